Context: an optimization exercise on an open-source flow, tuned for small area. The choices shown serve that exercise and are no tape-out recipe.
Where RTL was checked, it was by simulation tests only, not by an equivalence proof against the original.
Runs are listed by start time; runs that overlapped did not see each other's results, and the first one shown may already differ from the original design.
Not every run is shown, and edits may drop behaviour that the tests do not exercise.
Function not checked in runs 16, 18 and 19: the RTL went through the layout flow alone.
Power is estimated from default activity; no workload was simulated.

==> design.v <==
module idxfp (
    input             clk,
    input             rst,             
    input             reset_capable,   
    input             poll,
    input      [31:0] now,
    output            busy,
    input             rx_avail,
    input       [7:0] rx_data,
    output            rx_pop,
    output            rdr_rst_n,
    output            ev_read,
    output            ev_remove,
    output     [39:0] ev_tag,
    input             cfg_req,
    input             cfg_we,
    input       [1:0] cfg_addr,
    input      [31:0] cfg_wdata,
    output     [31:0] cfg_rdata
);
    localparam [31:0] WAIT_RESET = 32'd1000;
    localparam [4:0]  DRAIN_MAX  = 5'd16;
    localparam [7:0] B_STX = 8'h02;
    localparam [7:0] B_ETX = 8'h03;
    localparam [7:0] B_LF  = 8'h0A;
    localparam [7:0] B_CR  = 8'h0D;
    localparam [1:0] P_IDLE    = 2'd0;
    localparam [1:0] P_SETTLED = 2'd1;
    localparam [1:0] P_AWAIT   = 2'd2;
    localparam [1:0] S_IDLE  = 2'd0;
    localparam [1:0] S_DRAIN = 2'd1;
    localparam [1:0] S_PSM   = 2'd2;
    localparam [1:0] S_END   = 2'd3;
    localparam E_CHK = 0;
    localparam E_FRM = 1;
    localparam E_HEX = 2;
    localparam E_OVF = 3;
    reg  [1:0]  state;
    reg  [4:0]  n;           
    reg         seen;        
    reg  [39:0] cur;         
    reg  [31:0] now_q;       
    reg  [7:0]  fb [0:5];
    reg  [3:0]  hold;
    reg  [3:0]  ncnt;
    reg         fd_err;
    reg         in_frame;
    reg  [1:0]  pstate;
    reg  [32:0] deadline;
    reg  [39:0] last_tag;
    reg  [31:0] wait_r;
    reg  [1:0]  ev_en;
    reg  [3:0]  errstat;
    reg         rdr_rst_n_q;
    reg         ev_read_q;
    reg         ev_remove_q;
    reg  [39:0] ev_tag_q;
    reg  [31:0] cfg_rdata_q;
    wire       is_stx  = (rx_data == B_STX);
    wire       is_etx  = (rx_data == B_ETX);
    wire       is_pad  = (rx_data == B_CR) || (rx_data == B_LF);
    wire       is_hexd = (rx_data >= 8'h30) && (rx_data <= 8'h39);
    wire       is_hexl = (rx_data >= 8'h41) && (rx_data <= 8'h46);
    wire       is_hex  = is_hexd || is_hexl;
    wire       is_inv  = !(is_stx || is_etx || is_pad || is_hex);
    wire [3:0] nib     = is_hexd ? rx_data[3:0] : (rx_data[3:0] + 4'd9);
    wire [7:0] fb_xor  = fb[0] ^ fb[1] ^ fb[2] ^ fb[3] ^ fb[4];
    wire       chk_ok  = (fb_xor == fb[5]);
    assign busy      = (state != S_IDLE);
    assign rx_pop    = (state == S_DRAIN) && rx_avail && (n < DRAIN_MAX);
    assign rdr_rst_n = rdr_rst_n_q;
    assign ev_read   = ev_read_q;
    assign ev_remove = ev_remove_q;
    assign ev_tag    = ev_tag_q;
    assign cfg_rdata = cfg_rdata_q;
    integer i;
    always @(posedge clk) begin
        if (rst) begin
            state       <= S_IDLE;
            n           <= 5'd0;
            seen        <= 1'b0;
            cur         <= 40'd0;
            now_q       <= 32'd0;
            for (i = 0; i < 6; i = i + 1)
                fb[i] <= 8'd0;
            hold        <= 4'd0;
            ncnt        <= 4'd0;
            fd_err      <= 1'b1;
            in_frame    <= 1'b0;
            pstate      <= P_IDLE;
            deadline    <= 33'd0;
            last_tag    <= 40'd0;
            wait_r      <= WAIT_RESET;
            ev_en       <= 2'd0;
            errstat     <= 4'd0;
            rdr_rst_n_q <= 1'b1;
            ev_read_q   <= 1'b0;
            ev_remove_q <= 1'b0;
            ev_tag_q    <= 40'd0;
            cfg_rdata_q <= 32'd0;
        end else begin
            ev_read_q   <= 1'b0;
            ev_remove_q <= 1'b0;
            rdr_rst_n_q <= 1'b1;
            case (state)
            S_IDLE: begin
                if (poll) begin
                    now_q <= now;
                    n     <= 5'd0;
                    seen  <= 1'b0;
                    state <= S_DRAIN;
                end else if (cfg_req) begin
                    if (cfg_we) begin
                        case (cfg_addr)
                        2'd0: wait_r  <= cfg_wdata;
                        2'd1: ev_en   <= cfg_wdata[1:0];
                        2'd2: errstat <= errstat & ~cfg_wdata[3:0];
                        default: ;
                        endcase
                    end else begin
                        case (cfg_addr)
                        2'd0:    cfg_rdata_q <= wait_r;
                        2'd1:    cfg_rdata_q <= {30'd0, ev_en};
                        2'd2:    cfg_rdata_q <= {28'd0, errstat};
                        default: cfg_rdata_q <= 32'd0;
                        endcase
                    end
                end
            end
            S_DRAIN: begin
                if (rx_pop) begin
                    n <= n + 5'd1;
                    if (is_stx) begin
                        if (in_frame)
                            errstat[E_FRM] <= 1'b1;
                        ncnt     <= 4'd0;
                        fd_err   <= 1'b0;
                        in_frame <= 1'b1;
                    end else if (is_etx) begin
                        if (!fd_err) begin
                            if (chk_ok) begin
                                seen <= 1'b1;
                                cur  <= {fb[0], fb[1], fb[2], fb[3], fb[4]};
                            end else if (in_frame) begin
                                errstat[E_CHK] <= 1'b1;
                            end
                        end
                        in_frame <= 1'b0;
                    end else if (is_hex) begin
                        if (!fd_err) begin
                            if (ncnt == 4'd12) begin
                                fd_err <= 1'b1;
                                if (in_frame)
                                    errstat[E_OVF] <= 1'b1;
                            end else if (!ncnt[0]) begin
                                hold <= nib;
                                ncnt <= ncnt + 4'd1;
                            end else begin
                                fb[ncnt[3:1]] <= {hold, nib};
                                ncnt <= ncnt + 4'd1;
                            end
                        end
                    end else if (is_inv) begin
                        if (!fd_err) begin
                            fd_err <= 1'b1;
                            if (in_frame)
                                errstat[E_HEX] <= 1'b1;
                        end
                    end
                end else begin
                    state <= S_PSM;
                end
            end
            S_PSM: begin
                if (seen) begin
                    last_tag <= cur;
                    if (!reset_capable) begin
                        ev_read_q <= ev_en[0];
                        ev_tag_q  <= cur;
                        pstate    <= P_SETTLED;
                    end else begin
                        if (pstate != P_AWAIT) begin
                            ev_read_q <= ev_en[0];
                            ev_tag_q  <= cur;
                        end
                        rdr_rst_n_q <= 1'b0;
                        pstate      <= P_AWAIT;
                        deadline    <= {1'b0, now_q} + {1'b0, wait_r};
                    end
                end else begin
                    if (reset_capable && (pstate == P_AWAIT) &&
                        ({1'b0, now_q} >= deadline)) begin
                        ev_remove_q <= ev_en[1];
                        ev_tag_q    <= last_tag;
                        pstate      <= P_IDLE;
                    end
                end
                state <= S_END;
            end
            S_END: begin
                state <= S_IDLE;
            end
            endcase
        end
    end
endmodule
==> run.sh <==
#!/bin/bash
# synth_recipe.tcl (not shown) runs the flow's synth.tcl, then flattens the netlist and writes it again
# the make line also repeats each setting of config.mk as NAME=value (left out here)
make -C /OpenROAD-flow-scripts/flow DESIGN_CONFIG=/design/flow/config.mk WORK_HOME=/design/flow/orfs CLKGATE_MAP_FILE= SYNTH_SCRIPT=/design/flow/synth_recipe.tcl finish
==> config.mk <==
export PLATFORM = sky130hd
export DESIGN_NAME = idxfp
export DESIGN_NICKNAME = idxfp
export VERILOG_FILES = /design/flow/design.v
export SDC_FILE = /design/flow/constraint.sdc
export NUM_CORES = 4
export LEC_CHECK = 0
export CAP_MARGIN = 20
export CORE_MARGIN = 2
export CORE_UTILIZATION = 40
export SLEW_MARGIN = 20
==> constraint.sdc <==
create_clock -name core_clock -period 8.0 [get_ports {clk}]
set_input_delay 1.6000 -clock core_clock [delete_from_list [all_inputs] [get_ports {clk}]]
set_output_delay 1.6000 -clock core_clock [all_outputs]
set_load 0.01 [all_outputs]
==> impl_metrics.csv, run 1 <==
group,metric,value,unit
clocking,cts_resized,0,
clocking,cts_setup_buffers,0,
sta,worst_pin_slew,998.9,ps
synthesis,synthesis.instances,1858,
synthesis,syn_area,0.01647,sq mm
worst_setup_path,regToRegSetupSlack,4400,ps
worst_setup_path,critPathMaxStageDelay,580,ps
placed_design,pre_cts_slack,2942,ps
synthesis,synth.area.top_cells,"dfxtp_1 (34%), edfxtp_1 (8.8%), mux2i_1 (8.0%)",
worst_setup_path,path_class,"in2out",
route,vias,13360,
pwr,seq_power_share,41.3,%
min_path,hold-path-cell-count,2,
min_path,hp-class,"reg2reg",
route,drtIter0Drc,698,
die,core_area,0.04074,sq mm
pwr,peakVddDrop,160.1,uV
clocking,clock_latency,530,ps
synthesis,synth_top_area_share,33.80,%
sta,clock.fmax,210.9,MHz
placed_design,placed_cells,2444,
global_route,grt_start_max_net_pins,113,
pwr,p_switching,1229,uW
synthesis,syn_nets,2017,
route,dr.pass1.iters,6,
synthesis,synth_warnings,1,
sta,finalCriticalPeriod,4741,ps
final_layout,fin_nets,2111,
route,final_antenna_net_count,0,
synthesis,synth_xor_area_share,3.617,%
synthesis,synthAdderAreaFrac,5.972,%
synthesis,async_reset_ff_share,0,%
placed_design,gp_congestion,0.8379,
synthesis,synth_compound_area_share,17.39,%
synthesis,ys_seq_area_share,42.55,%
sta,fin_worst_skew,14.45,ps
synthesis,synth_edf_count,48,
clocking,cts_tree,"done",
global_route,grt_antenna_before_repair,1,
pwr,clock_power_share,40.7,%
final_layout,drive_above_1_share,6.916,%
synthesis,synthMuxAreaShare,8.031,%
worst_setup_path,crit_path_frequent_cell,"clkdlybuf4s50_1",
route,drt-wirelength-per-cell,16.94,um
placed_design,dp_hpwl,29.30,mm
sta,hold_viol,0,
clocking,cts_max_level,2,
synthesis,synth.avg_cell_area,8.863,sq um
worst_setup_path,worstReg2RegStart,"now_q[10]",
global_route,grt_first_pass_wirelength,68.86,mm
die,start_util,40.42,%
worst_setup_path,cp_data_required_time,6400,ps
pwr,leakage,0.007494,uW
clocking,holdBufCountCts,0,
sta,rsz0062_at_grt,"no",
route,drc,0,
clocking,clkTransAtPathRegs,60,ps
final_layout,final_cell_mix,"nand2_1 (339), dfxtp_1 (277), a21oi_1 (188)",
run_status,status,"no timing/DRC/antenna violations",
sta,final.setup.tns,0,ps
pwr,power,4292,uW
sta,slew_headroom,33.41,%
worst_setup_path,critPathArrivalTime,3140,ps
final_layout,layout_commonest_cell,"nand2_1",
sta,slew_violations,0,
pwr,share_comb_of_total_power,18.0,%
route,routed_wl,42.59,mm
synthesis,synth_comb_area_leader,"simple AND/OR/NAND/NOR gates",
worst_setup_path,timing.rr.end,"ev_tag_q[26]",
synthesis,synth_cell_types,75,
synthesis,synth-main-ff-cell,"dfxtp_1",
sta,period_share,59.26,%
worst_setup_path,reg2reg_depth,10,
pwr,p_int,3063,uW
global_route,grt_pass1_vias,12810,
placed_design,port_buffers,157,
sta,worst_slack,3259,ps
final_layout,synthToLayoutAreaGrowth,19.12,%
clocking,cts.sinks,326,
synthesis,synth-simple-area-share,17.97,%
clocking,root_buffer,"clkbuf_16",
global_route,grt_overflow,0,
final_layout,fin_util,48.15,%
sta,finalSetupViolations,0,
synthesis,synth_largest_area_cell,"dfxtp_1",
min_path,hold_start,"cfg_rdata_q[15]",
global_route,track_usage,20.12,%
die,ioPinCount,158,
die,die_h,206.9,um
synthesis,ys_ff_latch,326,
worst_setup_path,critical_path.max_fanout,7,
pwr,sw_frac_of_total,28.63,%
worst_setup_path,cpMaxStageDelayCell,"clkdlybuf4s50_1",
die,fp-row-count,74,
route,viasPerCell,5.315,
die,die_w,206.9,um
pwr,power_density,218.8,mW/mm^2
clocking,cts_buffers,38,
worst_setup_path,start_kind,"input pin",
min_path,worst_hold_path.endpoint,"cfg_rdata_q[15]",
worst_setup_path,path_cells,"clkdlybuf4s50_1 > nand3b_1 > inv_1 > clkdlybuf4s50_1",
clocking,clockBufferDepth,3,
die,die-area,0.04281,sq mm
final_layout,stdcell_count,2514,
worst_setup_path,end_kind,"output pin",
job,maxCapViolCount,0,
## per-layer routing
layer / global-route usage (%) / wire [um] / up-vias
li1: - / - / 6711
met1: 29.85 / 21260 / 6285
met2: 30.21 / 18190 / 309
met3: 3.407 / 2383 / 58
met4: 4.939 / 760 / 0
met5: 0 / 0 / -
## power groups by stage
stage | logic, uW | clock network [uW] | registers [uW]
after floorplan | 558 | 0 | 1790
after global placement | 761 | 0 | 1810
after detailed placement | 774 | 0 | 1810
after CTS | 778 | 1790 | 1770
after global routing | 863 | 1850 | 1780
final | 772 | 1750 | 1770
## Yosys cell counts, types with 9 or more instances
cell type,n
inv_1,65
ha_1,77
nand3_1,43
nand2b_1,18
nor2_1,159
nand4_1,14
a21oi_1,188
clkbuf_1,99
a211oi_1,14
or3_1,13
nor3_1,25
a221oi_2,39
xnor2_1,49
dfxtp_1,278
a22o_1,39
a21o_1,28
nand2_1,339
edfxtp_1,48
nand3b_1,9
xor2_1,19
o21ai_0,28
mux2i_1,131
## critical path, delay by kind of cell
kind | cells | cell delay, ps
buffers and inverters | 3 | 1310
and+or+nand+nor | 1 | 220
## worst max-delay path by stage
stage	from	to	slack, ps	cells past startpoint
detailed placement	rx_data[0]	fb[2][0]	2940	10
floorplan	rx_data[1]	fb[2][0]	4080	10
finish	rx_avail	rx_pop	3260	4
global placement	rx_data[0]	fb[4][5]	3090	11
global route	rx_data[0]	fb[2][6]	3150	10
CTS	rx_avail	rx_pop	3260	4
## sequential cells by signal (all words and copies together), names as in the netlist
| register | flops |
|---|---|
| wait_r | 32 |
| rdr_rst_n_q | 1 |
| last_tag | 40 |
| pstate | 2 |
| fd_err | 1 |
| ev_en | 2 |
| hold | 4 |
| now_q | 32 |
| fb | 48 |
| deadline | 33 |
| n | 5 |
| in_frame | 1 |
| cur | 40 |
| cfg_rdata_q | 32 |
| ev_tag_q | 40 |
| ev_read_q | 1 |
| ev_remove_q | 1 |
| seen | 1 |
| ncnt | 4 |
| state | 2 |
| errstat | 4 |
## cell families after synthesis
| group | count (synthesis) |
|---|---|
| XOR/XNOR | 68 |
| flip-flops | 326 |
| AND/OR/NAND/NOR | 673 |
| multiplexers | 132 |
| buffers and inverters | 183 |
| AO/OA/AOI/OAI | 398 |
| adder cells (fa/ha/maj) | 78 |
## per-stage QoR
step / cell area (sq um) / hold WS, ps
final: 19620 / 448.4
after global routing: 19610 / 466.3
after CTS: 19610 / 452.8
after detailed placement: 18370 / 443.4
after global placement: 18360 / 438.4
after floorplan: 16470 / 431.9
## final cells by class
cell class / count / area [sq um]
multi-input combinational: 1349 / 8763
timing repair buffer: 172 / 1689
clock inverter: 12 / 147.6
inverter: 65 / 244.0
fill: 3898 / 21120
antenna: 1 / 2.502
tap: 532 / 665.6
sequential: 326 / 7010
clock buffer: 57 / 1094
==> inputs of run 2 (changes only) <==
==> design.v (replaced) <==
module idxfp (
    input             clk,
    input             rst,             
    input             reset_capable,   
    input             poll,
    input      [31:0] now,
    output            busy,
    input             rx_avail,
    input       [7:0] rx_data,
    output            rx_pop,
    output            rdr_rst_n,
    output            ev_read,
    output            ev_remove,
    output     [39:0] ev_tag,
    input             cfg_req,
    input             cfg_we,
    input       [1:0] cfg_addr,
    input      [31:0] cfg_wdata,
    output     [31:0] cfg_rdata
);
    localparam [31:0] WAIT_RESET = 32'd1000;
    localparam E_CHK = 0;
    localparam E_FRM = 1;
    localparam E_HEX = 2;
    localparam E_OVF = 3;
    reg         busy_q;      
    reg  [4:0]  n;           
    reg         seen;        
    reg  [31:0] now_q;       
    reg  [7:0]  fb [0:5];
    reg  [3:0]  hold;
    reg  [3:0]  ncnt;
    reg         fd_err;
    reg         in_frame;
    reg         await;       
    reg  [32:0] deadline;
    reg  [39:0] last_tag;    
    reg  [31:0] wait_r;
    reg  [1:0]  ev_en;
    reg  [3:0]  errstat;
    reg  [1:0]  raddr;       
    wire       is_stx  = (rx_data == 8'h02);
    wire       is_etx  = (rx_data == 8'h03);
    wire       is_pad  = (rx_data == 8'h0D) || (rx_data == 8'h0A);
    wire       is_hexd = (rx_data[7:4] == 4'h3) && (rx_data[3:0] <= 4'h9);
    wire       is_hexl = (rx_data[7:4] == 4'h4) && (rx_data[3:0] != 4'h0) &&
                         (rx_data[3:0] <= 4'h6);
    wire       is_hex  = is_hexd || is_hexl;
    wire       is_inv  = !(is_stx || is_etx || is_pad || is_hex);
    wire [3:0] nib     = is_hexd ? rx_data[3:0] : (rx_data[3:0] + 4'd9);
    wire [7:0] fb_xor  = fb[0] ^ fb[1] ^ fb[2] ^ fb[3] ^ fb[4];
    wire       chk_ok  = (fb_xor == fb[5]);
    wire       pop     = busy_q && rx_avail && !n[4];
    wire       psm     = busy_q && !pop;
    wire       ge      = ({1'b0, now_q} >= deadline);
    assign busy      = busy_q;
    assign rx_pop    = pop;
    assign ev_tag    = last_tag;
    assign ev_read   = psm && seen && ev_en[0] && !(reset_capable && await);
    assign ev_remove = psm && !seen && reset_capable && await && ge && ev_en[1];
    assign rdr_rst_n = !(psm && seen && reset_capable);
    assign cfg_rdata = (raddr == 2'd0) ? wait_r :
                       (raddr == 2'd1) ? {30'd0, ev_en} :
                       (raddr == 2'd2) ? {28'd0, errstat} : 32'd0;
    integer i;
    always @(posedge clk) begin
        raddr <= cfg_addr;
        if (rst) begin
            busy_q      <= 1'b0;
            for (i = 0; i < 6; i = i + 1)
                fb[i] <= 8'd0;
            fd_err      <= 1'b1;
            in_frame    <= 1'b0;
            await       <= 1'b0;
            wait_r      <= WAIT_RESET;
            ev_en       <= 2'd0;
            errstat     <= 4'd0;
        end else if (!busy_q) begin
            if (poll) begin
                now_q  <= now;
                n      <= 5'd0;
                seen   <= 1'b0;
                busy_q <= 1'b1;
            end else if (cfg_req && cfg_we) begin
                case (cfg_addr)
                2'd0: wait_r  <= cfg_wdata;
                2'd1: ev_en   <= cfg_wdata[1:0];
                2'd2: errstat <= errstat & ~cfg_wdata[3:0];
                default: ;
                endcase
            end
        end else if (pop) begin
            n <= n + 5'd1;
            if (is_stx) begin
                if (in_frame)
                    errstat[E_FRM] <= 1'b1;
                ncnt     <= 4'd0;
                fd_err   <= 1'b0;
                in_frame <= 1'b1;
            end else if (is_etx) begin
                if (!fd_err) begin
                    if (chk_ok) begin
                        seen     <= 1'b1;
                        last_tag <= {fb[0], fb[1], fb[2], fb[3], fb[4]};
                    end else if (in_frame) begin
                        errstat[E_CHK] <= 1'b1;
                    end
                end
                in_frame <= 1'b0;
            end else if (is_hex) begin
                if (!fd_err) begin
                    if (ncnt == 4'd12) begin
                        fd_err <= 1'b1;
                        if (in_frame)
                            errstat[E_OVF] <= 1'b1;
                    end else if (!ncnt[0]) begin
                        hold <= nib;
                        ncnt <= ncnt + 4'd1;
                    end else begin
                        fb[ncnt[3:1]] <= {hold, nib};
                        ncnt <= ncnt + 4'd1;
                    end
                end
            end else if (is_inv) begin
                if (!fd_err) begin
                    fd_err <= 1'b1;
                    if (in_frame)
                        errstat[E_HEX] <= 1'b1;
                end
            end
        end else begin
            busy_q <= 1'b0;
            if (seen) begin
                if (reset_capable) begin
                    await    <= 1'b1;
                    deadline <= {1'b0, now_q} + {1'b0, wait_r};
                end
            end else if (ge) begin
                await <= 1'b0;
            end
        end
    end
endmodule
==> impl_metrics.csv, run 2 <==
group,metric,value,unit
final_layout,fin_nets,1269,
synthesis,synth.avg_cell_area,11.15,sq um
sta,rsz0062_at_grt,"no",
final_layout,regArea,0.005896,sq mm
die,start_util,40.71,%
sta,final.setup.tns,0,ps
route,dr.pass1.iters,5,
route,drc,0,
pwr,peakVddDrop,165.6,uV
clocking,root_buffer,"clkbuf_16",
synthesis,synth_edf_count,167,
route,vias,7444,
die,die-area,0.02784,sq mm
clocking,clockBufferDepth,3,
clocking,cts_setup_buffers,0,
sta,hold_viol,0,
synthesis,syn_area,0.01061,sq mm
synthesis,synth_cell_types,62,
final_layout,drive_above_1_share,5.212,%
sta,slew_headroom,37.00,%
sta,slew_violations,0,
route,final_antenna_net_count,0,
final_layout,n_antenna_cell,0,
job,maxCapViolCount,0,
die,fp-row-count,59,
synthesis,synthesis.instances,951,
synthesis,ys_ff_latch,211,
clocking,cts_tree,"done",
global_route,grt_overflow,0,
placed_design,gp_congestion,0.8626,
clocking,cts.sinks,211,
worst_setup_path,critical_path.max_fanout,7,
die,ioPinCount,158,
final_layout,largest_register,"fb",
synthesis,synth_warnings,1,
clocking,cts_max_level,1,
sta,finalSetupViolations,0,
synthesis,synth-main-ff-cell,"edfxtp_1",
final_layout,fillCellCount,2326,
sta,period_share,63.07,%
synthesis,synth.area.top_cells,"edfxtp_1 (47%), ha_1 (8.4%), dfxtp_1 (8.3%)",
final_layout,reg_top3,"fb: 48 flops, last_tag: 40 flops, deadline: 33 flops",
route,drt-wirelength-per-cell,16.62,um
clocking,clock_latency,520,ps
worst_setup_path,critPathArrivalTime,3450,ps
min_path,hp-class,"reg2reg",
pwr,leakage,0.005072,uW
final_layout,layout_commonest_cell,"edfxtp_1",
synthesis,async_reset_ff_share,0,%
die,die_h,166.8,um
global_route,grt_pass1_vias,7237,
die,core_area,0.02606,sq mm
synthesis,yosys-top-cells-count,"edfxtp_1 (167), nand2_1 (101), a21oi_1 (74), ha_1 (71), nor2_1 (71)",
route,viasPerCell,5.074,
placed_design,dp_hpwl,18.37,mm
global_route,grt_first_pass_wirelength,38.18,mm
route,drtIter0Drc,385,
sta,worst_pin_slew,936.4,ps
synthesis,ys_seq_area_share,55.58,%
synthesis,syn_nets,1104,
clocking,cts_buffers,24,
worst_setup_path,end_kind,"output pin",
run_status,status,"no timing/DRC/antenna violations",
final_layout,final_cell_mix,"edfxtp_1 (167), clkdlybuf4s50_1 (156), nand2_1 (101)",
worst_setup_path,cp_data_required_time,6400,ps
clocking,holdBufCountCts,0,
global_route,grt_start_max_net_pins,57,
worst_setup_path,start_kind,"input pin",
final_layout,fin_util,51.21,%
sta,fin_worst_skew,14.97,ps
placed_design,port_buffers,157,
global_route,track_usage,17.19,%
synthesis,yosysMostFrequentCell,"edfxtp_1",
sta,finalCriticalPeriod,5046,ps
worst_setup_path,path_class,"in2out",
synthesis,synth_largest_area_cell,"edfxtp_1",
final_layout,largest_reg_flops,48,
final_layout,synthToLayoutAreaGrowth,25.81,%
final_layout,multi_input_area,0.004414,sq mm
sta,clock.fmax,198.2,MHz
clocking,cts_resized,0,
clocking,clkTransAtPathRegs,60,ps
pwr,power_density,186.8,mW/mm^2
global_route,grt_antenna_before_repair,3,
route,routed_wl,24.39,mm
die,die_w,166.8,um
synthesis,synth_top_area_share,47.28,%
-- run 2: metrics by stage --
stage / hold slack (ps) / instance area, sq um / total power (uW) / setup slack (ps) / instances
floorplan: 442.0 / 10610 / 1353 / 1740 / 951
global placement: 460.0 / 12560 / 1441 / 2956 / 1425
detailed placement: 457.9 / 12560 / 1443 / 2867 / 1425
CTS: 471.5 / 13340 / 2522 / 2965 / 1467
global route: 479.0 / 13350 / 2575 / 2842 / 1467
finish: 468.5 / 13350 / 2493 / 2954 / 1467
-- run 2: final timing paths --
kind                                      to  depth (start not counted)     start  slack [ps]
worst max register to register      fb[4][0]                          7    busy_q        4630
worst min register to register  last_tag[13]                          0  fb[3][5]         470
worst min-delay path            last_tag[13]                          0  fb[3][5]         470
worst max-delay path                  rx_pop                          5  rx_avail        2950
-- run 2: cell families (layout without fill, tap and decap cells) --
logic type / Yosys count / after routing / share of synthesized area [%]
DFF: 211 / 211 / 55.58
adders and majority gates: 72 / 72 / 8.563
xor gates and xnor gates: 74 / 74 / 6.110
and+or+nand+nor: 324 / 324 / 15.09
muxes: 7 / 7 / 0.6606
AOI/OAI and AO/OA: 179 / 179 / 10.89
buffers and inverters: 84 / 265 / 3.114
-- run 2: power by group --
group | switching, uW | internal [uW]
logic | 96.8 | 95.6
registers | 18.9 | 1210
clock network | 421 | 654
-- run 2: cell type report --
| class | count | share of cell area, % |
|---|---|---|
| Inverter | 59 | 1.659 |
| Clock inverter | 13 | 1.097 |
| Tap cell | 335 | 3.141 |
| Clock buffer | 29 | 4.716 |
| Timing Repair Buffer | 164 | 12.13 |
| Multi-Input combinational cell | 656 | 33.08 |
| Sequential cell | 211 | 44.18 |
-- run 2: worst max-delay path, cell delays in order --
cell and delay, ps:
clkdlybuf4s50_1 470, nand2b_1 170, or2_2 400, inv_1 200
clkdlybuf4s50_1 600
-- run 2: metal layers --
layer  global-route usage (%)  part of all wire, %  routed length [um]
met5                        0                 0.14                  34
met4                    4.535                  2.1                 512
met3                    3.565                  5.7                1400
met2                    29.04                   47               11410
met1                    22.54                   45               11030
==> inputs of run 3 (changes only) <==
--- a/design.v
+++ b/design.v
@@ -25,7 +25,8 @@
     localparam E_OVF = 3;
     reg         busy_q;      
-    reg  [4:0]  n;           
+    reg  [5:0]  cnt;         
     reg         seen;        
     reg  [31:0] now_q;       
+    reg         cy;          
     reg  [7:0]  fb [0:5];
     reg  [3:0]  hold;
@@ -51,13 +52,22 @@
     wire [7:0] fb_xor  = fb[0] ^ fb[1] ^ fb[2] ^ fb[3] ^ fb[4];
     wire       chk_ok  = (fb_xor == fb[5]);
-    wire       pop     = busy_q && rx_avail && !n[4];
-    wire       psm     = busy_q && !pop;
-    wire       ge      = ({1'b0, now_q} >= deadline);
+    wire       drain   = busy_q && (cnt[5:4] == 2'b00);
+    wire       last    = cnt[5] && cnt[4];             
+    wire       psm     = last && cnt[0];               
+    wire       serial  = busy_q && (cnt[5] || cnt[4]) && !psm;
+    wire       pop     = drain && rx_avail;
+    wire       upd     = seen && reset_capable;        
+    wire       a_bit   = now_q[0] && !last;
+    wire       b_bit   = upd ? (wait_r[0] && !last) : !deadline[0];
+    wire       c_in    = (cnt == 6'd16) ? !upd : cy;
+    wire       s_bit   = a_bit ^ b_bit ^ c_in;
+    wire       c_out   = (a_bit & b_bit) | (a_bit & c_in) | (b_bit & c_in);
+    wire       ge      = cy;                           
     assign busy      = busy_q;
     assign rx_pop    = pop;
     assign ev_tag    = last_tag;
     assign ev_read   = psm && seen && ev_en[0] && !(reset_capable && await);
-    assign ev_remove = psm && !seen && reset_capable && await && ge && ev_en[1];
-    assign rdr_rst_n = !(psm && seen && reset_capable);
+    assign ev_remove = psm && !seen && await && ge && ev_en[1];
+    assign rdr_rst_n = !(psm && upd);
     assign cfg_rdata = (raddr == 2'd0) ? wait_r :
                        (raddr == 2'd1) ? {30'd0, ev_en} :
@@ -66,4 +76,12 @@
     always @(posedge clk) begin
         raddr <= cfg_addr;
+        now_q <= poll ? {now[15:0], now[31:16]} : {now_q[0], now_q[31:1]};
+        cnt   <= busy_q ? cnt + 6'd1 : 6'd0;
+        if (serial) begin
+            cy       <= c_out;
+            deadline <= {upd ? s_bit : deadline[0], deadline[32:1]};
+            if (!last)
+                wait_r <= {wait_r[0], wait_r[31:1]};
+        end
         if (rst) begin
             busy_q      <= 1'b0;
@@ -78,6 +96,4 @@
         end else if (!busy_q) begin
             if (poll) begin
-                now_q  <= now;
-                n      <= 5'd0;
                 seen   <= 1'b0;
                 busy_q <= 1'b1;
@@ -91,5 +107,4 @@
             end
         end else if (pop) begin
-            n <= n + 5'd1;
             if (is_stx) begin
                 if (in_frame)
@@ -129,14 +144,7 @@
                 end
             end
-        end else begin
+        end else if (psm) begin
             busy_q <= 1'b0;
-            if (seen) begin
-                if (reset_capable) begin
-                    await    <= 1'b1;
-                    deadline <= {1'b0, now_q} + {1'b0, wait_r};
-                end
-            end else if (ge) begin
-                await <= 1'b0;
-            end
+            await  <= seen ? reset_capable : (await && !ge);
         end
     end
==> impl_metrics.csv, run 3 <==
group,metric,value,unit
clocking,cts_buffers,23,
synthesis,synth_edf_count,131,
worst_setup_path,critPathArrivalTime,3040,ps
final_layout,reg_top3,"fb: 48 flops, last_tag: 40 flops, deadline: 33 flops",
final_layout,layout_commonest_cell,"clkdlybuf4s50_1",
worst_setup_path,critical_path.max_fanout,8,
global_route,grt_start_max_net_pins,65,
pwr,peakVddDrop,169.9,uV
final_layout,drive_above_1_share,12.40,%
worst_setup_path,critPathMaxStageDelay,600,ps
route,viasPerCell,4.928,
pwr,leakage,0.004302,uW
clocking,cts_resized,0,
synthesis,async_reset_ff_share,0,%
synthesis,synth.avg_cell_area,13.16,sq um
clocking,cts_max_level,1,
worst_setup_path,path_class,"in2out",
synthesis,synthesis.instances,673,
route,vias,5554,
synthesis,synth_largest_area_cell,"edfxtp_1",
die,ioPinCount,158,
route,drc,0,
sta,finalSetupViolations,0,
worst_setup_path,cp_data_required_time,6400,ps
synthesis,syn_area,0.008855,sq mm
sta,slew_headroom,33.34,%
synthesis,synth_cell_types,63,
synthesis,synth.area.top_cells,"edfxtp_1 (44%), dfxtp_1 (19%), mux2_2 (4.5%)",
placed_design,place_area,0.01068,sq mm
sta,slew_violations,0,
synthesis,ys_seq_area_share,62.96,%
die,start_util,40.70,%
route,drt-met1-wl,7.946,mm
placed_design,port_buffers,157,
worst_setup_path,cpMaxStageDelayCell,"clkdlybuf4s50_1",
final_layout,fin_nets,921,
die,fp-row-count,54,
worst_setup_path,cp_num_buf_inv,3,
final_layout,design_area,0.01143,sq mm
global_route,grt_first_pass_wirelength,29.30,mm
synthesis,yosys-top-cells-count,"edfxtp_1 (131), dfxtp_1 (82), nor2_1 (73), and2_1 (56), mux2i_1 (37)",
clocking,clockBufferDepth,3,
route,drt-wirelength-per-cell,16.36,um
sta,rsz0062_at_grt,"no",
synthesis,yosysMostFrequentCell,"edfxtp_1",
final_layout,synthToLayoutAreaGrowth,29.08,%
route,top_layer,"met4",
route,final_antenna_net_count,0,
pwr,power_density,209.3,mW/mm^2
synthesis,synth_warnings,1,
pwr,power,2393,uW
die,die-area,0.02334,sq mm
route,met2_length,9.040,mm
route,routed_wl,18.44,mm
clocking,holdBufCountCts,0,
clocking,root_buffer,"clkbuf_16",
worst_setup_path,end_kind,"output pin",
placed_design,gp_congestion,0.7970,
worst_setup_path,crit_path_frequent_cell,"clkdlybuf4s50_1",
sta,finalCriticalPeriod,4644,ps
global_route,track_usage,15.36,%
run_status,status,"no timing/DRC/antenna violations",
synthesis,synth_top_area_share,44.43,%
final_layout,largest_reg_flops,48,
route,drtIter0Drc,317,
synthesis,synth-main-ff-cell,"edfxtp_1",
global_route,grt_pass1_vias,5635,
sta,worst_pin_slew,996.3,ps
die,core_area,0.02176,sq mm
clocking,clkTransAtPathRegs,60,ps
sta,final.setup.tns,0,ps
min_path,hp-class,"reg2reg",
final_layout,largest_register,"fb",
clocking,cts.sinks,213,
clocking,clock_latency,500,ps
global_route,grt_antenna_before_repair,0,
final_layout,fillCellCount,1874,
die,die_h,152.8,um
clocking,cts_tree,"done",
final_layout,n_antenna_cell,0,
route,dr.pass1.iters,4,
sta,clock.fmax,215.3,MHz
sta,fin_worst_skew,12.34,ps
worst_setup_path,start_kind,"input pin",
job,maxCapViolCount,0,
route,met3_wirelength,976,um
synthesis,syn_nets,763,
clocking,cts_setup_buffers,0,
sta,period_share,58.05,%
synthesis,ys_ff_latch,213,
worst_setup_path,path_delay_family,"buffers and inverters",
die,die_w,152.8,um
sta,hold_viol,0,
global_route,grt_overflow,0,
worst_setup_path,path_cells,"clkdlybuf4s50_1 > nand4bb_4 > clkinv_1 > clkdlybuf4s50_1",
placed_design,dp_hpwl,13.18,mm
final_layout,final_cell_mix,"clkdlybuf4s50_1 (156), edfxtp_1 (131), dfxtp_1 (82)",
[run 3: changes by cell type after synthesis, sizes merged, moves of 19 or more]
| cell | previous run | this run |
|---|---|---|
| mux2 | 0 | 35 |
| dfxtp | 44 | 82 |
| mux2i | 7 | 37 |
| o21ai | 28 | 9 |
| inv | 59 | 14 |
| a211oi | 4 | 30 |
| a21o | 22 | 2 |
| xnor2 | 67 | 25 |
| ha | 71 | 8 |
| nand2 | 104 | 18 |
| edfxtp | 167 | 131 |
| a21oi | 74 | 17 |
[run 3: area by class of cell]
cell class / count / area (sq um) / share of cell area [%]
flip-flops and latches: 213 / 5575 / 48.78
well taps: 280 / 350.3 / 3.065
multi-input cells: 415 / 3085 / 27.00
repair buffers: 163 / 1612 / 14.10
inverters: 15 / 56.30 / 0.4926
clock buffers: 32 / 649.4 / 5.681
clock inverters: 9 / 101.3 / 0.8867
[run 3: routing by layer]
metal  vias up  GRT usage [%]
met5         -              0
li1       2737              -
met2       145          26.33
met3        34          3.385
met4         0          4.541
met1      2638          19.57
[run 3: worst paths after layout]
path	cells after the start	endpoint	from	slack, ps
worst min-delay path	0	deadline[16]	deadline[17]	420
worst max register to register	6	fb[2][6]	ncnt[0]	5130
worst min register to register	0	deadline[16]	deadline[17]	420
worst max-delay path	4	rx_pop	rx_avail	3360
[run 3: worst register-to-register path, delay by kind of cell, from the launching register on]
| kind | cells | cell delay [ps] |
|---|---|---|
| compound gates | 1 | 710 |
| fa+ha+maj | 1 | 220 |
| buf+inv | 1 | 170 |
| flops | 1 | 460 |
| simple gates | 3 | 980 |
[run 3: per-stage QoR]
stage | setup WS (ps) | std cells | utilization, % | hold slack (ps)
final | 3356 | 1127 | 52.54 | 418.2
after global routing | 3262 | 1127 | 52.54 | 437.0
after CTS | 3349 | 1127 | 52.54 | 420.8
after detailed placement | 3120 | 1086 | 49.09 | 405.1
after global placement | 3314 | 1086 | 49.09 | 402.6
after floorplan | 4142 | 673 | - | 400.3
[run 3: power breakdown]
part / total [uW] / switching (uW) / leakage [uW] / internal, uW
logic: 140 / 55.3 / 0.00201 / 84.6
registers: 1210 / 17.3 / 0.00192 / 1190
clock network: 1050 / 415 / 0.000369 / 632
[run 3: cells by family after synthesis]
group                    count (synthesis)  synth area share [%]
AND/OR/NAND/NOR                        215                 13.11
flip-flops                             213                 62.96
AO/OA/AOI/OAI                           77                 6.599
multiplexers                            72                 8.634
buffers and inverters                   45                 2.247
XOR/XNOR                                42                 5.087
adder cells (fa/ha/maj)                  9                 1.357
==> inputs of run 4 (changes only) <==
--- a/design.v
+++ b/design.v
@@ -37,5 +37,5 @@
     reg  [32:0] deadline;
     reg  [39:0] last_tag;    
-    reg  [31:0] wait_r;
+    reg  [31:0] wait_n;      
     reg  [1:0]  ev_en;
     reg  [3:0]  errstat;
@@ -58,6 +58,6 @@
     wire       pop     = drain && rx_avail;
     wire       upd     = seen && reset_capable;        
-    wire       a_bit   = now_q[0] && !last;
-    wire       b_bit   = upd ? (wait_r[0] && !last) : !deadline[0];
+    wire       a_bit   = (now_q[0] ^ cnt[0]) && !last;
+    wire       b_bit   = upd ? (!wait_n[0] && !last) : !deadline[0];
     wire       c_in    = (cnt == 6'd16) ? !upd : cy;
     wire       s_bit   = a_bit ^ b_bit ^ c_in;
@@ -70,11 +70,17 @@
     assign ev_remove = psm && !seen && await && ge && ev_en[1];
     assign rdr_rst_n = !(psm && upd);
-    assign cfg_rdata = (raddr == 2'd0) ? wait_r :
+    assign cfg_rdata = (raddr == 2'd0) ? ~wait_n :
                        (raddr == 2'd1) ? {30'd0, ev_en} :
                        (raddr == 2'd2) ? {28'd0, errstat} : 32'd0;
+    wire       fb_wr   = pop && is_hex && !fd_err && (ncnt != 4'd12) && ncnt[0];
+    wire [7:0] fb_d    = rst ? 8'd0 : {hold, nib};
     integer i;
+    always @(posedge clk)
+        for (i = 0; i < 6; i = i + 1)
+            if (rst || (fb_wr && ncnt[3:1] == i))
+                fb[i] <= fb_d;
     always @(posedge clk) begin
         raddr <= cfg_addr;
-        now_q <= poll ? {now[15:0], now[31:16]} : {now_q[0], now_q[31:1]};
+        now_q <= poll ? {now[15:0], now[31:16]} : ~{now_q[0], now_q[31:1]};
         cnt   <= busy_q ? cnt + 6'd1 : 6'd0;
         if (serial) begin
@@ -82,14 +88,12 @@
             deadline <= {upd ? s_bit : deadline[0], deadline[32:1]};
             if (!last)
-                wait_r <= {wait_r[0], wait_r[31:1]};
+                wait_n <= {wait_n[0], wait_n[31:1]};
         end
         if (rst) begin
             busy_q      <= 1'b0;
-            for (i = 0; i < 6; i = i + 1)
-                fb[i] <= 8'd0;
             fd_err      <= 1'b1;
             in_frame    <= 1'b0;
             await       <= 1'b0;
-            wait_r      <= WAIT_RESET;
+            wait_n      <= ~WAIT_RESET;
             ev_en       <= 2'd0;
             errstat     <= 4'd0;
@@ -100,5 +104,5 @@
             end else if (cfg_req && cfg_we) begin
                 case (cfg_addr)
-                2'd0: wait_r  <= cfg_wdata;
+                2'd0: wait_n  <= ~cfg_wdata;
                 2'd1: ev_en   <= cfg_wdata[1:0];
                 2'd2: errstat <= errstat & ~cfg_wdata[3:0];
@@ -133,5 +137,4 @@
                         ncnt <= ncnt + 4'd1;
                     end else begin
-                        fb[ncnt[3:1]] <= {hold, nib};
                         ncnt <= ncnt + 4'd1;
                     end
==> flow/run.sh (new file) <==
#!/bin/bash
set -e
export BUFFER_PORTS_ARGS="-buffer_cell sky130_fd_sc_hd__buf_1"
bash standard.sh > standard.log 2>&1
==> standard.sh (new file) <==
#!/bin/bash
# synth_recipe.tcl (not shown) runs the flow's synth.tcl, then flattens the netlist and writes it again
# the make line also repeats each setting of config.mk as NAME=value (left out here)
make -C /OpenROAD-flow-scripts/flow DESIGN_CONFIG=/design/flow/config.mk WORK_HOME=/design/flow/orfs CLKGATE_MAP_FILE= SYNTH_SCRIPT=/design/flow/synth_recipe.tcl "${@:-finish}"
removed: run.sh
==> impl_metrics.csv, run 4 <==
group,metric,value,unit
final_layout,largest_reg_flops,48,
final_layout,largest_register,"fb",
route,drc,0,
route,viasPerCell,4.753,
min_path,hold_start,"now_q[31]",
sta,slew_violations,0,
die,ioPinCount,158,
die,core_area,0.02082,sq mm
sta,final.setup.tns,0,ps
worst_setup_path,reg2reg_depth,6,
route,final_antenna_net_count,0,
worst_setup_path,critPathArrivalTime,2380,ps
sta,finalCriticalPeriod,3980,ps
synthesis,synth_warnings,2,
synthesis,synth-main-ff-cell,"edfxtp_1",
synthesis,yosys-top-cells-count,"edfxtp_1 (131), nand2_1 (117), dfxtp_1 (82), o21ai_0 (65), nor2_1 (56)",
pwr,p_switching,504.3,uW
route,dr.pass1.iters,4,
clocking,clockBufferDepth,3,
worst_setup_path,worstReg2RegStart,"fb[2][3]",
clocking,cts_buffers,23,
pwr,power_density,241.1,mW/mm^2
route,drtIter0Drc,273,
min_path,hp-class,"reg2reg",
worst_setup_path,cp_num_buf_inv,2,
worst_setup_path,cp_data_required_time,6400,ps
min_path,hold-path-cell-count,1,
global_route,grt_start_max_net_pins,68,
final_layout,fin_util,48.47,%
die,die_w,149.0,um
final_layout,layout_commonest_cell,"buf_1",
die,start_util,40.41,%
final_layout,multi_input_area,0.002705,sq mm
sta,period_share,49.75,%
synthesis,yosysMostFrequentCell,"edfxtp_1",
placed_design,port_buffers,157,
final_layout,n_antenna_cell,0,
worst_setup_path,critical_path.max_fanout,8,
final_layout,final_cell_mix,"buf_1 (156), edfxtp_1 (131), nand2_1 (117)",
sta,rsz0062_at_grt,"no",
synthesis,ys_seq_area_share,66.26,%
pwr,seq_power_share,50.2,%
clocking,clkTransAtPathRegs,60,ps
die,fp-row-count,53,
worst_setup_path,end_kind,"output pin",
route,routed_wl,16.64,mm
global_route,track_usage,15.22,%
job,maxCapViolCount,0,
clocking,clock_latency,510,ps
worst_setup_path,path_cells,"buf_1 > and4bb_2 > buf_1",
global_route,grt_first_pass_wirelength,26.88,mm
final_layout,fillCellCount,1912,
route,drt-wirelength-per-cell,14.70,um
pwr,p_int,1929,uW
pwr,sw_frac_of_total,20.72,%
synthesis,synth.area.top_cells,"edfxtp_1 (47%), dfxtp_1 (20%), nand2_1 (5.2%)",
final_layout,drive_above_1_share,10.04,%
synthesis,syn_area,0.008414,sq mm
sta,finalSetupViolations,0,
run_status,status,"no timing/DRC/antenna violations",
worst_setup_path,regToRegSetupSlack,4930,ps
sta,fin_worst_skew,10.94,ps
worst_setup_path,timing.rr.end,"last_tag[0]",
synthesis,synth.avg_cell_area,12.28,sq um
sta,hold_viol,0,
global_route,grt_antenna_before_repair,0,
synthesis,async_reset_ff_share,0,%
global_route,grt_overflow,0,
sta,worst_pin_slew,1000,ps
synthesis,synth_edf_count,131,
worst_setup_path,start_kind,"input pin",
synthesis,ys_ff_latch,213,
clocking,cts_resized,0,
pwr,clock_power_share,44.3,%
final_layout,synthToLayoutAreaGrowth,19.96,%
global_route,grt_pass1_vias,5100,
sta,clock.fmax,251.3,MHz
synthesis,syn_nets,776,
die,die_h,149.0,um
min_path,worst_hold_path.endpoint,"now_q[30]",
final_layout,regArea,0.005575,sq mm
clocking,root_buffer,"clkbuf_16",
route,vias,5380,
synthesis,synthesis.instances,685,
synthesis,synth_top_area_share,46.75,%
worst_setup_path,crit_path_frequent_cell,"buf_1",
worst_setup_path,path_delay_family,"buffers and inverters",
placed_design,gp_congestion,0.7869,
clocking,cts_max_level,1,
clocking,cts.sinks,213,
synthesis,synth_cell_types,50,
die,die-area,0.02221,sq mm
worst_setup_path,cpMaxStageDelayCell,"and4bb_2",
clocking,cts_tree,"done",
pwr,share_comb_of_total_power,5.5,%
placed_design,pre_cts_slack,3554,ps
worst_setup_path,path_class,"in2out",
worst_setup_path,critPathMaxStageDelay,390,ps
clocking,holdBufCountCts,0,
final_layout,reg_top3,"fb: 48 flops, last_tag: 40 flops, deadline: 33 flops",
placed_design,dp_hpwl,11.21,mm
pwr,leakage,0.003379,uW
sta,slew_headroom,32.59,%
sta,holdWs,403.6,ps
pwr,peakVddDrop,142.7,uV
sta,worst_slack,4020,ps
final_layout,fin_nets,933,
clocking,cts_setup_buffers,0,
synthesis,synth_largest_area_cell,"edfxtp_1",
run 4: cell count changes in the layout (fill, tap and decap cells not counted), sizes merged, moves of 17 or more:
cell / before / now
buf: 7 / 164
clkdlybuf4s50: 156 / 0
nand2: 18 / 117
nor2: 73 / 56
mux2i: 37 / 0
o21ai: 9 / 65
and2: 60 / 6
a211oi: 30 / 8
run 4: metrics by stage:
| stage | total power, uW | std cells | area (sq um) |
|---|---|---|---|
| after detailed placement | 1380 | 1090 | 9298 |
| after global placement | 1378 | 1090 | 9298 |
| final | 2434 | 1132 | 10090 |
| after CTS | 2463 | 1130 | 10070 |
| after global routing | 2528 | 1132 | 10090 |
| after floorplan | 1330 | 685 | 8414 |
run 4: kinds of logic (layout without fill, tap and decap cells):
| logic type | Yosys count | in the layout | synth area share (%) |
|---|---|---|---|
| flip-flops | 213 | 213 | 66.26 |
| adder cells (fa/ha/maj) | 10 | 10 | 1.576 |
| XOR/XNOR | 43 | 43 | 5.784 |
| multiplexers | 29 | 29 | 3.881 |
| AO/OA/AOI/OAI | 109 | 109 | 7.911 |
| buffers and inverters | 43 | 215 | 1.978 |
| AND/OR/NAND/NOR | 238 | 238 | 12.61 |
run 4: worst max-delay path by stage:
stage | startpoint | endpoint | slack [ps] | cells past startpoint
global placement | rx_data[5] | last_tag[31] | 3610 | 6
floorplan | rx_data[5] | last_tag[0] | 2990 | 6
CTS | rx_avail | rx_pop | 4010 | 3
global route | rx_data[0] | fb[3][1] | 3870 | 7
finish | rx_avail | rx_pop | 4020 | 3
detailed placement | rx_data[0] | fb[3][7] | 3550 | 7
run 4: routing by layer:
layer	up-vias	global-route usage (%)	wire length (um)
li1	2728	-	-
met1	2476	20.52	7635
met2	151	24.26	7482
met3	25	4.526	1198
met4	0	3.762	321
met5	-	0	0
run 4: power groups by stage:
| stage | combinational, uW | clock (uW) | sequential (uW) |
|---|---|---|---|
| after CTS | 135 | 1110 | 1220 |
| after global routing | 149 | 1150 | 1230 |
| final | 133 | 1080 | 1220 |
| after detailed placement | 134 | 0 | 1250 |
| after global placement | 132 | 0 | 1250 |
| after floorplan | 92.6 | 0 | 1240 |
run 4: area by class of cell:
type                    instances  area share (%)
clock inverters                13           1.686
clock buffers                  27           5.950
flip-flops and latches        213           55.24
inverters                      10          0.3719
multi-input cells             429           26.80
well taps                     275           3.409
repair buffers                165           6.545
==> inputs of run 5 (changes only) <==
==> run.sh (new file) <==
#!/bin/bash
# synth_recipe.tcl (not shown) runs the flow's synth.tcl, then flattens the netlist and writes it again
# the make line also repeats each setting of config.mk as NAME=value (left out here)
make -C /OpenROAD-flow-scripts/flow DESIGN_CONFIG=/design/flow/config.mk WORK_HOME=/design/flow/orfs CLKGATE_MAP_FILE= SYNTH_SCRIPT=/design/flow/synth_recipe.tcl finish
removed: flow/run.sh
removed: standard.sh
==> impl_metrics.csv, run 5 <==
group,metric,value,unit
worst_setup_path,start_kind,"input pin",
worst_setup_path,critPathArrivalTime,3070,ps
sta,finalSetupViolations,0,
synthesis,synth_edf_count,131,
clocking,cts_setup_buffers,0,
route,viasPerCell,4.873,
die,ioPinCount,158,
synthesis,synth_xor_area_share,5.784,%
route,dr.pass1.iters,4,
sta,slew_headroom,30.73,%
global_route,grt_start_max_net_pins,68,
clocking,cts_resized,0,
final_layout,final_cell_mix,"clkdlybuf4s50_1 (156), edfxtp_1 (131), nand2_1 (117)",
sta,holdWs,404.4,ps
placed_design,gp_congestion,0.7931,
route,drt-wirelength-per-cell,15.65,um
route,vias,5507,
sta,rsz0062_at_grt,"no",
synthesis,synth-simple-area-share,12.61,%
pwr,power_density,216.4,mW/mm^2
pwr,sw_frac_of_total,20.31,%
die,die_w,149.0,um
sta,final.setup.tns,0,ps
synthesis,synthAdderAreaFrac,1.576,%
clocking,cts_tree,"done",
placed_design,placed_cells,1089,
synthesis,synth_cell_types,50,
clocking,clockBufferDepth,3,
clocking,holdBufCountCts,0,
synthesis,synth.area.top_cells,"edfxtp_1 (47%), dfxtp_1 (20%), nand2_1 (5.2%)",
sta,slew_violations,0,
clocking,cts.sinks,213,
min_path,hold_start,"now_q[20]",
pwr,p_switching,483.6,uW
worst_setup_path,critPathLaunch,"rx_avail",
final_layout,n_antenna_cell,0,
die,die-area,0.02221,sq mm
final_layout,drive_above_1_share,9.708,%
synthesis,ys_ff_latch,213,
final_layout,largest_register,"fb",
die,fp-row-count,53,
worst_setup_path,reg2reg_depth,6,
sta,clock.fmax,213.9,MHz
route,final_antenna_net_count,0,
worst_setup_path,regToRegSetupSlack,4820,ps
synthesis,synthMuxAreaShare,3.881,%
placed_design,dp_hpwl,12.33,mm
route,routed_wl,17.68,mm
clocking,cts_max_level,1,
clocking,root_buffer,"clkbuf_16",
placed_design,port_buffers,157,
synthesis,synth_largest_area_cell,"edfxtp_1",
worst_setup_path,worstSetupEndpoint,"rx_pop",
worst_setup_path,cp_data_required_time,6400,ps
synthesis,synth.avg_cell_area,12.28,sq um
synthesis,syn_nets,776,
global_route,grt_first_pass_wirelength,28.15,mm
synthesis,synth_warnings,2,
pwr,seq_power_share,51.3,%
final_layout,synthToLayoutAreaGrowth,30.80,%
synthesis,synthesis.instances,685,
pwr,power,2381,uW
pwr,leakage,0.003758,uW
worst_setup_path,path_class,"in2out",
synthesis,yosys-top-cells-count,"edfxtp_1 (131), nand2_1 (117), dfxtp_1 (82), o21ai_0 (65), nor2_1 (56)",
sta,period_share,58.43,%
final_layout,reg_top3,"fb: 48 flops, last_tag: 40 flops, deadline: 33 flops",
worst_setup_path,timing.rr.end,"last_tag[17]",
global_route,track_usage,15.84,%
final_layout,layout_commonest_cell,"clkdlybuf4s50_1",
clocking,clkTransAtPathRegs,60,ps
pwr,peakVddDrop,135.7,uV
route,drc,0,
synthesis,syn_area,0.008414,sq mm
synthesis,synth_top_area_share,46.75,%
sta,fin_worst_skew,9.686,ps
synthesis,ys_seq_area_share,66.26,%
pwr,clock_power_share,41.9,%
die,core_area,0.02082,sq mm
synthesis,synth_compound_area_share,7.911,%
sta,worst_pin_slew,1028,ps
clocking,cts_buffers,22,
clocking,clock_latency,500,ps
die,start_util,40.41,%
run_status,status,"no timing/DRC/antenna violations",
pwr,share_comb_of_total_power,6.8,%
global_route,grt_antenna_before_repair,0,
synthesis,async_reset_ff_share,0,%
min_path,hp-class,"reg2reg",
worst_setup_path,worstReg2RegStart,"fb[2][6]",
worst_setup_path,end_kind,"output pin",
pwr,p_int,1898,uW
job,maxCapViolCount,0,
global_route,grt_pass1_vias,5481,
worst_setup_path,critical_path.max_fanout,8,
final_layout,stdcell_count,1130,
sta,finalCriticalPeriod,4674,ps
die,die_h,149.0,um
sta,hold_viol,0,
synthesis,yosysMostFrequentCell,"edfxtp_1",
synthesis,synth_comb_area_leader,"simple AND/OR/NAND/NOR gates",
global_route,grt_overflow,0,
final_layout,fin_nets,930,
synthesis,synth-main-ff-cell,"edfxtp_1",
final_layout,largest_reg_flops,48,
route,drtIter0Drc,251,
-- run 5: cell count changes in the layout (fill, tap and decap cells not counted), sizes merged --
cell           before  now
clkbuf             28   35
inv                12   11
clkinv              6    2
clkdlybuf4s50       0  156
bufinv              4    1
buf               164    7
-- run 5: final cells by class --
class | count | area [sq um]
clock buffer | 35 | 666.9
clock inverter | 5 | 52.55
fill | 1783 | 9817
inverter | 10 | 37.54
multi-input combinational | 429 | 2705
sequential | 213 | 5575
tap | 275 | 344.1
timing repair buffer | 163 | 1624
-- run 5: through the flow --
stage | cell area, sq um | util [%] | setup slack, ps
2_1_floorplan | 8414 | - | 2987
3_3_place_gp | 10270 | 49.30 | 3316
3_5_place_dp | 10270 | 49.30 | 3079
4_1_cts | 10990 | 52.76 | 3339
5_1_grt | 11010 | 52.85 | 3274
6_report | 11010 | 52.85 | 3326
-- run 5: how the worst min path moves through the flow --
| stage | endpoint | slack, ps | cells past startpoint |
|---|---|---|---|
| 2_1_floorplan | now_q[0] | 390 | 1 |
| 3_3_place_gp | now_q[4] | 390 | 1 |
| 3_5_place_dp | now_q[1] | 400 | 1 |
| 4_1_cts | now_q[5] | 410 | 1 |
| 5_1_grt | now_q[1] | 420 | 1 |
| 6_report | now_q[19] | 400 | 1 |
-- run 5: worst max-delay path: stages --
cell and delay [ps]:
clkdlybuf4s50_1 490, and4bb_2 340, clkdlybuf4s50_1 640
-- run 5: power groups by stage --
stage	registers [uW]	clock network (uW)	logic, uW
2_1_floorplan	1240	0	92.6
3_3_place_gp	1250	0	158
3_5_place_dp	1250	0	162
4_1_cts	1220	1030	163
5_1_grt	1230	1070	177
6_report	1220	997	161
-- run 5: logic make-up after synthesis --
| group | after synthesis |
|---|---|
| compound gates | 109 |
| xor+xnor | 43 |
| fa+ha+maj | 10 |
| buf+inv | 43 |
| flops | 213 |
| mux | 29 |
| simple gates | 238 |
-- run 5: metal layers --
layer | track usage, % | up-vias | wire length [um] | part of all wire (%)
met1 | 20.27 | 2558 | 7585 | 43
met4 | 5.857 | 0 | 541 | 3.1
met2 | 25.18 | 187 | 8047 | 46
li1 | - | 2722 | - | -
met5 | 0 | - | 0 | 0
met3 | 5.229 | 40 | 1509 | 8.5
==> inputs of run 6 (changes only) <==
==> flow/run.sh (new file) <==
#!/bin/bash
set -e
export BUFFER_PORTS_ARGS="-buffer_cell sky130_fd_sc_hd__buf_1"
export CTS_ARGS="-sink_clustering_enable -repair_clock_nets -dont_use_dummy_load -buf_list sky130_fd_sc_hd__clkbuf_8"
bash standard.sh > standard.log 2>&1
==> standard.sh (new file) <==
#!/bin/bash
# synth_recipe.tcl (not shown) runs the flow's synth.tcl, then flattens the netlist and writes it again
# the make line also repeats each setting of config.mk as NAME=value (left out here)
make -C /OpenROAD-flow-scripts/flow DESIGN_CONFIG=/design/flow/config.mk WORK_HOME=/design/flow/orfs CLKGATE_MAP_FILE= SYNTH_SCRIPT=/design/flow/synth_recipe.tcl "${@:-finish}"
removed: run.sh
==> impl_metrics.csv, run 6 <==
group,metric,value,unit
die,die_h,149.0,um
clocking,cts_resized,0,
sta,hold_viol,0,
route,drt-wirelength-per-cell,14.76,um
worst_setup_path,cp_num_buf_inv,2,
die,ioPinCount,158,
final_layout,fin_util,47.22,%
synthesis,synth.area.top_cells,"edfxtp_1 (47%), dfxtp_1 (20%), nand2_1 (5.2%)",
global_route,grt_pass1_vias,5232,
placed_design,dp_hpwl,11.21,mm
pwr,leakage,0.003271,uW
worst_setup_path,critical_path.max_fanout,8,
min_path,hp-class,"reg2reg",
worst_setup_path,reg2reg_depth,6,
final_layout,final_cell_mix,"buf_1 (156), edfxtp_1 (131), nand2_1 (117)",
sta,rsz0062_at_grt,"no",
final_layout,drive_above_1_share,10.54,%
synthesis,synth-main-ff-cell,"edfxtp_1",
worst_setup_path,path_class,"in2out",
worst_setup_path,path_cells,"buf_1 > and4bb_2 > buf_1",
worst_setup_path,cp_data_required_time,6400,ps
synthesis,synth_warnings,2,
job,maxCapViolCount,0,
pwr,power_density,216.4,mW/mm^2
synthesis,yosys-top-cells-count,"edfxtp_1 (131), nand2_1 (117), dfxtp_1 (82), o21ai_0 (65), nor2_1 (56)",
final_layout,fillCellCount,1929,
clocking,holdBufCountCts,0,
synthesis,syn_nets,776,
synthesis,synth.avg_cell_area,12.28,sq um
route,final_antenna_net_count,0,
clocking,clkTransAtPathRegs,60,ps
sta,clock.fmax,250.3,MHz
sta,worst_pin_slew,1012,ps
synthesis,yosysMostFrequentCell,"edfxtp_1",
worst_setup_path,path_delay_family,"buffers and inverters",
pwr,peakVddDrop,112.3,uV
clocking,cts.sinks,213,
die,fp-row-count,53,
worst_setup_path,critPathMaxStageDelay,390,ps
clocking,root_buffer,"clkbuf_8",
clocking,cts_buffers,37,
sta,final.setup.tns,0,ps
global_route,grt_overflow,0,
die,die-area,0.02221,sq mm
die,start_util,40.41,%
clocking,clock_latency,510,ps
route,vias,5414,
sta,period_share,49.93,%
worst_setup_path,cpMaxStageDelayCell,"and4bb_2",
die,core_area,0.02082,sq mm
final_layout,synthToLayoutAreaGrowth,16.85,%
sta,worst_slack,4005,ps
global_route,grt_start_max_net_pins,68,
synthesis,syn_area,0.008414,sq mm
synthesis,synth_cell_types,50,
clocking,cts_max_level,2,
worst_setup_path,crit_path_frequent_cell,"buf_1",
sta,fin_worst_skew,46.28,ps
route,drtIter0Drc,209,
synthesis,synth_top_area_share,46.75,%
sta,slew_headroom,31.79,%
global_route,grt_antenna_before_repair,0,
placed_design,pre_cts_slack,3554,ps
worst_setup_path,end_kind,"output pin",
placed_design,gp_congestion,0.7869,
placed_design,port_buffers,157,
synthesis,ys_seq_area_share,66.26,%
global_route,track_usage,15.36,%
route,drc,0,
final_layout,largest_reg_flops,48,
route,routed_wl,16.67,mm
sta,slew_violations,0,
clocking,cts_setup_buffers,0,
clocking,cts_tree,"done",
synthesis,synth_largest_area_cell,"edfxtp_1",
route,dr.pass1.iters,4,
min_path,hold-path-cell-count,1,
sta,finalCriticalPeriod,3995,ps
global_route,grt_first_pass_wirelength,26.97,mm
worst_setup_path,start_kind,"input pin",
die,die_w,149.0,um
worst_setup_path,critPathArrivalTime,2390,ps
clocking,clockBufferDepth,3,
final_layout,reg_top3,"fb: 48 flops, last_tag: 40 flops, deadline: 33 flops",
route,viasPerCell,4.795,
synthesis,synth_edf_count,131,
pwr,power,2127,uW
worst_setup_path,cp.depth,3,
synthesis,async_reset_ff_share,0,%
final_layout,largest_register,"fb",
synthesis,synthesis.instances,685,
final_layout,fin_nets,947,
run_status,status,"no timing/DRC/antenna violations",
final_layout,n_antenna_cell,0,
final_layout,layout_commonest_cell,"buf_1",
sta,finalSetupViolations,0,
synthesis,ys_ff_latch,213,
==> run 6: cell counts after synthesis <==
Identical to the previous run, type by type.
==> run 6: stage by stage <==
stage	hold WS, ps	area (sq um)	std cells
floorplan	388.2	8414	685
global placement	390.0	9298	1090
detailed placement	398.7	9298	1090
CTS	401.2	9807	1127
global route	412.5	9832	1129
finish	398.8	9832	1129
==> run 6: layer usage <==
layer	up-vias	routed length (um)	GRT usage (%)
li1	2733	-	-
met1	2495	7706	20.44
met2	159	7460	24.10
met3	27	1196	4.771
met4	0	302	4.905
met5	-	0	0
==> run 6: path summary, 6_finish.rpt <==
path	end	startpoint	slack (ps)
max reg2reg	last_tag[22]	fb[2][6]	4950
min	now_q[10]	now_q[11]	400
max	rx_pop	rx_avail	4010
min reg2reg	now_q[10]	now_q[11]	400
==> run 6: power by group <==
group / switching [uW] / internal (uW) / total, uW
Clock: 363 / 407 / 771
Combinational: 69.1 / 64.0 / 133
Sequential: 20.9 / 1200 / 1220
Total: 453 / 1670 / 2130
==> run 6: layout make-up <==
type	instances	area, sq um	area share [%]
Multi-Input combinational cell	429	2705	27.51
Inverter	10	37.54	0.3818
Timing Repair Buffer	165	660.6	6.719
Tap cell	275	344.1	3.500
Clock buffer	37	509.2	5.179
Sequential cell	213	5575	56.71
==> run 6: logic make-up (layout without fill, tap and decap cells) <==
family / after synthesis / count (layout) / synth area share, %
adder cells (fa/ha/maj): 10 / 10 / 1.576
AND/OR/NAND/NOR: 238 / 238 / 12.61
multiplexers: 29 / 29 / 3.881
buffers and inverters: 43 / 212 / 1.978
AO/OA/AOI/OAI: 109 / 109 / 7.911
flip-flops: 213 / 213 / 66.26
XOR/XNOR: 43 / 43 / 5.784
==> run 6: worst register-to-register path, stage by stage, from the launching register on <==
cell,delay (ps)
edfxtp_1,430
xnor2_1,190
xnor3_1,410
nor4_1,760
nand4_1,290
nor2_4,400
buf_12,250
==> inputs of run 7 (changes only) <==
==> flow/run.sh (replaced) <==
#!/bin/bash
set -e
export BUFFER_PORTS_ARGS="-buffer_cell sky130_fd_sc_hd__buf_1"
export CTS_ARGS="-sink_clustering_enable -repair_clock_nets -dont_use_dummy_load -buf_list sky130_fd_sc_hd__clkbuf_4 -sink_clustering_size 20"
bash standard.sh > standard.log 2>&1
==> impl_metrics.csv, run 7 <==
group,metric,value,unit
run_status,status,"no timing/DRC/antenna violations",
worst_setup_path,reg2reg_depth,6,
synthesis,synth_warnings,2,
clocking,root_buffer,"clkbuf_4",
synthesis,synthMuxAreaShare,3.881,%
worst_setup_path,path_class,"in2out",
sta,fin_worst_skew,70.08,ps
min_path,hp-class,"reg2reg",
clocking,cts_tree,"done",
pwr,seq_power_share,60.5,%
synthesis,ys_ff_latch,213,
synthesis,synth_largest_area_cell,"edfxtp_1",
sta,period_share,49.75,%
sta,slew_violations,0,
final_layout,largest_register,"fb",
pwr,leakage,0.003254,uW
die,core_area,0.02082,sq mm
synthesis,synth-simple-area-share,12.61,%
final_layout,synthToLayoutAreaGrowth,15.64,%
die,ioPinCount,158,
synthesis,ys_seq_area_share,66.26,%
synthesis,synth_top_area_share,46.75,%
pwr,share_comb_of_total_power,6.6,%
worst_setup_path,critPathArrivalTime,2380,ps
synthesis,syn_area,0.008414,sq mm
clocking,cts_buffers,54,
route,final_antenna_net_count,0,
worst_setup_path,path_cells,"buf_1 > and4bb_2 > buf_1",
die,start_util,40.41,%
global_route,grt_first_pass_wirelength,27.29,mm
synthesis,yosysMostFrequentCell,"edfxtp_1",
sta,hold_viol,0,
global_route,grt_overflow,0,
synthesis,synth_comb_area_leader,"simple AND/OR/NAND/NOR gates",
synthesis,synth_compound_area_share,7.911,%
pwr,power_density,207.8,mW/mm^2
worst_setup_path,end_kind,"output pin",
sta,slew_headroom,31.51,%
clocking,clkTransAtPathRegs,60,ps
sta,clock.fmax,251.3,MHz
final_layout,fin_nets,964,
final_layout,final_cell_mix,"buf_1 (156), edfxtp_1 (131), nand2_1 (117)",
route,routed_wl,16.77,mm
synthesis,synth.area.top_cells,"edfxtp_1 (47%), dfxtp_1 (20%), nand2_1 (5.2%)",
sta,finalSetupViolations,0,
sta,rsz0062_at_grt,"no",
synthesis,syn_nets,776,
die,die-area,0.02221,sq mm
min_path,hold_start,"now_q[28]",
synthesis,synth.avg_cell_area,12.28,sq um
worst_setup_path,path_delay_family,"buffers and inverters",
placed_design,gp_congestion,0.7869,
clocking,cts_max_level,2,
final_layout,design_area,0.009731,sq mm
die,die_h,149.0,um
synthesis,synthesis.instances,685,
clocking,clock_latency,640,ps
worst_setup_path,critical_path.max_fanout,8,
synthesis,synth_xor_area_share,5.784,%
synthesis,async_reset_ff_share,0,%
min_path,worst_hold_path.endpoint,"now_q[27]",
pwr,clock_power_share,33.0,%
job,maxCapViolCount,0,
pwr,peakVddDrop,86.02,uV
final_layout,drive_above_1_share,12.28,%
route,vias,5522,
clocking,cts.sinks,213,
global_route,grt_pass1_vias,5342,
route,drtIter0Drc,252,
global_route,grt_start_max_net_pins,68,
pwr,p_int,1570,uW
clocking,holdBufCountCts,0,
synthesis,synth-main-ff-cell,"edfxtp_1",
route,dr.pass1.iters,4,
final_layout,largest_reg_flops,48,
die,die_w,149.0,um
placed_design,place_area,0.009298,sq mm
worst_setup_path,start_kind,"input pin",
min_path,hold-path-cell-count,1,
synthesis,synth_cell_types,50,
worst_setup_path,cp_num_buf_inv,2,
sta,final.setup.tns,0,ps
synthesis,synthAdderAreaFrac,1.576,%
die,fp-row-count,53,
worst_setup_path,critPathMaxStageDelay,380,ps
pwr,sw_frac_of_total,22.36,%
final_layout,layout_commonest_cell,"buf_1",
final_layout,reg_top3,"fb: 48 flops, last_tag: 40 flops, deadline: 33 flops",
global_route,track_usage,15.58,%
route,drt-wirelength-per-cell,14.62,um
route,viasPerCell,4.814,
synthesis,yosys-top-cells-count,"edfxtp_1 (131), nand2_1 (117), dfxtp_1 (82), o21ai_0 (65), nor2_1 (56)",
global_route,grt_antenna_before_repair,1,
clocking,cts_setup_buffers,0,
final_layout,fillCellCount,1951,
worst_setup_path,worstReg2RegStart,"fb[2][3]",
placed_design,dp_hpwl,11.21,mm
worst_setup_path,crit_path_frequent_cell,"buf_1",
worst_setup_path,regToRegSetupSlack,4900,ps
worst_setup_path,timing.rr.end,"last_tag[16]",
synthesis,synth_edf_count,131,
placed_design,port_buffers,157,
pwr,p_switching,452.1,uW
clocking,cts_resized,0,
route,drc,0,
sta,finalCriticalPeriod,3980,ps
sta,worst_pin_slew,1016,ps
worst_setup_path,cpMaxStageDelayCell,"and4bb_2",
worst_setup_path,cp_data_required_time,6400,ps
clocking,clockBufferDepth,3,
-- run 7: changes by cell type in the layout (fill, tap and decap cells not counted), sizes merged --
cell    change
clkbuf     +17
diode       +1
-- run 7: cells by family after synthesis --
family,Yosys count
AOI/OAI and AO/OA,109
xor gates and xnor gates,43
buffers and inverters,43
muxes,29
DFF,213
adders and majority gates,10
and+or+nand+nor,238
-- run 7: worst register-to-register path, delay by kind of cell, from the launching register on --
family / cells / cell delay (ps)
buffers and inverters: 1 / 250
XOR/XNOR: 2 / 640
AND/OR/NAND/NOR: 3 / 1410
flip-flops: 1 / 430
-- run 7: metal layers --
layer / up-vias / GRT usage, % / share of wire [%]
met5: - / 0 / 0
met1: 2519 / 20.29 / 45
met3: 29 / 5.596 / 8.6
met4: 0 / 5.619 / 1.7
li1: 2790 / - / -
met2: 184 / 24.08 / 45
-- run 7: final cells by class --
cell class	instances	area [sq um]	share of cell area, %
Sequential cell	213	5575	57.30
Multi-Input combinational cell	429	2705	27.80
Timing Repair Buffer	165	660.6	6.789
Clock buffer	54	405.4	4.166
Tap cell	275	344.1	3.536
Inverter	10	37.54	0.3858
Antenna cell	1	2.502	0.02572
-- run 7: worst max path at each step --
stage	endpoint	cells past startpoint	startpoint
global route	rx_pop	3	rx_avail
finish	rx_pop	3	rx_avail
floorplan	last_tag[0]	6	rx_data[5]
global placement	last_tag[31]	6	rx_data[5]
detailed placement	fb[3][7]	7	rx_data[0]
CTS	rx_pop	3	rx_avail
-- run 7: power by group through the flow --
| stage | Combinational, uW | Clock, uW | Sequential (uW) |
|---|---|---|---|
| after floorplan | 92.6 | 0 | 1240 |
| after global placement | 132 | 0 | 1250 |
| after detailed placement | 134 | 0 | 1250 |
| after CTS | 135 | 703 | 1220 |
| after global routing | 149 | 755 | 1230 |
| final | 133 | 667 | 1220 |
-- run 7: stage by stage --
stage	worst slack, ps	hold slack (ps)	cells	total power (uW)	utilization, %
after floorplan	2987	388.2	685	1330	-
after global placement	3612	390.0	1090	1378	44.65
after detailed placement	3554	398.7	1090	1380	44.65
after CTS	4011	376.4	1144	2061	46.60
after global routing	3968	398.5	1147	2131	46.73
final	4020	371.6	1147	2022	46.73
==> inputs of run 8 (changes only) <==
==> flow/run.sh (replaced) <==
#!/bin/bash
set -e
export BUFFER_PORTS_ARGS="-buffer_cell sky130_fd_sc_hd__buf_1"
export CTS_ARGS="-sink_clustering_enable -repair_clock_nets -dont_use_dummy_load -buf_list sky130_fd_sc_hd__clkbuf_8 -sink_clustering_size 16 -sink_clustering_max_diameter 60"
bash standard.sh > standard.log 2>&1
==> impl_metrics.csv, run 8 <==
group,metric,value,unit
worst_setup_path,regToRegSetupSlack,4920,ps
final_layout,largest_register,"fb",
global_route,grt_pass1_vias,5069,
synthesis,async_reset_ff_share,0,%
worst_setup_path,start_kind,"input pin",
sta,clock.fmax,250.8,MHz
worst_setup_path,worstReg2RegStart,"fb[2][3]",
clocking,cts_tree,"done",
worst_setup_path,critical_path.max_fanout,8,
pwr,power_density,199.2,mW/mm^2
sta,final.setup.tns,0,ps
run_status,status,"no timing/DRC/antenna violations",
clocking,clockBufferDepth,3,
final_layout,fin_nets,931,
sta,slew_violations,0,
final_layout,stdcell_count,1113,
global_route,track_usage,15.05,%
route,drc,0,
synthesis,synth_warnings,2,
synthesis,synthesis.instances,685,
placed_design,gp_congestion,0.7869,
route,final_antenna_net_count,0,
die,fp-row-count,53,
final_layout,reg_top3,"fb: 48 flops, last_tag: 40 flops, deadline: 33 flops",
final_layout,regArea,0.005575,sq mm
die,die_w,149.0,um
sta,hold_viol,0,
clocking,holdBufCountCts,0,
synthesis,synth.area.top_cells,"edfxtp_1 (47%), dfxtp_1 (20%), nand2_1 (5.2%)",
final_layout,final_cell_mix,"buf_1 (156), edfxtp_1 (131), nand2_1 (117)",
sta,slew_headroom,31.74,%
clocking,clock_latency,510,ps
clocking,clkTransAtPathRegs,90,ps
sta,worst_pin_slew,1013,ps
global_route,grt_start_max_net_pins,68,
global_route,grt_antenna_before_repair,0,
clocking,cts_resized,0,
worst_setup_path,path_class,"in2out",
synthesis,ys_seq_area_share,66.26,%
final_layout,design_area,0.009612,sq mm
final_layout,multi_input_area,0.002705,sq mm
sta,rsz0062_at_grt,"no",
sta,period_share,49.85,%
worst_setup_path,cp_num_buf_inv,2,
die,start_util,40.41,%
min_path,hp-class,"reg2reg",
synthesis,synth_edf_count,131,
worst_setup_path,cpMaxStageDelayCell,"and4bb_2",
worst_setup_path,end_kind,"output pin",
die,core_area,0.02082,sq mm
final_layout,largest_reg_flops,48,
sta,finalCriticalPeriod,3988,ps
placed_design,port_buffers,157,
die,die_h,149.0,um
route,dr.pass1.iters,4,
synthesis,synth-main-ff-cell,"edfxtp_1",
final_layout,synthToLayoutAreaGrowth,14.23,%
route,viasPerCell,4.801,
synthesis,syn_nets,776,
worst_setup_path,critPathMaxStageDelay,390,ps
clocking,cts_max_level,1,
final_layout,n_antenna_cell,0,
worst_setup_path,timing.rr.end,"last_tag[1]",
placed_design,dp_hpwl,11.21,mm
sta,holdWs,354.4,ps
pwr,leakage,0.003156,uW
synthesis,synth_cell_types,50,
worst_setup_path,path_cells,"buf_1 > and4bb_2 > buf_1",
synthesis,synth_largest_area_cell,"edfxtp_1",
final_layout,drive_above_1_share,8.831,%
min_path,worst_hold_path.endpoint,"now_q[10]",
synthesis,yosysMostFrequentCell,"edfxtp_1",
synthesis,yosys-top-cells-count,"edfxtp_1 (131), nand2_1 (117), dfxtp_1 (82), o21ai_0 (65), nor2_1 (56)",
worst_setup_path,cp_data_required_time,6400,ps
synthesis,ys_ff_latch,213,
worst_setup_path,crit_path_frequent_cell,"buf_1",
route,drtIter0Drc,260,
worst_setup_path,reg2reg_depth,6,
final_layout,layout_commonest_cell,"buf_1",
placed_design,placed_cells,1090,
route,drt-wirelength-per-cell,14.76,um
global_route,grt_first_pass_wirelength,26.65,mm
worst_setup_path,critPathArrivalTime,2390,ps
sta,finalSetupViolations,0,
synthesis,syn_area,0.008414,sq mm
job,maxCapViolCount,0,
global_route,grt_overflow,0,
die,die-area,0.02221,sq mm
clocking,cts_buffers,21,
final_layout,fillCellCount,1942,
min_path,hold-path-cell-count,1,
clocking,cts.sinks,213,
pwr,power,1915,uW
synthesis,synth_top_area_share,46.75,%
sta,fin_worst_skew,40.81,ps
pwr,peakVddDrop,106.1,uV
worst_setup_path,path_delay_family,"buffers and inverters",
die,ioPinCount,158,
clocking,cts_setup_buffers,0,
route,vias,5344,
clocking,root_buffer,"clkbuf_8",
route,routed_wl,16.43,mm
placed_design,place_area,0.009298,sq mm
synthesis,synth.avg_cell_area,12.28,sq um
min_path,hold_start,"now_q[11]",
-- run 8: cell counts after synthesis --
No cell type changed its count.
-- run 8: cell type report --
type	instances	share of cell area, %
clock buffers	21	3.007
inverters	10	0.3905
multi-input cells	429	28.14
repair buffers	165	6.873
well taps	275	3.580
flip-flops and latches	213	58.01
-- run 8: worst reg2reg max path: stages, from the launching register on --
cell      delay [ps]
edfxtp_1         450
xnor2_1          200
xnor3_1          450
nor4_1           720
nand4_1          310
nor2_4           390
buf_12           250
-- run 8: cells by family (layout without fill, tap and decap cells) --
family / Yosys count / after routing / share of synthesized area [%]
simple gates: 238 / 238 / 12.61
flops: 213 / 213 / 66.26
compound gates: 109 / 109 / 7.911
xor+xnor: 43 / 43 / 5.784
buf+inv: 43 / 196 / 1.978
mux: 29 / 29 / 3.881
fa+ha+maj: 10 / 10 / 1.576
-- run 8: worst max path at each step --
stage | from | to | depth (start not counted)
6_report | rx_avail | rx_pop | 3
4_1_cts | rx_avail | rx_pop | 3
2_1_floorplan | rx_data[5] | last_tag[0] | 6
3_5_place_dp | rx_data[0] | fb[3][7] | 7
3_3_place_gp | rx_data[5] | last_tag[31] | 6
5_1_grt | rx_data[0] | fb[3][1] | 7
-- run 8: where the power goes --
part	internal [uW]	total, uW	switching (uW)
Clock	234	561	327
Sequential	1200	1220	21.0
Combinational	64.0	133	68.9
-- run 8: layer usage --
layer  part of all wire, %  routed length, um  global-route usage [%]
met2                    45               7327                   24.10
met1                    47               7701                   20.52
met5                     0                  0                       0
met4                   1.8                301                   3.619
met3                   6.7               1102                   4.067
-- run 8: metrics by stage --
stage,worst slack [ps],util (%)
2_1_floorplan,2987,-
3_3_place_gp,3612,44.65
3_5_place_dp,3554,44.65
4_1_cts,4011,46.04
5_1_grt,3872,46.16
6_report,4012,46.16
==> inputs of run 9 (changes only) <==
==> flow/run.sh (replaced) <==
#!/bin/bash
set -e
export BUFFER_PORTS_ARGS="-buffer_cell sky130_fd_sc_hd__buf_1"
export CTS_ARGS="-sink_clustering_enable -repair_clock_nets -dont_use_dummy_load -buf_list sky130_fd_sc_hd__clkbuf_16 -sink_clustering_size 32 -sink_clustering_max_diameter 80"
bash standard.sh > standard.log 2>&1
==> impl_metrics.csv, run 9 <==
group,metric,value,unit
global_route,grt.busiest_layer,"met2",
min_path,hold-path-cell-count,1,
placed_design,placed_cells,1090,
pwr,power_density,199.6,mW/mm^2
worst_setup_path,regToRegSetupSlack,4950,ps
clocking,cts_setup_buffers,0,
worst_setup_path,end_kind,"output pin",
global_route,met3_usage,3.914,%
final_layout,layout_commonest_cell,"buf_1",
die,ioPinCount,158,
clocking,cts.sinks,213,
sta,finalCriticalPeriod,4006,ps
worst_setup_path,start_kind,"input pin",
die,core_area,0.02082,sq mm
route,drt-wirelength-per-cell,14.79,um
worst_setup_path,crit_path_frequent_cell,"buf_1",
route,drc,0,
synthesis,synth_top_area_share,46.75,%
clocking,clkTransAtPathRegs,110,ps
worst_setup_path,critPathMaxStageDelay,400,ps
route,routed_wl,16.31,mm
global_route,grt_start_max_net_pins,68,
synthesis,synth_cell_types,50,
global_route,grt_first_pass_wirelength,26.25,mm
worst_setup_path,path_class,"in2out",
pwr,leakage,0.003141,uW
route,viasPerCell,4.827,
final_layout,synthToLayoutAreaGrowth,14.07,%
sta,hold_viol,0,
placed_design,dp_hpwl,11.21,mm
sta,slew_violations,0,
global_route,met2_usage,23.89,%
route,final_antenna_net_count,0,
min_path,hp-class,"reg2reg",
clocking,holdBufCountCts,0,
worst_setup_path,path_cells,"buf_1 > and4bb_2 > buf_1",
clocking,cts_resized,0,
clocking,root_buffer,"clkbuf_16",
global_route,track_usage,14.82,%
worst_setup_path,reg2reg_depth,6,
synthesis,synth-simple-area-share,12.61,%
synthesis,synth_comb_area_leader,"simple AND/OR/NAND/NOR gates",
die,die_w,149.0,um
die,die-area,0.02221,sq mm
final_layout,fin_util,46.09,%
global_route,groute.layer.met1.usage,20.44,%
sta,holdWs,398.7,ps
final_layout,largest_register,"fb",
synthesis,synth.area.top_cells,"edfxtp_1 (47%), dfxtp_1 (20%), nand2_1 (5.2%)",
sta,clock.fmax,249.6,MHz
final_layout,stdcell_count,1103,
global_route,grt_overflow,0,
worst_setup_path,cpMaxStageDelayCell,"and4bb_2",
min_path,worst_hold_path.endpoint,"now_q[30]",
min_path,hold_start,"now_q[31]",
synthesis,ys_seq_area_share,66.26,%
route,dr.pass1.iters,4,
clocking,cts_max_level,1,
clocking,clockBufferDepth,3,
die,fp-row-count,53,
worst_setup_path,timing.rr.end,"last_tag[30]",
final_layout,final_cell_mix,"buf_1 (156), edfxtp_1 (131), nand2_1 (117)",
synthesis,synth-main-ff-cell,"edfxtp_1",
synthesis,ys_ff_latch,213,
final_layout,drive_above_1_share,7.729,%
synthesis,synth_largest_area_cell,"edfxtp_1",
worst_setup_path,worstReg2RegStart,"fb[2][3]",
sta,worst_pin_slew,1010,ps
synthesis,yosysMostFrequentCell,"edfxtp_1",
worst_setup_path,critical_path.max_fanout,8,
placed_design,gp_congestion,0.7869,
synthesis,synth.avg_cell_area,12.28,sq um
clocking,clock_latency,480,ps
final_layout,largest_reg_flops,48,
sta,finalSetupViolations,0,
route,vias,5324,
synthesis,syn_nets,776,
clocking,cts_tree,"done",
final_layout,fin_nets,921,
final_layout,n_antenna_cell,0,
synthesis,synth_xor_area_share,5.784,%
synthesis,yosys-top-cells-count,"edfxtp_1 (131), nand2_1 (117), dfxtp_1 (82), o21ai_0 (65), nor2_1 (56)",
job,maxCapViolCount,0,
die,start_util,40.41,%
synthesis,synthMuxAreaShare,3.881,%
pwr,power,1915,uW
sta,fin_worst_skew,68.98,ps
die,die_h,149.0,um
placed_design,port_buffers,157,
synthesis,synth_edf_count,131,
clocking,cts_buffers,11,
run_status,status,"no timing/DRC/antenna violations",
sta,rsz0062_at_grt,"no",
synthesis,syn_area,0.008414,sq mm
route,drtIter0Drc,293,
sta,period_share,50.07,%
sta,final.setup.tns,0,ps
synthesis,synthesis.instances,685,
pwr,peakVddDrop,101.7,uV
final_layout,reg_top3,"fb: 48 flops, last_tag: 40 flops, deadline: 33 flops",
global_route,grt_pass1_vias,4968,
synthesis,synthAdderAreaFrac,1.576,%
sta,slew_headroom,31.92,%
worst_setup_path,cp_data_required_time,6400,ps
synthesis,synth_warnings,2,
worst_setup_path,critPathArrivalTime,2410,ps
global_route,grt_antenna_before_repair,0,
final_layout,fillCellCount,1936,
synthesis,async_reset_ff_share,0,%
synthesis,synth_compound_area_share,7.911,%
-- run 9: cells by family (layout without fill, tap and decap cells) --
logic type | after synthesis | in the layout
DFF | 213 | 213
xor gates and xnor gates | 43 | 43
muxes | 29 | 29
and+or+nand+nor | 238 | 238
adders and majority gates | 10 | 10
AOI/OAI and AO/OA | 109 | 109
buffers and inverters | 43 | 186
-- run 9: power by group --
part	total (uW)	switching [uW]	internal [uW]
Clock	562	313	248
Combinational	133	69.4	64.0
Sequential	1220	20.8	1200
Total	1920	404	1510
-- run 9: cell type report --
class	instances	area (sq um)	area share (%)
well taps	275	344.1	3.585
multi-input cells	429	2705	28.18
repair buffers	165	660.6	6.883
inverters	10	37.54	0.3911
clock buffers	11	275.3	2.868
flip-flops and latches	213	5575	58.09
-- run 9: through the flow --
stage               setup WS [ps]  area (sq um)
global placement             3612          9298
CTS                          4011          9573
floorplan                    2987          8414
detailed placement           3554          9298
global route                 3794          9598
finish                       3994          9598
-- run 9: how the worst max path moves through the flow --
stage,from,to
2_1_floorplan,rx_data[5],last_tag[0]
3_3_place_gp,rx_data[5],last_tag[31]
3_5_place_dp,rx_data[0],fb[3][7]
4_1_cts,rx_avail,rx_pop
5_1_grt,rx_data[0],fb[3][1]
6_report,rx_avail,rx_pop
-- run 9: metal layers --
| metal | routed length (um) | part of all wire, % | vias to the layer above |
|---|---|---|---|
| met1 | 7640 | 47 | 2486 |
| met2 | 7357 | 45 | 137 |
| met3 | 1128 | 6.9 | 15 |
| li1 | - | - | 2686 |
| met5 | 0 | 0 | - |
| met4 | 184 | 1.1 | 0 |
-- run 9: critical path, delay by kind of cell --
family        cells  cell delay [ps]
buf+inv           2              410
simple gates      1              400
==> inputs of run 10 (changes only) <==
--- a/design.v
+++ b/design.v
@@ -37,5 +37,6 @@
     reg  [32:0] deadline;
     reg  [39:0] last_tag;    
-    reg  [31:0] wait_n;      
+    reg  [31:0] wait_r;      
+    reg         wdflt;       
     reg  [1:0]  ev_en;
     reg  [3:0]  errstat;
@@ -54,10 +55,12 @@
     wire       drain   = busy_q && (cnt[5:4] == 2'b00);
     wire       last    = cnt[5] && cnt[4];             
-    wire       psm     = last && cnt[0];               
+    wire       psm     = busy_q && last && cnt[0];     
     wire       serial  = busy_q && (cnt[5] || cnt[4]) && !psm;
     wire       pop     = drain && rx_avail;
     wire       upd     = seen && reset_capable;        
     wire       a_bit   = (now_q[0] ^ cnt[0]) && !last;
-    wire       b_bit   = upd ? (!wait_n[0] && !last) : !deadline[0];
+    wire [4:0] k       = {cnt[5], cnt[3:0]};          
+    wire       w_bit   = wdflt ? WAIT_RESET[k] : wait_r[k];
+    wire       b_bit   = upd ? (w_bit && !last) : !deadline[0];
     wire       c_in    = (cnt == 6'd16) ? !upd : cy;
     wire       s_bit   = a_bit ^ b_bit ^ c_in;
@@ -70,5 +73,5 @@
     assign ev_remove = psm && !seen && await && ge && ev_en[1];
     assign rdr_rst_n = !(psm && upd);
-    assign cfg_rdata = (raddr == 2'd0) ? ~wait_n :
+    assign cfg_rdata = (raddr == 2'd0) ? (wdflt ? WAIT_RESET : wait_r) :
                        (raddr == 2'd1) ? {30'd0, ev_en} :
                        (raddr == 2'd2) ? {28'd0, errstat} : 32'd0;
@@ -84,10 +87,7 @@
         now_q <= poll ? {now[15:0], now[31:16]} : ~{now_q[0], now_q[31:1]};
         cnt   <= busy_q ? cnt + 6'd1 : 6'd0;
-        if (serial) begin
-            cy       <= c_out;
+        cy    <= c_out;
+        if (serial)
             deadline <= {upd ? s_bit : deadline[0], deadline[32:1]};
-            if (!last)
-                wait_n <= {wait_n[0], wait_n[31:1]};
-        end
         if (rst) begin
             busy_q      <= 1'b0;
@@ -95,5 +95,5 @@
             in_frame    <= 1'b0;
             await       <= 1'b0;
-            wait_n      <= ~WAIT_RESET;
+            wdflt       <= 1'b1;
             ev_en       <= 2'd0;
             errstat     <= 4'd0;
@@ -104,5 +104,8 @@
             end else if (cfg_req && cfg_we) begin
                 case (cfg_addr)
-                2'd0: wait_n  <= ~cfg_wdata;
+                2'd0: begin
+                    wait_r <= cfg_wdata;
+                    wdflt  <= 1'b0;
+                end
                 2'd1: ev_en   <= cfg_wdata[1:0];
                 2'd2: errstat <= errstat & ~cfg_wdata[3:0];
==> flow/run.sh (replaced) <==
#!/bin/bash
set -e
export BUFFER_PORTS_ARGS="-buffer_cell sky130_fd_sc_hd__buf_1"
export CTS_ARGS="-sink_clustering_enable -repair_clock_nets -dont_use_dummy_load -buf_list sky130_fd_sc_hd__clkbuf_8 -sink_clustering_size 16 -sink_clustering_max_diameter 60"
bash standard.sh > standard.log 2>&1
==> impl_metrics.csv, run 10 <==
group,metric,value,unit
final_layout,layout_commonest_cell,"edfxtp_1",
sta,fin_worst_skew,24.37,ps
worst_setup_path,end_kind,"output pin",
synthesis,synth_compound_area_share,7.481,%
final_layout,fin_util,46.69,%
clocking,holdBufCountCts,0,
final_layout,drive_above_1_share,6.098,%
placed_design,port_buffers,157,
pwr,power_density,199.7,mW/mm^2
synthesis,synth_warnings,2,
route,final_antenna_net_count,0,
final_layout,final_cell_mix,"edfxtp_1 (162), buf_1 (156), dfxtp_1 (52)",
worst_setup_path,reg2reg_depth,7,
global_route,track_usage,15.19,%
clocking,cts_tree,"done",
sta,finalCriticalPeriod,3932,ps
clocking,root_buffer,"clkbuf_8",
global_route,grt_pass1_vias,5026,
synthesis,synth_xor_area_share,5.551,%
job,maxCapViolCount,0,
pwr,peakVddDrop,124.4,uV
final_layout,largest_reg_flops,48,
synthesis,yosys-top-cells-count,"edfxtp_1 (162), dfxtp_1 (52), nand2_1 (50), o21ai_0 (39)",
sta,clock.fmax,254.3,MHz
synthesis,synth.avg_cell_area,14.34,sq um
synthesis,synth_edf_count,162,
synthesis,synth-main-ff-cell,"edfxtp_1",
worst_setup_path,cpMaxStageDelayCell,"or2_2",
pwr,leakage,0.003178,uW
clocking,cts.sinks,214,
worst_setup_path,path_cells,"buf_1 > nand2_1 > or2_2 > buf_1",
synthesis,synth.area.top_cells,"edfxtp_1 (58%), dfxtp_1 (12%), xnor2_1 (2.5%)",
placed_design,pre_cts_slack,3717,ps
clocking,cts_buffers,17,
min_path,hold-path-cell-count,1,
synthesis,syn_area,0.008363,sq mm
run_status,status,"no timing/DRC/antenna violations",
sta,slew_violations,0,
route,routed_wl,16.69,mm
min_path,hp-class,"reg2reg",
worst_setup_path,critPathArrivalTime,2330,ps
die,die_h,148.6,um
worst_setup_path,critical_path.max_fanout,4,
sta,slew_headroom,34.68,%
route,drtIter0Drc,302,
sta,worst_slack,4068,ps
synthesis,async_reset_ff_share,0,%
synthesis,synth-simple-area-share,10.59,%
route,dr.pass1.iters,5,
final_layout,fin_nets,831,
clocking,clkTransAtPathRegs,100,ps
global_route,grt_overflow,0,
synthesis,synth_largest_area_cell,"edfxtp_1",
route,viasPerCell,4.926,
placed_design,dp_hpwl,11.95,mm
synthesis,yosysMostFrequentCell,"edfxtp_1",
sta,hold_viol,0,
clocking,clock_latency,500,ps
die,die_w,148.6,um
synthesis,synthMuxAreaShare,2.409,%
worst_setup_path,crit_path_frequent_cell,"buf_1",
placed_design,gp_congestion,0.8193,
synthesis,synth_cell_types,61,
clocking,cts_setup_buffers,0,
worst_setup_path,path_class,"in2out",
sta,worst_pin_slew,979.9,ps
worst_setup_path,start_kind,"input pin",
synthesis,ys_ff_latch,214,
sta,finalSetupViolations,0,
global_route,grt_start_max_net_pins,66,
route,drc,0,
global_route,grt_antenna_before_repair,0,
clocking,clockBufferDepth,3,
route,drt-wirelength-per-cell,16.54,um
final_layout,reg_top3,"fb: 48 flops, last_tag: 40 flops, deadline: 33 flops",
worst_setup_path,cp_data_required_time,6400,ps
clocking,cts_max_level,1,
clocking,cts_resized,0,
die,ioPinCount,158,
synthesis,synthesis.instances,583,
final_layout,largest_register,"fb",
final_layout,synthToLayoutAreaGrowth,13.69,%
die,die-area,0.02208,sq mm
worst_setup_path,critPathMaxStageDelay,330,ps
synthesis,ys_seq_area_share,70.62,%
final_layout,fillCellCount,1845,
sta,rsz0062_at_grt,"no",
synthesis,synth_top_area_share,58.17,%
global_route,grt_first_pass_wirelength,26.47,mm
route,vias,4970,
die,start_util,41.07,%
sta,period_share,49.15,%
synthesis,syn_nets,674,
die,fp-row-count,52,
synthesis,synth_comb_area_leader,"simple AND/OR/NAND/NOR gates",
die,core_area,0.02036,sq mm
synthesis,synthAdderAreaFrac,1.586,%
sta,final.setup.tns,0,ps
[run 10: cell types whose count changed after synthesis, sizes merged, moves of 10 or more]
cell / before / now
edfxtp: 131 / 162
and2: 6 / 29
o21ai: 65 / 39
mux2i: 0 / 10
nand2: 117 / 50
dfxtp: 82 / 52
mux2: 29 / 3
nor2: 56 / 29
[run 10: where the power goes]
part           leakage (uW)  switching, uW  total (uW)  internal [uW]
Combinational       0.00112           70.7         140           69.7
Clock              0.000122            312         504            192
Sequential          0.00193           23.9        1250           1230
[run 10: cell type report]
class | instances | area [sq um] | share of cell area [%]
Clock buffer | 17 | 234.0 | 2.461
Tap cell | 270 | 337.8 | 3.553
Multi-Input combinational cell | 332 | 2335 | 24.56
Antenna cell | 1 | 2.502 | 0.02632
Timing Repair Buffer | 163 | 648.1 | 6.817
Inverter | 12 | 45.04 | 0.4737
Sequential cell | 214 | 5906 | 62.11
[run 10: cell families after synthesis]
kind of cell	after synthesis
DFF	214
and+or+nand+nor	169
AOI/OAI and AO/OA	95
xor gates and xnor gates	42
buffers and inverters	37
muxes	16
adders and majority gates	10
[run 10: layer usage]
metal  share of wire, %  vias to the layer above  wire length (um)  GRT usage [%]
met4                2.4                        0               399          4.095
met1                 45                     2335              7515          20.72
li1                   -                     2427                 -              -
met5                  0                        -                 0              0
met2                 45                      182              7525          24.21
met3                7.5                       26              1247          4.080
[run 10: metrics by stage]
stage	instances	power, uW	cell area, sq um	hold slack [ps]
3_5_place_dp	990	1421	9251	403.1
3_3_place_gp	990	1417	9251	394.2
2_1_floorplan	583	1370	8363	387.5
4_1_cts	1007	1928	9485	413.2
6_report	1009	1899	9508	411.4
5_1_grt	1008	1984	9505	425.9
[run 10: path summary, 6_finish.rpt]
check	start	to	slack, ps
worst min register to register	now_q[14]	now_q[13]	410
worst min-delay path	now_q[14]	now_q[13]	410
worst max register to register	fb[1][1]	last_tag[27]	4940
worst max-delay path	reset_capable	rdr_rst_n	4070
[run 10: worst max-delay path, delay by kind of cell]
| family | cells | cell delay (ps) |
|---|---|---|
| and+or+nand+nor | 2 | 460 |
| buffers and inverters | 2 | 270 |
==> inputs of run 11 (changes only) <==
==> flow/run.sh (replaced) <==
#!/bin/bash
# The standard layout (standard.sh), with three changes:
#  - synthesis is ORFS's, run by standard.sh, except that ABC maps the logic
#    between the registers with an area-oriented script (flow/area.abc, put in
#    place of abc_speed.script in a copy of ORFS's scripts); the registers
#    come out as in the standard synthesis;
#  - port buffers use the smallest buffer (buf_1);
#  - the clock tree uses clkbuf_8 sink buffers over clusters of at most 16
#    flip-flops, and no dummy loads.
set -euo pipefail
export BUFFER_PORTS_ARGS="-buffer_cell sky130_fd_sc_hd__buf_1"
export CTS_ARGS="-sink_clustering_enable -repair_clock_nets -dont_use_dummy_load -buf_list sky130_fd_sc_hd__clkbuf_8 -sink_clustering_size 16 -sink_clustering_max_diameter 60"
rm -rf scripts_area
cp -r "$FLOW_HOME/scripts" scripts_area
cp flow/area.abc scripts_area/abc_speed.script
SCRIPTS_DIR=$PWD/scripts_area bash standard.sh synth > synth.log 2>&1
bash standard.sh finish > standard.log 2>&1
==> flow/area.abc (new file) <==
&get -n
&st
&deepsyn -T 60
&nf -a -R 1000
&put
==> impl_metrics.csv, run 11 <==
group,metric,value,unit
run_status,status,"no timing/DRC/antenna violations",
clocking,cts_resized,0,
worst_setup_path,start_kind,"flop",
synthesis,synth.area.top_cells,"edfxtp_1 (60%), dfxtp_1 (13%), mux2i_1 (3.8%)",
worst_setup_path,critical_path.max_fanout,25,
die,die_w,146.4,um
route,drtIter0Drc,255,
die,start_util,40.48,%
clocking,holdBufCountCts,0,
synthesis,ys_seq_area_share,72.79,%
synthesis,synth.avg_cell_area,14.49,sq um
worst_setup_path,cp_data_required_time,6400,ps
global_route,grt_overflow,0,
placed_design,gp_congestion,0.8606,
clocking,root_buffer,"clkbuf_8",
final_layout,final_cell_mix,"edfxtp_1 (162), buf_1 (156), dfxtp_1 (52)",
job,maxCapViolCount,0,
synthesis,synth-main-ff-cell,"edfxtp_1",
worst_setup_path,critPathLaunch,"raddr[1]",
synthesis,synth_largest_area_cell,"edfxtp_1",
route,drt-wirelength-per-cell,15.71,um
placed_design,pre_cts_slack,3647,ps
die,die-area,0.02144,sq mm
clocking,clockBufferDepth,3,
final_layout,layout_commonest_cell,"edfxtp_1",
clocking,cts_max_level,1,
final_layout,fin_nets,832,
worst_setup_path,timing.rr.end,"deadline[32]",
sta,hold_viol,0,
clocking,clkTransAtPathRegs,100,ps
synthesis,yosys-top-cells-count,"edfxtp_1 (162), dfxtp_1 (52), nor2_1 (47), clkinv_1 (46)",
die,core_area,0.02004,sq mm
global_route,grt_first_pass_wirelength,25.46,mm
synthesis,synthesis.instances,560,
worst_setup_path,end_kind,"output pin",
worst_setup_path,critPathArrivalTime,2330,ps
route,vias,4811,
synthesis,synth_edf_count,162,
synthesis,async_reset_ff_share,0,%
synthesis,synth_cell_types,43,
sta,finalSetupViolations,0,
final_layout,reg_top3,"fb: 48 flops, last_tag: 40 flops, deadline: 33 flops",
die,fp-row-count,52,
sta,final.setup.tns,0,ps
clocking,cts_tree,"done",
sta,clock.fmax,254.4,MHz
sta,period_share,49.13,%
sta,worst_pin_slew,904.9,ps
placed_design,port_buffers,157,
pwr,power_density,203.7,mW/mm^2
synthesis,synth_top_area_share,59.96,%
global_route,grt_pass1_vias,4971,
sta,slew_headroom,39.68,%
die,die_h,146.4,um
final_layout,largest_register,"fb",
route,final_antenna_net_count,0,
route,viasPerCell,4.768,
synthesis,ys_ff_latch,214,
route,routed_wl,15.85,mm
clocking,cts_setup_buffers,0,
clocking,cts.sinks,214,
sta,fin_worst_skew,78.82,ps
worst_setup_path,worstReg2RegStart,"cnt[0]",
worst_setup_path,path_cells,"or2_0 > nor2_2 > a22o_1 > buf_1",
worst_setup_path,path_class,"reg2out",
sta,worst_slack,4070,ps
sta,finalCriticalPeriod,3930,ps
worst_setup_path,worstSetupEndpoint,"cfg_rdata[2]",
pwr,leakage,0.003091,uW
sta,slew_violations,0,
synthesis,syn_nets,651,
clocking,cts_buffers,18,
worst_setup_path,cpMaxStageDelayCell,"nor2_2",
global_route,grt_antenna_before_repair,0,
worst_setup_path,critPathMaxStageDelay,700,ps
pwr,peakVddDrop,160.8,uV
synthesis,syn_area,0.008113,sq mm
final_layout,synthToLayoutAreaGrowth,15.07,%
min_path,hp-class,"reg2reg",
global_route,track_usage,14.73,%
worst_setup_path,regToRegSetupSlack,4820,ps
final_layout,drive_above_1_share,3.654,%
synthesis,synth_warnings,2,
die,ioPinCount,158,
route,dr.pass1.iters,5,
final_layout,largest_reg_flops,48,
route,drc,0,
sta,holdWs,362.4,ps
global_route,grt_start_max_net_pins,42,
placed_design,dp_hpwl,11.39,mm
final_layout,n_antenna_cell,0,
sta,rsz0062_at_grt,"no",
synthesis,yosysMostFrequentCell,"edfxtp_1",
clocking,clock_latency,510,ps
worst_setup_path,reg2reg_depth,9,
## run 11: cell count changes after synthesis, sizes merged, moves of 6 or more
cell | previous run | this run
buf | 6 | 0
o21ai | 39 | 11
a21oi | 16 | 10
mux2i | 10 | 31
inv | 12 | 0
clkinv | 0 | 46
xor2 | 11 | 18
clkbuf | 19 | 0
nor2 | 29 | 47
xnor3 | 7 | 0
nand2 | 50 | 31
a222oi | 0 | 7
## run 11: area by class of cell
class / instances / area, sq um
fill: 1872 / 10700
sequential: 214 / 5906
multi-input combinational: 300 / 2051
timing repair buffer: 161 / 620.6
tap: 270 / 337.8
clock buffer: 18 / 247.7
inverter: 46 / 172.7
## run 11: worst max-delay path, delay by kind of cell (launching register included)
family	cells	cell delay [ps]
simple gates	2	1070
buf+inv	1	190
compound gates	1	260
flops	1	330
## run 11: kinds of logic (layout without fill, tap and decap cells)
logic type | count (synthesis) | in the layout | synth area share (%)
AO/OA/AOI/OAI | 55 | 55 | 4.766
XOR/XNOR | 45 | 45 | 4.858
adder cells (fa/ha/maj) | 10 | 10 | 1.635
buffers and inverters | 46 | 225 | 2.128
flip-flops | 214 | 214 | 72.79
multiplexers | 34 | 34 | 4.241
AND/OR/NAND/NOR | 156 | 156 | 9.577
## run 11: where the power goes
group	switching (uW)	total, uW	internal, uW
logic	70.2	130	59.6
clock network	315	518	202
registers	22.8	1250	1230
total	408	1900	1490
## run 11: per-stage QoR
step                cell area, sq um  cells  utilization (%)  power [uW]
floorplan                       8113    560                -        1355
global placement                9085    991            45.34        1406
detailed placement              9087    991            45.35        1411
CTS                             9335   1009            46.58        1931
global route                    9335   1009            46.58        1982
finish                          9335   1009            46.58        1901
## run 11: worst min-delay path by stage
stage	start	end	slack, ps	cells past startpoint
final	deadline[26]	deadline[25]	360	0
after global routing	deadline[26]	deadline[25]	370	0
after CTS	deadline[26]	deadline[25]	360	0
after detailed placement	now_q[2]	now_q[1]	390	1
after global placement	now_q[15]	now_q[14]	390	1
after floorplan	now_q[1]	now_q[0]	390	1
## run 11: metal layers
metal | GRT usage, % | up-vias | share of wire (%)
met3 | 4.000 | 28 | 7.0
met1 | 19.18 | 2267 | 44
met2 | 24.72 | 152 | 47
met4 | 3.544 | 0 | 2.0
li1 | - | 2364 | -
met5 | 0 | - | 0
==> inputs of run 12 (changes only) <==
==> flow/area.abc (replaced) <==
&get -n
&st
&syn2
&dch -f
&nf -a -R 1000
&st
&syn2
&dch -f
&nf -a -R 1000
&put
strash
dch -f
amap
strash
dch -f
amap
topo
==> impl_metrics.csv, run 12 <==
group,metric,value,unit
final_layout,drive_above_1_share,3.704,%
clocking,cts_tree,"done",
die,ioPinCount,158,
sta,finalSetupViolations,0,
worst_setup_path,reg2reg_depth,9,
global_route,grt_overflow,0,
final_layout,fin_util,47.35,%
die,core_area,0.01953,sq mm
sta,worst_pin_slew,1002,ps
worst_setup_path,critical_path.max_fanout,5,
die,fp-row-count,51,
worst_setup_path,cp_data_required_time,8230,ps
route,vias,5138,
sta,final.setup.tns,0,ps
worst_setup_path,path_class,"in2reg",
route,met2_length,7.077,mm
clocking,cts_resized,0,
placed_design,port_buffers,157,
clocking,cts.sinks,214,
die,start_util,40.98,%
synthesis,synth_edf_count,162,
sta,rsz0062_at_grt,"no",
clocking,clkTransAtPathRegs,90,ps
final_layout,fin_nets,903,
pwr,power_density,204.0,mW/mm^2
sta,finalCriticalPeriod,4244,ps
final_layout,regArea,0.005906,sq mm
final_layout,multi_input_area,0.001973,sq mm
final_layout,reg_top3,"fb: 48 flops, last_tag: 40 flops, deadline: 33 flops",
synthesis,synth_largest_area_cell,"edfxtp_1",
final_layout,layout_commonest_cell,"edfxtp_1",
pwr,sw_frac_of_total,21.92,%
synthesis,ys_seq_area_share,73.80,%
global_route,grt_pass1_vias,4872,
job,maxCapViolCount,0,
final_layout,final_cell_mix,"edfxtp_1 (162), buf_1 (156), nor2_1 (92)",
synthesis,synthesis.instances,627,
route,met3_wirelength,1.155,mm
min_path,hp-class,"reg2reg",
min_path,hold-path-cell-count,1,
worst_setup_path,start_kind,"input pin",
final_layout,synthToLayoutAreaGrowth,15.53,%
clocking,clock_latency,510,ps
clocking,holdBufCountCts,0,
sta,hold_viol,0,
pwr,p_switching,413.5,uW
pwr,peakVddDrop,141.7,uV
clocking,cts_setup_buffers,0,
worst_setup_path,critPathArrivalTime,4470,ps
clocking,clockBufferDepth,3,
route,drc,0,
sta,slew_headroom,32.51,%
pwr,power,1886,uW
clocking,root_buffer,"clkbuf_8",
pwr,share_comb_of_total_power,5.7,%
placed_design,placed_cells,1057,
synthesis,async_reset_ff_share,0,%
clocking,cts_max_level,1,
die,die-area,0.02115,sq mm
global_route,track_usage,14.92,%
global_route,grt_first_pass_wirelength,25.64,mm
sta,fin_worst_skew,39.62,ps
route,drt-wirelength-per-cell,14.79,um
sta,clock.fmax,235.7,MHz
synthesis,syn_area,0.008003,sq mm
route,viasPerCell,4.780,
synthesis,syn_nets,718,
route,drt-met1-wl,7.387,mm
final_layout,n_antenna_cell,0,
synthesis,yosysMostFrequentCell,"edfxtp_1",
placed_design,gp_congestion,0.8203,
synthesis,ys_ff_latch,214,
pwr,seq_power_share,66.5,%
route,final_antenna_net_count,0,
placed_design,dp_hpwl,11.26,mm
pwr,p_int,1473,uW
worst_setup_path,end_kind,"flop",
route,routed_wl,15.90,mm
final_layout,largest_register,"fb",
run_status,status,"no timing/DRC/antenna violations",
clocking,cts_buffers,18,
synthesis,synth.avg_cell_area,12.76,sq um
die,die_w,145.4,um
synthesis,synth_cell_types,35,
synthesis,yosys-top-cells-count,"edfxtp_1 (162), nor2_1 (92), a21oi_1 (55), o21ai_0 (54), dfxtp_1 (52)",
final_layout,fillCellCount,1876,
final_layout,largest_reg_flops,48,
synthesis,synth_warnings,2,
sta,slew_violations,0,
route,dr.pass1.iters,5,
die,die_h,145.4,um
pwr,leakage,0.002975,uW
synthesis,synth-main-ff-cell,"edfxtp_1",
sta,period_share,53.04,%
synthesis,synth_top_area_share,60.79,%
final_layout,stdcell_count,1075,
route,top_layer,"met4",
global_route,grt_antenna_before_repair,0,
synthesis,synth.area.top_cells,"edfxtp_1 (61%), dfxtp_1 (13%), nor2_1 (4.3%)",
pwr,clock_power_share,27.8,%
global_route,grt_start_max_net_pins,67,
route,drtIter0Drc,259,
[run 12: changes by cell type after synthesis, moves of 17 or more]
| cell | previous run | this run |
|---|---|---|
| and2_0 | 25 | 0 |
| xor2_1 | 18 | 1 |
| nor2b_1 | 12 | 34 |
| a21oi_1 | 10 | 55 |
| xnor2_1 | 27 | 0 |
| nand2_1 | 31 | 51 |
| nor2_1 | 47 | 92 |
| o21ai_0 | 11 | 54 |
| mux2i_1 | 31 | 0 |
[run 12: cell families (layout without fill, tap and decap cells)]
logic type	after synthesis	in the layout	synth area share, %
buf+inv	37	220	1.735
xor+xnor	1	1	0.1095
fa+ha+maj	10	10	1.657
simple gates	213	213	11.84
compound gates	152	152	10.87
flops	214	214	73.80
[run 12: critical path, stage by stage]
cell and delay (ps):
buf_1 200, clkinv_1 180, ha_1 230, a211oi_1 260, a41oi_1 190, nand2b_1 210
or3_1 340, or3_1 380, o21ai_0 580, buf_2 290
[run 12: metrics by stage]
step	area [sq um]	hold slack, ps	setup WS (ps)
6_report	9245	390.6	3756
5_1_grt	9245	422.4	3513
4_1_cts	9245	398.2	3544
3_5_place_dp	8997	398.6	3034
3_3_place_gp	8985	393.6	3159
2_1_floorplan	8003	388.2	2310
[run 12: per-layer routing]
| metal | track usage [%] | vias up |
|---|---|---|
| li1 | - | 2642 |
| met1 | 20.39 | 2317 |
| met2 | 24.03 | 159 |
| met3 | 3.950 | 20 |
| met4 | 3.529 | 0 |
| met5 | 0 | - |
[run 12: worst paths after layout]
| path | start | endpoint | slack (ps) |
|---|---|---|---|
| worst max-delay path | rx_data[0] | fb[0][7] | 3760 |
| worst min-delay path | now_q[5] | now_q[4] | 390 |
| worst max register to register | cnt[1] | deadline[32] | 4650 |
| worst min register to register | now_q[5] | now_q[4] | 390 |
[run 12: cell type report]
type / instances / area share, %
tap: 265 / 3.586
timing repair buffer: 165 / 7.010
multi-input combinational: 376 / 21.34
sequential: 214 / 63.88
inverter: 37 / 1.502
clock buffer: 18 / 2.680
[run 12: power groups by stage]
stage / Clock, uW / Sequential [uW] / Combinational, uW
final: 525 / 1250 / 107
after global routing: 586 / 1260 / 124
after detailed placement: 0 / 1280 / 108
after global placement: 0 / 1280 / 106
after CTS: 548 / 1260 / 109
after floorplan: 0 / 1270 / 64.9
==> inputs of run 13 (changes only) <==
--- a/config.mk
+++ b/config.mk
@@ -8,4 +8,5 @@
 export CAP_MARGIN = 20
 export CORE_MARGIN = 2
-export CORE_UTILIZATION = 40
+export CORE_UTILIZATION = 65
+export PLACE_DENSITY = 0.8
 export SLEW_MARGIN = 20
==> impl_metrics.csv, run 13 <==
group,metric,value,unit
pwr,leakage,0.002957,uW
placed_design,port_buffers,157,
clocking,cts_max_level,1,
worst_setup_path,crit_path_frequent_cell,"or3_1",
clocking,cts_tree,"done",
global_route,grt_overflow,0,
synthesis,synth_cell_types,35,
clocking,cts_resized,0,
die,die_w,115.0,um
route,dr.pass1.iters,5,
clocking,clockBufferDepth,3,
final_layout,fin_nets,900,
global_route,track_usage,23.29,%
worst_setup_path,path_delay_family,"compound AO/OA/AOI/OAI gates",
route,drtIter0Drc,427,
route,top_layer,"met4",
sta,finalCriticalPeriod,4352,ps
final_layout,final_cell_mix,"edfxtp_1 (162), buf_1 (156), nor2_1 (92)",
worst_setup_path,end_kind,"flop",
global_route,grt_pass1_vias,5009,
synthesis,synth.avg_cell_area,12.76,sq um
route,final_antenna_net_count,0,
die,fp-row-count,40,
final_layout,synthToLayoutAreaGrowth,13.29,%
die,core_area,0.01201,sq mm
worst_setup_path,start_kind,"input pin",
die,die_h,115.0,um
route,drc,0,
synthesis,synth_edf_count,162,
die,die-area,0.01322,sq mm
route,drt-met1-wl,6.354,mm
global_route,grt_start_max_net_pins,67,
sta,hold_viol,0,
synthesis,ys_seq_area_share,73.80,%
clocking,cts_setup_buffers,0,
synthesis,synthesis.instances,627,
worst_setup_path,cp_num_buf_inv,2,
clocking,cts.sinks,214,
placed_design,dp_hpwl,11.00,mm
sta,finalSetupViolations,0,
synthesis,synth_top_area_share,60.79,%
worst_setup_path,cpMaxStageDelayCell,"o21ai_0",
route,viasPerCell,5.610,
final_layout,largest_reg_flops,48,
route,routed_wl,15.38,mm
pwr,peakVddDrop,147.9,uV
final_layout,fin_util,75.48,%
worst_setup_path,cp_data_required_time,8100,ps
final_layout,largest_register,"fb",
worst_setup_path,critical_path.max_fanout,8,
clocking,holdBufCountCts,0,
worst_setup_path,path_class,"in2reg",
placed_design,gp_congestion,0.8518,
job,maxCapViolCount,0,
pwr,power_density,205.0,mW/mm^2
run_status,status,"no timing/DRC/antenna violations",
sta,rsz0062_at_grt,"no",
synthesis,syn_area,0.008003,sq mm
sta,slew_headroom,33.78,%
synthesis,synth_largest_area_cell,"edfxtp_1",
final_layout,n_antenna_cell,0,
sta,fin_worst_skew,25.27,ps
worst_setup_path,path_cells,"buf_1 > clkinv_1 > ha_1 > a211oi_1 > a41oi_1 > nand2b_1 > or3_1 > or3_1 > o21ai_0",
route,met2_length,7.549,mm
worst_setup_path,critPathArrivalTime,4460,ps
global_route,grt_first_pass_wirelength,24.02,mm
sta,clock.fmax,229.8,MHz
clocking,root_buffer,"clkbuf_8",
synthesis,yosysMostFrequentCell,"edfxtp_1",
die,ioPinCount,158,
sta,slew_violations,0,
synthesis,syn_nets,718,
synthesis,synth-main-ff-cell,"edfxtp_1",
die,start_util,66.62,%
clocking,cts_buffers,17,
final_layout,layout_commonest_cell,"edfxtp_1",
synthesis,synth_warnings,2,
worst_setup_path,critPathMaxStageDelay,770,ps
sta,worst_pin_slew,982.9,ps
sta,period_share,54.40,%
synthesis,ys_ff_latch,214,
final_layout,drive_above_1_share,3.346,%
clocking,clock_latency,490,ps
synthesis,yosys-top-cells-count,"edfxtp_1 (162), nor2_1 (92), a21oi_1 (55), o21ai_0 (54), dfxtp_1 (52)",
synthesis,async_reset_ff_share,0,%
sta,final.setup.tns,0,ps
clocking,clkTransAtPathRegs,90,ps
synthesis,synth.area.top_cells,"edfxtp_1 (61%), dfxtp_1 (13%), nor2_1 (4.3%)",
route,vias,5352,
route,drt-wirelength-per-cell,16.12,um
global_route,grt_antenna_before_repair,0,
min_path,hp-class,"reg2reg",
route,met3_wirelength,1.189,mm
final_layout,reg_top3,"fb: 48 flops, last_tag: 40 flops, deadline: 33 flops",
## run 13: through the flow
| step | cell area (sq um) | hold WS, ps | instances | setup WS [ps] | total power, uW |
|---|---|---|---|---|---|
| after detailed placement | 8822 | 400.8 | 935 | 3119 | 1388 |
| after CTS | 9056 | 403.7 | 952 | 3652 | 1874 |
| final | 9066 | 401.7 | 954 | 3648 | 1859 |
| after global routing | 9066 | 423.8 | 954 | 3449 | 1930 |
| after global placement | 8822 | 392.9 | 935 | 3321 | 1379 |
| after floorplan | 8003 | 388.2 | 627 | 2310 | 1334 |
## run 13: report_power, final
group / total, uW / internal [uW] / switching [uW] / leakage, uW
Combinational: 107 / 40.4 / 66.7 / 0.000901
Clock: 496 / 192 / 304 / 0.000122
Sequential: 1260 / 1230 / 26.9 / 0.00193
## run 13: area by class of cell
class,count,area (sq um)
inverters,37,138.9
clock buffers,17,234.0
well taps,147,183.9
fillers,806,2945
repair buffers,163,630.6
multi-input cells,376,1973
flip-flops and latches,214,5906
## run 13: kinds of logic (layout without fill, tap and decap cells)
group,after synthesis,after routing,share of synthesized area [%]
AND/OR/NAND/NOR,213,213,11.84
adder cells (fa/ha/maj),10,10,1.657
XOR/XNOR,1,1,0.1095
AO/OA/AOI/OAI,152,152,10.87
flip-flops,214,214,73.80
buffers and inverters,37,217,1.735
## run 13: final timing paths
| kind | end | cells past startpoint | startpoint | slack (ps) |
|---|---|---|---|---|
| min | now_q[21] | 1 | now_q[22] | 400 |
| min reg2reg | now_q[21] | 1 | now_q[22] | 400 |
| max reg2reg | deadline[32] | 9 | cnt[1] | 4570 |
| max | fb[1][1] | 9 | rx_data[1] | 3650 |
## run 13: routing by layer
metal | track usage [%] | vias to the layer above
li1 | - | 2634
met1 | 30.45 | 2447
met2 | 39.92 | 237
met3 | 5.324 | 34
met4 | 6.104 | 0
met5 | 0 | -
==> inputs of run 14 (changes only) <==
--- a/flow/run.sh
+++ b/flow/run.sh
@@ -10,5 +10,5 @@
 set -euo pipefail
 export BUFFER_PORTS_ARGS="-buffer_cell sky130_fd_sc_hd__buf_1"
-export CTS_ARGS="-sink_clustering_enable -repair_clock_nets -dont_use_dummy_load -buf_list sky130_fd_sc_hd__clkbuf_8 -sink_clustering_size 16 -sink_clustering_max_diameter 60"
+export CTS_ARGS="-sink_clustering_enable -repair_clock_nets -dont_use_dummy_load -buf_list sky130_fd_sc_hd__clkbuf_4 -sink_clustering_size 10 -sink_clustering_max_diameter 40"
 rm -rf scripts_area
 cp -r "$FLOW_HOME/scripts" scripts_area
==> impl_metrics.csv, run 14 <==
group,metric,value,unit
worst_setup_path,worstReg2RegStart,"cnt[1]",
synthesis,yosysMostFrequentCell,"edfxtp_1",
final_layout,final_cell_mix,"edfxtp_1 (162), buf_1 (156), nor2_1 (92)",
global_route,grt_antenna_before_repair,0,
global_route,grt_pass1_vias,5136,
route,final_antenna_net_count,0,
worst_setup_path,critPathMaxStageDelay,810,ps
sta,period_share,53.20,%
synthesis,synth_warnings,2,
die,fp-row-count,40,
clocking,cts_max_level,1,
synthesis,synth.avg_cell_area,12.76,sq um
sta,slew_headroom,30.85,%
synthesis,yosys-top-cells-count,"edfxtp_1 (162), nor2_1 (92), a21oi_1 (55), o21ai_0 (54), dfxtp_1 (52)",
min_path,hold_start,"now_q[15]",
route,drc,0,
final_layout,synthToLayoutAreaGrowth,12.84,%
final_layout,layout_commonest_cell,"edfxtp_1",
route,vias,5387,
sta,finalCriticalPeriod,4256,ps
sta,final.setup.tns,0,ps
placed_design,port_buffers,157,
synthesis,synth.area.top_cells,"edfxtp_1 (61%), dfxtp_1 (13%), nor2_1 (4.3%)",
final_layout,fillCellCount,824,
route,dr.pass1.iters,5,
synthesis,synth_edf_count,162,
final_layout,n_antenna_cell,0,
min_path,hp-class,"reg2reg",
clocking,clock_latency,600,ps
worst_setup_path,cp_data_required_time,8200,ps
placed_design,placed_cells,935,
die,die_w,115.0,um
pwr,power_density,201.8,mW/mm^2
synthesis,synth_top_area_share,60.79,%
sta,slew_violations,0,
synthesis,synthesis.instances,627,
final_layout,stdcell_count,963,
route,routed_wl,15.40,mm
worst_setup_path,cpMaxStageDelayCell,"o21ai_0",
worst_setup_path,path_class,"in2reg",
clocking,cts.sinks,214,
synthesis,syn_nets,718,
clocking,clockBufferDepth,3,
placed_design,dp_hpwl,11.00,mm
route,drt-wirelength-per-cell,15.99,um
sta,finalSetupViolations,0,
run_status,status,"no timing/DRC/antenna violations",
clocking,cts_tree,"done",
global_route,track_usage,23.49,%
global_route,grt_overflow,0,
synthesis,synth_largest_area_cell,"edfxtp_1",
route,drtIter0Drc,408,
die,ioPinCount,158,
die,start_util,66.62,%
clocking,cts_resized,0,
global_route,grt_first_pass_wirelength,24.36,mm
worst_setup_path,crit_path_frequent_cell,"or3_1",
sta,fin_worst_skew,63.13,ps
pwr,leakage,0.002955,uW
job,maxCapViolCount,0,
pwr,peakVddDrop,126.8,uV
global_route,grt_start_max_net_pins,67,
placed_design,gp_congestion,0.8518,
sta,rsz0062_at_grt,"no",
clocking,cts_buffers,27,
clocking,root_buffer,"clkbuf_4",
route,viasPerCell,5.594,
worst_setup_path,critical_path.max_fanout,8,
worst_setup_path,start_kind,"input pin",
die,die-area,0.01322,sq mm
die,core_area,0.01201,sq mm
synthesis,async_reset_ff_share,0,%
clocking,clkTransAtPathRegs,100,ps
synthesis,syn_area,0.008003,sq mm
synthesis,ys_ff_latch,214,
worst_setup_path,path_cells,"buf_1 > clkinv_1 > ha_1 > a211oi_1 > a41oi_1 > nand2b_1 > or3_1 > or3_1 > o21ai_0",
sta,hold_viol,0,
die,die_h,115.0,um
pwr,power,1823,uW
synthesis,ys_seq_area_share,73.80,%
synthesis,synth_cell_types,35,
sta,clock.fmax,235.0,MHz
worst_setup_path,critPathArrivalTime,4460,ps
synthesis,synth-main-ff-cell,"edfxtp_1",
clocking,cts_setup_buffers,0,
worst_setup_path,end_kind,"flop",
clocking,holdBufCountCts,0,
final_layout,largest_reg_flops,48,
final_layout,fin_nets,909,
final_layout,reg_top3,"fb: 48 flops, last_tag: 40 flops, deadline: 33 flops",
final_layout,largest_register,"fb",
final_layout,drive_above_1_share,4.412,%
sta,worst_pin_slew,1026,ps
worst_setup_path,critPathLaunch,"rx_data[1]",
[run 14: logic make-up (layout without fill, tap and decap cells)]
family          count (synthesis)  in the layout  share of synthesized area [%]
compound gates                152            152                          10.87
xor+xnor                        1              1                         0.1095
fa+ha+maj                      10             10                          1.657
buf+inv                        37            226                          1.735
flops                         214            214                          73.80
simple gates                  213            213                          11.84
[run 14: where the power goes]
| part | switching, uW | internal (uW) |
|---|---|---|
| Clock | 305 | 155 |
| Sequential | 27.1 | 1230 |
| Combinational | 66.6 | 40.2 |
[run 14: layout make-up]
| type | count | area [sq um] | area share [%] |
|---|---|---|---|
| flip-flops and latches | 214 | 5906 | 65.40 |
| multi-input cells | 376 | 1973 | 21.85 |
| repair buffers | 162 | 625.6 | 6.928 |
| clock buffers | 27 | 202.7 | 2.245 |
| well taps | 147 | 183.9 | 2.037 |
| inverters | 37 | 138.9 | 1.538 |
[run 14: final timing paths]
path,to,slack [ps],cells past startpoint
worst min-delay path,now_q[14],370,1
worst max register to register,deadline[32],4590,9
worst min register to register,now_q[14],370,1
worst max-delay path,fb[1][6],3740,9
[run 14: per-stage QoR]
step           worst slack (ps)  hold WS (ps)  cell area (sq um)  util [%]
5_1_grt                    3425         398.5               9030     75.18
6_report                   3744         366.5               9030     75.18
3_3_place_gp               3321         392.9               8822     73.45
2_1_floorplan              2310         388.2               8003         -
4_1_cts                    3721         372.2               9025     75.14
3_5_place_dp               3119         400.8               8822     73.45
[run 14: routing by layer]
layer	GRT usage, %	up-vias	wire length, um
li1	-	2664	-
met1	31.03	2459	6370
met2	39.69	238	7542
met3	5.535	26	1227
met4	6.426	0	257
met5	0	-	0
[run 14: critical path: cells and delay by family]
family | cells | cell delay [ps]
and+or+nand+nor | 3 | 930
buffers and inverters | 2 | 400
adders and majority gates | 1 | 210
AOI/OAI and AO/OA | 3 | 1310
==> inputs of run 15 (changes only) <==
--- a/flow/run.sh
+++ b/flow/run.sh
@@ -10,5 +10,5 @@
 set -euo pipefail
 export BUFFER_PORTS_ARGS="-buffer_cell sky130_fd_sc_hd__buf_1"
-export CTS_ARGS="-sink_clustering_enable -repair_clock_nets -dont_use_dummy_load -buf_list sky130_fd_sc_hd__clkbuf_4 -sink_clustering_size 10 -sink_clustering_max_diameter 40"
+export CTS_ARGS="-sink_clustering_enable -repair_clock_nets -dont_use_dummy_load -buf_list sky130_fd_sc_hd__clkbuf_16 -root_buf sky130_fd_sc_hd__clkbuf_8 -sink_clustering_size 28 -sink_clustering_max_diameter 50"
 rm -rf scripts_area
 cp -r "$FLOW_HOME/scripts" scripts_area
==> impl_metrics.csv, run 15 <==
group,metric,value,unit
worst_setup_path,cpMaxStageDelayCell,"o21ai_0",
pwr,power,1985,uW
pwr,clock_power_share,31.3,%
clocking,cts_max_level,1,
route,dr.pass1.iters,5,
sta,rsz0062_at_grt,"no",
synthesis,synth.area.top_cells,"edfxtp_1 (61%), dfxtp_1 (13%), nor2_1 (4.3%)",
synthesis,synth-main-ff-cell,"edfxtp_1",
sta,hold_viol,0,
final_layout,layout_commonest_cell,"edfxtp_1",
sta,worst_pin_slew,1013,ps
clocking,cts_buffers,15,
worst_setup_path,worstSetupEndpoint,"fb[1][5]",
pwr,leakage,0.003000,uW
worst_setup_path,path_delay_family,"compound AO/OA/AOI/OAI gates",
route,routed_wl,15.63,mm
synthesis,synth_edf_count,162,
final_layout,design_area,0.009169,sq mm
clocking,clock_latency,500,ps
worst_setup_path,critPathArrivalTime,4440,ps
route,drt-wirelength-per-cell,16.43,um
worst_setup_path,start_kind,"input pin",
synthesis,synth_warnings,2,
sta,final.setup.tns,0,ps
placed_design,gp_congestion,0.8518,
synthesis,synth_cell_types,35,
pwr,seq_power_share,63.3,%
final_layout,largest_register,"fb",
route,drc,0,
final_layout,largest_reg_flops,48,
clocking,cts.sinks,214,
synthesis,yosysMostFrequentCell,"edfxtp_1",
worst_setup_path,timing.rr.end,"deadline[32]",
worst_setup_path,end_kind,"flop",
synthesis,syn_area,0.008003,sq mm
synthesis,ys_seq_area_share,73.80,%
global_route,grt_first_pass_wirelength,24.69,mm
worst_setup_path,critPathMaxStageDelay,790,ps
clocking,cts_setup_buffers,0,
die,ioPinCount,158,
die,fp-row-count,40,
synthesis,syn_nets,718,
sta,clock.fmax,231.4,MHz
die,start_util,66.62,%
worst_setup_path,cp_data_required_time,8120,ps
pwr,p_int,1569,uW
clocking,root_buffer,"clkbuf_8",
worst_setup_path,cp_num_buf_inv,2,
placed_design,place_area,0.008822,sq mm
route,viasPerCell,5.608,
die,core_area,0.01201,sq mm
worst_setup_path,critical_path.max_fanout,8,
synthesis,yosys-top-cells-count,"edfxtp_1 (162), nor2_1 (92), a21oi_1 (55), o21ai_0 (54), dfxtp_1 (52)",
final_layout,reg_top3,"fb: 48 flops, last_tag: 40 flops, deadline: 33 flops",
pwr,share_comb_of_total_power,5.4,%
clocking,holdBufCountCts,0,
worst_setup_path,path_cells,"buf_1 > clkinv_1 > ha_1 > a211oi_1 > a41oi_1 > nand2b_1 > or3_1 > or3_1 > o21ai_0",
die,die_h,115.0,um
final_layout,final_cell_mix,"edfxtp_1 (162), buf_1 (156), nor2_1 (92)",
sta,slew_headroom,31.75,%
clocking,cts_resized,0,
clocking,cts_tree,"done",
die,die_w,115.0,um
pwr,p_switching,416.6,uW
final_layout,stdcell_count,951,
synthesis,synthesis.instances,627,
placed_design,pre_cts_slack,3119,ps
worst_setup_path,worstReg2RegStart,"cnt[1]",
global_route,grt_pass1_vias,5089,
worst_setup_path,cp.depth,9,
synthesis,async_reset_ff_share,0,%
sta,finalCriticalPeriod,4322,ps
pwr,power_density,216.5,mW/mm^2
pwr,peakVddDrop,176.7,uV
die,die-area,0.01322,sq mm
global_route,grt_antenna_before_repair,0,
global_route,grt_overflow,0,
placed_design,port_buffers,157,
min_path,hp-class,"reg2reg",
route,final_antenna_net_count,0,
sta,period_share,54.03,%
route,vias,5333,
synthesis,synth.avg_cell_area,12.76,sq um
worst_setup_path,critPathLaunch,"rx_data[0]",
final_layout,fin_nets,897,
placed_design,placed_cells,935,
worst_setup_path,regToRegSetupSlack,4540,ps
job,maxCapViolCount,0,
final_layout,drive_above_1_share,2.985,%
final_layout,n_antenna_cell,0,
synthesis,synth_top_area_share,60.79,%
pwr,sw_frac_of_total,20.98,%
synthesis,ys_ff_latch,214,
global_route,track_usage,23.96,%
worst_setup_path,path_class,"in2reg",
placed_design,dp_hpwl,11.00,mm
run_status,status,"no timing/DRC/antenna violations",
clocking,clockBufferDepth,3,
sta,worst_slack,3678,ps
worst_setup_path,reg2reg_depth,9,
route,drtIter0Drc,445,
worst_setup_path,crit_path_frequent_cell,"or3_1",
sta,slew_violations,0,
synthesis,synth_largest_area_cell,"edfxtp_1",
sta,finalSetupViolations,0,
global_route,grt_start_max_net_pins,67,
final_layout,synthToLayoutAreaGrowth,14.57,%
sta,fin_worst_skew,35.43,ps
clocking,clkTransAtPathRegs,80,ps
-- run 15: cell count changes in the layout (fill, tap and decap cells not counted) --
cell / previous run / this run
clkbuf_4: 27 / 0
clkbuf_16: 0 / 12
clkbuf_8: 0 / 3
buf_2: 1 / 0
clkbuf_2: 1 / 2
-- run 15: logic make-up after synthesis --
kind of cell / share of synthesized area, %
flip-flops: 73.80
AND/OR/NAND/NOR: 11.84
AO/OA/AOI/OAI: 10.87
buffers and inverters: 1.735
adder cells (fa/ha/maj): 1.657
XOR/XNOR: 0.1095
-- run 15: how the worst min path moves through the flow --
stage	start	to	slack (ps)	cells past startpoint
after global routing	deadline[2]	deadline[1]	390	0
after detailed placement	now_q[5]	now_q[4]	400	1
after global placement	now_q[16]	now_q[15]	390	1
final	deadline[6]	deadline[5]	390	0
after CTS	deadline[6]	deadline[5]	390	0
after floorplan	now_q[1]	now_q[0]	390	1
-- run 15: stage by stage --
| stage | util (%) | hold WS (ps) |
|---|---|---|
| floorplan | - | 388.2 |
| global placement | 73.45 | 392.9 |
| detailed placement | 73.45 | 400.8 |
| CTS | 76.29 | 392.3 |
| global route | 76.33 | 393.0 |
| finish | 76.33 | 394.4 |
-- run 15: cell type report --
cell class                 instances  area (sq um)
tap                              147         183.9
timing repair buffer             162         625.6
inverter                          37         138.9
fill                             780          2843
multi-input combinational        376          1973
sequential                       214          5906
clock buffer                      15         341.6
-- run 15: routing by layer --
layer  track usage [%]  wire [um]  vias to the layer above
met2             41.41       7730                      235
met3             5.061       1129                       23
met1             31.66       6522                     2442
met5                 0          0                        -
met4             5.462        246                        0
li1                  -          -                     2633
-- run 15: power by group through the flow --
| stage | Sequential (uW) | Clock [uW] | Combinational [uW] |
|---|---|---|---|
| 4_1_cts | 1260 | 629 | 107 |
| 3_3_place_gp | 1280 | 0 | 99.8 |
| 2_1_floorplan | 1270 | 0 | 64.9 |
| 5_1_grt | 1260 | 673 | 122 |
| 6_report | 1260 | 621 | 107 |
| 3_5_place_dp | 1280 | 0 | 106 |
==> inputs of run 16 (changes only) <==
--- a/design.v
+++ b/design.v
@@ -37,6 +37,5 @@
     reg  [32:0] deadline;
     reg  [39:0] last_tag;    
-    reg  [31:0] wait_r;      
-    reg         wdflt;       
+    reg  [31:0] wait_n;      
     reg  [1:0]  ev_en;
     reg  [3:0]  errstat;
@@ -60,7 +59,5 @@
     wire       upd     = seen && reset_capable;        
     wire       a_bit   = (now_q[0] ^ cnt[0]) && !last;
-    wire [4:0] k       = {cnt[5], cnt[3:0]};          
-    wire       w_bit   = wdflt ? WAIT_RESET[k] : wait_r[k];
-    wire       b_bit   = upd ? (w_bit && !last) : !deadline[0];
+    wire       b_bit   = upd ? (!wait_n[0] && !last) : !deadline[0];
     wire       c_in    = (cnt == 6'd16) ? !upd : cy;
     wire       s_bit   = a_bit ^ b_bit ^ c_in;
@@ -73,5 +70,5 @@
     assign ev_remove = psm && !seen && await && ge && ev_en[1];
     assign rdr_rst_n = !(psm && upd);
-    assign cfg_rdata = (raddr == 2'd0) ? (wdflt ? WAIT_RESET : wait_r) :
+    assign cfg_rdata = (raddr == 2'd0) ? ~wait_n :
                        (raddr == 2'd1) ? {30'd0, ev_en} :
                        (raddr == 2'd2) ? {28'd0, errstat} : 32'd0;
@@ -87,7 +84,10 @@
         now_q <= poll ? {now[15:0], now[31:16]} : ~{now_q[0], now_q[31:1]};
         cnt   <= busy_q ? cnt + 6'd1 : 6'd0;
-        cy    <= c_out;
-        if (serial)
+        if (serial) begin
+            cy       <= c_out;
             deadline <= {upd ? s_bit : deadline[0], deadline[32:1]};
+            if (!last)
+                wait_n <= {wait_n[0], wait_n[31:1]};
+        end
         if (rst) begin
             busy_q      <= 1'b0;
@@ -95,5 +95,5 @@
             in_frame    <= 1'b0;
             await       <= 1'b0;
-            wdflt       <= 1'b1;
+            wait_n      <= ~WAIT_RESET;
             ev_en       <= 2'd0;
             errstat     <= 4'd0;
@@ -104,8 +104,5 @@
             end else if (cfg_req && cfg_we) begin
                 case (cfg_addr)
-                2'd0: begin
-                    wait_r <= cfg_wdata;
-                    wdflt  <= 1'b0;
-                end
+                2'd0: wait_n  <= ~cfg_wdata;
                 2'd1: ev_en   <= cfg_wdata[1:0];
                 2'd2: errstat <= errstat & ~cfg_wdata[3:0];
--- a/flow/run.sh
+++ b/flow/run.sh
@@ -6,9 +6,9 @@
 #    come out as in the standard synthesis;
 #  - port buffers use the smallest buffer (buf_1);
-#  - the clock tree uses clkbuf_8 sink buffers over clusters of at most 16
+#  - the clock tree uses clkbuf_4 sink buffers over clusters of at most 10
 #    flip-flops, and no dummy loads.
 set -euo pipefail
 export BUFFER_PORTS_ARGS="-buffer_cell sky130_fd_sc_hd__buf_1"
-export CTS_ARGS="-sink_clustering_enable -repair_clock_nets -dont_use_dummy_load -buf_list sky130_fd_sc_hd__clkbuf_16 -root_buf sky130_fd_sc_hd__clkbuf_8 -sink_clustering_size 28 -sink_clustering_max_diameter 50"
+export CTS_ARGS="-sink_clustering_enable -repair_clock_nets -dont_use_dummy_load -buf_list sky130_fd_sc_hd__clkbuf_4 -sink_clustering_size 10 -sink_clustering_max_diameter 40"
 rm -rf scripts_area
 cp -r "$FLOW_HOME/scripts" scripts_area
==> flow/area.abc (replaced) <==
&get -n
&st
&syn3
&dch -f
&nf -a -R 1000
&st
&syn3
&dch -f
&nf -a -R 1000
&put
strash
dch -f
amap
strash
dch -f
amap
topo
==> impl_metrics.csv, run 16 <==
group,metric,value,unit
run_status,status,"no timing/DRC/antenna violations",
clocking,cts_setup_buffers,0,
clocking,cts_max_level,1,
synthesis,ys_seq_area_share,71.09,%
clocking,cts_buffers,26,
synthesis,ys_ff_latch,213,
pwr,leakage,0.002945,uW
worst_setup_path,path_cells,"buf_1 > clkinv_1 > ha_1 > a211oi_1 > a31oi_1 > nor3_1 > nand3_1 > or3_1 > o21ai_0",
synthesis,syn_nets,735,
die,die_h,113.8,um
synthesis,synth_edf_count,131,
die,die_w,113.8,um
clocking,cts_resized,0,
route,routed_wl,15.26,mm
final_layout,drive_above_1_share,4.671,%
sta,worst_pin_slew,1041,ps
die,start_util,65.84,%
sta,hold_viol,0,
sta,period_share,52.61,%
sta,finalSetupViolations,0,
global_route,grt_overflow,0,
sta,slew_headroom,29.86,%
route,viasPerCell,5.719,
die,fp-row-count,40,
sta,final.setup.tns,0,ps
clocking,clockBufferDepth,3,
sta,fin_worst_skew,82.24,ps
final_layout,largest_register,"fb",
min_path,hp-class,"reg2reg",
route,vias,5616,
global_route,grt_antenna_before_repair,0,
final_layout,final_cell_mix,"buf_1 (156), edfxtp_1 (131), nor2_1 (101)",
placed_design,placed_cells,956,
placed_design,dp_hpwl,10.46,mm
route,drtIter0Drc,438,
die,core_area,0.01191,sq mm
clocking,clock_latency,610,ps
synthesis,syn_area,0.007843,sq mm
final_layout,fin_nets,928,
die,ioPinCount,158,
synthesis,synth_top_area_share,50.16,%
route,drc,0,
placed_design,gp_congestion,0.9124,
clocking,cts_tree,"done",
synthesis,synth_cell_types,32,
worst_setup_path,start_kind,"input pin",
sta,finalCriticalPeriod,4209,ps
job,maxCapViolCount,0,
synthesis,synthesis.instances,644,
global_route,grt_start_max_net_pins,67,
route,drt-wirelength-per-cell,15.54,um
clocking,clkTransAtPathRegs,110,ps
route,final_antenna_net_count,0,
worst_setup_path,critical_path.max_fanout,8,
final_layout,synthToLayoutAreaGrowth,13.35,%
route,dr.pass1.iters,7,
synthesis,synth.area.top_cells,"edfxtp_1 (50%), dfxtp_1 (21%), nor2_1 (4.9%)",
sta,clock.fmax,237.6,MHz
synthesis,synth-main-ff-cell,"edfxtp_1",
global_route,track_usage,23.38,%
final_layout,largest_reg_flops,48,
final_layout,stdcell_count,982,
final_layout,layout_commonest_cell,"buf_1",
final_layout,n_antenna_cell,0,
final_layout,reg_top3,"fb: 48 flops, last_tag: 40 flops, deadline: 33 flops",
pwr,power_density,201.2,mW/mm^2
synthesis,yosys-top-cells-count,"edfxtp_1 (131), nor2_1 (102), dfxtp_1 (82), nand2_1 (52), a21oi_1 (48)",
worst_setup_path,path_class,"in2reg",
worst_setup_path,cpMaxStageDelayCell,"o21ai_0",
pwr,peakVddDrop,130.6,uV
clocking,cts.sinks,213,
clocking,holdBufCountCts,0,
die,die-area,0.01296,sq mm
worst_setup_path,cp_data_required_time,8200,ps
synthesis,async_reset_ff_share,0,%
synthesis,synth_warnings,2,
synthesis,synth.avg_cell_area,12.18,sq um
placed_design,port_buffers,157,
global_route,grt_first_pass_wirelength,24.42,mm
sta,slew_violations,0,
worst_setup_path,end_kind,"flop",
synthesis,yosysMostFrequentCell,"edfxtp_1",
worst_setup_path,critPathMaxStageDelay,820,ps
sta,rsz0062_at_grt,"no",
global_route,grt_pass1_vias,5227,
worst_setup_path,critPathArrivalTime,4400,ps
synthesis,synth_largest_area_cell,"edfxtp_1",
clocking,root_buffer,"clkbuf_4",
[run 16: cell count changes after synthesis, sizes merged, moves of 8 or more]
| cell | change |
|---|---|
| edfxtp | -31 |
| dfxtp | +30 |
| o221ai | +24 |
| nor2b | -22 |
| o22ai | +20 |
| nor2 | +10 |
| o21ai | -8 |
[run 16: cell type report]
| cell class | instances | area [sq um] |
|---|---|---|
| flip-flops and latches | 213 | 5575 |
| multi-input cells | 397 | 2157 |
| inverters | 34 | 127.6 |
| clock buffers | 26 | 195.2 |
| repair buffers | 165 | 650.6 |
| fillers | 830 | 3022 |
| well taps | 147 | 183.9 |
[run 16: critical path, delay by kind of cell]
kind / cells / cell delay, ps
AOI/OAI and AO/OA: 3 / 1320
adders and majority gates: 1 / 230
buffers and inverters: 2 / 370
and+or+nand+nor: 3 / 870
[run 16: final timing paths]
| kind | startpoint | end | slack, ps | cells past startpoint |
|---|---|---|---|---|
| worst max-delay path | rx_data[0] | fb[4][5] | 3790 | 9 |
| worst min-delay path | now_q[24] | now_q[23] | 420 | 1 |
| worst max register to register | busy_q | wait_n[15] | 4870 | 6 |
| worst min register to register | now_q[24] | now_q[23] | 420 | 1 |
[run 16: cells by family (layout without fill, tap and decap cells)]
group,count (synthesis),after routing,share of synthesized area [%]
buffers and inverters,34,225,1.627
adders and majority gates,10,10,1.691
xor gates and xnor gates,1,1,0.1117
and+or+nand+nor,205,205,11.09
AOI/OAI and AO/OA,181,181,14.39
DFF,213,213,71.09
[run 16: power breakdown]
| part | leakage, uW | switching [uW] | internal [uW] |
|---|---|---|---|
| clock | 0.000120 | 308 | 150 |
| combinational | 0.000927 | 66.8 | 39.2 |
| sequential | 0.00190 | 24.2 | 1200 |
| total | 0.00294 | 399 | 1390 |
[run 16: layer usage]
metal / vias to the layer above / GRT usage, % / share of wire, %
li1: 2800 / - / -
met1: 2576 / 31.61 / 43
met2: 217 / 38.48 / 48
met3: 23 / 5.367 / 7.6
met4: 0 / 6.911 / 1.5
met5: - / 0 / 0
[run 16: metrics by stage]
| stage | util (%) | total power [uW] | setup slack (ps) | hold WS (ps) | instance area (sq um) |
|---|---|---|---|---|---|
| after floorplan | - | 1303 | 1718 | 388.2 | 7843 |
| after global routing | 74.63 | 1864 | 3521 | 419.9 | 8890 |
| final | 74.63 | 1788 | 3791 | 416.3 | 8890 |
| after global placement | 72.99 | 1347 | 3391 | 391.6 | 8695 |
| after CTS | 74.63 | 1800 | 3764 | 415.8 | 8890 |
| after detailed placement | 72.99 | 1355 | 3116 | 398.5 | 8695 |
==> inputs of run 17 (changes only) <==
--- a/design.v
+++ b/design.v
@@ -40,5 +40,4 @@
     reg  [1:0]  ev_en;
     reg  [3:0]  errstat;
-    reg  [1:0]  raddr;       
     wire       is_stx  = (rx_data == 8'h02);
     wire       is_etx  = (rx_data == 8'h03);
@@ -70,4 +69,5 @@
     assign ev_remove = psm && !seen && await && ge && ev_en[1];
     assign rdr_rst_n = !(psm && upd);
+    wire [1:0] raddr   = cnt[1:0];
     assign cfg_rdata = (raddr == 2'd0) ? ~wait_n :
                        (raddr == 2'd1) ? {30'd0, ev_en} :
@@ -81,9 +81,8 @@
                 fb[i] <= fb_d;
     always @(posedge clk) begin
-        raddr <= cfg_addr;
         now_q <= poll ? {now[15:0], now[31:16]} : ~{now_q[0], now_q[31:1]};
-        cnt   <= busy_q ? cnt + 6'd1 : 6'd0;
+        cnt   <= busy_q ? cnt + 6'd1 : poll ? 6'd0 : {4'd0, cfg_addr};
+        cy    <= c_out;
         if (serial) begin
-            cy       <= c_out;
             deadline <= {upd ? s_bit : deadline[0], deadline[32:1]};
             if (!last)
==> impl_metrics.csv, run 17 <==
group,metric,value,unit
run_status,status,"no timing/DRC/antenna violations",
sta,slew_headroom,31.86,%
sta,clock.fmax,211.2,MHz
final_layout,stdcell_count,976,
sta,finalCriticalPeriod,4735,ps
route,routed_wl,16.29,mm
pwr,power_density,204.2,mW/mm^2
global_route,grt_overflow,0,
synthesis,synth_warnings,2,
sta,hold_viol,0,
sta,worst_slack,3265,ps
clocking,cts_tree,"done",
route,dr.pass1.iters,4,
placed_design,port_buffers,157,
job,maxCapViolCount,0,
clocking,clockBufferDepth,3,
synthesis,synth_largest_area_cell,"edfxtp_1",
sta,rsz0062_at_grt,"no",
synthesis,ys_seq_area_share,70.80,%
pwr,peakVddDrop,126.8,uV
synthesis,synth_top_area_share,50.02,%
route,drc,0,
clocking,cts_resized,0,
final_layout,fin_nets,923,
worst_setup_path,cp_data_required_time,6400,ps
min_path,hold_start,"now_q[11]",
min_path,hp-class,"reg2reg",
sta,fin_worst_skew,50.90,ps
final_layout,reg_top3,"fb: 48 flops, last_tag: 40 flops, deadline: 33 flops",
sta,worst_pin_slew,1015,ps
synthesis,ys_ff_latch,211,
clocking,cts_max_level,1,
placed_design,dp_hpwl,11.31,mm
synthesis,syn_nets,733,
route,drt-wirelength-per-cell,16.69,um
global_route,grt_pass1_vias,5481,
sta,period_share,59.19,%
worst_setup_path,regToRegSetupSlack,4820,ps
worst_setup_path,worstReg2RegStart,"busy_q",
route,drtIter0Drc,416,
placed_design,placed_cells,948,
die,die_h,113.6,um
clocking,cts.sinks,211,
synthesis,async_reset_ff_share,0,%
clocking,holdBufCountCts,0,
die,die_w,113.6,um
sta,final.setup.tns,0,ps
die,core_area,0.01186,sq mm
global_route,grt_antenna_before_repair,1,
die,die-area,0.01290,sq mm
die,start_util,65.79,%
synthesis,synth.avg_cell_area,12.19,sq um
worst_setup_path,critical_path.max_fanout,34,
worst_setup_path,reg2reg_depth,6,
final_layout,largest_register,"fb",
min_path,hold-path-cell-count,1,
min_path,worst_hold_path.endpoint,"now_q[10]",
pwr,leakage,0.002931,uW
synthesis,syn_area,0.007804,sq mm
final_layout,layout_commonest_cell,"buf_1",
synthesis,synth_edf_count,130,
clocking,cts_setup_buffers,0,
worst_setup_path,end_kind,"output pin",
placed_design,pre_cts_slack,3367,ps
sta,slew_violations,0,
worst_setup_path,critPathArrivalTime,3140,ps
global_route,grt_first_pass_wirelength,26.30,mm
synthesis,synth-main-ff-cell,"edfxtp_1",
synthesis,yosysMostFrequentCell,"edfxtp_1",
placed_design,gp_congestion,0.8231,
worst_setup_path,path_class,"reg2out",
clocking,clock_latency,610,ps
die,fp-row-count,40,
final_layout,final_cell_mix,"buf_1 (156), edfxtp_1 (130), nor2_1 (92)",
final_layout,synthToLayoutAreaGrowth,13.29,%
sta,finalSetupViolations,0,
clocking,clkTransAtPathRegs,100,ps
clocking,root_buffer,"clkbuf_4",
route,viasPerCell,5.910,
global_route,grt_start_max_net_pins,66,
final_layout,largest_reg_flops,48,
final_layout,drive_above_1_share,4.348,%
synthesis,synth.area.top_cells,"edfxtp_1 (50%), dfxtp_1 (21%), nor2_1 (4.5%)",
synthesis,synth_cell_types,33,
route,vias,5768,
synthesis,synthesis.instances,640,
worst_setup_path,timing.rr.end,"wait_n[26]",
die,ioPinCount,158,
synthesis,yosys-top-cells-count,"edfxtp_1 (130), nor2_1 (93), dfxtp_1 (81), nand2_1 (58), o21ai_0 (48)",
global_route,track_usage,25.42,%
route,final_antenna_net_count,0,
clocking,cts_buffers,26,
worst_setup_path,start_kind,"flop",
==> run 17: worst max-delay path, stage by stage (launching register included) <==
cell and delay [ps]:
dfxtp_1 420, clkinv_1 120, ha_1 180, clkinv_1 700, nand3_1 430, clkinv_1 190, a221o_1 340, buf_1 140
==> run 17: logic make-up (layout without fill, tap and decap cells) <==
family / count (synthesis) / in the layout / share of synthesized area, %
compound gates: 180 / 180 / 14.54
xor+xnor: 1 / 1 / 0.1123
fa+ha+maj: 12 / 12 / 2.020
buf+inv: 36 / 224 / 1.732
flops: 211 / 211 / 70.80
other cells: 0 / 1 / 0
simple gates: 200 / 200 / 10.79
==> run 17: stage by stage <==
| stage | cell area, sq um | power [uW] | utilization [%] | hold WS, ps |
|---|---|---|---|---|
| 2_1_floorplan | 7804 | 1307 | - | 388.2 |
| 3_3_place_gp | 8633 | 1358 | 72.78 | 392.1 |
| 3_5_place_dp | 8638 | 1370 | 72.83 | 403.8 |
| 4_1_cts | 8833 | 1814 | 74.47 | 400.9 |
| 5_1_grt | 8841 | 1877 | 74.54 | 421.1 |
| 6_report | 8841 | 1806 | 74.54 | 398.1 |
==> run 17: worst max path at each step <==
stage,slack (ps),from,end
2_1_floorplan,2090,rx_data[5],last_tag[0]
3_3_place_gp,2950,poll,wait_n[6]
3_5_place_dp,3370,poll,wait_n[6]
4_1_cts,3250,cnt[0],cfg_rdata[0]
5_1_grt,2990,cnt[0],cfg_rdata[0]
6_report,3260,cnt[0],cfg_rdata[0]
==> run 17: area by class of cell <==
type                            count  area (sq um)
Antenna cell                        1         2.502
Clock buffer                       26         195.2
Fill cell                         813          3020
Inverter                           36         135.1
Multi-Input combinational cell    393          2173
Sequential cell                   211          5525
Tap cell                          147         183.9
Timing Repair Buffer              162         625.6
==> run 17: power breakdown <==
part / switching (uW) / leakage (uW) / internal [uW]
clock network: 311 / 0.000120 / 149
logic: 84.5 / 0.000930 / 44.6
registers: 25.0 / 0.00188 / 1190
total: 420 / 0.00293 / 1390
==> run 17: metal layers <==
| layer | track usage (%) | part of all wire [%] |
|---|---|---|
| met1 | 32.96 | 40 |
| met2 | 43.71 | 50 |
| met3 | 6.111 | 8.1 |
| met4 | 6.423 | 1.7 |
| met5 | 0 | 0 |
==> inputs of run 18 (changes only) <==
--- a/design.v
+++ b/design.v
@@ -48,5 +48,7 @@
     wire       is_hex  = is_hexd || is_hexl;
     wire       is_inv  = !(is_stx || is_etx || is_pad || is_hex);
-    wire [3:0] nib     = is_hexd ? rx_data[3:0] : (rx_data[3:0] + 4'd9);
+    wire [3:0] nib     = is_hexd ? rx_data[3:0] :
+                         {1'b1, rx_data[2] ^ (rx_data[1] & rx_data[0]),
+                          rx_data[1] ^ rx_data[0], !rx_data[0]};
     wire [7:0] fb_xor  = fb[0] ^ fb[1] ^ fb[2] ^ fb[3] ^ fb[4];
     wire       chk_ok  = (fb_xor == fb[5]);
--- a/config.mk
+++ b/config.mk
@@ -9,4 +9,5 @@
 export CORE_MARGIN = 2
 export CORE_UTILIZATION = 65
+export GPL_TIMING_DRIVEN = 0
 export PLACE_DENSITY = 0.8
 export SLEW_MARGIN = 20
==> impl_metrics.csv, run 18 <==
group,metric,value,unit
run_status,status,"no timing/DRC/antenna violations",
die,die_w,113.4,um
route,drc,0,
sta,slew_headroom,31.43,%
final_layout,stdcell_count,972,
pwr,p_int,1392,uW
sta,finalSetupViolations,0,
global_route,grt_overflow,0,
worst_setup_path,cp_num_buf_inv,3,
final_layout,largest_reg_flops,48,
sta,worst_pin_slew,1022,ps
clocking,cts_max_level,1,
sta,fin_worst_skew,50.40,ps
synthesis,synth_warnings,2,
synthesis,synth_edf_count,130,
clocking,clockBufferDepth,3,
placed_design,place_area,0.008708,sq mm
global_route,grt_first_pass_wirelength,25.13,mm
clocking,cts.sinks,211,
worst_setup_path,path_class,"reg2out",
die,die_h,113.4,um
final_layout,final_cell_mix,"buf_1 (155), edfxtp_1 (130), nor2_1 (104)",
synthesis,synth.area.top_cells,"edfxtp_1 (50%), dfxtp_1 (21%), nor2_1 (5.1%)",
sta,clock.fmax,209.9,MHz
final_layout,layout_commonest_cell,"buf_1",
die,die-area,0.01286,sq mm
sta,slew_violations,0,
final_layout,regArea,0.005525,sq mm
final_layout,drive_above_1_share,5.308,%
sta,rsz0062_at_grt,"no",
worst_setup_path,path_cells,"clkinv_1 > ha_1 > clkinv_1 > and3_1 > a221o_1 > buf_1",
sta,final.setup.tns,0,ps
job,maxCapViolCount,0,
die,ioPinCount,158,
final_layout,multi_input_area,0.002163,sq mm
worst_setup_path,cp_data_required_time,6400,ps
worst_setup_path,critical_path.max_fanout,33,
synthesis,syn_nets,729,
placed_design,port_buffers,157,
pwr,leakage,0.002980,uW
pwr,p_switching,414.3,uW
worst_setup_path,cp.depth,6,
worst_setup_path,cpMaxStageDelayCell,"clkinv_1",
final_layout,n_antenna_cell,0,
worst_setup_path,path_delay_family,"buffers and inverters",
sta,hold_viol,0,
min_path,hold-path-cell-count,1,
synthesis,yosysMostFrequentCell,"edfxtp_1",
worst_setup_path,end_kind,"output pin",
route,dr.pass1.iters,5,
worst_setup_path,reg2reg_depth,5,
synthesis,ys_seq_area_share,71.04,%
pwr,share_comb_of_total_power,7.1,%
final_layout,fillCellCount,757,
route,drt-wirelength-per-cell,16.08,um
die,core_area,0.01156,sq mm
final_layout,largest_register,"fb",
synthesis,async_reset_ff_share,0,%
route,final_antenna_net_count,0,
final_layout,synthToLayoutAreaGrowth,14.58,%
synthesis,synth.avg_cell_area,12.23,sq um
final_layout,reg_top3,"fb: 48 flops, last_tag: 40 flops, deadline: 33 flops",
clocking,clock_latency,610,ps
synthesis,syn_area,0.007777,sq mm
worst_setup_path,start_kind,"flop",
synthesis,synth_cell_types,34,
die,start_util,67.25,%
synthesis,synth-main-ff-cell,"edfxtp_1",
clocking,cts_buffers,27,
pwr,sw_frac_of_total,22.94,%
clocking,root_buffer,"clkbuf_4",
route,drtIter0Drc,497,
route,viasPerCell,5.805,
final_layout,fin_util,77.05,%
route,vias,5642,
clocking,cts_resized,0,
min_path,hp-class,"reg2reg",
die,fp-row-count,39,
worst_setup_path,crit_path_frequent_cell,"clkinv_1",
synthesis,synthesis.instances,636,
worst_setup_path,critPathArrivalTime,3160,ps
placed_design,dp_hpwl,10.88,mm
route,routed_wl,15.63,mm
clocking,clkTransAtPathRegs,100,ps
final_layout,fin_nets,924,
sta,finalCriticalPeriod,4765,ps
worst_setup_path,critPathMaxStageDelay,710,ps
synthesis,synth_top_area_share,50.19,%
final_layout,design_area,0.008911,sq mm
clocking,holdBufCountCts,0,
pwr,clock_power_share,25.7,%
global_route,grt_antenna_before_repair,0,
pwr,peakVddDrop,146.6,uV
global_route,track_usage,24.23,%
pwr,seq_power_share,67.2,%
synthesis,synth_largest_area_cell,"edfxtp_1",
global_route,grt_start_max_net_pins,47,
placed_design,placed_cells,945,
synthesis,ys_ff_latch,211,
global_route,grt_pass1_vias,5300,
clocking,cts_tree,"done",
sta,period_share,59.56,%
clocking,cts_setup_buffers,0,
placed_design,gp_congestion,0.8150,
pwr,power_density,202.7,mW/mm^2
synthesis,yosys-top-cells-count,"edfxtp_1 (130), nor2_1 (106), dfxtp_1 (81), o21ai_0 (49), nand2_1 (47)",
-- run 18: cell families (layout without fill, tap and decap cells) --
group                      Yosys count  in the layout  share of synthesized area, %
DFF                                211            211                         71.04
adders and majority gates           12             12                         2.027
AOI/OAI and AO/OA                  184            184                         14.87
and+or+nand+nor                    193            193                         10.26
xor gates and xnor gates             1              1                        0.1126
buffers and inverters               35            228                         1.689
-- run 18: path summary, 6_finish.rpt --
kind	start	to	slack, ps
setup reg to reg	busy_q	wait_n[12]	4710
hold reg to reg	now_q[2]	now_q[1]	370
setup / recovery	cnt[0]	cfg_rdata[0]	3240
hold / removal	now_q[2]	now_q[1]	370
-- run 18: layer usage --
| metal | GRT usage [%] | wire length (um) | vias to the layer above |
|---|---|---|---|
| met5 | 0 | 0 | - |
| met4 | 7.154 | 379 | 0 |
| met3 | 6.004 | 1283 | 34 |
| met2 | 38.72 | 7331 | 225 |
| met1 | 33.58 | 6635 | 2598 |
| li1 | - | - | 2785 |
-- run 18: power groups by stage --
stage	Clock, uW	Sequential, uW	Combinational (uW)
global route	513	1220	145
global placement	0	1240	118
floorplan	0	1230	74.6
CTS	476	1210	128
finish	464	1210	128
detailed placement	0	1240	128
-- run 18: worst register-to-register path: cells and delay by family (launching register included) --
| kind | cells | cell delay [ps] |
|---|---|---|
| buffers and inverters | 1 | 950 |
| AO/OA/AOI/OAI | 3 | 940 |
| AND/OR/NAND/NOR | 1 | 690 |
| flip-flops | 1 | 530 |
-- run 18: cell type report --
type                       instances  area share [%]
clock buffer                      27           2.275
inverter                          35           1.474
multi-input combinational        390           24.28
sequential                       211           62.01
tap                              143           2.008
timing repair buffer             166           7.961
-- run 18: metrics by stage --
step	setup WS, ps	hold WS [ps]	power, uW
2_1_floorplan	3619	388.2	1305
3_3_place_gp	1618	391.6	1353
3_5_place_dp	3211	399.2	1366
4_1_cts	3230	375.3	1818
5_1_grt	2958	402.1	1877
6_report	3235	371.8	1806
==> inputs of run 19 (changes only) <==
--- a/config.mk
+++ b/config.mk
@@ -9,5 +9,4 @@
 export CORE_MARGIN = 2
 export CORE_UTILIZATION = 65
-export GPL_TIMING_DRIVEN = 0
 export PLACE_DENSITY = 0.8
 export SLEW_MARGIN = 20
==> impl_metrics.csv, run 19 <==
group,metric,value,unit
sta,slew_violations,0,
clocking,cts.sinks,211,
final_layout,drive_above_1_share,4.843,%
placed_design,dp_hpwl,11.13,mm
synthesis,ys_ff_latch,211,
route,final_antenna_net_count,0,
synthesis,synth-main-ff-cell,"edfxtp_1",
pwr,p_int,1396,uW
worst_setup_path,critical_path.max_fanout,33,
route,met3_wirelength,1.375,mm
final_layout,regArea,0.005525,sq mm
worst_setup_path,critPathArrivalTime,3160,ps
synthesis,synth.area.top_cells,"edfxtp_1 (50%), dfxtp_1 (21%), nor2_1 (5.1%)",
synthesis,yosys-top-cells-count,"edfxtp_1 (130), nor2_1 (106), dfxtp_1 (81), o21ai_0 (49), nand2_1 (47)",
die,ioPinCount,158,
sta,period_share,59.47,%
placed_design,place_area,0.008608,sq mm
synthesis,syn_area,0.007777,sq mm
job,maxCapViolCount,0,
pwr,p_switching,421.9,uW
clocking,cts_setup_buffers,0,
global_route,grt_antenna_before_repair,0,
final_layout,largest_register,"fb",
route,drt-wirelength-per-cell,16.82,um
synthesis,synthesis.instances,636,
pwr,power_density,205.6,mW/mm^2
placed_design,port_buffers,157,
global_route,grt_start_max_net_pins,66,
final_layout,final_cell_mix,"buf_1 (156), edfxtp_1 (130), nor2_1 (104)",
worst_setup_path,start_kind,"flop",
global_route,grt_overflow,0,
final_layout,reg_top3,"fb: 48 flops, last_tag: 40 flops, deadline: 33 flops",
sta,finalCriticalPeriod,4758,ps
route,routed_wl,16.30,mm
final_layout,layout_commonest_cell,"buf_1",
global_route,grt_pass1_vias,5623,
worst_setup_path,path_cells,"clkinv_1 > ha_1 > clkinv_1 > and3_1 > a221o_1 > buf_1",
sta,fin_worst_skew,37.28,ps
pwr,leakage,0.002964,uW
die,die-area,0.01286,sq mm
route,drtIter0Drc,493,
min_path,hp-class,"reg2reg",
worst_setup_path,cp_num_buf_inv,3,
die,core_area,0.01156,sq mm
die,die_h,113.4,um
worst_setup_path,crit_path_frequent_cell,"clkinv_1",
synthesis,ys_seq_area_share,71.04,%
route,viasPerCell,5.920,
final_layout,fin_util,76.45,%
sta,worst_pin_slew,990.6,ps
synthesis,async_reset_ff_share,0,%
clocking,clockBufferDepth,3,
sta,slew_headroom,33.96,%
global_route,track_usage,25.18,%
sta,finalSetupViolations,0,
final_layout,design_area,0.008841,sq mm
clocking,cts_tree,"done",
worst_setup_path,cp_data_required_time,6400,ps
worst_setup_path,path_delay_family,"buffers and inverters",
pwr,peakVddDrop,142.0,uV
route,met2_length,7.756,mm
synthesis,syn_nets,729,
sta,rsz0062_at_grt,"no",
route,drc,0,
route,dr.pass1.iters,6,
sta,final.setup.tns,0,ps
synthesis,synth.avg_cell_area,12.23,sq um
placed_design,gp_congestion,0.9120,
die,start_util,67.25,%
pwr,share_comb_of_total_power,7.0,%
worst_setup_path,critPathMaxStageDelay,720,ps
route,top_layer,"met4",
sta,hold_viol,0,
sta,clock.fmax,210.2,MHz
synthesis,synth_warnings,2,
clocking,cts_max_level,1,
die,fp-row-count,39,
global_route,grt_first_pass_wirelength,26.10,mm
worst_setup_path,cpMaxStageDelayCell,"clkinv_1",
final_layout,fillCellCount,777,
clocking,clkTransAtPathRegs,100,ps
synthesis,synth_top_area_share,50.19,%
clocking,holdBufCountCts,0,
worst_setup_path,regToRegSetupSlack,4880,ps
route,drt-met1-wl,6.866,mm
run_status,status,"no timing/DRC/antenna violations",
final_layout,fin_nets,921,
final_layout,largest_reg_flops,48,
clocking,root_buffer,"clkbuf_4",
pwr,sw_frac_of_total,23.21,%
sta,holdWs,363.2,ps
worst_setup_path,end_kind,"output pin",
die,die_w,113.4,um
synthesis,synth_largest_area_cell,"edfxtp_1",
final_layout,multi_input_area,0.002167,sq mm
sta,worst_slack,3242,ps
final_layout,n_antenna_cell,0,
clocking,clock_latency,630,ps
synthesis,synth_cell_types,34,
route,vias,5736,
synthesis,synth_edf_count,130,
clocking,cts_resized,0,
placed_design,pre_cts_slack,3081,ps
pwr,seq_power_share,66.9,%
final_layout,synthToLayoutAreaGrowth,13.67,%
pwr,clock_power_share,26.1,%
worst_setup_path,path_class,"reg2out",
synthesis,yosysMostFrequentCell,"edfxtp_1",
clocking,cts_buffers,28,
run 19: cell counts after synthesis:
No cell type changed its count.
run 19: worst paths after layout:
path	start	endpoint	cells after the start
min reg2reg	now_q[15]	now_q[14]	1
min	now_q[15]	now_q[14]	1
max	cnt[0]	cfg_rdata[0]	6
max reg2reg	fb[4][2]	last_tag[16]	9
run 19: final cells by class:
cell class	count	share of cell area, %
Tap cell	143	2.024
Timing Repair Buffer	162	7.104
Inverter	35	1.486
Clock buffer	28	2.378
Multi-Input combinational cell	390	24.51
Sequential cell	211	62.50
run 19: cell families after synthesis:
family	count (synthesis)	share of synthesized area, %
flops	211	71.04
fa+ha+maj	12	2.027
xor+xnor	1	0.1126
compound gates	184	14.87
buf+inv	35	1.689
simple gates	193	10.26
run 19: layer usage:
| layer | global-route usage, % | vias up |
|---|---|---|
| li1 | - | 2771 |
| met1 | 33.82 | 2690 |
| met2 | 41.16 | 243 |
| met3 | 6.908 | 32 |
| met4 | 6.911 | 0 |
| met5 | 0 | - |
run 19: stage by stage:
step | total power [uW] | std cells
after global placement | 1356 | 941
after CTS | 1831 | 969
after detailed placement | 1365 | 941
after global routing | 1891 | 969
final | 1818 | 969
after floorplan | 1305 | 636
run 19: power groups by stage:
stage / combinational [uW] / sequential, uW / clock (uW)
3_3_place_gp: 118 / 1240 / 0
6_report: 127 / 1220 / 475
4_1_cts: 126 / 1220 / 490
3_5_place_dp: 125 / 1240 / 0
2_1_floorplan: 74.6 / 1230 / 0
5_1_grt: 144 / 1220 / 527
==> inputs of run 20 (changes only) <==
--- a/design.v
+++ b/design.v
@@ -48,7 +48,5 @@
     wire       is_hex  = is_hexd || is_hexl;
     wire       is_inv  = !(is_stx || is_etx || is_pad || is_hex);
-    wire [3:0] nib     = is_hexd ? rx_data[3:0] :
-                         {1'b1, rx_data[2] ^ (rx_data[1] & rx_data[0]),
-                          rx_data[1] ^ rx_data[0], !rx_data[0]};
+    wire [3:0] nib     = is_hexd ? rx_data[3:0] : (rx_data[3:0] + 4'd9);
     wire [7:0] fb_xor  = fb[0] ^ fb[1] ^ fb[2] ^ fb[3] ^ fb[4];
     wire       chk_ok  = (fb_xor == fb[5]);
--- a/flow/run.sh
+++ b/flow/run.sh
@@ -10,5 +10,5 @@
 set -euo pipefail
 export BUFFER_PORTS_ARGS="-buffer_cell sky130_fd_sc_hd__buf_1"
-export CTS_ARGS="-sink_clustering_enable -repair_clock_nets -dont_use_dummy_load -buf_list sky130_fd_sc_hd__clkbuf_4 -sink_clustering_size 10 -sink_clustering_max_diameter 40"
+export CTS_ARGS="-sink_clustering_enable -repair_clock_nets -dont_use_dummy_load -buf_list sky130_fd_sc_hd__clkbuf_2 -sink_clustering_size 6 -sink_clustering_max_diameter 30"
 rm -rf scripts_area
 cp -r "$FLOW_HOME/scripts" scripts_area
==> impl_metrics.csv, run 20 <==
group,metric,value,unit
run_status,status,"no timing/DRC/antenna violations",
die,start_util,65.79,%
clocking,cts_tree,"done",
synthesis,synthMuxAreaShare,0,%
clocking,clkTransAtPathRegs,100,ps
placed_design,dp_hpwl,11.31,mm
min_path,hp-class,"reg2reg",
die,core_area,0.01186,sq mm
worst_setup_path,crit_path_frequent_cell,"clkinv_1",
global_route,grt_start_max_net_pins,66,
min_path,hold_start,"now_q[15]",
clocking,cts.sinks,211,
worst_setup_path,cp_data_required_time,6400,ps
pwr,peakVddDrop,115.0,uV
synthesis,ys_ff_latch,211,
sta,slew_headroom,33.91,%
route,drt-wirelength-per-cell,16.63,um
pwr,power,1811,uW
clocking,clock_latency,670,ps
sta,fin_worst_skew,53.39,ps
final_layout,fin_nets,939,
synthesis,synth.avg_cell_area,12.19,sq um
clocking,holdBufCountCts,0,
route,vias,5803,
worst_setup_path,path_class,"reg2out",
final_layout,layout_commonest_cell,"buf_1",
global_route,grt_first_pass_wirelength,26.59,mm
worst_setup_path,end_kind,"output pin",
global_route,grt_antenna_before_repair,1,
die,die_h,113.6,um
synthesis,async_reset_ff_share,0,%
worst_setup_path,path_cells,"clkinv_1 > ha_1 > clkinv_1 > nand3_1 > clkinv_1 > a221o_1 > buf_1",
final_layout,fillCellCount,824,
clocking,clockBufferDepth,3,
clocking,cts_buffers,42,
sta,finalSetupViolations,0,
job,maxCapViolCount,0,
sta,finalCriticalPeriod,4795,ps
min_path,worst_hold_path.endpoint,"now_q[14]",
sta,hold_viol,0,
route,dr.pass1.iters,4,
synthesis,yosysMostFrequentCell,"edfxtp_1",
worst_setup_path,critPathMaxStageDelay,710,ps
sta,rsz0062_at_grt,"no",
synthesis,synth_warnings,2,
synthesis,synth-main-ff-cell,"edfxtp_1",
sta,period_share,59.94,%
synthesis,synth_top_area_share,50.02,%
die,ioPinCount,158,
sta,worst_pin_slew,984.7,ps
synthesis,syn_area,0.007804,sq mm
placed_design,gp_congestion,0.8231,
final_layout,reg_top3,"fb: 48 flops, last_tag: 40 flops, deadline: 33 flops",
sta,final.setup.tns,0,ps
clocking,cts_resized,0,
final_layout,synthToLayoutAreaGrowth,13.48,%
synthesis,syn_nets,733,
synthesis,yosys-top-cells-count,"edfxtp_1 (130), nor2_1 (93), dfxtp_1 (81), nand2_1 (58), o21ai_0 (48)",
worst_setup_path,regToRegSetupSlack,4830,ps
worst_setup_path,critical_path.max_fanout,34,
synthesis,synth_cell_types,33,
worst_setup_path,cpMaxStageDelayCell,"clkinv_1",
global_route,grt_overflow,0,
worst_setup_path,reg2reg_depth,6,
synthesis,synth.area.top_cells,"edfxtp_1 (50%), dfxtp_1 (21%), nor2_1 (4.5%)",
synthesis,synth_xor_area_share,0.1122,%
die,fp-row-count,40,
placed_design,port_buffers,157,
worst_setup_path,timing.rr.end,"wait_n[15]",
final_layout,drive_above_1_share,6.161,%
clocking,cts_max_level,2,
pwr,power_density,204.5,mW/mm^2
final_layout,largest_register,"fb",
route,routed_wl,16.50,mm
die,die-area,0.01290,sq mm
synthesis,synth_edf_count,130,
final_layout,final_cell_mix,"buf_1 (156), edfxtp_1 (130), nor2_1 (92)",
route,viasPerCell,5.850,
worst_setup_path,worstReg2RegStart,"busy_q",
route,final_antenna_net_count,0,
synthesis,synth_comb_area_leader,"compound AO/OA/AOI/OAI gates",
route,drtIter0Drc,353,
pwr,leakage,0.002986,uW
global_route,track_usage,25.92,%
synthesis,ys_seq_area_share,70.80,%
synthesis,synthAdderAreaFrac,2.020,%
placed_design,pre_cts_slack,3367,ps
synthesis,synth_compound_area_share,14.54,%
min_path,hold-path-cell-count,1,
worst_setup_path,critPathArrivalTime,3200,ps
synthesis,synth_largest_area_cell,"edfxtp_1",
sta,clock.fmax,208.5,MHz
sta,worst_slack,3205,ps
die,die_w,113.6,um
sta,slew_violations,0,
global_route,grt_pass1_vias,5592,
route,drc,0,
clocking,root_buffer,"clkbuf_2",
synthesis,synth-simple-area-share,10.79,%
worst_setup_path,start_kind,"flop",
final_layout,largest_reg_flops,48,
clocking,cts_setup_buffers,0,
synthesis,synthesis.instances,640,
-- run 20: cell count changes after synthesis, sizes merged, moves of 2 or more --
| cell | before | now |
|---|---|---|
| a21oi | 44 | 42 |
| or2 | 0 | 2 |
| nand2 | 47 | 58 |
| nor3 | 12 | 16 |
| o41ai | 2 | 0 |
| nor2 | 106 | 93 |
| o22ai | 35 | 37 |
| nand4 | 2 | 4 |
-- run 20: cell type report --
cell class / instances / area (sq um) / share of cell area (%)
Antenna cell: 1 / 2.502 / 0.02826
Timing Repair Buffer: 162 / 625.6 / 7.064
Clock buffer: 42 / 210.2 / 2.374
Sequential cell: 211 / 5525 / 62.39
Tap cell: 147 / 183.9 / 2.077
Multi-Input combinational cell: 393 / 2173 / 24.54
Inverter: 36 / 135.1 / 1.526
-- run 20: cell families after synthesis --
group / count (synthesis)
buf+inv: 36
compound gates: 180
simple gates: 200
flops: 211
fa+ha+maj: 12
xor+xnor: 1
-- run 20: stage by stage --
step	util [%]	cell area, sq um	hold WS, ps	instances
after floorplan	-	7804	388.2	640
after global routing	74.66	8856	425.6	992
after detailed placement	72.83	8638	403.8	948
final	74.66	8856	410.1	992
after global placement	72.78	8633	392.1	948
after CTS	74.60	8848	418.3	990
-- run 20: where the power goes --
group          leakage, uW  total, uW  switching [uW]  internal [uW]
Combinational     0.000930        130            85.0           44.5
Clock             0.000174        465             329            137
Sequential         0.00188       1220            24.9           1190
Total              0.00299       1810             439           1370
-- run 20: worst max path at each step --
stage	to	slack (ps)	startpoint
finish	cfg_rdata[0]	3200	cnt[0]
CTS	cfg_rdata[0]	3190	cnt[0]
global route	cfg_rdata[0]	2910	cnt[0]
detailed placement	wait_n[6]	3370	poll
floorplan	last_tag[0]	2090	rx_data[5]
global placement	wait_n[6]	2950	poll
-- run 20: routing by layer --
layer	up-vias	track usage, %	share of wire [%]
met2	246	43.91	50
met3	21	6.961	8.0
met1	2716	32.99	41
met5	-	0	0
li1	2820	-	-
met4	0	8.130	1.2
-- run 20: critical path: cells and delay by family (launching register included) --
kind            cells  cell delay, ps
fa+ha+maj           1             180
buf+inv             4            1150
flops               1             430
simple gates        1             420
compound gates      1             350
==> inputs of run 21 (changes only) <==
--- a/flow/run.sh
+++ b/flow/run.sh
@@ -10,5 +10,5 @@
 set -euo pipefail
 export BUFFER_PORTS_ARGS="-buffer_cell sky130_fd_sc_hd__buf_1"
-export CTS_ARGS="-sink_clustering_enable -repair_clock_nets -dont_use_dummy_load -buf_list sky130_fd_sc_hd__clkbuf_2 -sink_clustering_size 6 -sink_clustering_max_diameter 30"
+export CTS_ARGS="-sink_clustering_enable -repair_clock_nets -dont_use_dummy_load -buf_list sky130_fd_sc_hd__clkbuf_4 -sink_clustering_size 11 -sink_clustering_max_diameter 70"
 rm -rf scripts_area
 cp -r "$FLOW_HOME/scripts" scripts_area
==> impl_metrics.csv, run 21 <==
group,metric,value,unit
sta,fin_worst_skew,68.05,ps
route,drtIter0Drc,366,
placed_design,port_buffers,157,
die,start_util,65.79,%
synthesis,syn_nets,733,
clocking,cts_tree,"done",
global_route,grt_antenna_before_repair,0,
clocking,clkTransAtPathRegs,120,ps
die,ioPinCount,158,
final_layout,reg_top3,"fb: 48 flops, last_tag: 40 flops, deadline: 33 flops",
synthesis,synth_cell_types,33,
synthesis,synth-main-ff-cell,"edfxtp_1",
synthesis,syn_area,0.007804,sq mm
sta,finalCriticalPeriod,4742,ps
worst_setup_path,critical_path.max_fanout,34,
clocking,root_buffer,"clkbuf_4",
global_route,grt_start_max_net_pins,66,
synthesis,yosysMostFrequentCell,"edfxtp_1",
die,die-area,0.01290,sq mm
die,die_h,113.6,um
worst_setup_path,cp_data_required_time,6400,ps
synthesis,ys_seq_area_share,70.80,%
sta,clock.fmax,210.9,MHz
worst_setup_path,start_kind,"flop",
placed_design,place_area,0.008638,sq mm
worst_setup_path,worstReg2RegStart,"busy_q",
route,viasPerCell,5.910,
clocking,clock_latency,610,ps
clocking,holdBufCountCts,0,
sta,slew_headroom,32.50,%
worst_setup_path,cp_num_buf_inv,4,
synthesis,yosys-top-cells-count,"edfxtp_1 (130), nor2_1 (93), dfxtp_1 (81), nand2_1 (58), o21ai_0 (48)",
clocking,cts_setup_buffers,0,
sta,hold_viol,0,
pwr,power_density,202.2,mW/mm^2
final_layout,n_antenna_cell,0,
run_status,status,"no timing/DRC/antenna violations",
route,drt-wirelength-per-cell,16.70,um
clocking,cts.sinks,211,
final_layout,layout_commonest_cell,"buf_1",
worst_setup_path,end_kind,"output pin",
route,routed_wl,16.24,mm
synthesis,synth_largest_area_cell,"edfxtp_1",
worst_setup_path,path_class,"reg2out",
route,drc,0,
global_route,grt_overflow,0,
clocking,cts_resized,0,
worst_setup_path,crit_path_frequent_cell,"clkinv_1",
final_layout,final_cell_mix,"buf_1 (156), edfxtp_1 (130), nor2_1 (92)",
global_route,track_usage,25.42,%
worst_setup_path,critPathMaxStageDelay,700,ps
global_route,grt_first_pass_wirelength,26.29,mm
sta,rsz0062_at_grt,"no",
final_layout,design_area,0.008816,sq mm
placed_design,gp_congestion,0.8231,
worst_setup_path,path_delay_family,"buffers and inverters",
synthesis,synth_top_area_share,50.02,%
sta,final.setup.tns,0,ps
global_route,met2_usage,43.55,%
global_route,met3_usage,6.164,%
global_route,grt.busiest_layer,"met2",
synthesis,synth_warnings,2,
worst_setup_path,critPathLaunch,"cnt[0]",
synthesis,ys_ff_latch,211,
die,core_area,0.01186,sq mm
pwr,leakage,0.002917,uW
sta,worst_pin_slew,1006,ps
clocking,cts_buffers,23,
final_layout,fillCellCount,815,
worst_setup_path,critPathArrivalTime,3140,ps
sta,slew_violations,0,
synthesis,synth.area.top_cells,"edfxtp_1 (50%), dfxtp_1 (21%), nor2_1 (4.5%)",
route,vias,5745,
min_path,hold_start,"now_q[15]",
die,fp-row-count,40,
clocking,cts_max_level,1,
min_path,hp-class,"reg2reg",
final_layout,largest_register,"fb",
route,dr.pass1.iters,5,
worst_setup_path,path_cells,"clkinv_1 > ha_1 > clkinv_1 > nand3_1 > clkinv_1 > a221o_1 > buf_1",
sta,finalSetupViolations,0,
final_layout,largest_reg_flops,48,
clocking,clockBufferDepth,3,
job,maxCapViolCount,0,
placed_design,dp_hpwl,11.31,mm
synthesis,async_reset_ff_share,0,%
worst_setup_path,cpMaxStageDelayCell,"clkinv_1",
final_layout,drive_above_1_share,4.000,%
die,die_w,113.6,um
final_layout,synthToLayoutAreaGrowth,12.97,%
route,final_antenna_net_count,0,
sta,period_share,59.27,%
global_route,groute.layer.met1.usage,33.30,%
final_layout,fin_nets,920,
global_route,grt_pass1_vias,5414,
pwr,peakVddDrop,128.8,uV
synthesis,synthesis.instances,640,
synthesis,synth.avg_cell_area,12.19,sq um
synthesis,synth_edf_count,130,
run 21: power by group:
| part | internal [uW] | leakage, uW | switching, uW |
|---|---|---|---|
| registers | 1190 | 0.00188 | 24.8 |
| clock network | 133 | 0.000106 | 304 |
| logic | 44.6 | 0.000930 | 84.8 |
| total | 1370 | 0.00292 | 414 |
run 21: worst paths after layout:
path / endpoint / slack, ps / cells past startpoint
setup reg to reg: wait_n[22] / 4790 / 6
setup / recovery: cfg_rdata[0] / 3260 / 7
hold reg to reg: now_q[14] / 320 / 1
hold / removal: now_q[14] / 320 / 1
run 21: per-stage QoR:
stage	hold WS (ps)	setup WS (ps)	instances	utilization [%]	power, uW
2_1_floorplan	388.2	2092	640	-	1307
3_3_place_gp	392.1	2951	948	72.78	1358
3_5_place_dp	403.8	3367	948	72.83	1370
4_1_cts	321.0	3222	971	74.28	1797
5_1_grt	323.6	2965	972	74.32	1859
6_report	316.3	3258	972	74.32	1783
run 21: layer usage:
layer  vias to the layer above  wire, um
li1                       2774         -
met1                      2691      6520
met2                       258      8081
met3                        22      1422
met4                         0       210
met5                         -         0
run 21: cell families (layout without fill, tap and decap cells):
group | count (synthesis) | in the layout | synth area share (%)
adder cells (fa/ha/maj) | 12 | 12 | 2.020
buffers and inverters | 36 | 221 | 1.732
flip-flops | 211 | 211 | 70.80
AO/OA/AOI/OAI | 180 | 180 | 14.54
XOR/XNOR | 1 | 1 | 0.1123
AND/OR/NAND/NOR | 200 | 200 | 10.79
run 21: cell type report:
type / instances / area, sq um / area share [%]
flip-flops and latches: 211 / 5525 / 62.67
clock buffers: 23 / 172.7 / 1.959
multi-input cells: 393 / 2173 / 24.65
inverters: 36 / 135.1 / 1.533
repair buffers: 162 / 625.6 / 7.096
well taps: 147 / 183.9 / 2.086
==> inputs of run 22 (changes only) <==
--- a/flow/run.sh
+++ b/flow/run.sh
@@ -10,5 +10,5 @@
 set -euo pipefail
 export BUFFER_PORTS_ARGS="-buffer_cell sky130_fd_sc_hd__buf_1"
-export CTS_ARGS="-sink_clustering_enable -repair_clock_nets -dont_use_dummy_load -buf_list sky130_fd_sc_hd__clkbuf_4 -sink_clustering_size 11 -sink_clustering_max_diameter 70"
+export CTS_ARGS="-sink_clustering_enable -repair_clock_nets -dont_use_dummy_load -buf_list sky130_fd_sc_hd__clkbuf_4 -sink_clustering_size 10 -sink_clustering_max_diameter 40"
 rm -rf scripts_area
 cp -r "$FLOW_HOME/scripts" scripts_area
--- a/config.mk
+++ b/config.mk
@@ -8,5 +8,5 @@
 export CAP_MARGIN = 20
 export CORE_MARGIN = 2
-export CORE_UTILIZATION = 65
-export PLACE_DENSITY = 0.8
+export CORE_UTILIZATION = 75
+export PLACE_DENSITY = 0.9
 export SLEW_MARGIN = 20
==> impl_metrics.csv, run 22 <==
group,metric,value,unit
clocking,cts_max_level,1,
sta,finalSetupViolations,0,
synthesis,synth.avg_cell_area,12.19,sq um
worst_setup_path,start_kind,"flop",
route,dr.pass1.iters,7,
route,viasPerCell,6.242,
clocking,clock_latency,620,ps
sta,fin_worst_skew,42.38,ps
worst_setup_path,path_cells,"clkinv_1 > ha_1 > clkinv_1 > nand3_1 > clkinv_1 > a221o_1 > buf_1",
sta,slew_violations,0,
final_layout,synthToLayoutAreaGrowth,13.18,%
route,drtIter0Drc,724,
worst_setup_path,critPathMaxStageDelay,720,ps
final_layout,fillCellCount,509,
final_layout,fin_util,86.33,%
final_layout,final_cell_mix,"buf_1 (156), edfxtp_1 (130), nor2_1 (92)",
sta,slew_headroom,31.20,%
pwr,power_density,205.9,mW/mm^2
clocking,cts_resized,0,
placed_design,pre_cts_slack,3285,ps
worst_setup_path,crit_path_frequent_cell,"clkinv_1",
synthesis,synth_largest_area_cell,"edfxtp_1",
worst_setup_path,path_delay_family,"buffers and inverters",
global_route,grt_start_max_net_pins,66,
synthesis,syn_area,0.007804,sq mm
sta,worst_pin_slew,1021,ps
synthesis,async_reset_ff_share,0,%
global_route,grt_antenna_before_repair,0,
final_layout,reg_top3,"fb: 48 flops, last_tag: 40 flops, deadline: 33 flops",
final_layout,drive_above_1_share,4.463,%
clocking,root_buffer,"clkbuf_4",
die,die_h,106.0,um
route,final_antenna_net_count,0,
global_route,grt_pass1_vias,5834,
clocking,cts_tree,"done",
global_route,track_usage,31.67,%
die,die-area,0.01124,sq mm
synthesis,synth.area.top_cells,"edfxtp_1 (50%), dfxtp_1 (21%), nor2_1 (4.5%)",
clocking,cts_buffers,27,
worst_setup_path,cp_data_required_time,6400,ps
synthesis,synth-main-ff-cell,"edfxtp_1",
sta,hold_viol,0,
min_path,hold-path-cell-count,1,
placed_design,dp_hpwl,11.80,mm
final_layout,layout_commonest_cell,"buf_1",
sta,clock.fmax,211.2,MHz
run_status,status,"no timing/DRC/antenna violations",
min_path,hp-class,"reg2reg",
worst_setup_path,end_kind,"output pin",
synthesis,synth_cell_types,33,
sta,rsz0062_at_grt,"no",
die,ioPinCount,158,
synthesis,yosysMostFrequentCell,"edfxtp_1",
worst_setup_path,path_class,"reg2out",
clocking,clockBufferDepth,3,
pwr,peakVddDrop,151.7,uV
placed_design,gp_congestion,0.9054,
die,fp-row-count,37,
clocking,cts.sinks,211,
route,routed_wl,17.46,mm
final_layout,fin_nets,924,
worst_setup_path,cp.depth,7,
route,drt-wirelength-per-cell,18.08,um
synthesis,yosys-top-cells-count,"edfxtp_1 (130), nor2_1 (93), dfxtp_1 (81), nand2_1 (58), o21ai_0 (48)",
die,start_util,76.27,%
final_layout,regArea,0.005525,sq mm
placed_design,port_buffers,157,
synthesis,ys_seq_area_share,70.80,%
final_layout,largest_register,"fb",
sta,final.setup.tns,0,ps
global_route,grt_first_pass_wirelength,28.03,mm
route,vias,6030,
worst_setup_path,critical_path.max_fanout,34,
synthesis,synth_warnings,2,
worst_setup_path,cp_num_buf_inv,4,
die,core_area,0.01023,sq mm
worst_setup_path,reg2reg_depth,9,
sta,period_share,59.18,%
die,die_w,106.0,um
sta,holdWs,409.7,ps
job,maxCapViolCount,0,
synthesis,syn_nets,733,
synthesis,synth_edf_count,130,
route,drc,0,
sta,finalCriticalPeriod,4734,ps
final_layout,largest_reg_flops,48,
worst_setup_path,cpMaxStageDelayCell,"clkinv_1",
placed_design,place_area,0.008627,sq mm
clocking,holdBufCountCts,0,
sta,worst_slack,3266,ps
synthesis,ys_ff_latch,211,
clocking,clkTransAtPathRegs,90,ps
pwr,leakage,0.002937,uW
global_route,grt_overflow,0,
synthesis,synth_top_area_share,50.02,%
synthesis,synthesis.instances,640,
final_layout,multi_input_area,0.002168,sq mm
clocking,cts_setup_buffers,0,
worst_setup_path,critPathArrivalTime,3130,ps
final_layout,design_area,0.008832,sq mm
## run 22: cell counts after synthesis
No cell type changed its count.
## run 22: layout make-up
type / instances / area share, %
Sequential cell: 211 / 62.56
Multi-Input combinational cell: 393 / 24.55
Timing Repair Buffer: 162 / 7.111
Clock buffer: 27 / 2.295
Tap cell: 136 / 1.927
Inverter: 36 / 1.530
Antenna cell: 1 / 0.02833
## run 22: worst register-to-register path, stage by stage (launching register included)
cell	delay, ps
edfxtp_1	440
a21oi_1	210
nor2_1	60
a21oi_1	190
a21oi_1	120
a221o_1	280
a2111oi_0	560
nand2_1	270
nor3_2	220
buf_4	450
## run 22: final timing paths
kind                 start      endpoint  slack [ps]
setup / recovery    cnt[0]  cfg_rdata[0]        3270
setup reg to reg  fb[3][4]   last_tag[4]        4820
hold / removal    now_q[6]      now_q[5]         410
hold reg to reg   now_q[6]      now_q[5]         410
## run 22: cells by family (layout without fill, tap and decap cells)
kind of cell / count (synthesis) / count (layout) / synth area share [%]
buffers and inverters: 36 / 225 / 1.732
other: 0 / 1 / 0
AO/OA/AOI/OAI: 180 / 180 / 14.54
flip-flops: 211 / 211 / 70.80
adder cells (fa/ha/maj): 12 / 12 / 2.020
AND/OR/NAND/NOR: 200 / 200 / 10.79
XOR/XNOR: 1 / 1 / 0.1123
## run 22: per-layer routing
metal	up-vias	track usage (%)	part of all wire [%]
li1	2779	-	-
met1	2770	41.39	37
met2	396	52.90	49
met3	85	5.763	9.8
met4	0	13.53	4.3
met5	-	0	0
## run 22: power by group
| part | internal [uW] | total [uW] | switching [uW] |
|---|---|---|---|
| Clock | 155 | 467 | 312 |
| Sequential | 1190 | 1220 | 26.8 |
| Combinational | 44.6 | 134 | 89.3 |
| Total | 1390 | 1820 | 428 |
## run 22: metrics by stage
stage               cells  power, uW
floorplan             640       1307
global route          965       1883
global placement      938       1356
detailed placement    938       1371
CTS                   965       1821
finish                966       1819
==> inputs of run 23 (changes only) <==
--- a/config.mk
+++ b/config.mk
@@ -8,5 +8,5 @@
 export CAP_MARGIN = 20
 export CORE_MARGIN = 2
-export CORE_UTILIZATION = 75
-export PLACE_DENSITY = 0.9
+export CORE_UTILIZATION = 70
+export PLACE_DENSITY = 0.95
 export SLEW_MARGIN = 20
==> impl_metrics.csv, run 23 <==
group,metric,value,unit
job,maxCapViolCount,0,
final_layout,n_antenna_cell,0,
synthesis,ys_seq_area_share,70.80,%
synthesis,synth_top_area_share,50.02,%
worst_setup_path,path_delay_family,"buffers and inverters",
synthesis,synthesis.instances,640,
worst_setup_path,critPathArrivalTime,3130,ps
synthesis,syn_area,0.007804,sq mm
synthesis,ys_ff_latch,211,
placed_design,gp_congestion,0.9425,
synthesis,async_reset_ff_share,0,%
pwr,sw_frac_of_total,23.30,%
final_layout,layout_commonest_cell,"buf_1",
worst_setup_path,cp_data_required_time,6400,ps
final_layout,largest_reg_flops,48,
route,viasPerCell,6.158,
pwr,p_int,1380,uW
global_route,met3_usage,5.809,%
sta,period_share,59.07,%
worst_setup_path,cpMaxStageDelayCell,"clkinv_1",
die,core_area,0.01084,sq mm
route,vias,5955,
final_layout,reg_top3,"fb: 48 flops, last_tag: 40 flops, deadline: 33 flops",
run_status,status,"no timing/DRC/antenna violations",
worst_setup_path,cp_num_buf_inv,4,
global_route,grt.busiest_layer,"met2",
synthesis,synth_cell_types,33,
worst_setup_path,path_cells,"clkinv_1 > ha_1 > clkinv_1 > nand3_1 > clkinv_1 > a221o_1 > buf_1",
clocking,cts_tree,"done",
min_path,hold-path-cell-count,1,
sta,fin_worst_skew,59.98,ps
die,die_w,109.6,um
clocking,cts_max_level,1,
synthesis,synth_warnings,2,
sta,worst_pin_slew,1044,ps
synthesis,synth.avg_cell_area,12.19,sq um
final_layout,largest_register,"fb",
clocking,holdBufCountCts,0,
worst_setup_path,critical_path.max_fanout,34,
worst_setup_path,crit_path_frequent_cell,"clkinv_1",
route,routed_wl,17.21,mm
pwr,p_switching,419.3,uW
global_route,groute.layer.met1.usage,36.13,%
synthesis,yosys-top-cells-count,"edfxtp_1 (130), nor2_1 (93), dfxtp_1 (81), nand2_1 (58), o21ai_0 (48)",
route,final_antenna_net_count,0,
global_route,grt_antenna_before_repair,0,
synthesis,yosysMostFrequentCell,"edfxtp_1",
worst_setup_path,reg2reg_depth,6,
die,ioPinCount,158,
route,dr.pass1.iters,5,
worst_setup_path,start_kind,"flop",
die,die_h,109.6,um
clocking,clkTransAtPathRegs,110,ps
die,fp-row-count,38,
final_layout,fin_nets,922,
pwr,power_density,203.9,mW/mm^2
global_route,grt_start_max_net_pins,66,
global_route,met2_usage,50.44,%
die,die-area,0.01201,sq mm
pwr,share_comb_of_total_power,7.3,%
clocking,clockBufferDepth,3,
global_route,grt_pass1_vias,5756,
global_route,grt_first_pass_wirelength,27.05,mm
clocking,cts_buffers,25,
placed_design,dp_hpwl,11.99,mm
pwr,leakage,0.002927,uW
clocking,root_buffer,"clkbuf_4",
clocking,cts_resized,0,
synthesis,synth-main-ff-cell,"edfxtp_1",
global_route,track_usage,29.10,%
worst_setup_path,cp.depth,7,
die,start_util,71.99,%
clocking,cts_setup_buffers,0,
worst_setup_path,critPathLaunch,"cnt[0]",
final_layout,drive_above_1_share,4.232,%
min_path,hold_start,"now_q[11]",
clocking,cts.sinks,211,
pwr,power,1799,uW
route,drt-wirelength-per-cell,17.79,um
sta,finalSetupViolations,0,
sta,slew_headroom,29.96,%
synthesis,syn_nets,733,
final_layout,synthToLayoutAreaGrowth,13.08,%
sta,final.setup.tns,0,ps
min_path,hp-class,"reg2reg",
worst_setup_path,critPathMaxStageDelay,710,ps
route,drtIter0Drc,487,
clocking,clock_latency,610,ps
route,drc,0,
final_layout,final_cell_mix,"buf_1 (156), edfxtp_1 (130), nor2_1 (92)",
sta,hold_viol,0,
final_layout,fillCellCount,595,
synthesis,synth.area.top_cells,"edfxtp_1 (50%), dfxtp_1 (21%), nor2_1 (4.5%)",
pwr,peakVddDrop,160.2,uV
global_route,grt_overflow,0,
sta,finalCriticalPeriod,4726,ps
worst_setup_path,end_kind,"output pin",
sta,clock.fmax,211.6,MHz
pwr,clock_power_share,25.0,%
synthesis,synth_largest_area_cell,"edfxtp_1",
synthesis,synth_edf_count,130,
worst_setup_path,path_class,"reg2out",
worst_setup_path,worstReg2RegStart,"busy_q",
sta,slew_violations,0,
pwr,seq_power_share,67.7,%
sta,rsz0062_at_grt,"no",
placed_design,port_buffers,157,
==> run 23: path summary, 6_finish.rpt <==
kind,end,slack [ps]
setup / recovery,cfg_rdata[0],3270
hold / removal,now_q[10],400
setup reg to reg,wait_n[8],4790
hold reg to reg,now_q[10],400
==> run 23: per-stage QoR <==
step / utilization [%] / area, sq um / setup WS, ps / hold slack [ps] / instances
CTS: 81.36 / 8820 / 3268 / 400.0 / 967
global route: 81.41 / 8825 / 3022 / 412.0 / 967
global placement: 79.63 / 8632 / 3367 / 392.9 / 942
finish: 81.41 / 8825 / 3274 / 398.7 / 967
detailed placement: 79.63 / 8632 / 2980 / 396.7 / 942
floorplan: - / 7804 / 2092 / 388.2 / 640
==> run 23: worst reg2reg max path, cell delays in order, from the launching register on <==
cell and delay (ps):
dfxtp_1 630, clkinv_1 440, nor3_2 260, buf_4 350, clkinv_1 790, o22ai_1 410
a221oi_1 150
==> run 23: power groups by stage <==
stage | clock (uW) | combinational, uW | sequential, uW
2_1_floorplan | 0 | 76.2 | 1230
6_report | 450 | 132 | 1220
3_3_place_gp | 0 | 120 | 1240
5_1_grt | 501 | 148 | 1220
4_1_cts | 459 | 130 | 1220
3_5_place_dp | 0 | 129 | 1240
==> run 23: cell type report <==
type,instances,area [sq um],area share [%]
sequential,211,5525,62.61
multi-input combinational,393,2173,24.63
timing repair buffer,162,628.1,7.118
clock buffer,25,187.7,2.127
tap,140,175.2,1.985
inverter,36,135.1,1.531
==> run 23: per-layer routing <==
layer / routed length, um / up-vias / share of wire [%]
li1: - / 2780 / -
met1: 6416 / 2760 / 37
met2: 8693 / 361 / 51
met3: 1556 / 54 / 9.0
met4: 540 / 0 / 3.1
met5: 0 / - / 0
==> run 23: logic make-up after synthesis <==
logic type	after synthesis	synth area share, %
XOR/XNOR	1	0.1123
AND/OR/NAND/NOR	200	10.79
AO/OA/AOI/OAI	180	14.54
adder cells (fa/ha/maj)	12	2.020
flip-flops	211	70.80
buffers and inverters	36	1.732

## re-timing with driven ports
Ports are ideal in the flow. The routed layouts listed here were re-timed in OpenROAD. Step 1 assumes that a clkbuf_16 drives the clock port and a buf_2 every other input. Step 2 also shifts input and output timing later by t, the mid clock arrival at the registers, as if the neighbouring blocks saw the same clock. a / b / c = ideal / step 1 / step 2; a / b = the first two.
run | t, ns | setup WS [ns] | hold slack, ns | worst register clock-pin slew, ns | worst slew at a driven data input, ns
run 1 | 0.581 | 3.259 / 3.237 / 2.899 | 0.448 / 0.448 / 0.448 | 0.06 / 0.06 | 0.11
run 2 | 0.556 | 2.954 / 2.931 / 2.839 | 0.469 / 0.469 / 0.469 | 0.06 / 0.06 | 0.08
run 3 | 0.538 | 3.356 / 3.302 / 3.071 | 0.418 / 0.418 / 0.418 | 0.06 / 0.06 | 0.06
run 4 | 0.550 | 4.020 / 3.997 / 3.593 | 0.404 / 0.404 / 0.404 | 0.06 / 0.06 | 0.05
run 5 | 0.537 | 3.326 / 3.273 / 3.081 | 0.404 / 0.404 / 0.404 | 0.06 / 0.06 | 0.05
run 6 | 0.528 | 4.005 / 3.982 / 3.585 | 0.399 / 0.399 / 0.399 | 0.06 / 0.06 | 0.05
run 7 | 0.653 | 4.020 / 3.996 / 3.570 | 0.372 / 0.372 / 0.372 | 0.07 / 0.07 | 0.05
run 8 | 0.532 | 4.012 / 3.989 / 3.604 | 0.354 / 0.354 / 0.354 | 0.09 / 0.09 | 0.05
run 9 | 0.494 | 3.994 / 3.971 / 3.579 | 0.399 / 0.399 / 0.399 | 0.12 / 0.12 | 0.05
run 10 | 0.524 | 4.068 / 4.032 / 3.707 | 0.411 / 0.411 / 0.411 | 0.10 / 0.10 | 0.10
run 11 | 0.514 | 4.070 / 4.030 / 3.693 | 0.362 / 0.362 / 0.362 | 0.10 / 0.10 | 0.06
run 12 | 0.532 | 3.756 / 3.746 / 3.240 | 0.391 / 0.391 / 0.391 | 0.11 / 0.11 | 0.06
run 13 | 0.515 | 3.648 / 3.662 / 3.147 | 0.402 / 0.402 / 0.402 | 0.10 / 0.10 | 0.05
run 14 | 0.599 | 3.744 / 3.729 / 3.158 | 0.366 / 0.366 / 0.366 | 0.11 / 0.11 | 0.05
run 15 | 0.524 | 3.678 / 3.693 / 3.169 | 0.394 / 0.394 / 0.394 | 0.09 / 0.09 | 0.05
run 16 | 0.603 | 3.791 / 3.802 / 3.200 | 0.416 / 0.416 / 0.416 | 0.11 / 0.11 | 0.04
run 17 | 0.625 | 3.265 / 3.230 / 3.336 | 0.398 / 0.398 / 0.398 | 0.11 / 0.11 | 0.06
run 18 | 0.619 | 3.235 / 3.201 / 3.234 | 0.372 / 0.372 / 0.372 | 0.11 / 0.11 | 0.06
run 19 | 0.643 | 3.242 / 3.207 / 3.161 | 0.363 / 0.363 / 0.363 | 0.11 / 0.11 | 0.06
run 20 | 0.679 | 3.205 / 3.169 / 3.315 | 0.410 / 0.410 / 0.410 | 0.12 / 0.12 | 0.07
run 21 | 0.608 | 3.258 / 3.225 / 3.362 | 0.316 / 0.316 / 0.316 | 0.12 / 0.12 | 0.06
run 22 | 0.627 | 3.266 / 3.233 / 3.415 | 0.410 / 0.410 / 0.410 | 0.11 / 0.11 | 0.06
run 23 | 0.610 | 3.274 / 3.240 / 3.452 | 0.399 / 0.399 / 0.399 | 0.11 / 0.11 | 0.06
After both steps every run listed still meets setup and hold. For run 16, which loses most, drivers alone change the setup slack by +0.011 ns; drivers and shift together by -0.591 ns.
